What follows belongs to an exercise in optimizing a design on an open flow for small area, a short achievable clock period and few clock cycles per item; a production flow would make more cautious choices.
At most, simulation tests tie the RTL to the original design; equivalence was not proved.
The runs stand in the order in which they began. Some may have run side by side, so a run need not build on the results above it, and the first need not be the original design.
Some runs may be left out. An edit can pass the tests and still lose a function that they never use.
No functional check of the RTL was part of runs 1, 3 and 4.
Power figures rest on the tool's default switching activity, not on a simulated workload.

==> flow/design.v <==
module hdrs_dec (
    input  wire        clk,
    input  wire        rst,
    input  wire        cmd_valid,
    output wire        cmd_ready,
    input  wire        cmd_op,         
    input  wire        cmd_crc_init,   
    input  wire [4:0]  cmd_nsym,
    input  wire        in_valid,
    output wire        in_ready,
    input  wire [7:0]  in_data,
    output wire        val_valid,
    input  wire        val_ready,
    output wire [31:0] val_data,
    output wire        done,
    output wire [1:0]  done_code,      
    output wire [3:0]  done_sym,
    output wire [9:0]  done_info,
    output wire [4:0]  done_count,
    output wire [6:0]  done_bytes,
    output wire [31:0] done_crc
);
    localparam S_MAX = 16;
    localparam ST_IDLE   = 3'd0;
    localparam ST_BITMAP = 3'd1;
    localparam ST_FIELD  = 3'd2;
    localparam ST_PAY    = 3'd3;
    localparam ST_REFW   = 3'd4;
    localparam ST_OUT    = 3'd5;
    localparam ST_FIN    = 3'd6;
    localparam ST_DONE   = 3'd7;
    localparam OP_REF = 1'b0;
    localparam OP_DEC = 1'b1;
    localparam CODE_OK    = 2'd0;
    localparam CODE_BAD   = 2'd1;
    localparam CODE_RANGE = 2'd2;
    function [31:0] crc_update;
        input [31:0] st;
        input [7:0]  b;
        integer k;
        reg [31:0] c;
        begin
            c = st ^ {24'd0, b};
            for (k = 0; k < 8; k = k + 1)
                c = c[0] ? ((c >> 1) ^ 32'hEDB88320) : (c >> 1);
            crc_update = c;
        end
    endfunction
    reg [2:0]  state;
    reg        op;
    reg [4:0]  nsym;
    reg [4:0]  idx;
    reg [1:0]  bm_idx;      
    reg [15:0] bm;          
    reg [1:0]  sel;         
    reg [9:0]  bit_pos;     
    reg [9:0]  sel_pos;     
    reg [4:0]  count;
    reg [6:0]  byte_cnt;
    reg [31:0] crc;
    reg [1:0]  code;
    reg [3:0]  err_sym;
    reg [9:0]  err_info;
    reg [31:0] outv;
    reg [47:0] sbuf;        
    reg [5:0]  sbuf_cnt;
    reg [31:0] val_mem [0:S_MAX-1];
    reg [5:0] need;
    always @(*) begin
        case (state)
            ST_BITMAP: need = 6'd8;
            ST_FIELD:  need = (op == OP_DEC && bm[idx[3:0]]) ? 6'd2 : 6'd0;
            ST_PAY:    need = (sel == 2'd0) ? 6'd4 : ((sel == 2'd1) ? 6'd8 : 6'd32);
            ST_REFW:   need = 6'd32;
            default:   need = 6'd0;
        endcase
    end
    wire reading  = (state == ST_BITMAP) || (state == ST_FIELD) ||
                    (state == ST_PAY) || (state == ST_REFW);
    wire have     = (sbuf_cnt >= need);
    assign in_ready  = reading && !have;
    wire   in_fire   = in_valid && in_ready;
    wire [31:0] cur_val = val_mem[idx[3:0]];
    wire [31:0] f32     = sbuf[47:16];
    wire [31:0] f_sext  = (sel == 2'd0) ? {{28{sbuf[47]}}, sbuf[47:44]} :
                                          {{24{sbuf[47]}}, sbuf[47:40]};
    wire [32:0] x       = {cur_val[31], cur_val} + {f_sext[31], f_sext};
    wire        x_ovf   = (x[32] != x[31]);
    wire [31:0] new_val = (sel == 2'd2) ? f32 : x[31:0];
    reg [7:0] bm_byte_rev;
    integer j;
    always @(*) begin
        for (j = 0; j < 8; j = j + 1)
            bm_byte_rev[j] = sbuf[47 - j];
    end
    wire [2:0] nbm_bytes = (nsym + 5'd7) >> 3;
    assign cmd_ready  = (state == ST_IDLE);
    assign val_valid  = (state == ST_OUT);
    assign val_data   = outv;
    assign done       = (state == ST_DONE);
    assign done_code  = code;
    assign done_sym   = err_sym;
    assign done_info  = err_info;
    assign done_count = count;
    assign done_bytes = byte_cnt;
    assign done_crc   = crc ^ 32'hFFFFFFFF;
    wire cmd_fire = cmd_valid && cmd_ready;
    wire val_fire = val_valid && val_ready;
    wire bad_nsym = (cmd_nsym == 5'd0) || (cmd_nsym > S_MAX);
    always @(posedge clk) begin
        if (rst) begin
            state    <= ST_IDLE;
            crc      <= 32'hFFFFFFFF;
            sbuf_cnt <= 6'd0;
            code     <= CODE_OK;
        end else begin
            if (in_fire) begin
                sbuf     <= sbuf | ({in_data, 40'd0} >> sbuf_cnt);
                sbuf_cnt <= sbuf_cnt + 6'd8;
                crc      <= crc_update(crc, in_data);
                byte_cnt <= byte_cnt + 7'd1;
            end
            case (state)
                ST_IDLE: begin
                    if (cmd_fire) begin
                        op       <= cmd_op;
                        nsym     <= cmd_nsym;
                        idx      <= 5'd0;
                        bm_idx   <= 2'd0;
                        bm       <= 16'd0;
                        bit_pos  <= 10'd0;
                        count    <= 5'd0;
                        byte_cnt <= 7'd0;
                        sbuf     <= 48'd0;
                        sbuf_cnt <= 6'd0;
                        err_sym  <= 4'd0;
                        err_info <= 10'd0;
                        if (bad_nsym) begin
                            code  <= CODE_BAD;
                            state <= ST_DONE;
                        end else begin
                            code  <= CODE_OK;
                            if (cmd_crc_init)
                                crc <= 32'hFFFFFFFF;
                            state <= (cmd_op == OP_DEC) ? ST_BITMAP : ST_REFW;
                        end
                    end
                end
                ST_BITMAP: begin
                    if (have) begin
                        if (bm_idx == 2'd0) bm[7:0]  <= bm_byte_rev;
                        else                bm[15:8] <= bm_byte_rev;
                        sbuf     <= sbuf << 8;
                        sbuf_cnt <= sbuf_cnt - 6'd8;
                        bit_pos  <= bit_pos + 10'd8;
                        if ({1'b0, bm_idx} == nbm_bytes - 3'd1)
                            state <= ST_FIELD;
                        else
                            bm_idx <= bm_idx + 2'd1;
                    end
                end
                ST_FIELD: begin
                    if (!bm[idx[3:0]]) begin
                        outv  <= cur_val;
                        state <= ST_OUT;
                    end else if (have) begin
                        sbuf     <= sbuf << 2;
                        sbuf_cnt <= sbuf_cnt - 6'd2;
                        bit_pos  <= bit_pos + 10'd2;
                        sel_pos  <= bit_pos;
                        sel      <= sbuf[47:46];
                        if (sbuf[47:46] == 2'd3) begin
                            code     <= CODE_RANGE;
                            err_sym  <= idx[3:0];
                            err_info <= bit_pos;
                            state    <= ST_DONE;
                        end else begin
                            state <= ST_PAY;
                        end
                    end
                end
                ST_PAY: begin
                    if (have) begin
                        sbuf     <= sbuf << need;
                        sbuf_cnt <= sbuf_cnt - need;
                        bit_pos  <= bit_pos + {4'd0, need};
                        if (sel != 2'd2 && x_ovf) begin
                            code     <= CODE_RANGE;
                            err_sym  <= idx[3:0];
                            err_info <= sel_pos;
                            state    <= ST_DONE;
                        end else begin
                            val_mem[idx[3:0]] <= new_val;
                            outv  <= new_val;
                            count <= count + 5'd1;
                            state <= ST_OUT;
                        end
                    end
                end
                ST_REFW: begin
                    if (have) begin
                        sbuf     <= sbuf << 32;
                        sbuf_cnt <= sbuf_cnt - 6'd32;
                        bit_pos  <= bit_pos + 10'd32;
                        val_mem[idx[3:0]] <= f32;
                        outv  <= f32;
                        state <= ST_OUT;
                    end
                end
                ST_OUT: begin
                    if (val_fire) begin
                        if (idx == nsym - 5'd1) begin
                            state <= ST_FIN;
                        end else begin
                            idx   <= idx + 5'd1;
                            state <= (op == OP_DEC) ? ST_FIELD : ST_REFW;
                        end
                    end
                end
                ST_FIN: begin    
                    sbuf     <= 48'd0;
                    sbuf_cnt <= 6'd0;
                    state    <= ST_DONE;
                end
                default: begin   
                    state <= ST_IDLE;
                end
            endcase
        end
    end
endmodule
==> flow/run.sh <==
#!/bin/bash
# synth_recipe.tcl (not shown) runs the flow's synth.tcl, then flattens the netlist and writes it again
# the make line also repeats each setting of config.mk as NAME=value (left out here)
make -C /OpenROAD-flow-scripts/flow DESIGN_CONFIG=/design/flow/config.mk WORK_HOME=/design/flow/orfs CLKGATE_MAP_FILE= SYNTH_SCRIPT=/design/flow/synth_recipe.tcl finish
==> flow/config.mk <==
export PLATFORM = sky130hd
export DESIGN_NAME = hdrs_dec
export DESIGN_NICKNAME = hdrs_dec
export VERILOG_FILES = /design/flow/design.v
export SDC_FILE = /design/flow/constraint.sdc
export NUM_CORES = 4
export LEC_CHECK = 0
export CAP_MARGIN = 20
export CORE_MARGIN = 2
export CORE_UTILIZATION = 40
export PLACE_DENSITY = 0.6
export SLEW_MARGIN = 20
==> flow/constraint.sdc <==
create_clock -name core_clock -period 8.0 [get_ports {clk}]
set_input_delay 1.6000 -clock core_clock [delete_from_list [all_inputs] [get_ports {clk}]]
set_output_delay 1.6000 -clock core_clock [all_outputs]
set_load 0.01 [all_outputs]
==> results of run 1 <==
## sequential cells by signal, summed over array words and instances, names as in the netlist, 7 cells and up, named ones only
| register | cells |
|---|---|
| outv | 32 |
| sbuf | 48 |
| err_info | 9 |
| val_mem | 512 |
| bit_pos | 9 |
| bm | 16 |
| crc | 32 |
| byte_cnt | 7 |
| sel_pos | 9 |
## worst max-delay path, delay by kind of cell (launching register included)
kind / cells / cell delay [ps]
AOI/OAI and AO/OA: 7 / 2360
adders and majority gates: 1 / 390
muxes: 2 / 1050
xor gates and xnor gates: 1 / 160
buffers and inverters: 3 / 1100
and+or+nand+nor: 2 / 420
DFF: 1 / 750
## cell usage in the layout (no fill, tap or decap), drive strengths merged, types with 26 or more instances in the layout
master,instances
mux2i,77
ha,54
o211ai,42
o21ai,205
mux4,165
edfxtp,666
a22oi,41
nor3,34
nand3,32
a21o,26
a21oi,168
clkdlybuf4s50,114
xor2,33
buf,94
inv,69
nand2,262
nor2,154
xnor2,106
clkbuf,111
dfxtp,46
o22ai,27
## kinds of logic (layout without fill, tap and decap cells)
group | Yosys count | in the layout | share of synthesized area (%)
mux | 253 | 253 | 13.2
flops | 712 | 712 | 60.0
buf+inv | 250 | 419 | 2.84
fa+ha+maj | 57 | 57 | 2.11
compound gates | 635 | 635 | 11.2
xor+xnor | 139 | 139 | 3.51
simple gates | 575 | 575 | 7.16
other cells | 1 | 2 | 0.0107
## layout make-up
| type | instances | area (sq um) | area share (%) |
|---|---|---|---|
| clock buffer | 111 | 2180 | 5.43 |
| timing repair buffer | 208 | 1900 | 4.73 |
| clock inverter | 32 | 313 | 0.779 |
| multi-input combinational | 1660 | 13100 | 32.7 |
| inverter | 68 | 255 | 0.636 |
| antenna | 1 | 2.50 | 0.00624 |
| sequential | 712 | 20900 | 52.1 |
| tap | 1155 | 1450 | 3.60 |
## metal layers
layer	vias to the layer above	track usage [%]	part of all wire, %
li1	10315	-	-
met1	12165	32.2	41
met2	1109	39.1	48
met3	207	4.37	7.5
met4	0	7.30	3.2
met5	-	0	0
## final timing paths
| kind | startpoint | endpoint | slack (ps) | depth (start not counted) |
|---|---|---|---|---|
| worst min register to register | code[1] | code[1] | 460 | 2 |
| worst max-delay path | flop | val_mem[2][13] | 1310 | 16 |
| worst min-delay path | code[1] | code[1] | 460 | 2 |
| worst max register to register | flop | val_mem[2][13] | 1310 | 16 |
## synthesized netlist by cell type (5+ instances only)
master,number
o31ai_1,6
or3_1,6
nor2_1,154
a311oi_1,6
edfxtp_1,666
and3_1,18
o21ai_1,42
nor4_1,6
ha_1,54
buf_6,5
nand2b_1,10
o221ai_1,10
xor2_1,33
a221o_1,5
a21oi_1,168
nand3_1,32
a211oi_1,16
a22oi_1,41
o211ai_1,42
nor2b_1,10
dfxtp_1,46
nand4_1,10
nor3_1,33
buf_1,22
and2_1,21
o22ai_1,27
clkbuf_1,144
a31oi_1,20
mux4_2,165
inv_1,63
o21ai_0,163
mux2i_1,77
mux2_2,9
nand2_1,262
a221oi_1,15
buf_2,8
xnor2_1,105
or2_2,5
a21o_1,26
## through the flow
step | hold slack, ps | instances | TNS, ps | setup WS [ps] | utilization (%)
after global routing | 479 | 3947 | 0 | 882 | 46.3
after CTS | 459 | 3946 | 0 | 1230 | 46.3
after global placement | 445 | 3802 | 0 | 1350 | 43.4
after detailed placement | 452 | 3803 | 0 | 1260 | 43.4
final | 456 | 3947 | 0 | 1310 | 46.3
after floorplan | 424 | 2622 | -44020 | -344 | -
==> results by group, run 1 <==
Detailed routing
  • Router iterations before antenna repair: 7
  • Remaining DRCs: 0
  • WL/cell: 27.2 um
  • Vias per inst: ~6.0
  • Routed Antenna Nets: 0
  • Via count: between 20k and 25k
  • Detailed Route WL: approximately 110,000 um
  • Initial detailed-routing violation count: between 2k and 3k

Final layout
  • Layout fillers: ~7.6k
  • Ratio of cells with drive above 1 in the final layout: between 10% and 20%
  • Fin area: around 40,000 sq um
  • Final nets: about 2.8k
  • Layout area overhead: 15.0%

STA
  • RSZ-0062 raised after global routing: no
  • Final setup vio count: 0
  • Slew Limit Fails: 0
  • Clock skew: ~34 ps
  • Hold Fails Final Rpt: 0
  • Slew @ Worst Pin: about 1100 ps
  • Min cycle time layout: about 6700 ps
  • Worst slew margin: 24.3%
  • Final Cycle Share: 83.6%
  • Fmax: about 150 MHz

Clock network
  • Clock tree buffer depth: 3
  • Clk slew on worst S/H paths: roughly 50 ps
  • # clock sinks: 712
  • PostCTS Resize Cnt: 0
  • Inserted Clock Buffers: slightly below 80
  • Worst skew pair latency: 650 ps
  • CTS Root Cell: clkbuf_16
  • # H-tree levels: 3
  • Setup Buffers After CTS: 0
  • CTS tree: done
  • Hold Buf Count CTS: 0

Synth
  • Number of synthesized register bits: 712
  • Top-area cell type share of the netlist area: between 50% and 60%
  • Syn_nets: 2,699
  • Synth area leaders: edfxtp_1, mux4_2, nand2_1
  • Ys Warns: 1
  • Mean post-synth cell area: 13.3 sq um
  • Synthesized netlist cell count: between 2k and 3k
  • Largest area contributor in the netlist: edfxtp_1
  • Synth async-reset ratio: 0%
  • Top_reg_cell synth: edfxtp_1
  • Synth unique cells: 79
  • Seq/Total Area, Yosys: 60.0%
  • Number of enable flip-flop cells after synthesis: between 600 and 700
  • Synthesized cell area: 34,900 sq um

Global routing
  • Initial antenna violation count: 2
  • Vias in the first global route: roughly 24k
  • Total GRT Usage: 23.8%
  • Largest net degree at the start of global routing: about 70
  • First-pass GRT wire length: approximately 160,000 um
  • Gr ovfl total: 0

Placed design
  • Port buffer count: between 100 and 150
  • Placement Cell Area: between 30,000 and 40,000 sq um
  • DP HPWL: approximately 70,000 um
  • GP Congestion: a little over 0.9

Die
  • Core ar.: a little under 90,000 sq um
  • Initial Util: between 40% and 50%
  • Die ar.: ~90,000 sq um
  • Die extent in y: 299 um
  • Boundary Pins: between 100 and 150
  • Die Span X: roughly 300 um
  • Std cell rows: 108

Critical path
  • Critical path peak fanout: 32
  • Critical path cell sequence: buf_12 > mux4_2 > mux4_2 > ha_1 > o21ai_0 > nor2_1 > o41ai_1 > a21oi_1 > o31ai_2 > o31ai_1 > a21o_1 > xnor2_1 > buf_4 > a311o_1 > nor4_2 > buf_4
  • Startpoint types: flop
  • CP arrival: between 6000 and 7000 ps
  • Slowest CP cell: dfxtp_4
  • Crit-path max cell delay: between 700 and 800 ps
  • Worst EP required: 8260 ps
  • Crit end category: flop
  • Critical path class: flop to flop

Run
  • Maximum Capacitance Violations: 0

Run status
  • Status: complete, no violations

Hold path
  • HP Class: flop to flop
Power of run 1 is not shown: the default activity estimate is doubtful for this run.
==> run 2, diff against run 1 <==
==> flow/design.v (replaced) <==
module hdrs_dec (
    input  wire        clk,
    input  wire        rst,
    input  wire        cmd_valid,
    output wire        cmd_ready,
    input  wire        cmd_op,         
    input  wire        cmd_crc_init,   
    input  wire [4:0]  cmd_nsym,
    input  wire        in_valid,
    output wire        in_ready,
    input  wire [7:0]  in_data,
    output wire        val_valid,
    input  wire        val_ready,
    output wire [31:0] val_data,
    output wire        done,
    output wire [1:0]  done_code,      
    output wire [3:0]  done_sym,
    output wire [9:0]  done_info,
    output wire [4:0]  done_count,
    output wire [6:0]  done_bytes,
    output wire [31:0] done_crc
);
    function [31:0] crc_update;
        input [31:0] st;
        input [7:0]  b;
        integer k;
        reg [31:0] c;
        begin
            c = st ^ {24'd0, b};
            for (k = 0; k < 8; k = k + 1)
                c = c[0] ? ((c >> 1) ^ 32'hEDB88320) : (c >> 1);
            crc_update = c;
        end
    endfunction
    function [3:0] popc8;
        input [7:0] v;
        integer k;
        begin
            popc8 = 4'd0;
            for (k = 0; k < 8; k = k + 1)
                popc8 = popc8 + {3'd0, v[k]};
        end
    endfunction
    localparam PS_IDLE = 3'd0;
    localparam PS_BM0  = 3'd1;
    localparam PS_BM1  = 3'd2;
    localparam PS_FLD  = 3'd3;
    localparam PS_WRD  = 3'd4;
    localparam PS_STOP = 3'd5;
    localparam TK_DELTA = 2'd1;
    localparam TK_WORD  = 2'd2;
    localparam TK_ERR   = 2'd3;
    reg        err;                  
    reg        q_valid, q_op, q_init, q_bad, q_itk;
    reg [4:0]  q_n;
    reg        itk_active, itk_exact, itk_initp, itk_ref;
    reg [9:0]  itk_lb;               
    reg [6:0]  itk_taken;            
    reg [31:0] crc;
    reg [31:0] crc_done;
    reg        crc_owed;             
    reg [7:0]  fb0, fb1, fb2, fb3;
    reg [2:0]  fc;
    reg [2:0]  ps;
    reg        p_op, p_init, p_itk;
    reg [4:0]  p_n;
    reg [4:0]  p_fl;                 
    reg [1:0]  p_k;
    reg [6:0]  p_bytes;
    reg [2:0]  bp;
    reg [4:0]  p_cnt;
    reg [23:0] acc;
    reg        p_selc;               
    reg [15:0] bq;
    reg        bq_valid;
    reg [4:0]  bq_n;
    reg        t_valid;
    reg [1:0]  t_kind;
    reg [7:0]  t_pay;
    reg [9:0]  t_pos;
    reg [31:0] w [0:15];
    reg        r_act;
    reg [15:0] r_bm;
    reg [4:0]  r_n;
    reg [4:0]  r_rem;
    reg [2:0]  r_waste;
    reg [1:0]  r_L;                  
    reg        vv, v_last;
    reg        done_r;
    reg [1:0]  d_code;
    reg [3:0]  d_sym;
    reg [9:0]  d_info;
    reg [4:0]  d_count;
    reg [6:0]  d_bytes;
    wire       p_busy   = (ps != PS_IDLE) && (ps != PS_STOP);
    wire [9:0] taken8   = {itk_taken, 3'b000};
    wire       can_cur  = itk_active && (taken8 < itk_lb);
    wire       cmpl     = itk_active && itk_exact && !(taken8 < itk_lb);
    wire       blk      = crc_owed && !done_r;
    wire       ev       = cmpl && !blk;
    wire       src_p    = p_busy && !p_itk;             
    wire       q_ok     = q_valid && !q_bad && !q_itk;
    wire       nxt_ok   = src_p || q_ok;
    wire       sw       = (!itk_active || ev) && nxt_ok;
    wire       n_op     = src_p ? p_op   : q_op;
    wire [4:0] n_n      = src_p ? p_n    : q_n;
    wire       n_init   = src_p ? p_init : q_init;
    wire       room     = (fc != 3'd4);
    wire [9:0] n_lb0    = n_op ? ((n_n > 5'd8) ? 10'd16 : 10'd8) : {n_n, 5'd0};
    assign in_ready = !err && room && (can_cur || sw);
    wire   in_fire  = in_valid && in_ready;
    assign cmd_ready = !q_valid && !err;
    wire   cmd_fire  = cmd_valid && cmd_ready;
    wire [23:0] w24  = {fb0, fb1, fb2};
    wire [23:0] wsh  = w24 << bp;
    wire [9:0]  W    = wsh[23:14];
    wire [5:0]  av   = {fc, 3'b000} - {3'd0, bp};
    wire        has2  = (av >= 6'd2);
    wire        has6  = (av >= 6'd6);
    wire        has8  = (av >= 6'd8);
    wire        has10 = (av >= 6'd10);
    wire [7:0]  byte_rev;
    genvar gi;
    generate
        for (gi = 0; gi < 8; gi = gi + 1) begin : g_rev
            assign byte_rev[gi] = W[9 - gi];
        end
    endgenerate
    wire [7:0]  m0, m1;
    generate
        for (gi = 0; gi < 8; gi = gi + 1) begin : g_mask
            assign m0[gi] = (gi < p_n);
            assign m1[gi] = (gi + 8 < p_n);
        end
    endgenerate
    wire [7:0]  bm_in = byte_rev & ((ps == PS_BM0) ? m0 : m1);
    wire [3:0]  bm_pc = popc8(bm_in);
    wire [4:0]  fl_bm = (ps == PS_BM0) ? {1'b0, bm_pc} : (p_fl + {1'b0, bm_pc});
    wire        t_take;
    wire        bq_take;
    wire        t_free  = !t_valid || t_take;
    wire        bq_free = !bq_valid || bq_take;
    wire        drained = !itk_active && !t_valid && !bq_valid && !r_act && !vv &&
                          !done_r && !crc_owed;
    reg         p_go;
    reg  [3:0]  cons;
    reg         rec_end;         
    reg         emit;
    reg  [1:0]  e_kind;
    reg  [7:0]  e_pay;
    reg  [9:0]  lb_add;
    reg         set_exact;
    reg         acc_sh;
    reg         load_q;
    reg         refuse;
    reg         bq_set;
    reg  [2:0]  ps_n;
    wire        last_fl = (p_fl == 5'd1);
    wire        q_load_ok = q_valid && !q_bad && bq_free;
    always @(*) begin
        p_go      = 1'b0;
        cons      = 4'd0;
        rec_end   = 1'b0;
        emit      = 1'b0;
        e_kind    = TK_DELTA;
        e_pay     = W[7:0];
        lb_add    = 10'd0;
        set_exact = 1'b0;
        acc_sh    = 1'b0;
        load_q    = 1'b0;
        refuse    = 1'b0;
        bq_set    = 1'b0;
        ps_n      = ps;
        case (ps)
            PS_IDLE: begin
                if (q_load_ok)
                    load_q = 1'b1;
                else if (q_valid && q_bad && drained)
                    refuse = 1'b1;
            end
            PS_BM0, PS_BM1: begin
                if (has8) begin
                    p_go   = 1'b1;
                    cons   = 4'd8;
                    lb_add = {4'd0, bm_pc, 1'b0} + {5'd0, bm_pc, 1'b0} + {5'd0, bm_pc, 1'b0};
                    if (ps == PS_BM0 && p_n > 5'd8) begin
                        ps_n = PS_BM1;
                    end else begin
                        bq_set = 1'b1;
                        if (fl_bm == 5'd0) begin
                            rec_end   = 1'b1;
                            set_exact = 1'b1;
                        end else begin
                            ps_n = PS_FLD;
                        end
                    end
                end
            end
            PS_FLD: begin
                case (W[9:8])
                    2'b00: if (t_free && has6) begin
                        p_go = 1'b1; emit = 1'b1; cons = 4'd6;
                        e_pay = {{4{W[7]}}, W[7:4]};
                        rec_end = last_fl;
                    end
                    2'b01: if (t_free && has10) begin
                        p_go = 1'b1; emit = 1'b1; cons = 4'd10;
                        rec_end = last_fl;
                    end
                    2'b10: if (t_free && has10) begin
                        p_go = 1'b1; cons = 4'd10;
                        acc_sh = 1'b1;
                        ps_n = PS_WRD;
                    end
                    default: if (t_free && has2) begin
                        p_go = 1'b1; emit = 1'b1; cons = 4'd2;
                        e_kind = TK_ERR;
                        ps_n = PS_STOP;
                    end
                endcase
                if (has2 && !p_selc) begin
                    lb_add = (W[9:8] == 2'b01) ? 10'd4 : ((W[9:8] == 2'b10) ? 10'd28 : 10'd0);
                    set_exact = last_fl;
                end
            end
            PS_WRD: begin
                if (t_free && has8) begin
                    p_go = 1'b1;
                    cons = 4'd8;
                    if (p_k == 2'd3) begin
                        emit = 1'b1;
                        e_kind = TK_WORD;
                        e_pay = W[9:2];
                        rec_end = last_fl;
                        if (!last_fl) ps_n = p_op ? PS_FLD : PS_WRD;
                    end else begin
                        acc_sh = 1'b1;
                    end
                end
            end
            default: ;
        endcase
        if (rec_end) begin
            if (q_load_ok && !bq_set)
                load_q = 1'b1;
            else
                ps_n = PS_IDLE;
        end
        if (err) begin
            p_go = 1'b0; emit = 1'b0; load_q = 1'b0; refuse = 1'b0; acc_sh = 1'b0;
            set_exact = 1'b0; lb_add = 10'd0; bq_set = 1'b0; rec_end = 1'b0;
        end
    end
    wire [4:0] psum  = {2'd0, bp} + {1'b0, cons};
    wire [1:0] pops  = rec_end ? ((psum + 5'd7) >> 3) : (psum >> 3);
    wire [2:0] bp_n  = rec_end ? 3'd0 : psum[2:0];
    wire q_itk_n = q_itk || (sw && !src_p);
    wire [31:0] head = (r_L == 2'd2) ? w[0] : ((r_L == 2'd1) ? w[4] : w[8]);
    wire [32:0] xs   = {head[31], head} + {{25{t_pay[7]}}, t_pay};
    wire        ovf  = (xs[32] != xs[31]);
    wire [31:0] nv   = (t_kind == TK_WORD) ? {acc, t_pay} : xs[31:0];
    wire ring_free = !vv || val_ready;
    wire val_fire  = vv && val_ready;
    wire is_sym    = (r_rem != 5'd0);
    wire need_tok  = is_sym && r_bm[0];
    wire tok_bad   = (t_kind == TK_ERR) || ((t_kind == TK_DELTA) && ovf);
    wire step      = !err && r_act && ring_free && (!need_tok || (t_valid && !tok_bad));
    wire err_ev    = !err && r_act && ring_free && need_tok && t_valid && tok_bad &&
                     !(vv && v_last);
    wire use_tok   = step && need_tok;
    assign t_take  = use_tok;
    wire rec_last  = is_sym ? ((r_rem == 5'd1) && (r_waste == 3'd0)) : (r_waste == 3'd1);
    wire r_end     = step && rec_last;
    wire r_load    = bq_valid && (!r_act || r_end) && !err;
    assign bq_take = r_load;
    assign val_valid  = vv;
    assign val_data   = w[15];
    assign done       = done_r;
    assign done_code  = d_code;
    assign done_sym   = d_sym;
    assign done_info  = d_info;
    assign done_count = d_count;
    assign done_bytes = d_bytes;
    assign done_crc   = ~crc_done;
    integer i;
    always @(posedge clk) begin
        if (step) begin
            for (i = 0; i < 15; i = i + 1)
                w[i] <= w[i + 1];
            w[15] <= use_tok ? nv : head;
        end
        begin : fifo_data
            reg [7:0] s0, s1, s2, s3;
            reg [2:0] fcp;
            s0 = fb0; s1 = fb1; s2 = fb2; s3 = fb3;
            case (pops)
                2'd1: begin s0 = fb1; s1 = fb2; s2 = fb3; end
                2'd2: begin s0 = fb2; s1 = fb3; end
                2'd3: begin s0 = fb3; end
                default: ;
            endcase
            fcp = fc - {1'b0, pops};
            if (in_fire) begin
                case (fcp)
                    3'd0: s0 = in_data;
                    3'd1: s1 = in_data;
                    3'd2: s2 = in_data;
                    default: s3 = in_data;
                endcase
            end
            fb0 <= s0; fb1 <= s1; fb2 <= s2; fb3 <= s3;
        end
        if (acc_sh)
            acc <= {acc[15:0], (ps == PS_WRD) ? W[9:2] : W[7:0]};
        if (emit) begin
            t_kind <= e_kind;
            t_pay  <= e_pay;
            t_pos  <= {p_bytes, bp};
        end
        if (bq_set) begin
            bq   <= (ps == PS_BM0) ? {8'd0, bm_in} : {bm_in, bq[7:0]};
            bq_n <= p_n;
        end else if (ps == PS_BM0 && p_go) begin
            bq[7:0] <= bm_in;
        end
        if (load_q && !q_op) begin
            for (i = 0; i < 16; i = i + 1)
                bq[i] <= (i < q_n);
            bq_n <= q_n;
        end
        if (r_load) begin
            r_bm  <= bq;
            r_n   <= bq_n;
            r_rem <= bq_n;
            if (bq_n > 5'd12) begin
                r_L <= 2'd2; r_waste <= 3'd0 - bq_n[2:0];         
            end else if (bq_n > 5'd8) begin
                r_L <= 2'd1; r_waste <= 3'd4 - bq_n[2:0];         
            end else begin
                r_L <= 2'd0; r_waste <= 3'd0 - bq_n[2:0];         
            end
        end else if (step) begin
            r_bm <= r_bm >> 1;
            if (is_sym) r_rem <= r_rem - 5'd1;
            else        r_waste <= r_waste - 3'd1;
        end
        if (rst) begin
            err        <= 1'b0;
            q_valid    <= 1'b0;
            q_itk      <= 1'b0;
            itk_active <= 1'b0;
            itk_exact  <= 1'b0;
            itk_initp  <= 1'b0;
            crc        <= 32'hFFFFFFFF;
            crc_done   <= 32'hFFFFFFFF;
            crc_owed   <= 1'b0;
            fc         <= 3'd0;
            bp         <= 3'd0;
            ps         <= PS_IDLE;
            p_itk      <= 1'b0;
            p_selc     <= 1'b0;
            bq_valid   <= 1'b0;
            t_valid    <= 1'b0;
            r_act      <= 1'b0;
            vv         <= 1'b0;
            v_last     <= 1'b0;
            done_r     <= 1'b0;
        end else begin
            if (cmd_fire) begin
                q_valid <= 1'b1;
                q_op    <= cmd_op;
                q_n     <= cmd_nsym;
                q_init  <= cmd_crc_init;
                q_bad   <= (cmd_nsym == 5'd0) || (cmd_nsym > 5'd16);
                q_itk   <= 1'b0;
            end else if (sw && !src_p) begin
                q_itk   <= 1'b1;
            end
            if (sw) begin
                itk_active <= 1'b1;
                itk_lb     <= n_lb0;
                itk_exact  <= !n_op;
                itk_ref    <= !n_op;
                if (in_fire) begin
                    itk_taken <= 7'd1;
                    crc       <= crc_update(n_init ? 32'hFFFFFFFF : crc, in_data);
                    itk_initp <= 1'b0;
                end else begin
                    itk_taken <= 7'd0;
                    itk_initp <= n_init;
                end
            end else begin
                if (ev)
                    itk_active <= 1'b0;
                if (in_fire) begin
                    itk_taken <= itk_taken + 7'd1;
                    crc       <= crc_update(itk_initp ? 32'hFFFFFFFF : crc, in_data);
                    itk_initp <= 1'b0;
                end
                itk_lb <= itk_lb + lb_add;
                if (set_exact)
                    itk_exact <= 1'b1;
            end
            if (ev) begin
                crc_done <= crc;
                d_bytes  <= itk_taken;
                d_count  <= itk_ref ? 5'd0 : p_cnt;
                d_code   <= 2'd0;
            end
            if (ev)
                crc_owed <= 1'b1;
            else if (done_r)
                crc_owed <= 1'b0;
            fc <= fc - {1'b0, pops} + {2'd0, in_fire};
            bp <= bp_n;
            if (p_go)
                p_bytes <= p_bytes + {5'd0, pops};
            ps <= ps_n;
            if (sw && src_p)
                p_itk <= 1'b1;
            if (p_go && (ps == PS_BM0 || ps == PS_BM1)) begin
                p_fl  <= fl_bm;
                p_cnt <= fl_bm;
            end
            if (ps == PS_FLD || ps == PS_WRD)
                p_selc <= (ps == PS_FLD) ? (has2 && !p_go) : 1'b0;
            if (ps == PS_WRD && p_go)
                p_k <= p_k + 2'd1;
            if (ps == PS_FLD && acc_sh)
                p_k <= 2'd1;
            if (emit)
                p_fl <= p_fl - 5'd1;
            if (bq_set)
                bq_valid <= 1'b1;
            else if (bq_take)
                bq_valid <= 1'b0;
            if (refuse) begin
                q_valid <= 1'b0;
                d_code  <= 2'd1;
                d_count <= 5'd0;
            end
            if (load_q) begin
                q_valid <= 1'b0;
                q_itk   <= 1'b0;
                p_itk   <= q_itk_n;
                p_op    <= q_op;
                p_n     <= q_n;
                p_init  <= q_init;
                p_bytes <= 7'd0;
                p_k     <= 2'd0;
                p_selc  <= 1'b0;
                if (q_op) begin
                    ps <= PS_BM0;
                end else begin
                    ps       <= PS_WRD;
                    p_fl     <= q_n;
                    bq_valid <= 1'b1;
                end
            end
            if (emit)
                t_valid <= 1'b1;
            else if (t_take)
                t_valid <= 1'b0;
            if (r_load)
                r_act <= 1'b1;
            else if (r_end)
                r_act <= 1'b0;
            if (step && is_sym) begin
                vv     <= 1'b1;
                v_last <= (r_rem == 5'd1);
            end else if (val_fire) begin
                vv     <= 1'b0;
                v_last <= 1'b0;
            end
            done_r <= (val_fire && v_last) || err_ev || refuse;
            if (err_ev) begin
                err    <= 1'b1;
                d_code <= 2'd2;
                d_sym  <= r_n[3:0] - r_rem[3:0];
                d_info <= t_pos;
            end
        end
    end
endmodule
==> run 2 against run 1 <==
Critical path depth increased by 12. Utilization increased by 0.13 points. Worst hold slack got worse by 63 ps. Critical path type unchanged. First-iteration DRC count decreased by 35%. Highest routed layer unchanged. Worst setup slack got worse by 990 ps. Die area increased by 1.3%.
==> results by group, run 2 <==
Detailed routing
  • Detailed Route WL: 80,000 um
  • Initial detailed-routing violation count: ~1.8k
  • Routed Antenna Nets: 0
  • Via count: 21.6k
  • Router iterations before antenna repair: 8
  • Vias per inst: between 5 and 6
  • Remaining DRCs: 0
  • WL/cell: roughly 20 um

Synth
  • Synth unique cells: slightly below 90
  • Top_reg_cell synth: edfxtp_1
  • Synth area leaders: edfxtp_1, dfxtp_1, xnor2_1
  • Synthesized netlist cell count: 2,723
  • Synth async-reset ratio: 0%
  • Commonest cells post-synth: edfxtp_1, nand2_1, nor2_1
  • Largest area contributor in the netlist: edfxtp_1
  • Most common cell in the netlist: edfxtp_1
  • Ys Warns: 2
  • Number of enable flip-flop cells after synthesis: 692
  • Synthesized cell area: approximately 35,000 sq um
  • Top-area cell type share of the netlist area: a little under 60%
  • Mean post-synth cell area: between 10 and 15 sq um
  • Number of synthesized register bits: roughly 800
  • Seq/Total Area, Yosys: between 60% and 70%
  • Syn_nets: between 2k and 3k

Placed design
  • Dpl cells: ~3.9k
  • Port buffer count: between 100 and 150
  • Post-place setup slack: -342 ps
  • DP HPWL: between 50,000 and 60,000 um
  • GP Congestion: between 0.8 and 0.9

Die
  • Boundary Pins: approximately 120
  • Die Span X: roughly 300 um
  • Initial Util: between 40% and 50%
  • Die extent in y: between 300 and 400 um
  • Die ar.: slightly above 90,000 sq um
  • Std cell rows: approximately 110
  • Core ar.: about 90,000 sq um

Hold path
  • HP Class: flop to flop

STA
  • Hold Worst Slack: approximately 400 ps
  • Final Cycle Share: between 90% and 100%
  • Fmax: 130 MHz
  • Min cycle time layout: 7680 ps
  • Setup_tns: 0 ps
  • Final setup vio count: 0
  • Slew Limit Fails: 0
  • Clock skew: around 48 ps
  • PnR worst setup slack: roughly 320 ps
  • Slew @ Worst Pin: 1150 ps
  • Hold Fails Final Rpt: 0
  • Worst slew margin: between 20% and 30%
  • RSZ-0062 raised after global routing: no

Global routing
  • Largest net degree at the start of global routing: 96
  • Total GRT Usage: between 15 and 20%
  • First-pass GRT wire length: approximately 120,000 um
  • Initial antenna violation count: 0
  • Gr ovfl total: 0
  • Vias in the first global route: approximately 22k

Critical path
  • Startpoint types: flop
  • Critical path peak fanout: 8
  • Critical path class: flop to flop
  • CP arrival: between 8000 and 9000 ps
  • Slowest CP cell: or4_4
  • Crit end category: flop
  • Most used cell, CP: fa_1
  • Crit-path max cell delay: approximately 600 ps
  • Worst EP required: around 8500 ps

Final layout
  • Final nets: 2,974
  • Final core utilization: between 40% and 50%
  • Commonest non-fill, non-tap cell in the layout: edfxtp_1
  • N_diodes: 0
  • Layout area overhead: 15.7%
  • Largest register FFs: around 500
  • Post-Layout Cell Count: roughly 4.1k
  • Ratio of cells with drive above 1 in the final layout: between 10% and 20%
  • Commonest non-fill, non-tap cells in the layout: edfxtp_1, nand2_1, nor2_1
  • Layout fillers: ~7.9k

Power and ir drop
  • VDD IR max: approximately 270 uV
  • Pwr dens: between 300 and 400 nW/um^2
  • Static Leakage: ~0.015 uW

Clock network
  • Clock tree buffer depth: 3
  • CTS Root Cell: clkbuf_16
  • Inserted Clock Buffers: 84
  • CTS tree: done
  • # H-tree levels: 3
  • Worst skew pair latency: roughly 670 ps
  • # clock sinks: around 800
  • Clk slew on worst S/H paths: about 60 ps

Run
  • Maximum Capacitance Violations: 0

Run status
  • Status: complete, no violations
==> run 2: changes by cell type after synthesis, moves of 41 or more <==
cell	change
nand2_1	-46
o21ai_0	-41
dfxtp_1	+65
xnor2_1	+47
mux2_2	+44
mux4_2	-165
clkbuf_1	-49
inv_1	+49
==> run 2: worst paths after layout <==
check	startpoint	end	slack (ps)	cells past startpoint
hold reg to reg	w[14][6]	w[13][6]	390	0
hold / removal	w[14][6]	w[13][6]	390	0
setup / recovery	ps[2]	fb0[4]	320	28
setup reg to reg	ps[2]	fb0[4]	320	28
==> run 2: routing by layer <==
metal	vias up	global-route usage, %	share of wire, %
met3	155	3.16	4.3
met2	518	29.4	49
met5	-	0	0
li1	10234	-	-
met4	0	6.10	3.2
met1	10654	23.0	44
==> run 2: area by class of cell <==
type / count / area [sq um] / area share [%]
repair buffers: 180 / 1720 / 4.22
well taps: 1165 / 1460 / 3.57
multi-input cells: 1670 / 11400 / 28.0
clock inverters: 55 / 657 / 1.61
flip-flops and latches: 803 / 23000 / 56.3
inverters: 114 / 428 / 1.05
clock buffers: 98 / 2160 / 5.30
==> run 2: timing repair <==
| item | in CTS | in global routing |
|---|---|---|
| endpoints found under the setup margin | 32 | 33 |
| pin swaps | 0 | 2 |
| gates resized for setup | 6 | 6 |
| setup buffers | 0 | 1 |
| gates cloned | 0 | 0 |
| hold buffers | 0 | 0 |
==> run 2: through the flow <==
step | instance area, sq um | total power [uW]
floorplan | 35300 | 8280
global placement | 38000 | 9280
detailed placement | 38000 | 9360
CTS | 40800 | 13400
global route | 40900 | 14100
finish | 40900 | 13300
==> run 2: kinds of logic (layout without fill, tap and decap cells) <==
group / count (synthesis) / in the layout / share of synthesized area, %
AO/OA/AOI/OAI: 586 / 586 / 10.6
XOR/XNOR: 225 / 225 / 5.82
other: 1 / 1 / 0.0106
adder cells (fa/ha/maj): 102 / 102 / 3.86
buffers and inverters: 250 / 447 / 2.82
AND/OR/NAND/NOR: 640 / 640 / 8.32
flip-flops: 803 / 803 / 65.1
multiplexers: 116 / 116 / 3.49
==> run 2: critical path: cells and delay by family, from the launching register on <==
family                     cells  cell delay [ps]
buffers and inverters          5              470
DFF                            1              330
muxes                          1              330
adders and majority gates      9             3710
AOI/OAI and AO/OA              5              870
xor gates and xnor gates       2              340
and+or+nand+nor                6             1520
==> run 2: where the power goes <==
group | total (uW) | switching (uW) | internal, uW
logic | 4060 | 2300 | 1750
clock network | 3980 | 1660 | 2320
registers | 5280 | 321 | 4960
Testbench counts for the RTL of run 2, summed over its fixed seeds: cycles 15,712, symbols 9,235.
==> run 3, diff against run 2 <==
==> flow/design.v (replaced) <==
module hdrs_dec (
    input  wire        clk,
    input  wire        rst,
    input  wire        cmd_valid,
    output wire        cmd_ready,
    input  wire        cmd_op,         
    input  wire        cmd_crc_init,   
    input  wire [4:0]  cmd_nsym,
    input  wire        in_valid,
    output wire        in_ready,
    input  wire [7:0]  in_data,
    output wire        val_valid,
    input  wire        val_ready,
    output wire [31:0] val_data,
    output wire        done,
    output wire [1:0]  done_code,      
    output wire [3:0]  done_sym,
    output wire [9:0]  done_info,
    output wire [4:0]  done_count,
    output wire [6:0]  done_bytes,
    output wire [31:0] done_crc
);
    localparam FD = 6;               
    function [31:0] crc_update;
        input [31:0] st;
        input [7:0]  b;
        integer k;
        reg [31:0] c;
        begin
            c = st ^ {24'd0, b};
            for (k = 0; k < 8; k = k + 1)
                c = c[0] ? ((c >> 1) ^ 32'hEDB88320) : (c >> 1);
            crc_update = c;
        end
    endfunction
    localparam PS_IDLE = 3'd0;
    localparam PS_BM0  = 3'd1;
    localparam PS_BM1  = 3'd2;
    localparam PS_FLD  = 3'd3;
    localparam PS_WRD  = 3'd4;
    localparam PS_STOP = 3'd5;
    localparam CK_0  = 3'd0;
    localparam CK_2  = 3'd1;
    localparam CK_6  = 3'd2;
    localparam CK_8  = 3'd3;
    localparam CK_10 = 3'd4;
    localparam CK_16 = 3'd5;
    localparam TK_DELTA = 2'd1;
    localparam TK_WORD  = 2'd2;
    localparam TK_ERR   = 2'd3;
    reg        err;                  
    reg        q_valid, q_op, q_init, q_bad;
    reg [4:0]  q_n;
    reg [7:0]  fb [0:FD-1];
    reg [2:0]  fc;
    reg [2:0]  po;
    reg [2:0]  pav;                  
    reg [31:0] crc;
    reg [31:0] crc_done;
    reg        crc_initp;            
    reg        c_after;              
    reg        crc_owed;             
    reg        bnd_valid;            
    reg [2:0]  bnd_left;
    reg [6:0]  bnd_bytes;
    reg [4:0]  bnd_cnt;
    reg [2:0]  ps;
    reg        p_op;
    reg [4:0]  p_n;
    reg [15:0] p_bm;                 
    reg [1:0]  p_k;
    reg [6:0]  p_bytes;
    reg [2:0]  bp;
    reg [4:0]  p_cnt;
    reg [23:0] acc;
    reg [15:0] bq;
    reg        bq_valid;
    reg [4:0]  bq_n;
    reg        t_valid;
    reg [1:0]  t_kind;
    reg [7:0]  t_pay;
    reg [9:0]  t_pos;
    reg        u_valid;
    reg [1:0]  u_kind;
    reg [7:0]  u_pay;
    reg [9:0]  u_pos;
    reg [31:0] w [0:15];
    reg        r_act;
    reg [15:0] r_bm;
    reg [4:0]  r_n;
    reg [4:0]  r_rem;
    reg [2:0]  r_waste;
    reg [1:0]  r_L;                  
    reg        p15, p14, l15, l14;
    reg        done_r;
    reg        dpend;                
    reg        e_pend;               
    reg [1:0]  d_code;
    reg [3:0]  d_sym;
    reg [9:0]  d_info;
    reg [4:0]  d_count;
    reg [6:0]  d_bytes;
    genvar gi;
    assign in_ready = !err && (fc != FD);
    wire   in_fire  = in_valid && in_ready;
    assign cmd_ready = !q_valid && !err;
    wire   cmd_fire  = cmd_valid && cmd_ready;
    wire       blk     = crc_owed && !done_r;
    wire       ev      = bnd_valid && (bnd_left == 3'd0) && !blk;
    wire       c1      = (po != 3'd0) && !(bnd_valid && bnd_left == 3'd0);
    wire       c2      = (po[2:1] != 2'd0) && !(bnd_valid && bnd_left[2:1] == 2'd0);
    wire [1:0] c_n     = {c2, c1 && !c2};
    wire       c_rst   = crc_initp && c_after;
    wire [31:0] crc_1  = crc_update(c_rst ? 32'hFFFFFFFF : ~crc, fb[0]);
    wire [31:0] crc_nx = ~(c_n[1] ? crc_update(crc_1, fb[1]) : crc_1);
    wire [23:0] w24  = (po[1:0] == 2'd0) ? {fb[0], fb[1], fb[2]} :
                       ((po[1:0] == 2'd1) ? {fb[1], fb[2], fb[3]} : {fb[2], fb[3], fb[4]});
    wire [23:0] wsh  = w24 << bp;
    wire [15:0] W16  = wsh[23:8];
    wire [9:0]  W    = wsh[23:14];
    wire        p_ok = (po <= 3'd2);
    wire [1:0]  nb2  = (bp == 3'd7) ? 2'd2 : 2'd1;
    wire [1:0]  nb6  = (bp >= 3'd3) ? 2'd2 : 2'd1;
    wire [1:0]  nb8  = (bp != 3'd0) ? 2'd2 : 2'd1;
    wire [1:0]  nb10 = (bp == 3'd7) ? 2'd3 : 2'd2;
    wire [1:0]  nb16 = (bp != 3'd0) ? 2'd3 : 2'd2;
    wire        has2  = p_ok && (pav >= {1'b0, nb2});
    wire        has6  = p_ok && (pav >= {1'b0, nb6});
    wire        has8  = p_ok && (pav >= {1'b0, nb8});
    wire        has10 = p_ok && (pav >= {1'b0, nb10});
    wire        has16 = p_ok && (pav >= {1'b0, nb16});
    wire [7:0]  bA, bB;
    generate
        for (gi = 0; gi < 8; gi = gi + 1) begin : g_rev
            assign bA[gi] = W16[15 - gi];
            assign bB[gi] = W16[7 - gi];
        end
    endgenerate
    wire [7:0]  m0, m1;
    generate
        for (gi = 0; gi < 8; gi = gi + 1) begin : g_mask
            assign m0[gi] = (gi < p_n);
            assign m1[gi] = (gi + 8 < p_n);
        end
    endgenerate
    wire        bm_two = (ps == PS_BM0) && (p_n > 5'd8) && has16;
    wire [7:0]  bmA   = bA & ((ps == PS_BM0) ? m0 : m1);
    wire [7:0]  bmB   = bB & m1;
    wire        bm_zero = ((bmA | (bmB & {8{bm_two}}) | ((ps == PS_BM1) ? bq[7:0] : 8'd0)) == 8'd0);
    wire        t_take;
    wire        bq_take;
    wire        t_free   = !u_valid;                            
    wire        acc_free = !(t_valid && t_kind == TK_WORD) &&    
                           !(u_valid && u_kind == TK_WORD);
    wire        bq_free = !bq_valid || bq_take;
    wire        drained = (fc == 3'd0) && !bnd_valid && !t_valid && !bq_valid && !r_act &&
                          !p15 && !p14 && !done_r && !crc_owed && !dpend;
    reg         p_go;
    reg  [2:0]  cons;            
    reg         rec_end;         
    reg         emit;
    reg  [1:0]  e_kind;
    reg  [7:0]  e_pay;
    reg  [1:0]  acc_sh;          
    reg         load_q;
    reg         refuse;
    reg         bq_set;
    reg  [2:0]  ps_n;
    wire [15:0] p_bm_n    = p_bm & (p_bm - 16'd1);
    wire        last_fl   = (p_bm_n == 16'd0);
    wire        q_load_ok = q_valid && !q_bad && bq_free;
    wire        bnd_free  = !bnd_valid || ev;
    always @(*) begin
        p_go      = 1'b0;
        cons      = CK_0;
        rec_end   = 1'b0;
        emit      = 1'b0;
        e_kind    = TK_DELTA;
        e_pay     = W[7:0];
        acc_sh    = 2'd0;
        load_q    = 1'b0;
        refuse    = 1'b0;
        bq_set    = 1'b0;
        ps_n      = ps;
        case (ps)
            PS_IDLE: begin
                if (q_load_ok)
                    load_q = 1'b1;
                else if (q_valid && q_bad && drained)
                    refuse = 1'b1;
            end
            PS_BM0, PS_BM1: begin
                if (has8 && bnd_free) begin
                    p_go   = 1'b1;
                    cons   = bm_two ? CK_16 : CK_8;
                    if (ps == PS_BM0 && p_n > 5'd8 && !bm_two) begin
                        ps_n = PS_BM1;
                    end else begin
                        bq_set = 1'b1;
                        if (bm_zero)
                            rec_end = 1'b1;
                        else
                            ps_n = PS_FLD;
                    end
                end
            end
            PS_FLD: begin
                if (t_free && (!last_fl || bnd_free)) begin
                    case (W[9:8])
                        2'b00: if (has6) begin
                            p_go = 1'b1; emit = 1'b1; cons = CK_6;
                            e_pay = {{4{W[7]}}, W[7:4]};
                            rec_end = last_fl;
                        end
                        2'b01: if (has10) begin
                            p_go = 1'b1; emit = 1'b1; cons = CK_10;
                            rec_end = last_fl;
                        end
                        2'b10: if (has10 && acc_free) begin
                            p_go = 1'b1; cons = CK_10;
                            acc_sh = 2'd1;
                            ps_n = PS_WRD;
                        end
                        default: if (has2) begin
                            p_go = 1'b1; emit = 1'b1; cons = CK_2;
                            e_kind = TK_ERR;
                            ps_n = PS_STOP;
                        end
                    endcase
                end
            end
            PS_WRD: begin
                if (!p_op && p_k == 2'd1) begin
                    if (t_free && acc_free && has16 && (!last_fl || bnd_free)) begin
                        p_go = 1'b1; cons = CK_16;
                        emit = 1'b1; e_kind = TK_WORD; e_pay = W16[7:0];
                        acc_sh = 2'd3;
                        rec_end = last_fl;
                        ps_n = last_fl ? PS_IDLE : PS_WRD;
                    end
                end else if (p_k == 2'd2) begin
                    if (t_free && acc_free && has8 && (!last_fl || bnd_free)) begin
                        p_go = 1'b1; cons = CK_8;
                        emit = 1'b1; e_kind = TK_WORD; e_pay = W16[15:8];
                        rec_end = last_fl;
                        ps_n = last_fl ? PS_IDLE : PS_FLD;
                    end
                end else begin
                    if (acc_free && has16) begin
                        p_go = 1'b1; cons = CK_16;
                        acc_sh = 2'd2;
                    end
                end
            end
            default: ;
        endcase
        if (rec_end) begin
            if (q_load_ok && !bq_set)
                load_q = 1'b1;
            else
                ps_n = PS_IDLE;
        end
        if (err) begin
            p_go = 1'b0; emit = 1'b0; load_q = 1'b0; refuse = 1'b0; acc_sh = 2'd0;
            bq_set = 1'b0; rec_end = 1'b0; cons = CK_0;
        end
    end
    reg  [1:0] pops;
    reg  [2:0] bp_n;
    always @(*) begin
        case (cons)
            CK_2:    begin pops = rec_end ? nb2  : {1'b0, bp[2:1] == 2'd3}; bp_n = bp + 3'd2; end
            CK_6:    begin pops = rec_end ? nb6  : {1'b0, bp >= 3'd2};      bp_n = bp + 3'd6; end
            CK_8:    begin pops = rec_end ? nb8  : 2'd1;                    bp_n = bp;        end
            CK_10:   begin pops = rec_end ? nb10 : ((bp >= 3'd6) ? 2'd2 : 2'd1); bp_n = bp + 3'd2; end
            CK_16:   begin pops = rec_end ? nb16 : 2'd2;                    bp_n = bp;        end
            default: begin pops = 2'd0;                                     bp_n = bp;        end
        endcase
        if (rec_end) bp_n = 3'd0;
    end
    wire [2:0] po_n  = po + {1'b0, pops} - {1'b0, c_n};
    wire [31:0] head = (r_L == 2'd2) ? w[0] : ((r_L == 2'd1) ? w[4] : w[8]);
    wire [32:0] xs   = {head[31], head} + {{25{t_pay[7]}}, t_pay};
    wire [8:0]  lo8  = {1'b0, head[7:0]} + {1'b0, t_pay};
    wire        ovf  = (lo8[8] && !t_pay[7] && head[31:8] == 24'h7FFFFF) ||
                       (!lo8[8] && t_pay[7] && head[31:8] == 24'h800000);
    wire [31:0] nv   = (t_kind == TK_WORD) ? {acc, t_pay} : xs[31:0];
    wire ring_free = !p14;
    wire vv        = p14 || p15;
    wire v_last    = p14 ? l14 : l15;
    wire val_fire  = vv && val_ready;
    wire is_sym    = (r_rem != 5'd0);
    wire need_tok  = is_sym && r_bm[0];
    wire step      = !err && r_act && ring_free && (!need_tok || t_valid);
    wire use_tok   = step && need_tok;
    wire bad       = use_tok && ((t_kind == TK_ERR) || ((t_kind == TK_DELTA) && ovf));
    wire d_want    = dpend || (val_fire && v_last);
    wire d_go      = d_want && crc_owed && !done_r;
    wire e_go      = e_pend && !d_want && !(vv && v_last) && !done_r;
    assign t_take  = use_tok;
    wire rec_last  = is_sym ? ((r_rem == 5'd1) && (r_waste == 3'd0)) : (r_waste == 3'd1);
    wire r_end     = step && rec_last;
    wire r_load    = bq_valid && (!r_act || r_end) && !err;
    assign bq_take = r_load;
    assign val_valid  = vv;
    assign val_data   = p14 ? w[14] : w[15];
    assign done       = done_r;
    assign done_code  = d_code;
    assign done_sym   = d_sym;
    assign done_info  = d_info;
    assign done_count = d_count;
    assign done_bytes = d_bytes;
    assign done_crc   = crc_done;
    integer i;
    always @(posedge clk) begin
        if (step) begin
            for (i = 0; i < 15; i = i + 1)
                w[i] <= w[i + 1];
            w[15] <= use_tok ? nv : head;
        end
        for (i = 0; i < FD; i = i + 1) begin
            if (in_fire && (c2 ? (fc == i + 2) : (c1 ? (fc == i + 1) : (fc == i))))
                fb[i] <= in_data;
            else if (c_n == 2'd1 && i < FD - 1)
                fb[i] <= fb[i + 1];
            else if (c_n == 2'd2 && i < FD - 2)
                fb[i] <= fb[i + 2];
        end
        case (acc_sh)
            2'd1: acc <= {acc[15:0], W[7:0]};
            2'd2: acc <= {acc[7:0], W16};
            2'd3: acc <= {acc[15:0], W16[15:8]};
            default: ;
        endcase
        if (emit && (!t_valid || (t_take && !u_valid))) begin
            t_kind <= e_kind;
            t_pay  <= e_pay;
            t_pos  <= {p_bytes, bp};
        end else if (t_take) begin
            t_kind <= u_kind;
            t_pay  <= u_pay;
            t_pos  <= u_pos;
        end
        if (emit) begin
            u_kind <= e_kind;
            u_pay  <= e_pay;
            u_pos  <= {p_bytes, bp};
        end
        if (p_go && ps == PS_BM0)
            bq <= {bmB & {8{bm_two}}, bmA};
        if (p_go && ps == PS_BM1)
            bq[15:8] <= bmA;
        if (bq_set)
            bq_n <= p_n;
        if (load_q && !q_op) begin
            for (i = 0; i < 16; i = i + 1)
                bq[i] <= (i < q_n);
            bq_n <= q_n;
        end
        if (r_load) begin
            r_bm  <= bq;
            r_n   <= bq_n;
            r_rem <= bq_n;
            if (bq_n > 5'd12) begin
                r_L <= 2'd2; r_waste <= 3'd0 - bq_n[2:0];         
            end else if (bq_n > 5'd8) begin
                r_L <= 2'd1; r_waste <= 3'd4 - bq_n[2:0];         
            end else begin
                r_L <= 2'd0; r_waste <= 3'd0 - bq_n[2:0];         
            end
        end else if (step) begin
            r_bm <= r_bm >> 1;
            if (is_sym) r_rem <= r_rem - 5'd1;
            else        r_waste <= r_waste - 3'd1;
        end
        if (rec_end) begin
            bnd_left  <= po_n;
            bnd_bytes <= p_bytes + {5'd0, pops};
            bnd_cnt   <= (!p_op || ps == PS_BM0 || ps == PS_BM1) ? 5'd0 : p_cnt + 5'd1;
        end else if (bnd_valid) begin
            bnd_left  <= bnd_left - {1'b0, c_n};
        end
        if (rst) begin
            err        <= 1'b0;
            q_valid    <= 1'b0;
            fc         <= 3'd0;
            po         <= 3'd0;
            pav        <= 3'd0;
            crc        <= 32'd0;
            crc_done   <= 32'd0;
            crc_initp  <= 1'b0;
            c_after    <= 1'b1;
            crc_owed   <= 1'b0;
            bnd_valid  <= 1'b0;
            bp         <= 3'd0;
            ps         <= PS_IDLE;
            bq_valid   <= 1'b0;
            t_valid    <= 1'b0;
            u_valid    <= 1'b0;
            r_act      <= 1'b0;
            p15        <= 1'b0;
            p14        <= 1'b0;
            l15        <= 1'b0;
            l14        <= 1'b0;
            done_r     <= 1'b0;
            dpend      <= 1'b0;
            e_pend     <= 1'b0;
        end else begin
            if (cmd_fire) begin
                q_valid <= 1'b1;
                q_op    <= cmd_op;
                q_n     <= cmd_nsym;
                q_init  <= cmd_crc_init;
                q_bad   <= (cmd_nsym == 5'd0) || (cmd_nsym > 5'd16);
            end
            fc <= fc + {2'd0, in_fire} - {1'b0, c_n};
            po <= po_n;
            pav <= pav + {2'd0, in_fire} - {1'b0, pops};
            if (c_n != 2'd0) begin
                crc <= crc_nx;
                if (c_rst) crc_initp <= 1'b0;
            end
            if (ev && !load_q)
                c_after <= 1'b1;
            if (ev) begin
                crc_done <= crc;
                d_bytes  <= bnd_bytes;
                d_count  <= bnd_cnt;
                d_code   <= 2'd0;
            end
            if (rec_end)
                bnd_valid <= 1'b1;
            else if (ev)
                bnd_valid <= 1'b0;
            if (ev)
                crc_owed <= 1'b1;
            else if (done_r)
                crc_owed <= 1'b0;
            bp <= bp_n;
            if (p_go)
                p_bytes <= p_bytes + {5'd0, pops};
            ps <= ps_n;
            if (p_go && (ps == PS_BM0 || ps == PS_BM1)) begin
                p_cnt <= 5'd0;
                if (ps == PS_BM0) p_bm <= {bmB & {8{bm_two}}, bmA};
                else              p_bm[15:8] <= bmA;
            end
            if (ps == PS_WRD && p_go)
                p_k <= (p_k == 2'd2 || (!p_op && p_k == 2'd1)) ? (p_op ? 2'd1 : 2'd0) : p_k + 2'd1;
            if (ps == PS_FLD && acc_sh != 2'd0)
                p_k <= 2'd1;
            if (emit)
            begin
                p_bm  <= p_bm_n;
                p_cnt <= p_cnt + 5'd1;
            end
            if (bq_set)
                bq_valid <= 1'b1;
            else if (bq_take)
                bq_valid <= 1'b0;
            if (refuse) begin
                q_valid <= 1'b0;
                d_code  <= 2'd1;
                d_count <= 5'd0;
            end
            if (load_q) begin
                q_valid <= 1'b0;
                p_op    <= q_op;
                p_n     <= q_n;
                p_bytes <= 7'd0;
                p_k     <= 2'd0;
                if (q_init) crc_initp <= 1'b1;
                c_after <= !(rec_end || (bnd_valid && !ev));
                if (q_op) begin
                    ps <= PS_BM0;
                end else begin
                    ps       <= PS_WRD;
                    for (i = 0; i < 16; i = i + 1)
                        p_bm[i] <= (i < q_n);
                    bq_valid <= 1'b1;
                end
            end
            case ({emit, t_take})
                2'b10: begin
                    if (t_valid) u_valid <= 1'b1;
                    t_valid <= 1'b1;
                end
                2'b01: begin
                    t_valid <= u_valid;
                    u_valid <= 1'b0;
                end
                default: ;
            endcase
            if (r_load)
                r_act <= 1'b1;
            else if (r_end)
                r_act <= 1'b0;
            if (step) begin
                p14 <= p15 && !val_fire;
                l14 <= l15;
                p15 <= is_sym && !bad;
                l15 <= (r_rem == 5'd1);
            end else if (val_fire) begin
                if (p14) p14 <= 1'b0;
                else     p15 <= 1'b0;
            end
            done_r <= d_go || e_go || refuse;
            dpend  <= d_want && !d_go;
            if (bad) begin
                err    <= 1'b1;
                e_pend <= 1'b1;
            end
            if (use_tok && !err) begin       
                d_sym  <= r_n[3:0] - r_rem[3:0];
                d_info <= t_pos;
            end
            if (e_go) begin
                e_pend <= 1'b0;
                d_code <= 2'd2;
            end
        end
    end
endmodule
--- a/flow/config.mk
+++ b/flow/config.mk
@@ -7,6 +7,10 @@
 export LEC_CHECK = 0
+export ABC_AREA = 1
 export CAP_MARGIN = 20
 export CORE_MARGIN = 2
-export CORE_UTILIZATION = 40
-export PLACE_DENSITY = 0.6
+export CORE_UTILIZATION = 50
+export CTS_CLUSTER_DIAMETER = 80
+export CTS_CLUSTER_SIZE = 24
+export PLACE_DENSITY = 0.65
+export SETUP_SLACK_MARGIN = 4.5
 export SLEW_MARGIN = 20
==> run 3 against run 2 <==
Non-clock buffer count rose by 180. Fmax up 95%. Final cell count up 24%. Design area grew 14%. Sequential cell count up 51. Global-route usage is 8.0 points higher. Count of clock-buffer cells in the layout shrank 38. Sequential share of layout area fell by 3.4 points. Clock skew fell by 29 ps.
==> results by group, run 3 <==
Die
  • Die extent in y: 283 um
  • Initial Util: 50.3%
  • Die ar.: between 70,000 and 80,000 sq um
  • Die Span X: approximately 280 um
  • Std cell rows: around 100
  • Boundary Pins: about 120
  • Core ar.: 77,200 sq um

Critical path
  • Worst EP required: approximately 8400 ps
  • CP arrival: approximately 4300 ps
  • Crit end category: flop
  • Critical path class: flop to flop
  • Critical path peak fanout: 8
  • Startpoint types: flop

STA
  • RSZ-0062 raised after global routing: yes
  • Final setup vio count: 0
  • PnR worst setup slack: about 4100 ps
  • Min cycle time layout: 3950 ps
  • Setup_tns: 0 ps
  • Final Cycle Share: between 40% and 50%
  • Clock skew: 19.4 ps
  • Hold Fails Final Rpt: 0
  • Slew Limit Fails: 0
  • Fmax: 253 MHz
  • Slew @ Worst Pin: between 1000 and 1500 ps
  • Hold Worst Slack: 414 ps
  • Worst slew margin: a little under a third

Synth
  • Top-area cell type share of the netlist area: between 50% and 60%
  • Ys Warns: 3
  • Commonest cells post-synth: nand2_1, edfxtp_1, inv_1
  • Synth async-reset ratio: 0%
  • Simple-gate portion of the synthesized area: approximately 17%
  • Seq/Total Area, Yosys: a little under two thirds
  • Number of synthesized register bits: about 850
  • Main combinational cell family by area after synthesis: simple AND/OR/NAND/NOR gates
  • Largest area contributor in the netlist: edfxtp_1
  • Most common cell in the netlist: nand2_1
  • Mux contribution to synthesized area: 0.0870%
  • Syn_nets: ~3.8k
  • Synthesized netlist cell count: between 3k and 4k
  • Compound-cell area share of the yosys netlist: under 10%
  • Mean post-synth cell area: 10.6 sq um
  • Adder-cell share of the synthesized area: roughly 2.4%
  • Xor and xnor area share after synthesis: about 3.5%
  • Synthesized cell area: a little under 40,000 sq um
  • Number of enable flip-flop cells after synthesis: 759
  • Top_reg_cell synth: edfxtp_1
  • Synth area leaders: edfxtp_1, nand2_1, dfxtp_1
  • Synth unique cells: 60

Detailed routing
  • Initial detailed-routing violation count: roughly 2.9k
  • Via count: 28.4k
  • Routed Antenna Nets: 0
  • Detailed Route WL: roughly 110,000 um
  • Router iterations before antenna repair: 6
  • WL/cell: about 21 um
  • Vias per inst: between 5 and 6
  • Remaining DRCs: 0

Final layout
  • Largest register FFs: 512
  • Layout area overhead: 20.5%
  • N_diodes: 0
  • Commonest non-fill, non-tap cells in the layout: nand2_1, edfxtp_1, inv_1
  • Ratio of cells with drive above 1 in the final layout: between 10% and 20%
  • Final nets: 4,069
  • Final core utilization: about three fifths
  • Commonest non-fill, non-tap cell in the layout: nand2_1

Run
  • Maximum Capacitance Violations: 0

Global routing
  • First-pass GRT wire length: around 160,000 um
  • Gr ovfl total: 0
  • Vias in the first global route: between 20k and 30k
  • Largest net degree at the start of global routing: roughly 100
  • Total GRT Usage: roughly a quarter
  • Initial antenna violation count: 0

Clock network
  • CTS Root Cell: clkbuf_16
  • Clk slew on worst S/H paths: 90 ps
  • Worst skew pair latency: ~640 ps
  • CTS tree: done
  • # clock sinks: approximately 850
  • # H-tree levels: 2
  • Clock tree buffer depth: 3
  • Inserted Clock Buffers: 48

Placed design
  • Post-place setup slack: 2790 ps
  • GP Congestion: 0.949
  • Port buffer count: ~110
  • DP HPWL: 67,900 um

Run status
  • Status: complete, no violations

Hold path
  • HP Class: flop to flop
## run 3: changes by cell type in the layout (fill, tap and decap cells not counted), moves of 72 or more
| cell | change |
|---|---|
| nand2_1 | +637 |
| xnor2_1 | -129 |
| nand3_1 | +117 |
| inv_1 | +221 |
| buf_4 | +122 |
| a21oi_1 | -74 |
| o21ai_0 | +72 |
## run 3: worst max-delay path, stage by stage (launching register included)
cell and delay (ps):
edfxtp_1 470, nor2_4 190, nand3_1 140, nand2_1 110, nand2_1 70, nor2_2 90, nand3_2 80, nor2_4 160
nand3_4 210, buf_6 200, nand4_1 90, nand2_2 90, nor2_4 160, nand3_2 120, nand2_2 100, o21ai_4 60
nand4_1 120, ha_2 200, inv_2 40, fa_2 390, nor3_4 210, nand3_2 110, xor2_2 190, inv_1 60
nor2_1 40
## run 3: cell type report
cell class,instances,area (sq um)
inverters,383,1510
clock inverters,21,307
clock buffers,60,1270
multi-input cells,2332,14100
repair buffers,360,3560
repair inverters,1,8.76
well taps,1040,1300
fillers,6270,30400
flip-flops and latches,854,24700
## run 3: kinds of logic after synthesis
family	count (synthesis)
xor gates and xnor gates	134
and+or+nand+nor	1534
DFF	854
other	1
muxes	3
adders and majority gates	69
AOI/OAI and AO/OA	582
buffers and inverters	497
## run 3: routing by layer
layer	track usage [%]	wire (um)	vias up
met5	0	0	-
met1	35.2	44600	13813
met4	9.09	4310	0
met2	42.2	50600	1090
met3	3.11	6790	219
li1	-	-	13263
## run 3: worst paths after layout
kind,from,to,slack (ps),depth (start not counted)
max,p_bm[0],p_bytes[6],4050,24
min,w[5][6],w[4][6],410,0
max reg2reg,p_bm[0],p_bytes[6],4050,24
min reg2reg,w[5][6],w[4][6],410,0
## run 3: stage by stage
stage / cells / area [sq um]
final: 5051 / 46800
after global routing: 5051 / 46800
after CTS: 4964 / 44900
after detailed placement: 4741 / 41200
after global placement: 4741 / 41200
after floorplan: 3674 / 39000
## run 3: timing repair
action	4_1_cts	5_1_grt
setup endpoints to repair	659	479
pin swaps	60	129
hold buffers	0	0
setup buffers	124	81
resized for setup	265	304
cloned	18	4
Power of run 3 is not shown: the default activity estimate is doubtful for this run.
==> run 4, diff against run 3 <==
--- a/flow/config.mk
+++ b/flow/config.mk
@@ -11,4 +11,2 @@
 export CORE_UTILIZATION = 50
-export CTS_CLUSTER_DIAMETER = 80
-export CTS_CLUSTER_SIZE = 24
 export PLACE_DENSITY = 0.65
==> run 4 against run 3 <==
Still clean on timing, DRC and antenna. Critical path depth fell by 3. Utilization rose by 1.8 points. Count of clock-buffer cells in the layout rose by 48. Fmax fell by 3.2%. Register-to-register slack got worse by 130 ps. Clock skew rose by 10 ps. First-iteration DRC count rose by 3.1%. Via count rose by 1.6%. Routed wire length rose by 2.4%.
==> results by group, run 4 <==
Run status
  • Status: complete, no violations

Detailed routing
  • Remaining DRCs: 0
  • Detailed Route WL: ~110,000 um
  • Routed Antenna Nets: 0
  • Vias per inst: 5.60
  • Initial detailed-routing violation count: ~3k
  • Router iterations before antenna repair: 6
  • Via count: about 29k
  • WL/cell: between 20 and 25 um

Final layout
  • Layout area overhead: 24.1%
  • Largest register FFs: 512
  • Final nets: between 4k and 5k
  • Commonest non-fill, non-tap cell in the layout: nand2_1
  • Ratio of cells with drive above 1 in the final layout: 20.1%
  • N_diodes: 0
  • Commonest non-fill, non-tap cells in the layout: nand2_1, edfxtp_1, inv_1

Placed design
  • GP Congestion: 0.949
  • Port buffer count: around 110
  • DP HPWL: roughly 68,000 um

Critical path
  • Critical path class: flop to flop
  • Crit end category: flop
  • Critical path peak fanout: 8
  • Startpoint types: flop
  • CP arrival: approximately 4500 ps
  • Worst EP required: approximately 8400 ps

Clock network
  • CTS tree: done
  • Hold Buf Count CTS: 0
  • Worst skew pair latency: roughly 660 ps
  • CTS Root Cell: clkbuf_16
  • Inserted Clock Buffers: 86
  • # clock sinks: 854
  • # H-tree levels: 3
  • Clk slew on worst S/H paths: 70 ps
  • Clock tree buffer depth: 3

Die
  • Die ar.: around 80,000 sq um
  • Boundary Pins: between 100 and 150
  • Die Span X: 283 um
  • Initial Util: 50.3%
  • Die extent in y: about 280 um
  • Std cell rows: 102
  • Core ar.: between 70,000 and 80,000 sq um

Synth
  • Number of synthesized register bits: around 850
  • Largest area contributor in the netlist: edfxtp_1
  • Ys Warns: 3
  • Number of enable flip-flop cells after synthesis: about 760
  • Commonest cells post-synth: nand2_1, edfxtp_1, inv_1
  • Most common cell in the netlist: nand2_1
  • Main combinational cell family by area after synthesis: simple AND/OR/NAND/NOR gates
  • Syn_nets: approximately 3.8k
  • Xor and xnor area share after synthesis: 3.54%
  • Synthesized cell area: 38,800 sq um
  • Seq/Total Area, Yosys: a little under two thirds
  • Top_reg_cell synth: edfxtp_1
  • Synthesized netlist cell count: 3,674
  • Mux contribution to synthesized area: 0.0870%
  • Simple-gate portion of the synthesized area: around 17%
  • Synth area leaders: edfxtp_1, nand2_1, dfxtp_1
  • Adder-cell share of the synthesized area: roughly 2.4%
  • Mean post-synth cell area: around 11 sq um
  • Compound-cell area share of the yosys netlist: 8.75%
  • Synth async-reset ratio: 0%
  • Synth unique cells: 60
  • Top-area cell type share of the netlist area: around three fifths

STA
  • Hold Worst Slack: about 400 ps
  • Final Cycle Share: around 51%
  • Min cycle time layout: just over 4000 ps
  • Slew Limit Fails: 0
  • Worst slew margin: a little under a third
  • Slew @ Worst Pin: 1030 ps
  • RSZ-0062 raised after global routing: yes
  • Clock skew: about 30 ps
  • Hold Fails Final Rpt: 0
  • Fmax: roughly 250 MHz
  • Final setup vio count: 0

Global routing
  • Vias in the first global route: roughly 27k
  • Initial antenna violation count: 0
  • Total GRT Usage: a little over a quarter
  • Largest net degree at the start of global routing: 102
  • Gr ovfl total: 0
  • First-pass GRT wire length: around 160,000 um

Hold path
  • HP Class: flop to flop

Run
  • Maximum Capacitance Violations: 0
run 4: logic make-up after synthesis:
family / count (synthesis)
compound gates: 582
fa+ha+maj: 69
flops: 854
other cells: 1
mux: 3
xor+xnor: 134
buf+inv: 497
simple gates: 1534
run 4: final timing paths:
check / slack [ps] / from / to / cells past startpoint
max reg2reg: 3920 / p_bm[0] / bnd_left[1] / 21
max: 3920 / p_bm[0] / bnd_left[1] / 21
min reg2reg: 400 / w[9][15] / w[8][15] / 0
min: 400 / w[9][15] / w[8][15] / 0
run 4: routing by layer:
layer,wire (um),vias to the layer above,GRT usage [%]
li1,-,13400,-
met1,45400,13980,35.8
met2,51700,1177,43.1
met3,7200,280,3.87
met4,4680,0,9.62
met5,0,-,0
run 4: timing repair:
action	CTS	global route
gates cloned	18	3
setup buffers	150	80
hold endpoints to repair	0	0
pin swaps	76	123
resized for setup	275	272
setup endpoints to repair	654	515
run 4: worst max-delay path, stage by stage (launching register included):
cell and delay [ps]:
edfxtp_1 470, nor2_4 190, nand2_1 130, nor2_2 190, nand2_1 100, nand2_1 110, nand3_2 120, nor2_4 170
nand3_4 200, nand3_2 130, inv_1 80, nand3_2 80, nand3_4 110, nand2_8 120, nand2_4 70, o21a_1 220
nor2_4 130, inv_2 60, fa_1 550, fa_2 460, nand2_1 80, o21ai_1 60
run 4: layout make-up:
| type | count | area (sq um) |
|---|---|---|
| Fill cell | 6120 | 29000 |
| Sequential cell | 854 | 24700 |
| Multi-Input combinational cell | 2332 | 14100 |
| Timing Repair Buffer | 383 | 3710 |
| Clock buffer | 108 | 2240 |
| Inverter | 383 | 1510 |
| Tap cell | 1040 | 1300 |
| Clock inverter | 52 | 606 |
| Timing Repair inverter | 1 | 8.76 |
run 4: per-stage QoR:
step	instance area [sq um]	util (%)	worst slack, ps	std cells	TNS, ps
2_1_floorplan	39000	-	-1390	3674	-764200
3_3_place_gp	41200	53.3	2750	4741	0
3_5_place_dp	41200	53.3	2790	4741	0
4_1_cts	46500	60.2	4120	5069	0
5_1_grt	48200	62.4	3810	5153	0
6_report	48200	62.4	3920	5153	0
Power of run 4 is not shown: the default activity estimate is doubtful for this run.
==> run 5, diff against run 4 <==
--- a/flow/design.v
+++ b/flow/design.v
@@ -65,2 +65,3 @@
     reg [6:0]  bnd_bytes;
+    reg [1:0]  bnd_pops;             
     reg [4:0]  bnd_cnt;
@@ -71,3 +72,4 @@
     reg [1:0]  p_k;
-    reg [6:0]  p_bytes;
+    reg [6:0]  p_bytes;              
+    reg [1:0]  p_popr;
     reg [2:0]  bp;
@@ -281,4 +283,6 @@
     wire [2:0] po_n  = po + {1'b0, pops} - {1'b0, c_n};
+    wire [6:0] p_be  = p_bytes + {5'd0, p_popr};
     wire [31:0] head = (r_L == 2'd2) ? w[0] : ((r_L == 2'd1) ? w[4] : w[8]);
-    wire [32:0] xs   = {head[31], head} + {{25{t_pay[7]}}, t_pay};
+    wire [23:0] h_up = head[31:8] + 24'd1;
+    wire [23:0] h_dn = head[31:8] - 24'd1;
     wire [8:0]  lo8  = {1'b0, head[7:0]} + {1'b0, t_pay};
@@ -286,3 +290,5 @@
                        (!lo8[8] && t_pay[7] && head[31:8] == 24'h800000);
-    wire [31:0] nv   = (t_kind == TK_WORD) ? {acc, t_pay} : xs[31:0];
+    wire [31:0] nv   = (t_kind == TK_WORD) ? {acc, t_pay} :
+                       {(lo8[8] && !t_pay[7]) ? h_up : ((!lo8[8] && t_pay[7]) ? h_dn : head[31:8]),
+                        lo8[7:0]};
     wire ring_free = !p14;
@@ -298,3 +304,3 @@
     wire d_go      = d_want && crc_owed && !done_r;
-    wire e_go      = e_pend && !d_want && !(vv && v_last) && !done_r;
+    wire e_go      = e_pend && !dpend && !vv && !done_r;
     assign t_take  = use_tok;
@@ -337,3 +343,3 @@
             t_pay  <= e_pay;
-            t_pos  <= {p_bytes, bp};
+            t_pos  <= {p_be, bp};
         end else if (t_take) begin
@@ -346,3 +352,3 @@
             u_pay  <= e_pay;
-            u_pos  <= {p_bytes, bp};
+            u_pos  <= {p_be, bp};
         end
@@ -377,3 +383,4 @@
             bnd_left  <= po_n;
-            bnd_bytes <= p_bytes + {5'd0, pops};
+            bnd_bytes <= p_be;
+            bnd_pops  <= pops;
             bnd_cnt   <= (!p_op || ps == PS_BM0 || ps == PS_BM1) ? 5'd0 : p_cnt + 5'd1;
@@ -426,3 +433,3 @@
                 crc_done <= crc;
-                d_bytes  <= bnd_bytes;
+                d_bytes  <= bnd_bytes + {5'd0, bnd_pops};
                 d_count  <= bnd_cnt;
@@ -439,4 +446,4 @@
             bp <= bp_n;
-            if (p_go)
-                p_bytes <= p_bytes + {5'd0, pops};
+            p_bytes <= p_be;
+            p_popr  <= pops;
             ps <= ps_n;
@@ -470,2 +477,3 @@
                 p_bytes <= 7'd0;
+                p_popr  <= 2'd0;
                 p_k     <= 2'd0;
--- a/flow/config.mk
+++ b/flow/config.mk
@@ -11,2 +11,4 @@
 export CORE_UTILIZATION = 50
+export CTS_CLUSTER_DIAMETER = 80
+export CTS_CLUSTER_SIZE = 24
 export PLACE_DENSITY = 0.65
==> run 5 against run 4 <==
Still clean. Utilization is 2.3 points lower. Synthesized cell count rose by 0.68%. Global-route usage fell by 0.76 points. Register-to-register slack got worse by 40 ps. Sequential share of layout area rose by 3.0 points. Sequential cell count is 4 higher. Worst hold slack better by 5.5 ps. Clock skew grew 21 ps. Worst setup slack got worse by 35 ps. Fmax fell by 0.86%. Non-clock buffer count shrank 80.
==> results by group, run 5 <==
Placed design
  • Port buffer count: between 100 and 150
  • Placement Cell Area: between 40,000 and 50,000 sq um
  • DP HPWL: around 68,000 um
  • GP Congestion: just under 1

Clock network
  • Clock tree buffer depth: 3
  • CTS Root Cell: clkbuf_16
  • # clock sinks: 858
  • # H-tree levels: 2
  • CTS tree: done
  • Inserted Clock Buffers: 47
  • Clk slew on worst S/H paths: around 90 ps
  • Worst skew pair latency: 650 ps

Critical path
  • Worst path bufs/invs: 4
  • Slowest CP cell: fa_1
  • Critical path cell sequence: nor2_4 > nand2_1 > nor2_4 > nand3_2 > nand2_2 > nand3_2 > nor2_4 > nand3_4 > buf_6 > buf_6 > nand4_1 > nand3_2 > nand2_2 > nor2_2 > nand3_2 > o21ai_2 > nor2_2 > inv_2 > fa_1 > fa_2 > xnor2_2 > xor2_1 > inv_1 > o21ai_1
  • WP depth: 24
  • Crit-path max cell delay: slightly below 500 ps
  • CP arrival: roughly 4500 ps
  • Most used cell, CP: nand3_2
  • Startpoint types: flop
  • Worst EP required: between 8000 and 9000 ps
  • Critical path peak fanout: 6
  • Worst reg2reg path depth: 24
  • Crit end category: flop
  • Critical path class: flop to flop
  • Top delay family on crit path: simple AND/OR/NAND/NOR gates

Detailed routing
  • WL/cell: roughly 21 um
  • Initial detailed-routing violation count: ~2.8k
  • Router iterations before antenna repair: 6
  • Vias per inst: roughly 5.6
  • Remaining DRCs: 0
  • Routed Antenna Nets: 0
  • Detailed Route WL: around 100,000 um
  • Via count: 27.9k

Die
  • Die Span X: ~280 um
  • Die ar.: 79,500 sq um
  • Boundary Pins: around 120
  • Die extent in y: between 200 and 300 um
  • Initial Util: between 50% and 60%
  • Std cell rows: about 100
  • Core ar.: 76,200 sq um

Hold path
  • Min-Delay Path Depth: 0
  • HP Class: flop to flop

Global routing
  • Total GRT Usage: between 20% and 30%
  • Vias in the first global route: between 20k and 30k
  • Initial antenna violation count: 0
  • Gr ovfl total: 0
  • Largest net degree at the start of global routing: ~100
  • First-pass GRT wire length: around 150,000 um

Synth
  • Largest area contributor in the netlist: edfxtp_1
  • Seq/Total Area, Yosys: 64.2%
  • Number of synthesized register bits: 858
  • Synth area leaders: edfxtp_1, nand2_1, dfxtp_1
  • Synth unique cells: 67
  • Commonest cells post-synth: nand2_1, edfxtp_1, inv_1
  • Syn_nets: about 3.8k
  • Ys Warns: 3
  • Synth async-reset ratio: 0%
  • Top_reg_cell synth: edfxtp_1
  • Synthesized cell area: 38,600 sq um
  • Number of enable flip-flop cells after synthesis: 763
  • Top-area cell type share of the netlist area: 59.3%
  • Most common cell in the netlist: nand2_1
  • Synthesized netlist cell count: 3,699
  • Mean post-synth cell area: 10.4 sq um

STA
  • Final Cycle Share: 51.5%
  • Clock skew: between 50 and 60 ps
  • Final setup vio count: 0
  • Hold Fails Final Rpt: 0
  • Fmax: between 200 and 250 MHz
  • Worst slew margin: 28.6%
  • Min cycle time layout: ~4000 ps
  • Slew @ Worst Pin: ~1100 ps
  • Hold Worst Slack: approximately 400 ps
  • Slew Limit Fails: 0
  • RSZ-0062 raised after global routing: yes

Final layout
  • Final core utilization: between 60% and 70%
  • Largest register FFs: between 500 and 600
  • Commonest non-fill, non-tap cells in the layout: nand2_1, edfxtp_1, inv_1
  • Fin area: roughly 46,000 sq um
  • Ratio of cells with drive above 1 in the final layout: about 16%
  • N_diodes: 0
  • Layout area overhead: 18.5%
  • Final nets: between 4k and 5k
  • Commonest non-fill, non-tap cell in the layout: nand2_1

Run
  • Maximum Capacitance Violations: 0

Run status
  • Status: complete, no violations
-- run 5: changes by cell type in the layout (fill, tap and decap cells not counted), moves of 19 or more --
cell           change
buf_4             -77
clkbuf_16         -35
clkinv_1          -19
dlygate4sd2_1     -19
nand2_1           +31
nor2_1            +36
o211ai_1          -19
o21ai_1           +24
-- run 5: per-stage QoR --
step / TNS [ps] / cells / setup slack [ps]
global route: 0 / 4992 / 3710
global placement: 0 / 4751 / 2300
CTS: 0 / 4928 / 3940
detailed placement: 0 / 4751 / 2210
finish: 0 / 4992 / 3880
floorplan: -612700 / 3699 / -1250
-- run 5: worst reg2reg max path, cell delays in order (launching register included) --
cell and delay, ps:
edfxtp_1 480, nor2_4 190, nand2_1 110, nor2_4 150, nand3_2 80, nand2_2 90, nand3_2 80, nor2_4 210
nand3_4 210, buf_6 200, buf_6 110, nand4_1 80, nand3_2 110, nand2_2 120, nor2_2 60, nand3_2 70
o21ai_2 60, nor2_2 150, inv_2 70, fa_1 490, fa_2 360, xnor2_2 140, xor2_1 140, inv_1 80
o21ai_1 60
-- run 5: final cells by class --
type,count,area (sq um)
repair inverters,4,28.8
flip-flops and latches,858,24800
multi-input cells,2349,13500
clock inverters,17,299
well taps,1030,1290
clock buffers,53,1220
repair buffers,303,3060
fillers,6221,30400
inverters,378,1520
-- run 5: path summary, 6_finish.rpt --
check | to | from | slack [ps]
setup / recovery | bnd_left[2] | p_bm[2] | 3880
hold / removal | w[1][3] | w[2][3] | 400
setup reg to reg | bnd_left[2] | p_bm[2] | 3880
hold reg to reg | w[1][3] | w[2][3] | 400
-- run 5: logic make-up (layout without fill, tap and decap cells) --
family,count (synthesis),after routing,share of synthesized area (%)
DFF,858,858,64.2
other,1,1,0.00971
adders and majority gates,52,52,1.86
and+or+nand+nor,1580,1589,17.0
buffers and inverters,501,755,5.03
muxes,1,1,0.0292
xor gates and xnor gates,144,144,3.45
AOI/OAI and AO/OA,562,562,8.42
-- run 5: what timing repair did --
item                                    4_1_cts  5_1_grt
endpoints found under the setup margin      597      384
pin swaps                                    59       71
resized for setup                           338      269
gates cloned                                 21        5
hold buffers                                  0        0
setup buffers                                86       59
-- run 5: layer usage --
layer	vias to the layer above	track usage [%]	share of wire, %
li1	13141	-	-
met2	986	42.0	48
met4	0	7.91	3.4
met5	-	0	0
met1	13569	35.8	43
met3	174	2.89	6.3
Testbench counts for the RTL of run 5, summed over its fixed seeds: cycles 14,081, symbols 9,235.
Power of run 5 is not shown: the default activity estimate is doubtful for this run.
==> run 6, diff against run 5 <==
--- a/flow/config.mk
+++ b/flow/config.mk
@@ -14,3 +14,3 @@
 export PLACE_DENSITY = 0.65
-export SETUP_SLACK_MARGIN = 4.5
+export SETUP_SLACK_MARGIN = 5
 export SLEW_MARGIN = 20
==> run 6 against run 5 <==
Worst setup slack worse by 32 ps. Still clean on timing, DRC and antenna. Design area up 7.9%. Sequential share of layout area down 4.0 points. Critical path type unchanged. Global-route usage up 1.3 points. Critical endpoint unchanged. Count of clock-buffer cells in the layout unchanged. Clock skew down 1.5 ps. Routed wire length up 7.4%. Sequential cell count unchanged. First-iteration DRC count up 11%.
==> results by group, run 6 <==
Global routing
  • First-pass GRT wire length: between 150,000 and 200,000 um
  • Initial antenna violation count: 1
  • Vias in the first global route: roughly 27k
  • Gr ovfl total: 0
  • Total GRT Usage: ~27%
  • Largest net degree at the start of global routing: between 100 and 150

Detailed routing
  • Routed Antenna Nets: 0
  • WL/cell: ~22 um
  • Remaining DRCs: 0
  • Vias per inst: between 5 and 6
  • Detailed Route WL: roughly 110,000 um
  • Initial detailed-routing violation count: around 3.2k
  • Via count: 29.2k
  • Router iterations before antenna repair: 6

Clock network
  • Clock tree buffer depth: 3
  • # H-tree levels: 2
  • # clock sinks: around 860
  • Clk slew on worst S/H paths: approximately 90 ps
  • Hold Buf Count CTS: 0
  • Inserted Clock Buffers: 47
  • Worst skew pair latency: between 600 and 700 ps
  • CTS Root Cell: clkbuf_16
  • CTS tree: done

Critical path
  • Startpoint types: flop
  • Setup crit start: p_bm[3]
  • CP arrival: between 4000 and 5000 ps
  • Slowest CP cell: fa_1
  • Crit end category: flop
  • Worst path bufs/invs: 5
  • Top delay family on crit path: simple AND/OR/NAND/NOR gates
  • Worst EP required: 8420 ps
  • RR Startpoint: p_bm[3]
  • Critical path peak fanout: 6
  • Crit-path max cell delay: approximately 490 ps
  • Critical path class: flop to flop

Synth
  • Number of enable flip-flop cells after synthesis: approximately 760
  • Synth unique cells: 67
  • Top-area cell type share of the netlist area: 59.3%
  • Largest area contributor in the netlist: edfxtp_1
  • Synthesized cell area: roughly 39,000 sq um
  • Commonest cells post-synth: nand2_1, edfxtp_1, inv_1
  • Most common cell in the netlist: nand2_1
  • Ys Warns: 3
  • Syn_nets: about 3.8k
  • Synthesized netlist cell count: between 3k and 4k
  • Synth area leaders: edfxtp_1, nand2_1, dfxtp_1
  • Number of synthesized register bits: about 860
  • Top_reg_cell synth: edfxtp_1
  • Mean post-synth cell area: 10.4 sq um
  • Seq/Total Area, Yosys: 64.2%
  • Synth async-reset ratio: 0%

Hold path
  • Hold_sp: w[2][3]
  • HP Class: flop to flop

Die
  • Boundary Pins: about 120
  • Core ar.: 76,200 sq um
  • Initial Util: between 50% and 60%
  • Die extent in y: roughly 280 um
  • Std cell rows: 101
  • Die Span X: between 200 and 300 um
  • Die ar.: 79,500 sq um

Final layout
  • N_diodes: 0
  • Final core utilization: about two thirds
  • Layout fillers: approximately 5.9k
  • Largest register FFs: approximately 510
  • Commonest non-fill, non-tap cells in the layout: nand2_1, edfxtp_1, inv_1
  • Layout area overhead: 27.9%
  • Commonest non-fill, non-tap cell in the layout: nand2_1
  • Final nets: ~4.2k
  • Ratio of cells with drive above 1 in the final layout: about a quarter

Run status
  • Status: complete, no violations

STA
  • RSZ-0062 raised after global routing: yes
  • Final Cycle Share: between 50% and 60%
  • Final setup vio count: 0
  • Slew @ Worst Pin: roughly 1100 ps
  • Fmax: between 200 and 250 MHz
  • Min cycle time layout: ~4100 ps
  • Worst slew margin: 28.5%
  • Slew Limit Fails: 0
  • Clock skew: around 50 ps
  • Hold Fails Final Rpt: 0

Placed design
  • Port buffer count: roughly 110
  • GP Congestion: 0.975
  • DP HPWL: 67,900 um

Run
  • Maximum Capacitance Violations: 0
-- run 6: cell types whose count changed in the layout (fill, tap and decap cells not counted), sizes merged --
cell / delta
clkinv: +5
clkbuf: -12
clkdlybuf4s18: +1
buf: +194
bufbuf: -1
clkinvlp: +6
nand3: +1
clkdlybuf4s15: +2
dlygate4sd2: +44
nand2: +7
clkdlybuf4s50: -61
-- run 6: per-layer routing --
metal	vias up	part of all wire, %	track usage, %
li1	13534	-	-
met1	14201	40	36.6
met2	1215	48	44.1
met3	260	7.4	3.88
met4	2	4.1	9.21
met5	-	0.012	0
-- run 6: timing repair --
action	in CTS	in global routing
gates resized for setup	790	487
setup endpoints to repair	773	579
cloned	34	17
setup buffers	192	114
pin swaps	100	133
endpoints found under the hold margin	0	0
-- run 6: worst register-to-register path: cells and delay by family (launching register included) --
kind	cells	cell delay, ps
buffers and inverters	5	460
flip-flops	1	480
adder cells (fa/ha/maj)	2	870
AND/OR/NAND/NOR	14	1750
XOR/XNOR	2	280
AO/OA/AOI/OAI	2	130
-- run 6: cell families (layout without fill, tap and decap cells) --
kind of cell / after synthesis / after routing / synth area share [%]
DFF: 858 / 858 / 64.2
xor gates and xnor gates: 144 / 144 / 3.45
AOI/OAI and AO/OA: 562 / 562 / 8.42
other: 1 / 1 / 0.00971
and+or+nand+nor: 1580 / 1597 / 17.0
muxes: 1 / 1 / 0.0292
adders and majority gates: 52 / 52 / 1.86
buffers and inverters: 501 / 933 / 5.03
-- run 6: stage by stage --
step	hold WS [ps]	cells	setup TNS (ps)	worst slack [ps]	area [sq um]
after CTS	390	5047	0	3940	46300
after detailed placement	405	4751	0	2210	40900
final	397	5178	0	3850	49400
after floorplan	400	3699	-612700	-1250	38700
after global routing	403	5178	0	3670	49400
after global placement	400	4751	0	2300	40900
-- run 6: cell type report --
type	count	area, sq um	share of cell area [%]
sequential	858	24900	50.3
multi-input combinational	2357	15000	30.3
timing repair buffer	470	5030	10.2
inverter	378	1590	3.22
tap	1030	1290	2.61
clock buffer	53	1220	2.47
clock inverter	17	299	0.605
timing repair inverter	15	140	0.284
-- run 6: path summary, 6_finish.rpt --
path | to | slack (ps) | cells past startpoint
worst min-delay path | w[1][3] | 400 | 0
worst max register to register | bnd_left[2] | 3850 | 25
worst min register to register | w[1][3] | 400 | 0
worst max-delay path | bnd_left[2] | 3850 | 25
Power of run 6 is not shown: the default activity estimate is doubtful for this run.
==> run 7, diff against run 6 <==
--- a/flow/design.v
+++ b/flow/design.v
@@ -71,2 +71,3 @@
     reg [15:0] p_bm;                 
+    reg        last_fl;              
     reg [1:0]  p_k;
@@ -171,3 +172,5 @@
     wire [15:0] p_bm_n    = p_bm & (p_bm - 16'd1);
-    wire        last_fl   = (p_bm_n == 16'd0);
+    wire [15:0] p_bm_nn   = p_bm_n & (p_bm_n - 16'd1);
+    wire [15:0] bm_new    = (ps == PS_BM0) ? {bmB & {8{bm_two}}, bmA} : {bmA, p_bm[7:0]};
+    wire        bm_one    = (bm_new != 16'd0) && ((bm_new & (bm_new - 16'd1)) == 16'd0);
     wire        q_load_ok = q_valid && !q_bad && bq_free;
@@ -451,4 +454,4 @@
                 p_cnt <= 5'd0;
-                if (ps == PS_BM0) p_bm <= {bmB & {8{bm_two}}, bmA};
-                else              p_bm[15:8] <= bmA;
+                p_bm    <= bm_new;
+                last_fl <= bm_one;
             end
@@ -460,3 +463,4 @@
             begin
-                p_bm  <= p_bm_n;
+                p_bm    <= p_bm_n;
+                last_fl <= (p_bm_n != 16'd0) && (p_bm_nn == 16'd0);
                 p_cnt <= p_cnt + 5'd1;
@@ -487,2 +491,3 @@
                         p_bm[i] <= (i < q_n);
+                    last_fl  <= (q_n == 5'd1);
                     bq_valid <= 1'b1;
==> flow/flow/run.sh (new file) <==
#!/bin/bash
# Standard layout; the port buffers use a small plain buffer cell instead of the
# delay buffer the resizer picks by default.
set -e
export BUFFER_PORTS_ARGS="-buffer_cell sky130_fd_sc_hd__buf_2"
bash standard.sh > standard.log 2>&1
==> flow/standard.sh (new file) <==
#!/bin/bash
# synth_recipe.tcl (not shown) runs the flow's synth.tcl, then flattens the netlist and writes it again
# the make line also repeats each setting of config.mk as NAME=value (left out here)
make -C /OpenROAD-flow-scripts/flow DESIGN_CONFIG=/design/flow/config.mk WORK_HOME=/design/flow/orfs CLKGATE_MAP_FILE= SYNTH_SCRIPT=/design/flow/synth_recipe.tcl "${@:-finish}"
--- a/flow/config.mk
+++ b/flow/config.mk
@@ -14,3 +14,3 @@
 export PLACE_DENSITY = 0.65
-export SETUP_SLACK_MARGIN = 5
+export SETUP_SLACK_MARGIN = 4.5
 export SLEW_MARGIN = 20
removed: flow/run.sh
==> run 7 against run 6 <==
Final cell count is essentially flat. Utilization decreased by 6.6 points. Highest routed layer unchanged. Sequential share of layout area grew 4.0 points.
==> results by group, run 7 <==
Clock network
  • Clock tree buffer depth: 3
  • Hold Buf Count CTS: 0
  • CTS Root Cell: clkbuf_16
  • # clock sinks: 859
  • Worst skew pair latency: 650 ps
  • # H-tree levels: 2
  • Clk slew on worst S/H paths: approximately 100 ps
  • Inserted Clock Buffers: between 40 and 50
  • CTS tree: done

Hold path
  • Hold_sp: w[3][8]
  • Hold Path End: w[2][8]
  • HP Class: flop to flop
  • Min-Delay Path Depth: 0

STA
  • Worst slew margin: 29.4%
  • Slew Limit Fails: 0
  • Fmax: roughly 240 MHz
  • Clock skew: approximately 28 ps
  • RSZ-0062 raised after global routing: yes
  • Min cycle time layout: between 4000 and 5000 ps
  • Final Cycle Share: a little over half
  • Final setup vio count: 0
  • Hold Fails Final Rpt: 0
  • Setup_tns: 0 ps
  • Slew @ Worst Pin: between 1000 and 1500 ps

Final layout
  • Layout fillers: about 6.7k
  • Multi-input gate area in the final layout: about 14,000 sq um
  • Commonest non-fill, non-tap cell in the layout: nand2_1
  • Register Area: about 25,000 sq um
  • Largest register FFs: about 500
  • N_diodes: 0
  • Commonest non-fill, non-tap cells in the layout: nand2_1, edfxtp_1, inv_1
  • Ratio of cells with drive above 1 in the final layout: 17.3%
  • Final nets: 4,172
  • Layout area overhead: 16.1%

Die
  • Die extent in y: around 290 um
  • Std cell rows: a little over 100
  • Core ar.: slightly below 80,000 sq um
  • Die Span X: between 200 and 300 um
  • Initial Util: roughly 50%
  • Boundary Pins: roughly 120
  • Die ar.: between 80,000 and 90,000 sq um

Synth
  • Synthesized netlist cell count: 3,887
  • Most common cell in the netlist: nand2_1
  • Synth area leaders: edfxtp_1, nand2_1, dfxtp_1
  • Number of synthesized register bits: around 860
  • Largest area contributor in the netlist: edfxtp_1
  • Ys Warns: 3
  • Mean post-synth cell area: about 10 sq um
  • Syn_nets: 3,959
  • Seq/Total Area, Yosys: approximately 63%
  • Synth async-reset ratio: 0%
  • Top-area cell type share of the netlist area: 58.1%
  • Synth unique cells: between 60 and 70
  • Commonest cells post-synth: nand2_1, edfxtp_1, inv_1
  • Synthesized cell area: approximately 39,000 sq um
  • Number of enable flip-flop cells after synthesis: about 760
  • Top_reg_cell synth: edfxtp_1

Global routing
  • Largest net degree at the start of global routing: around 110
  • First-pass GRT wire length: 161,000 um
  • Initial antenna violation count: 1
  • Vias in the first global route: roughly 27k
  • Gr ovfl total: 0
  • Total GRT Usage: 25.7%

Placed design
  • GP Congestion: 0.973
  • DP HPWL: between 70,000 and 80,000 um
  • Port buffer count: 114

Critical path
  • Critical path peak fanout: 6
  • Worst r2r dst: bnd_left[2]
  • Worst reg2reg path depth: 29
  • CP arrival: between 4000 and 5000 ps
  • Crit-path max cell delay: 370 ps
  • Crit end category: flop
  • Slowest CP cell: dfxtp_4
  • RR Startpoint: bp[2]
  • Startpoint types: flop
  • Reg2Reg Setup Slack: around 3800 ps
  • Critical path class: flop to flop
  • Worst EP required: 8420 ps

Detailed routing
  • Vias per inst: 5.59
  • Router iterations before antenna repair: 6
  • Via count: slightly below 30k
  • Initial detailed-routing violation count: roughly 2.9k
  • Detailed Route WL: approximately 110,000 um
  • WL/cell: 20.7 um
  • Routed Antenna Nets: 0
  • Remaining DRCs: 0

Run status
  • Status: complete, no violations

Run
  • Maximum Capacitance Violations: 0
[run 7: cell types whose count changed after synthesis, moves of 17 or more]
cell | before | now
inv_1 | 360 | 333
nand2_1 | 954 | 1053
xor2_1 | 99 | 82
o21ai_0 | 245 | 275
nand3_1 | 198 | 239
o21ai_1 | 31 | 49
[run 7: worst max-delay path by stage]
stage	startpoint	to	slack, ps	cells after the start
2_1_floorplan	bp[1]	bnd_left[2]	4120	31
3_3_place_gp	bp[1]	t_kind[0]	2250	15
3_5_place_dp	bp[1]	t_kind[0]	2160	15
4_1_cts	bp[1]	bnd_left[2]	4040	26
5_1_grt	bp[2]	bnd_left[2]	3690	26
6_report	bp[2]	bnd_left[2]	3830	29
[run 7: repair_timing]
| action | CTS | global route |
|---|---|---|
| pin swaps | 67 | 87 |
| endpoints found under the setup margin | 516 | 273 |
| cloned | 17 | 2 |
| setup buffers | 89 | 43 |
| resized for setup | 248 | 201 |
[run 7: cells by family (layout without fill, tap and decap cells)]
family / Yosys count / in the layout / share of synthesized area, %
AND/OR/NAND/NOR: 1754 / 1761 / 18.6
flip-flops: 859 / 859 / 62.9
AO/OA/AOI/OAI: 605 / 605 / 8.65
buffers and inverters: 488 / 725 / 4.93
XOR/XNOR: 128 / 128 / 3.03
adder cells (fa/ha/maj): 52 / 52 / 1.82
other: 1 / 1 / 0.00950
[run 7: cell type report]
class / instances / share of cell area, %
Clock buffer: 62 / 2.80
Clock inverter: 19 / 0.653
Inverter: 359 / 3.22
Multi-Input combinational cell: 2547 / 31.0
Sequential cell: 859 / 54.3
Tap cell: 1050 / 2.87
Timing Repair Buffer: 280 / 5.09
Timing Repair inverter: 5 / 0.126
[run 7: stage by stage]
| step | setup slack (ps) | hold slack, ps | instances | area, sq um | util [%] |
|---|---|---|---|---|---|
| finish | 3830 | 419 | 5181 | 45800 | 58.3 |
| detailed placement | 2160 | 405 | 4949 | 41200 | 52.4 |
| global route | 3690 | 426 | 5181 | 45800 | 58.3 |
| floorplan | 4120 | 400 | 3887 | 39700 | - |
| CTS | 4040 | 420 | 5136 | 44700 | 56.9 |
| global placement | 2250 | 400 | 4949 | 41200 | 52.4 |
[run 7: worst max-delay path: cells and delay by family, from the launching register on]
family | cells | cell delay (ps)
buffers and inverters | 5 | 370
flip-flops | 1 | 370
AO/OA/AOI/OAI | 1 | 60
AND/OR/NAND/NOR | 17 | 1810
adder cells (fa/ha/maj) | 4 | 1050
XOR/XNOR | 2 | 290
[run 7: metal layers]
metal  GRT usage (%)  wire length (um)  vias to the layer above
met5               0                11                        -
met4            8.53              3690                        2
met3            3.58              6690                      206
met2            41.9             51100                     1053
met1            35.6             45900                    13945
li1                -                 -                    13731
Testbench counts for the RTL of run 7, summed over its fixed seeds: cycles 14,081, symbols 9,235.
Power of run 7 is not shown: the default activity estimate is doubtful for this run.
==> run 8, diff against run 7 <==
==> flow/run.sh (new file) <==
#!/bin/bash
# synth_recipe.tcl (not shown) runs the flow's synth.tcl, then flattens the netlist and writes it again
# the make line also repeats each setting of config.mk as NAME=value (left out here)
make -C /OpenROAD-flow-scripts/flow DESIGN_CONFIG=/design/flow/config.mk WORK_HOME=/design/flow/orfs CLKGATE_MAP_FILE= SYNTH_SCRIPT=/design/flow/synth_recipe.tcl finish
removed: flow/flow/run.sh
removed: flow/standard.sh
==> run 8 against run 7 <==
Sequential share of layout area fell by 0.99 points. Synthesized cell count is the same. Final cell count up 0.95%. Synthesized area stayed put. Worst setup slack gained 120 ps. Global-route usage is 0.57 points higher. Clock skew increased by 9.7 ps. Critical path type unchanged.
==> results by group, run 8 <==
Clock network
  • # clock sinks: between 800 and 900
  • Clk slew on worst S/H paths: around 100 ps
  • CTS Root Cell: clkbuf_16
  • # H-tree levels: 2
  • Clock tree buffer depth: 3
  • Hold Buf Count CTS: 0
  • Worst skew pair latency: between 600 and 700 ps
  • CTS tree: done
  • Inserted Clock Buffers: 47

STA
  • Fmax: 247 MHz
  • Hold Fails Final Rpt: 0
  • Min cycle time layout: ~4000 ps
  • Hold Worst Slack: roughly 400 ps
  • Final setup vio count: 0
  • Slew Limit Fails: 0
  • Worst slew margin: a little under two fifths
  • Slew @ Worst Pin: about 930 ps
  • Final Cycle Share: around half
  • Clock skew: between 30 and 40 ps
  • Setup_tns: 0 ps
  • RSZ-0062 raised after global routing: yes

Placed design
  • Port buffer count: about 110
  • GP Congestion: roughly 0.97
  • Placement Cell Area: 41,800 sq um
  • DP HPWL: between 70,000 and 80,000 um

Final layout
  • Layout fillers: between 6k and 7k
  • Register Area: ~25,000 sq um
  • Commonest non-fill, non-tap cell in the layout: nand2_1
  • Layout area overhead: 18.2%
  • Largest register FFs: a little over 500
  • Multi-input gate area in the final layout: 14,200 sq um
  • Ratio of cells with drive above 1 in the final layout: around 16%
  • Final nets: approximately 4.2k
  • N_diodes: 0
  • Fin area: about 47,000 sq um
  • Commonest non-fill, non-tap cells in the layout: nand2_1, edfxtp_1, inv_1
  • Final core utilization: slightly below 60%

Global routing
  • Total GRT Usage: between 20% and 30%
  • Largest net degree at the start of global routing: between 100 and 150
  • First-pass GRT wire length: roughly 160,000 um
  • Gr ovfl total: 0
  • Initial antenna violation count: 1
  • Vias in the first global route: about 27k

Detailed routing
  • Vias per inst: 5.65
  • Post-Route M1 WL: about 46,000 um
  • Routed wire length on met2: 51,500 um
  • Router iterations before antenna repair: 6
  • Routed Antenna Nets: 0
  • WL met3: 7480 um
  • Via count: a little under 30k
  • Highest metal used: met5
  • Initial detailed-routing violation count: 3,045
  • Remaining DRCs: 0
  • Detailed Route WL: ~110,000 um
  • WL/cell: around 21 um

Synth
  • Syn_nets: just under 4k
  • Number of synthesized register bits: about 860
  • Synth unique cells: 65
  • Synthesized cell area: around 40,000 sq um
  • Synth area leaders: edfxtp_1, nand2_1, dfxtp_1
  • Seq/Total Area, Yosys: a little over three fifths
  • Largest area contributor in the netlist: edfxtp_1
  • Ys Warns: 3
  • Commonest cells post-synth: nand2_1, edfxtp_1, inv_1
  • Mean post-synth cell area: a little over 10 sq um
  • Number of enable flip-flop cells after synthesis: approximately 760
  • Synthesized netlist cell count: roughly 3.9k
  • Top_reg_cell synth: edfxtp_1
  • Most common cell in the netlist: nand2_1
  • Synth async-reset ratio: 0%
  • Top-area cell type share of the netlist area: about three fifths

Critical path
  • Reg2Reg Setup Slack: approximately 4000 ps
  • RR Startpoint: po[1]
  • Critical path peak fanout: 15
  • Worst path bufs/invs: 6
  • Critical path class: flop to flop
  • Worst EP required: between 8000 and 9000 ps
  • Slowest CP cell: fa_1
  • Crit end category: flop
  • Crit-path max cell delay: just over 500 ps
  • Worst reg2reg path depth: 25
  • CP arrival: between 4000 and 5000 ps
  • Top delay family on crit path: simple AND/OR/NAND/NOR gates
  • Worst r2r dst: bnd_left[2]
  • Startpoint types: flop

Hold path
  • Hold Path End: w[10][5]
  • HP Class: flop to flop
  • Hold_sp: w[11][5]
  • Min-Delay Path Depth: 0

Die
  • Initial Util: 50.2%
  • Std cell rows: between 100 and 150
  • Die ar.: about 80,000 sq um
  • Boundary Pins: approximately 120
  • Die Span X: between 200 and 300 um
  • Die extent in y: 285 um
  • Core ar.: between 70,000 and 80,000 sq um

Run
  • Maximum Capacitance Violations: 0

Run status
  • Status: complete, no violations
-- run 8: cell families (layout without fill, tap and decap cells) --
| family | count (synthesis) | after routing | synth area share (%) |
|---|---|---|---|
| AND/OR/NAND/NOR | 1754 | 1764 | 18.6 |
| adder cells (fa/ha/maj) | 52 | 52 | 1.82 |
| buffers and inverters | 488 | 771 | 4.93 |
| other | 1 | 1 | 0.00950 |
| flip-flops | 859 | 859 | 62.9 |
| XOR/XNOR | 128 | 128 | 3.03 |
| AO/OA/AOI/OAI | 605 | 605 | 8.65 |
-- run 8: repair_timing --
action | 4_1_cts | 5_1_grt
gates resized for setup | 324 | 213
setup buffers | 115 | 48
pin swaps | 73 | 97
endpoints found under the setup margin | 352 | 178
gates cloned | 25 | 1
-- run 8: area by class of cell --
cell class,instances,share of cell area [%]
clock buffers,74,2.78
repair inverters,6,0.166
flip-flops and latches,859,53.3
well taps,1050,2.81
inverters,359,3.19
clock inverters,14,0.477
multi-input cells,2550,30.5
repair buffers,318,6.78
-- run 8: worst max-delay path by stage --
stage          start          end  cells past startpoint
2_1_floorplan  bp[1]  bnd_left[2]                     31
3_3_place_gp   po[1]  bnd_left[2]                     29
3_5_place_dp   bp[2]    t_kind[0]                     18
4_1_cts        bp[1]  bnd_left[2]                     26
5_1_grt        bp[2]  bnd_left[2]                     28
6_report       po[1]  bnd_left[2]                     25
-- run 8: stage by stage --
step | std cells | setup WS (ps)
floorplan | 3887 | 4120
global placement | 4953 | 2960
detailed placement | 4953 | 2910
CTS | 5181 | 4030
global route | 5230 | 3730
finish | 5230 | 3950
-- run 8: per-layer routing --
metal / global-route usage, % / vias to the layer above
li1: - / 13831
met1: 36.6 / 14160
met2: 43.0 / 1246
met3: 3.51 / 286
met4: 7.95 / 2
met5: 0 / -
Power of run 8 is not shown: the default activity estimate is doubtful for this run.
==> run 9, diff against run 8 <==
--- a/flow/design.v
+++ b/flow/design.v
@@ -71,3 +71,2 @@
     reg [15:0] p_bm;                 
-    reg        last_fl;              
     reg [1:0]  p_k;
@@ -172,5 +171,3 @@
     wire [15:0] p_bm_n    = p_bm & (p_bm - 16'd1);
-    wire [15:0] p_bm_nn   = p_bm_n & (p_bm_n - 16'd1);
-    wire [15:0] bm_new    = (ps == PS_BM0) ? {bmB & {8{bm_two}}, bmA} : {bmA, p_bm[7:0]};
-    wire        bm_one    = (bm_new != 16'd0) && ((bm_new & (bm_new - 16'd1)) == 16'd0);
+    wire        last_fl   = (p_bm_n == 16'd0);
     wire        q_load_ok = q_valid && !q_bad && bq_free;
@@ -454,4 +451,4 @@
                 p_cnt <= 5'd0;
-                p_bm    <= bm_new;
-                last_fl <= bm_one;
+                if (ps == PS_BM0) p_bm <= {bmB & {8{bm_two}}, bmA};
+                else              p_bm[15:8] <= bmA;
             end
@@ -463,4 +460,3 @@
             begin
-                p_bm    <= p_bm_n;
-                last_fl <= (p_bm_n != 16'd0) && (p_bm_nn == 16'd0);
+                p_bm  <= p_bm_n;
                 p_cnt <= p_cnt + 5'd1;
@@ -491,3 +487,2 @@
                         p_bm[i] <= (i < q_n);
-                    last_fl  <= (q_n == 5'd1);
                     bq_valid <= 1'b1;
--- a/flow/config.mk
+++ b/flow/config.mk
@@ -13,2 +13,3 @@
 export CTS_CLUSTER_SIZE = 24
+export GPL_TIMING_DRIVEN = 0
 export PLACE_DENSITY = 0.65
@@ -16 +17,2 @@
 export SLEW_MARGIN = 20
+export TNS_END_PERCENT = 5
==> run 9 against run 8 <==
Still clean on timing, DRC and antenna. Design area shrank 3.2%. Count of clock-buffer cells in the layout shrank 21. Worst setup slack lost 230 ps. First-iteration DRC count shrank 6.7%. Critical path depth grew 5. Synthesized area shrank 2.2%. Register-to-register slack lost 230 ps. Sequential share of layout area grew 1.7 points. Via count shrank 6.4%. Clock skew grew 25 ps. Non-clock buffer count grew 46. Utilization shrank 0.098 points. Critical path type unchanged. Critical endpoint unchanged.
==> results by group, run 9 <==
Critical path
  • Top delay family on crit path: simple AND/OR/NAND/NOR gates
  • CP arrival: about 4700 ps
  • RR Startpoint: bp[2]
  • Startpoint types: flop
  • Worst setup endpoint: bnd_left[2]
  • Slowest CP cell: fa_1
  • Worst r2r dst: bnd_left[2]
  • Most used cell, CP: nand3_2
  • Critical path class: flop to flop
  • Worst EP required: between 8000 and 9000 ps
  • Reg2Reg Setup Slack: between 3000 and 4000 ps
  • Setup crit start: bp[2]
  • Worst path bufs/invs: 8
  • Worst reg2reg path depth: 30
  • Crit end category: flop
  • Crit-path max cell delay: about 490 ps
  • WP depth: 30
  • Critical path peak fanout: 8

Synth
  • Synth unique cells: 67
  • Ys Warns: 3
  • Synthesized netlist cell count: about 3.7k
  • Top-area cell type share of the netlist area: between 50 and 60%
  • Synth async-reset ratio: 0%
  • Commonest cells post-synth: nand2_1, edfxtp_1, inv_1
  • Synthesized cell area: approximately 39,000 sq um
  • Mean post-synth cell area: 10.4 sq um
  • Syn_nets: about 3.8k
  • Top_reg_cell synth: edfxtp_1
  • Number of enable flip-flop cells after synthesis: 763
  • Synth area leaders: edfxtp_1, nand2_1, dfxtp_1
  • Most common cell in the netlist: nand2_1
  • Largest area contributor in the netlist: edfxtp_1
  • Seq/Total Area, Yosys: between 60 and 70%
  • Number of synthesized register bits: between 800 and 900

Hold path
  • HP Class: flop to flop

Global routing
  • Largest net degree at the start of global routing: 38
  • Vias in the first global route: about 26k
  • Initial antenna violation count: 0
  • Gr ovfl total: 0
  • First-pass GRT wire length: ~160,000 um
  • Total GRT Usage: around a quarter

STA
  • Hold Fails Final Rpt: 0
  • Final Cycle Share: about 54%
  • Fmax: between 200 and 250 MHz
  • Clock skew: about 63 ps
  • Worst slew margin: between 20% and 30%
  • Final setup vio count: 0
  • RSZ-0062 raised after global routing: yes
  • Slew Limit Fails: 0
  • Min cycle time layout: approximately 4300 ps
  • Slew @ Worst Pin: ~1100 ps

Detailed routing
  • Routed Antenna Nets: 0
  • Initial detailed-routing violation count: approximately 2.8k
  • Vias per inst: 5.48
  • Remaining DRCs: 0
  • Router iterations before antenna repair: 5
  • Detailed Route WL: a little over 100,000 um
  • Via count: 27.6k
  • WL/cell: 20.6 um

Die
  • Die extent in y: around 280 um
  • Core ar.: approximately 76,000 sq um
  • Boundary Pins: 116
  • Die Span X: ~280 um
  • Std cell rows: between 100 and 150
  • Initial Util: just over 50%
  • Die ar.: a little under 80,000 sq um

Final layout
  • Layout area overhead: 17.0%
  • Ratio of cells with drive above 1 in the final layout: between 10 and 15%
  • Final core utilization: 59.3%
  • N_diodes: 0
  • Final nets: 4,064
  • Largest register FFs: roughly 500
  • Commonest non-fill, non-tap cell in the layout: nand2_1
  • Fin area: between 40,000 and 50,000 sq um
  • Commonest non-fill, non-tap cells in the layout: nand2_1, edfxtp_1, inv_1

Clock network
  • Clk slew on worst S/H paths: roughly 100 ps
  • # H-tree levels: 2
  • # clock sinks: 858
  • CTS tree: done
  • Hold Buf Count CTS: 0
  • Inserted Clock Buffers: between 40 and 50
  • CTS Root Cell: clkbuf_16
  • Clock tree buffer depth: 3
  • Worst skew pair latency: about 650 ps

Placed design
  • Port buffer count: between 100 and 150
  • Placement Cell Area: 41,500 sq um
  • GP Congestion: slightly below 1
  • DP HPWL: 76,200 um

Run status
  • Status: complete, no violations

Run
  • Maximum Capacitance Violations: 0
==> run 9: cell types whose count changed after synthesis, moves of 6 or more <==
cell / previous run / this run
nand2_1: 1053 / 954
nand3_1: 239 / 198
o21ai_0: 275 / 245
inv_1: 333 / 360
o21ai_1: 49 / 31
xor2_1: 82 / 99
nor2_1: 306 / 292
a21oi_1: 133 / 120
nand2_2: 23 / 10
inv_2: 22 / 12
nand4_1: 49 / 57
nor2_2: 10 / 4
==> run 9: area by class of cell <==
| cell class | instances | area, sq um |
|---|---|---|
| Multi-Input combinational cell | 2342 | 13000 |
| Inverter | 378 | 1460 |
| Fill cell | 6373 | 31000 |
| Tap cell | 1030 | 1290 |
| Timing Repair inverter | 1 | 5.00 |
| Clock buffer | 53 | 1230 |
| Buffer | 123 | 749 |
| Sequential cell | 858 | 24800 |
| Timing Repair Buffer | 241 | 2410 |
| Clock inverter | 19 | 254 |
==> run 9: how the worst min path moves through the flow <==
stage                     startpoint  cells past startpoint  slack [ps]         to
after floorplan             t_pos[1]                      0         400  d_info[1]
final                        w[6][7]                      0         400    w[5][7]
after global routing         w[6][7]                      0         400    w[5][7]
after CTS                    w[6][7]                      0         390    w[5][7]
after global placement      w[2][20]                      0         400   w[1][20]
after detailed placement   w[11][13]                      0         400  w[10][13]
==> run 9: routing by layer <==
metal	vias to the layer above	GRT usage [%]	routed length [um]
li1	13236	-	-
met1	13280	35.9	44900
met2	938	43.0	49400
met3	172	2.73	6000
met4	0	8.99	3610
met5	-	0	0
==> run 9: metrics by stage <==
step	instances	hold slack (ps)	TNS (ps)	setup WS [ps]
6_report	5045	401	0	3720
5_1_grt	5045	400	0	3520
4_1_cts	5036	387	0	3880
3_5_place_dp	4860	405	0	1850
3_3_place_gp	4842	400	-2608250	-5080
2_1_floorplan	3699	400	-613290	-1260
==> run 9: kinds of logic after synthesis <==
group	Yosys count	share of synthesized area [%]
buffers and inverters	501	5.03
AND/OR/NAND/NOR	1580	17.0
XOR/XNOR	144	3.45
multiplexers	1	0.0292
other	1	0.00971
flip-flops	858	64.2
AO/OA/AOI/OAI	562	8.42
adder cells (fa/ha/maj)	52	1.86
==> run 9: worst reg2reg max path: cells and delay by family (launching register included) <==
kind,cells,cell delay (ps)
AND/OR/NAND/NOR,15,1450
adder cells (fa/ha/maj),3,1120
buffers and inverters,8,680
flip-flops,1,340
XOR/XNOR,2,320
AO/OA/AOI/OAI,2,130
==> run 9: timing repair <==
action / CTS / global route
pin swaps: 68 / 12
resized for setup: 356 / 19
setup buffers: 97 / 9
endpoints found under the setup margin: 542 / 590
cloned: 7 / 0
Testbench counts for the RTL of run 9, summed over its fixed seeds: cycles 14,081, symbols 9,235.
Power of run 9 is not shown: the default activity estimate is doubtful for this run.
==> run 10, diff against run 9 <==
==> flow/flow/run.sh (new file) <==
#!/bin/bash
# Standard layout; the port buffers use a small plain buffer cell instead of the
# delay buffer the resizer picks by default.
set -e
export BUFFER_PORTS_ARGS="-buffer_cell sky130_fd_sc_hd__buf_2"
bash standard.sh > standard.log 2>&1
==> flow/standard.sh (new file) <==
#!/bin/bash
# synth_recipe.tcl (not shown) runs the flow's synth.tcl, then flattens the netlist and writes it again
# the make line also repeats each setting of config.mk as NAME=value (left out here)
make -C /OpenROAD-flow-scripts/flow DESIGN_CONFIG=/design/flow/config.mk WORK_HOME=/design/flow/orfs CLKGATE_MAP_FILE= SYNTH_SCRIPT=/design/flow/synth_recipe.tcl "${@:-finish}"
--- a/flow/config.mk
+++ b/flow/config.mk
@@ -13,3 +13,2 @@
 export CTS_CLUSTER_SIZE = 24
-export GPL_TIMING_DRIVEN = 0
 export PLACE_DENSITY = 0.65
removed: flow/run.sh
==> run 10 against run 9 <==
Register-to-register slack is essentially flat. Sequential cell count stayed put. Worst setup slack better by 3.8 ps. First-iteration DRC count up 2.6%. Die area is the same. Final cell count decreased by 1.5%. Clock skew is 40 ps lower. Routed wire length fell by 1.8%. Utilization is 1.4 points lower. Critical path type unchanged.
==> results by group, run 10 <==
Clock network
  • Inserted Clock Buffers: 46
  • # clock sinks: between 800 and 900
  • Worst skew pair latency: 650 ps
  • CTS tree: done
  • Clock tree buffer depth: 3
  • # H-tree levels: 2
  • CTS Root Cell: clkbuf_16
  • Hold Buf Count CTS: 0
  • Clk slew on worst S/H paths: around 90 ps

STA
  • Min cycle time layout: roughly 4300 ps
  • PnR worst setup slack: between 3000 and 4000 ps
  • Hold Fails Final Rpt: 0
  • Worst slew margin: between 20 and 30%
  • Clock skew: approximately 22 ps
  • RSZ-0062 raised after global routing: yes
  • Fmax: 234 MHz
  • Slew Limit Fails: 0
  • Final setup vio count: 0
  • Final Cycle Share: 53.5%
  • Slew @ Worst Pin: approximately 1100 ps

Detailed routing
  • Detailed Route WL: between 100,000 and 150,000 um
  • Vias per inst: around 5.6
  • Routed Antenna Nets: 0
  • Remaining DRCs: 0
  • Via count: about 28k
  • Initial detailed-routing violation count: between 2k and 3k
  • WL/cell: 20.5 um
  • Router iterations before antenna repair: 8

Critical path
  • Startpoint types: flop
  • Reg2Reg Setup Slack: 3720 ps
  • Critical path class: flop to flop
  • CP arrival: ~4800 ps
  • Worst EP required: ~8500 ps
  • Critical path peak fanout: 8
  • Crit end category: flop
  • Setup crit start: p_bm[0]
  • RR Startpoint: p_bm[0]

Final layout
  • Layout fillers: 6,400
  • Layout area overhead: 14.1%
  • N_diodes: 0
  • Multi-input gate area in the final layout: ~13,000 sq um
  • Commonest non-fill, non-tap cell in the layout: nand2_1
  • Ratio of cells with drive above 1 in the final layout: roughly 14%
  • Fin area: between 40,000 and 50,000 sq um
  • Largest register FFs: between 500 and 600
  • Final core utilization: 57.8%
  • Register Area: ~25,000 sq um
  • Final nets: around 4k
  • Commonest non-fill, non-tap cells in the layout: nand2_1, edfxtp_1, inv_1

Hold path
  • Hold_sp: w[12][27]
  • HP Class: flop to flop

Global routing
  • First-pass GRT wire length: between 150,000 and 200,000 um
  • Initial antenna violation count: 1
  • Largest net degree at the start of global routing: 190
  • Vias in the first global route: 25.7k
  • Gr ovfl total: 0
  • Total GRT Usage: between 20% and 30%

Die
  • Boundary Pins: 116
  • Core ar.: about 76,000 sq um
  • Die ar.: about 80,000 sq um
  • Die Span X: between 200 and 300 um
  • Std cell rows: 101
  • Initial Util: between 50% and 60%
  • Die extent in y: around 280 um

Placed design
  • Placement Cell Area: a little over 40,000 sq um
  • DP HPWL: 67,200 um
  • GP Congestion: 0.951
  • Post-place setup slack: 2250 ps
  • Port buffer count: 114

Synth
  • Synth unique cells: 67
  • Seq/Total Area, Yosys: 64.2%
  • Largest area contributor in the netlist: edfxtp_1
  • Synthesized cell area: just under 40,000 sq um
  • Synthesized netlist cell count: approximately 3.7k
  • Mean post-synth cell area: about 10 sq um
  • Most common cell in the netlist: nand2_1
  • Ys Warns: 3
  • Number of enable flip-flop cells after synthesis: 763
  • Synth area leaders: edfxtp_1, nand2_1, dfxtp_1
  • Top_reg_cell synth: edfxtp_1
  • Top-area cell type share of the netlist area: 59.3%
  • Synth async-reset ratio: 0%
  • Commonest cells post-synth: nand2_1, edfxtp_1, inv_1
  • Syn_nets: 3,771
  • Number of synthesized register bits: around 860

Run status
  • Status: complete, no violations

Run
  • Maximum Capacitance Violations: 0
==> run 10: cell types whose count changed in the layout (fill, tap and decap cells not counted), moves of 24 or more <==
cell	before	now
clkbuf_1	65	13
o21ai_1	57	33
o21ai_0	196	230
clkdlybuf4s50_1	113	0
buf_2	17	114
==> run 10: per-layer routing <==
layer | share of wire [%] | vias up | global-route usage (%)
li1 | - | 13075 | -
met5 | 0.025 | - | 0
met4 | 3.6 | 4 | 8.27
met3 | 6.3 | 199 | 3.35
met2 | 47 | 1031 | 41.0
met1 | 43 | 13272 | 35.1
==> run 10: path summary, 6_finish.rpt <==
path | end | cells past startpoint
worst max-delay path | bnd_left[2] | 24
worst min-delay path | w[11][27] | 0
worst max register to register | bnd_left[2] | 24
worst min register to register | w[11][27] | 0
==> run 10: what timing repair did <==
item                                    CTS  global route
setup buffers                            98            23
pin swaps                                47            38
endpoints found under the setup margin  517           482
gates resized for setup                 182            90
cloned                                   17             4
==> run 10: layout make-up <==
| type | count | area share, % |
|---|---|---|
| repair buffers | 274 | 5.06 |
| multi-input cells | 2348 | 28.9 |
| well taps | 1030 | 2.92 |
| repair inverters | 3 | 0.0397 |
| flip-flops and latches | 858 | 56.3 |
| inverters | 378 | 3.37 |
| clock inverters | 17 | 0.576 |
| clock buffers | 61 | 2.81 |
==> run 10: cells by family (layout without fill, tap and decap cells) <==
| family | count (synthesis) | after routing | share of synthesized area, % |
|---|---|---|---|
| flops | 858 | 858 | 64.2 |
| compound gates | 562 | 562 | 8.42 |
| simple gates | 1580 | 1588 | 17.0 |
| buf+inv | 501 | 733 | 5.03 |
| fa+ha+maj | 52 | 52 | 1.86 |
| xor+xnor | 144 | 144 | 3.45 |
| mux | 1 | 1 | 0.0292 |
| other cells | 1 | 1 | 0.00971 |
==> run 10: through the flow <==
stage / hold slack (ps) / setup TNS, ps / instances
finish: 419 / 0 / 4969
global route: 427 / 0 / 4969
CTS: 419 / 0 / 4942
detailed placement: 405 / 0 / 4749
global placement: 401 / 0 / 4749
floorplan: 400 / -613290 / 3699
==> run 10: critical path, cell delays in order (launching register included) <==
cell	delay (ps)
edfxtp_1	440
nor2_4	250
nand2_4	100
nor2_4	130
nor2_2	60
nor2_1	130
nand3_2	110
nor2_4	200
nand3_4	220
nand3_4	170
nand2_4	80
nand2_4	70
nand3_4	110
nand2_4	140
nand2_2	70
nand2_1	90
nand2_2	90
nor2_4	140
inv_2	60
fa_1	490
fa_2	420
xnor2_2	170
xor2_1	190
inv_1	70
o21ai_1	130
Power of run 10 is not shown: the default activity estimate is doubtful for this run.
==> run 11, diff against run 10 <==
==> flow/run.sh (new file) <==
#!/bin/bash
# synth_recipe.tcl (not shown) runs the flow's synth.tcl, then flattens the netlist and writes it again
# the make line also repeats each setting of config.mk as NAME=value (left out here)
make -C /OpenROAD-flow-scripts/flow DESIGN_CONFIG=/design/flow/config.mk WORK_HOME=/design/flow/orfs CLKGATE_MAP_FILE= SYNTH_SCRIPT=/design/flow/synth_recipe.tcl finish
--- a/flow/config.mk
+++ b/flow/config.mk
@@ -16,2 +16,2 @@
 export SLEW_MARGIN = 20
-export TNS_END_PERCENT = 5
+export TNS_END_PERCENT = 0
removed: flow/flow/run.sh
removed: flow/standard.sh
==> run 11 against run 10 <==
Critical path depth is 11 higher. Fmax is 2.2% lower. Critical endpoint is now p_bm[10]. Non-clock buffer count is 53 lower. Synthesized cell count stayed put. Sequential share of layout area is 0.59 points higher. Via count is 2.2% lower. Global-route usage is 0.63 points lower. Utilization is 0.61 points lower.
==> results by group, run 11 <==
Critical path
  • Critical path class: flop to flop
  • Reg2Reg Setup Slack: about 3600 ps
  • CP arrival: 4870 ps
  • Worst setup endpoint: p_bm[10]
  • WP depth: 35
  • Top delay family on crit path: buffers and inverters
  • Setup crit start: p_bm[3]
  • RR Startpoint: p_bm[3]
  • Critical path peak fanout: 5
  • Most used cell, CP: buf_4
  • Crit end category: flop
  • Crit-path max cell delay: about 470 ps
  • Startpoint types: flop
  • Worst EP required: roughly 8500 ps
  • Worst r2r dst: p_bm[10]
  • Worst reg2reg path depth: 35
  • Worst path bufs/invs: 26
  • Slowest CP cell: edfxtp_1

Clock network
  • # clock sinks: between 800 and 900
  • Inserted Clock Buffers: between 40 and 50
  • # H-tree levels: 2
  • Clk slew on worst S/H paths: ~90 ps
  • Worst skew pair latency: ~660 ps
  • Clock tree buffer depth: 3
  • CTS Root Cell: clkbuf_16
  • CTS tree: done
  • Hold Buf Count CTS: 0

Global routing
  • Gr ovfl total: 0
  • Vias in the first global route: around 25k
  • Total GRT Usage: around 25%
  • Initial antenna violation count: 1
  • First-pass GRT wire length: around 150,000 um
  • Largest net degree at the start of global routing: between 150 and 200

Final layout
  • Largest register FFs: 512
  • Final core utilization: between 50% and 60%
  • Commonest non-fill, non-tap cell in the layout: nand2_1
  • Layout area overhead: 12.9%
  • Ratio of cells with drive above 1 in the final layout: under 10%
  • Register Area: between 20,000 and 25,000 sq um
  • Multi-input gate area in the final layout: between 10,000 and 15,000 sq um
  • Final nets: around 3.9k
  • Layout fillers: 6,468
  • Commonest non-fill, non-tap cells in the layout: nand2_1, edfxtp_1, inv_1

STA
  • Setup_tns: 0 ps
  • RSZ-0062 raised after global routing: yes
  • Fmax: between 200 and 250 MHz
  • Slew Limit Fails: 0
  • Hold Fails Final Rpt: 0
  • Clock skew: 51.1 ps
  • Min cycle time layout: 4370 ps
  • Final setup vio count: 0
  • Slew @ Worst Pin: between 1000 and 1500 ps
  • Hold Worst Slack: 402 ps
  • Final Cycle Share: a little over half
  • PnR worst setup slack: approximately 3600 ps
  • Worst slew margin: between 30% and 40%

Die
  • Boundary Pins: around 120
  • Die extent in y: between 200 and 300 um
  • Die ar.: slightly below 80,000 sq um
  • Std cell rows: 101
  • Core ar.: ~76,000 sq um
  • Die Span X: roughly 280 um
  • Initial Util: about half

Placed design
  • Post-place setup slack: ~2200 ps
  • Port buffer count: 114
  • GP Congestion: around 0.98
  • DP HPWL: about 67,000 um

Synth
  • Mean post-synth cell area: between 10 and 15 sq um
  • Most common cell in the netlist: nand2_1
  • Seq/Total Area, Yosys: approximately 64%
  • Syn_nets: approximately 3.8k
  • Synth unique cells: 67
  • Largest area contributor in the netlist: edfxtp_1
  • Top-area cell type share of the netlist area: about three fifths
  • Synth area leaders: edfxtp_1, nand2_1, dfxtp_1
  • Commonest cells post-synth: nand2_1, edfxtp_1, inv_1
  • Synthesized netlist cell count: about 3.7k
  • Synth async-reset ratio: 0%
  • Top_reg_cell synth: edfxtp_1
  • Number of synthesized register bits: about 860
  • Number of enable flip-flop cells after synthesis: between 700 and 800
  • Synthesized cell area: slightly below 40,000 sq um
  • Ys Warns: 3

Detailed routing
  • Remaining DRCs: 0
  • Via count: ~27k
  • Routed Antenna Nets: 0
  • Vias per inst: 5.49
  • Router iterations before antenna repair: 6
  • Initial detailed-routing violation count: approximately 3k
  • Detailed Route WL: a little under 100,000 um
  • WL/cell: ~20 um

Run status
  • Status: complete, no violations

Hold path
  • HP Class: flop to flop

Run
  • Maximum Capacitance Violations: 0
## run 11: cell counts after synthesis
No cell type changed its count.
## run 11: layout make-up
| type | instances | area share, % |
|---|---|---|
| Antenna cell | 1 | 0.00574 |
| Timing Repair Buffer | 221 | 4.64 |
| Timing Repair inverter | 3 | 0.0402 |
| Tap cell | 1030 | 2.95 |
| Clock buffer | 54 | 2.97 |
| Inverter | 378 | 3.34 |
| Clock inverter | 21 | 0.766 |
| Sequential cell | 858 | 56.9 |
| Multi-Input combinational cell | 2345 | 28.3 |
## run 11: what timing repair did
item / CTS / global route
endpoints found under the setup margin: 694 / 694
setup buffers: 59 / 15
resized for setup: 114 / 14
gates cloned: 7 / 2
pin swaps: 41 / 14
## run 11: worst min-delay path by stage
stage | from | cells after the start | slack (ps) | end
final | w[12][4] | 0 | 400 | w[11][4]
after CTS | w[12][4] | 0 | 390 | w[11][4]
after floorplan | t_pos[1] | 0 | 400 | d_info[1]
after global routing | w[13][0] | 0 | 400 | w[12][0]
after detailed placement | t_pos[9] | 0 | 400 | d_info[9]
after global placement | w[3][4] | 0 | 400 | w[2][4]
## run 11: logic make-up after synthesis
group	share of synthesized area, %
other	0.00971
AOI/OAI and AO/OA	8.42
muxes	0.0292
and+or+nand+nor	17.0
buffers and inverters	5.03
xor gates and xnor gates	3.45
DFF	64.2
adders and majority gates	1.86
## run 11: through the flow
step | area, sq um | std cells
floorplan | 38700 | 3699
global placement | 40900 | 4750
detailed placement | 40900 | 4750
CTS | 43400 | 4891
global route | 43600 | 4910
finish | 43600 | 4911
## run 11: worst register-to-register path: cells and delay by family, from the launching register on
kind | cells | cell delay [ps]
buffers and inverters | 26 | 3160
AND/OR/NAND/NOR | 9 | 640
flip-flops | 1 | 470
## run 11: per-layer routing
layer | track usage [%] | up-vias | wire (um)
li1 | - | 12947 | -
met1 | 34.4 | 12966 | 43700
met2 | 40.5 | 897 | 46100
met3 | 3.18 | 152 | 6060
met4 | 6.78 | 0 | 2720
met5 | 0 | - | 0
Power of run 11 is not shown: the default activity estimate is doubtful for this run.
==> run 12, diff against run 11 <==
--- a/flow/config.mk
+++ b/flow/config.mk
@@ -16,2 +16,2 @@
 export SLEW_MARGIN = 20
-export TNS_END_PERCENT = 0
+export TNS_END_PERCENT = 5
==> run 12 against run 11 <==
Sequential share of layout area shrank 0.76 points. Sequential cell count unchanged. Worst hold slack better by 11 ps. Synthesized area is the same. Critical path depth decreased by 11. Still clean on timing, DRC and antenna. Non-clock buffer count up 31. Synthesized cell count is the same.
==> results by group, run 12 <==
Run status
  • Status: complete, no violations

Final layout
  • Commonest non-fill, non-tap cell in the layout: nand2_1
  • Largest register FFs: a little over 500
  • N_diodes: 0
  • Ratio of cells with drive above 1 in the final layout: a little over a tenth
  • Final nets: ~4.0k
  • Commonest non-fill, non-tap cells in the layout: nand2_1, edfxtp_1, inv_1
  • Layout area overhead: 14.5%
  • Layout fillers: 6,410

Synth
  • Seq/Total Area, Yosys: between 60% and 70%
  • Syn_nets: ~3.8k
  • Top-area cell type share of the netlist area: about 59%
  • Top_reg_cell synth: edfxtp_1
  • Number of enable flip-flop cells after synthesis: ~760
  • Synthesized netlist cell count: 3,699
  • Synth async-reset ratio: 0%
  • Largest area contributor in the netlist: edfxtp_1
  • Synth unique cells: 67
  • Most common cell in the netlist: nand2_1
  • Commonest cells post-synth: nand2_1, edfxtp_1, inv_1
  • Synthesized cell area: between 30,000 and 40,000 sq um
  • Mean post-synth cell area: 10.4 sq um
  • Synth area leaders: edfxtp_1, nand2_1, dfxtp_1
  • Number of synthesized register bits: between 800 and 900
  • Ys Warns: 3

Global routing
  • Initial antenna violation count: 2
  • Most Used Layer, Global Route: met2
  • Met1 usage: 35.0%
  • Total GRT Usage: 25.2%
  • Vias in the first global route: approximately 26k
  • Gr ovfl total: 0
  • Met3 usage: 3.03%
  • First-pass GRT wire length: 152,000 um
  • Grt met2 use: approximately 40%
  • Largest net degree at the start of global routing: between 150 and 200

Detailed routing
  • Vias per inst: 5.55
  • Detailed Route WL: 101,000 um
  • Routed Antenna Nets: 0
  • Initial detailed-routing violation count: a little over 3k
  • Via count: ~27k
  • WL/cell: roughly 20 um
  • Router iterations before antenna repair: 6
  • Remaining DRCs: 0

Clock network
  • Hold Buf Count CTS: 0
  • CTS Root Cell: clkbuf_16
  • Inserted Clock Buffers: 45
  • Clock tree buffer depth: 3
  • CTS tree: done
  • # clock sinks: between 800 and 900
  • Worst skew pair latency: around 650 ps
  • # H-tree levels: 2
  • Clk slew on worst S/H paths: roughly 100 ps

Critical path
  • Critical path class: flop to flop
  • Startpoint types: flop
  • Critical path peak fanout: 6
  • Crit end category: flop
  • CP arrival: between 4000 and 5000 ps
  • Worst EP required: around 8400 ps

STA
  • Worst slew margin: between 30% and 40%
  • Hold Worst Slack: between 400 and 500 ps
  • Fmax: 242 MHz
  • Hold Fails Final Rpt: 0
  • Slew Limit Fails: 0
  • Slew @ Worst Pin: just over 1000 ps
  • Clock skew: between 30 and 40 ps
  • Final setup vio count: 0
  • RSZ-0062 raised after global routing: yes
  • Min cycle time layout: between 4000 and 5000 ps
  • Final Cycle Share: between 50% and 60%

Die
  • Initial Util: between 50% and 60%
  • Die ar.: between 70,000 and 80,000 sq um
  • Std cell rows: between 100 and 150
  • Die Span X: between 200 and 300 um
  • Die extent in y: 282 um
  • Core ar.: about 76,000 sq um
  • Boundary Pins: about 120

Placed design
  • Port buffer count: approximately 110
  • GP Congestion: 0.950
  • DP HPWL: 67,700 um

Hold path
  • HP Class: flop to flop

Run
  • Maximum Capacitance Violations: 0
run 12: changes by cell type in the layout (fill, tap and decap cells not counted), moves of 5 or more:
cell,change
o21ai_0,-15
buf_6,+14
inv_1,-14
o21ai_1,+10
inv_2,+9
buf_4,+8
nor2_1,-8
a31oi_1,-7
a31oi_2,+5
clkbuf_16,-5
inv_4,+5
run 12: area by class of cell:
cell class	count	area, sq um	share of cell area (%)
repair buffers	252	2510	5.67
inverters	378	1470	3.33
well taps	1030	1290	2.92
clock buffers	49	1140	2.58
flip-flops and latches	858	24800	56.2
clock inverters	17	241	0.546
repair inverters	2	10.0	0.0226
multi-input cells	2347	12700	28.8
run 12: per-layer routing:
metal / vias to the layer above / part of all wire (%)
li1: 13013 / -
met1: 13236 / 43
met2: 965 / 47
met3: 170 / 6.2
met4: 2 / 3.5
met5: - / 0.013
run 12: kinds of logic (layout without fill, tap and decap cells):
family | after synthesis | in the layout | synth area share (%)
buffers and inverters | 501 | 698 | 5.03
other | 1 | 1 | 0.00971
AOI/OAI and AO/OA | 562 | 562 | 8.42
xor gates and xnor gates | 144 | 144 | 3.45
muxes | 1 | 1 | 0.0292
adders and majority gates | 52 | 52 | 1.86
DFF | 858 | 858 | 64.2
and+or+nand+nor | 1580 | 1587 | 17.0
run 12: worst max-delay path, cell delays in order, from the launching register on:
cell	delay (ps)
edfxtp_1	490
nor2_4	170
nand2_1	100
nor2_4	160
nand3_2	90
nand2_2	80
nand3_2	100
nor2_4	240
nand3_4	190
nand3_4	140
inv_4	40
nand3_4	70
nand3_4	130
nand2_4	140
nand2_1	90
nand2_1	90
nand2_2	70
nor2_4	130
inv_2	50
fa_1	500
fa_2	420
xnor2_2	150
xor2_1	140
inv_1	80
o21ai_1	60
run 12: what timing repair did:
action | 4_1_cts | 5_1_grt
hold endpoints to repair | 0 | 0
pin swaps | 63 | 27
gates resized for setup | 215 | 35
setup endpoints to repair | 531 | 476
gates cloned | 14 | 1
setup buffers | 90 | 14
run 12: worst paths after layout:
path	cells past startpoint	endpoint	from	slack (ps)
setup / recovery	24	bnd_left[2]	p_bm[3]	3860
hold / removal	0	w[6][23]	w[7][23]	410
setup reg to reg	24	bnd_left[2]	p_bm[3]	3860
hold reg to reg	0	w[6][23]	w[7][23]	410
run 12: stage by stage:
stage / utilization, % / setup slack, ps / instances / cell area (sq um) / setup TNS (ps)
floorplan: - / -1260 / 3699 / 38700 / -613290
global placement: 53.6 / 2350 / 4748 / 40900 / 0
detailed placement: 53.6 / 2210 / 4748 / 40900 / 0
CTS: 57.6 / 3980 / 4918 / 43900 / 0
global route: 58.0 / 3640 / 4933 / 44200 / 0
finish: 58.0 / 3860 / 4933 / 44200 / 0
Power of run 12 is not shown: the default activity estimate is doubtful for this run.
==> run 13, diff against run 12 <==
--- a/flow/config.mk
+++ b/flow/config.mk
@@ -10,8 +10,8 @@
 export CORE_MARGIN = 2
-export CORE_UTILIZATION = 50
+export CORE_UTILIZATION = 55
 export CTS_CLUSTER_DIAMETER = 80
 export CTS_CLUSTER_SIZE = 24
-export PLACE_DENSITY = 0.65
+export PLACE_DENSITY = 0.7
 export SETUP_SLACK_MARGIN = 4.5
 export SLEW_MARGIN = 20
-export TNS_END_PERCENT = 5
+export TNS_END_PERCENT = 10
==> run 13 against run 12 <==
Still clean on timing, DRC and antenna. Die area fell by 9.0%. Sequential cell count did not move. Synthesized cell count did not move. Utilization rose by 6.0 points. Critical path type unchanged.
==> results by group, run 13 <==
Placed design
  • DP HPWL: 67,200 um
  • Post-place setup slack: around 2200 ps
  • GP Congestion: around 0.97
  • Dpl cells: roughly 4.7k
  • Port buffer count: approximately 110

Clock network
  • Clock tree buffer depth: 3
  • Inserted Clock Buffers: between 40 and 50
  • CTS tree: done
  • Hold Buf Count CTS: 0
  • CTS Root Cell: clkbuf_16
  • # clock sinks: around 860
  • Clk slew on worst S/H paths: roughly 90 ps
  • # H-tree levels: 2
  • Worst skew pair latency: between 600 and 700 ps

Die
  • Core ar.: 69,800 sq um
  • Die extent in y: around 270 um
  • Initial Util: 55.3%
  • Die Span X: between 200 and 300 um
  • Boundary Pins: approximately 120
  • Die ar.: between 70,000 and 80,000 sq um
  • Std cell rows: 97

Critical path
  • Most used cell, CP: buf_4
  • Setup crit start: p_bm[0]
  • Worst EP required: 8370 ps
  • Crit end category: flop
  • Critical path class: flop to flop
  • CP arrival: between 4000 and 5000 ps
  • Crit-path max cell delay: approximately 440 ps
  • RR Startpoint: p_bm[0]
  • Startpoint types: flop
  • Critical path peak fanout: 6
  • Slowest CP cell: edfxtp_1

Synth
  • Synth unique cells: 67
  • Synth async-reset ratio: 0%
  • Top-area cell type share of the netlist area: 59.3%
  • Synth area leaders: edfxtp_1, nand2_1, dfxtp_1
  • Most common cell in the netlist: nand2_1
  • Top_reg_cell synth: edfxtp_1
  • Synthesized cell area: 38,600 sq um
  • Number of synthesized register bits: around 860
  • Seq/Total Area, Yosys: about 64%
  • Largest area contributor in the netlist: edfxtp_1
  • Synthesized netlist cell count: 3,699
  • Number of enable flip-flop cells after synthesis: between 700 and 800
  • Ys Warns: 3
  • Mean post-synth cell area: 10.4 sq um
  • Commonest cells post-synth: nand2_1, edfxtp_1, inv_1
  • Syn_nets: around 3.8k

Global routing
  • Vias in the first global route: roughly 26k
  • Largest net degree at the start of global routing: 94
  • Initial antenna violation count: 1
  • First-pass GRT wire length: between 150,000 and 200,000 um
  • Total GRT Usage: approximately 28%
  • Gr ovfl total: 0

Detailed routing
  • Router iterations before antenna repair: 8
  • Vias per inst: approximately 5.7
  • Initial detailed-routing violation count: about 3.3k
  • WL/cell: 20.8 um
  • Remaining DRCs: 0
  • Via count: around 28k
  • Detailed Route WL: between 100,000 and 150,000 um
  • Routed Antenna Nets: 0

Final layout
  • Post-Layout Cell Count: slightly below 5k
  • Final core utilization: 64.0%
  • Commonest non-fill, non-tap cells in the layout: nand2_1, edfxtp_1, inv_1
  • Final nets: between 4k and 5k
  • N_diodes: 0
  • Layout area overhead: 15.6%
  • Ratio of cells with drive above 1 in the final layout: between 10 and 15%
  • Commonest non-fill, non-tap cell in the layout: nand2_1
  • Largest register FFs: 512

STA
  • Fmax: between 200 and 250 MHz
  • Clock skew: 19.9 ps
  • Hold Fails Final Rpt: 0
  • Worst slew margin: between 20 and 30%
  • Slew Limit Fails: 0
  • Final Cycle Share: between 50% and 60%
  • PnR worst setup slack: 3740 ps
  • Slew @ Worst Pin: approximately 1100 ps
  • RSZ-0062 raised after global routing: yes
  • Min cycle time layout: around 4300 ps
  • Final setup vio count: 0

Run status
  • Status: complete, no violations

Hold path
  • Hold_sp: w[11][0]
  • HP Class: flop to flop

Run
  • Maximum Capacitance Violations: 0
==> run 13: routing by layer <==
| layer | GRT usage, % | share of wire [%] | vias to the layer above |
|---|---|---|---|
| met5 | 0 | 0.013 | - |
| met4 | 9.73 | 4.1 | 2 |
| met1 | 37.8 | 42 | 13455 |
| met3 | 4.00 | 6.6 | 238 |
| li1 | - | - | 13097 |
| met2 | 46.1 | 47 | 1066 |
==> run 13: final cells by class <==
type                            count  area (sq um)
Fill cell                        5436         25100
Sequential cell                   858         24800
Multi-Input combinational cell   2346         12900
Timing Repair Buffer              306          2970
Inverter                          378          1470
Tap cell                          940          1180
Clock buffer                       49          1150
Clock inverter                     14           173
Timing Repair inverter              2          10.0
==> run 13: worst paths after layout <==
check | to | slack (ps) | cells past startpoint
setup reg to reg | p_bm[7] | 3740 | 32
setup / recovery | p_bm[7] | 3740 | 32
hold / removal | w[10][0] | 420 | 0
hold reg to reg | w[10][0] | 420 | 0
==> run 13: worst max-delay path: cells and delay by family, from the launching register on <==
kind | cells | cell delay [ps]
AO/OA/AOI/OAI | 1 | 40
buffers and inverters | 24 | 2780
flip-flops | 1 | 440
AND/OR/NAND/NOR | 7 | 760
==> run 13: kinds of logic (layout without fill, tap and decap cells) <==
group | count (synthesis) | in the layout | share of synthesized area (%)
and+or+nand+nor | 1580 | 1586 | 17.0
DFF | 858 | 858 | 64.2
AOI/OAI and AO/OA | 562 | 562 | 8.42
buffers and inverters | 501 | 749 | 5.03
xor gates and xnor gates | 144 | 144 | 3.45
adders and majority gates | 52 | 52 | 1.86
other | 1 | 1 | 0.00971
muxes | 1 | 1 | 0.0292
==> run 13: per-stage QoR <==
stage	instance area, sq um	setup TNS [ps]	hold slack (ps)
CTS	44100	0	415
detailed placement	40700	0	405
global placement	40700	0	400
floorplan	38700	-612700	400
global route	44700	0	412
finish	44700	0	419
==> run 13: repair_timing <==
item                       CTS  global route
pin swaps                   72            47
gates cloned                12             1
resized for setup          223           112
setup buffers              141            17
setup endpoints to repair  744           594
Power of run 13 is not shown: the default activity estimate is doubtful for this run.
==> run 14, diff against run 13 <==
--- a/flow/design.v
+++ b/flow/design.v
@@ -94,3 +94,3 @@
     reg [2:0]  r_waste;
-    reg [1:0]  r_L;                  
+    reg [2:0]  r_L;                  
     reg        p15, p14, l15, l14;
@@ -284,3 +284,12 @@
     wire [6:0] p_be  = p_bytes + {5'd0, p_popr};
-    wire [31:0] head = (r_L == 2'd2) ? w[0] : ((r_L == 2'd1) ? w[4] : w[8]);
+    reg  [31:0] head;
+    always @(*) begin
+        case (r_L)
+            3'd4:    head = w[0];
+            3'd3:    head = w[2];
+            3'd2:    head = w[4];
+            3'd1:    head = w[6];
+            default: head = w[8];
+        endcase
+    end
     wire [23:0] h_up = head[31:8] + 24'd1;
@@ -369,8 +378,7 @@
             r_rem <= bq_n;
-            if (bq_n > 5'd12) begin
-                r_L <= 2'd2; r_waste <= 3'd0 - bq_n[2:0];         
-            end else if (bq_n > 5'd8) begin
-                r_L <= 2'd1; r_waste <= 3'd4 - bq_n[2:0];         
+            if (bq_n > 5'd8) begin
+                r_L <= (bq_n - 5'd7) >> 1;                        
+                r_waste <= {2'd0, bq_n[0]};
             end else begin
-                r_L <= 2'd0; r_waste <= 3'd0 - bq_n[2:0];         
+                r_L <= 3'd0; r_waste <= 3'd0 - bq_n[2:0];         
             end
--- a/flow/config.mk
+++ b/flow/config.mk
@@ -10,8 +10,8 @@
 export CORE_MARGIN = 2
-export CORE_UTILIZATION = 55
+export CORE_UTILIZATION = 50
 export CTS_CLUSTER_DIAMETER = 80
 export CTS_CLUSTER_SIZE = 24
-export PLACE_DENSITY = 0.7
+export PLACE_DENSITY = 0.65
 export SETUP_SLACK_MARGIN = 4.5
 export SLEW_MARGIN = 20
-export TNS_END_PERCENT = 10
+export TNS_END_PERCENT = 5
==> run 14 against run 13 <==
Sequential share of layout area decreased by 0.52 points. Global-route usage decreased by 3.1 points. Final cell count grew 3.4%. Register-to-register slack improved by 220 ps. Critical path type unchanged. Via count up 1.0%. Count of clock-buffer cells in the layout grew 3. Critical path depth is 7 lower.
==> results by group, run 14 <==
STA
  • Slew @ Worst Pin: about 1100 ps
  • Final setup vio count: 0
  • Slew Limit Fails: 0
  • Fmax: ~250 MHz
  • Hold Fails Final Rpt: 0
  • RSZ-0062 raised after global routing: yes
  • Final Cycle Share: around half
  • Min cycle time layout: between 4000 and 5000 ps
  • PnR worst setup slack: 3960 ps
  • Setup_tns: 0 ps
  • Worst slew margin: 27.9%
  • Clock skew: around 28 ps

Synth
  • Mean post-synth cell area: ~10 sq um
  • Synth unique cells: 68
  • Syn_nets: about 3.9k
  • Number of enable flip-flop cells after synthesis: between 700 and 800
  • Top-area cell type share of the netlist area: 58.4%
  • Top_reg_cell synth: edfxtp_1
  • Synthesized cell area: between 30,000 and 40,000 sq um
  • Number of synthesized register bits: 859
  • Commonest cells post-synth: nand2_1, edfxtp_1, inv_1
  • Synthesized netlist cell count: around 3.8k
  • Ys Warns: 3
  • Synth async-reset ratio: 0%
  • Seq/Total Area, Yosys: a little over three fifths
  • Most common cell in the netlist: nand2_1
  • Largest area contributor in the netlist: edfxtp_1
  • Synth area leaders: edfxtp_1, nand2_1, dfxtp_1

Detailed routing
  • WL/cell: between 20 and 25 um
  • Detailed Route WL: approximately 100,000 um
  • Via count: 28.1k
  • Routed Antenna Nets: 0
  • Initial detailed-routing violation count: ~2.9k
  • Vias per inst: 5.56
  • Remaining DRCs: 0
  • Router iterations before antenna repair: 6

Placed design
  • Post-place setup slack: between 2000 and 3000 ps
  • Port buffer count: between 100 and 150
  • GP Congestion: roughly 0.94
  • DP HPWL: ~68,000 um

Global routing
  • Largest net degree at the start of global routing: about 220
  • First-pass GRT wire length: approximately 150,000 um
  • Vias in the first global route: 26.5k
  • Gr ovfl total: 0
  • Initial antenna violation count: 0
  • Total GRT Usage: between 20% and 30%

Clock network
  • CTS tree: done
  • # H-tree levels: 2
  • Clock tree buffer depth: 3
  • Inserted Clock Buffers: 46
  • # clock sinks: between 800 and 900
  • Clk slew on worst S/H paths: 100 ps
  • Hold Buf Count CTS: 0
  • Worst skew pair latency: roughly 630 ps
  • CTS Root Cell: clkbuf_16

Final layout
  • Ratio of cells with drive above 1 in the final layout: around an eighth
  • Commonest non-fill, non-tap cells in the layout: nand2_1, edfxtp_1, inv_1
  • Commonest non-fill, non-tap cell in the layout: nand2_1
  • Largest register FFs: between 500 and 600
  • Layout area overhead: 14.9%
  • N_diodes: 0
  • Final nets: 4,073

Critical path
  • Startpoint types: flop
  • Worst EP required: around 8400 ps
  • Critical path peak fanout: 6
  • Worst path bufs/invs: 7
  • Top delay family on crit path: simple AND/OR/NAND/NOR gates
  • CP arrival: ~4400 ps
  • Critical path class: flop to flop
  • Slowest CP cell: edfxtp_1
  • Most used cell, CP: nand2_2
  • Crit-path max cell delay: 520 ps
  • Crit end category: flop

Die
  • Core ar.: roughly 78,000 sq um
  • Initial Util: 50.6%
  • Die Span X: between 200 and 300 um
  • Boundary Pins: 116
  • Std cell rows: 102
  • Die ar.: 80,800 sq um
  • Die extent in y: 284 um

Run status
  • Status: complete, no violations

Run
  • Maximum Capacitance Violations: 0

Hold path
  • HP Class: flop to flop
[run 14: metal layers]
layer | vias up | global-route usage [%] | wire length (um)
met5 | - | 0 | 0
met1 | 13469 | 34.9 | 44800
li1 | 13330 | - | -
met3 | 203 | 3.57 | 7160
met2 | 1135 | 39.4 | 47600
met4 | 0 | 8.55 | 3570
[run 14: metrics by stage]
stage / util, % / std cells / hold slack, ps / area (sq um)
floorplan: - / 3779 / 400 / 39400
global placement: 53.4 / 4839 / 400 / 41500
detailed placement: 53.4 / 4839 / 405 / 41500
CTS: 57.1 / 5025 / 396 / 44300
global route: 58.2 / 5061 / 395 / 45100
finish: 58.2 / 5061 / 411 / 45100
[run 14: layout make-up]
class,count,area (sq um)
Fill cell,6631,32500
Clock inverter,17,191
Multi-Input combinational cell,2437,13500
Clock buffer,52,1170
Inverter,372,1470
Timing Repair inverter,6,37.5
Sequential cell,859,24900
Timing Repair Buffer,278,2640
Tap cell,1040,1300
[run 14: worst paths after layout]
kind | startpoint | end | slack [ps] | cells past startpoint
max reg2reg | p_bm[2] | bnd_left[2] | 3960 | 25
min | w[13][6] | w[12][6] | 410 | 0
max | p_bm[2] | bnd_left[2] | 3960 | 25
min reg2reg | w[13][6] | w[12][6] | 410 | 0
[run 14: timing repair]
| action | 4_1_cts | 5_1_grt |
|---|---|---|
| resized for setup | 167 | 129 |
| endpoints found under the hold margin | 0 | 0 |
| cloned | 11 | 4 |
| setup buffers | 106 | 30 |
| setup endpoints to repair | 882 | 373 |
| pin swaps | 63 | 68 |
[run 14: cell families after synthesis]
family / Yosys count / share of synthesized area (%)
adder cells (fa/ha/maj): 53 / 1.86
XOR/XNOR: 138 / 3.64
multiplexers: 1 / 0.0255
flip-flops: 859 / 63.2
buffers and inverters: 491 / 4.98
AO/OA/AOI/OAI: 513 / 7.61
other: 1 / 0.00955
AND/OR/NAND/NOR: 1723 / 18.6
Testbench counts for the RTL of run 14, summed over its fixed seeds: cycles 13,733, symbols 9,235.
Power of run 14 is not shown: the default activity estimate is doubtful for this run.
==> run 15, diff against run 14 <==
--- a/flow/config.mk
+++ b/flow/config.mk
@@ -14,3 +14,3 @@
 export PLACE_DENSITY = 0.65
-export SETUP_SLACK_MARGIN = 4.5
+export SETUP_SLACK_MARGIN = 4.25
 export SLEW_MARGIN = 20
==> run 15 against run 14 <==
Still clean. Global-route usage about the same. Worst hold slack better by 3.4 ps. Design area hardly changed. Synthesized area did not move. Via count about the same. Sequential share of layout area is essentially flat. Critical path depth unchanged. Clock skew is 0.54 ps higher. Utilization about the same. Routed wire length decreased by 0.10%. Critical endpoint unchanged.
==> results by group, run 15 <==
Synth
  • Ys Warns: 3
  • Adder-cell share of the synthesized area: around 1.9%
  • Mean post-synth cell area: between 10 and 15 sq um
  • Largest area contributor in the netlist: edfxtp_1
  • Xor and xnor area share after synthesis: about 3.6%
  • Synth async-reset ratio: 0%
  • Simple-gate portion of the synthesized area: a little under a fifth
  • Top-area cell type share of the netlist area: approximately 58%
  • Syn_nets: 3,852
  • Number of synthesized register bits: 859
  • Seq/Total Area, Yosys: roughly 63%
  • Number of enable flip-flop cells after synthesis: ~760
  • Main combinational cell family by area after synthesis: simple AND/OR/NAND/NOR gates
  • Synthesized cell area: approximately 39,000 sq um
  • Mux contribution to synthesized area: less than 1%
  • Commonest cells post-synth: nand2_1, edfxtp_1, inv_1
  • Synth area leaders: edfxtp_1, nand2_1, dfxtp_1
  • Synthesized netlist cell count: ~3.8k
  • Most common cell in the netlist: nand2_1
  • Compound-cell area share of the yosys netlist: under 10%
  • Top_reg_cell synth: edfxtp_1
  • Synth unique cells: a little under 70

STA
  • Min cycle time layout: 4040 ps
  • Slew @ Worst Pin: about 1100 ps
  • PnR worst setup slack: ~4000 ps
  • Fmax: around 250 MHz
  • Final setup vio count: 0
  • Slew Limit Fails: 0
  • Worst slew margin: between 20% and 30%
  • Final Cycle Share: between 50% and 60%
  • Clock skew: 28.1 ps
  • RSZ-0062 raised after global routing: yes
  • Setup_tns: 0 ps
  • Hold Fails Final Rpt: 0

Detailed routing
  • Via count: between 20k and 30k
  • Detailed Route WL: roughly 100,000 um
  • Initial detailed-routing violation count: around 3k
  • Remaining DRCs: 0
  • Router iterations before antenna repair: 6
  • Vias per inst: between 5 and 6
  • WL/cell: roughly 20 um
  • Routed Antenna Nets: 0

Final layout
  • Commonest non-fill, non-tap cells in the layout: nand2_1, edfxtp_1, inv_1
  • Commonest non-fill, non-tap cell in the layout: nand2_1
  • Final nets: approximately 4.1k
  • Layout area overhead: 14.9%
  • Ratio of cells with drive above 1 in the final layout: about an eighth
  • Largest register FFs: 512
  • Final core utilization: about three fifths
  • N_diodes: 0

Critical path
  • Reg2Reg Setup Slack: about 4000 ps
  • Worst r2r dst: bnd_left[2]
  • Startpoint types: flop
  • RR Startpoint: p_bm[2]
  • CP arrival: 4440 ps
  • Worst setup endpoint: bnd_left[2]
  • Critical path peak fanout: 6
  • Crit end category: flop
  • Worst EP required: 8400 ps
  • Setup crit start: p_bm[2]
  • Critical path class: flop to flop
  • Worst reg2reg path depth: 25

Clock network
  • CTS tree: done
  • # H-tree levels: 2
  • # clock sinks: 859
  • Worst skew pair latency: between 600 and 700 ps
  • CTS Root Cell: clkbuf_16
  • Clock tree buffer depth: 3
  • Clk slew on worst S/H paths: 90 ps
  • Hold Buf Count CTS: 0
  • Inserted Clock Buffers: 46

Global routing
  • Total GRT Usage: ~25%
  • Initial antenna violation count: 0
  • First-pass GRT wire length: about 150,000 um
  • Largest net degree at the start of global routing: 218
  • Gr ovfl total: 0
  • Vias in the first global route: between 20k and 30k

Run status
  • Status: complete, no violations

Die
  • Die Span X: between 200 and 300 um
  • Boundary Pins: approximately 120
  • Initial Util: 50.6%
  • Core ar.: 77,600 sq um
  • Std cell rows: just over 100
  • Die extent in y: 284 um
  • Die ar.: 80,800 sq um

Hold path
  • Min-Delay Path Depth: 0
  • HP Class: flop to flop

Placed design
  • GP Congestion: roughly 0.94
  • DP HPWL: a little under 70,000 um
  • Port buffer count: around 110
  • Post-place setup slack: between 2000 and 3000 ps

Run
  • Maximum Capacitance Violations: 0
==> run 15: cells by family after synthesis <==
logic type / count (synthesis)
XOR/XNOR: 138
flip-flops: 859
buffers and inverters: 491
other: 1
AO/OA/AOI/OAI: 513
adder cells (fa/ha/maj): 53
multiplexers: 1
AND/OR/NAND/NOR: 1723
==> run 15: worst min-delay path by stage <==
stage                   start   endpoint  slack, ps
finish               w[13][6]   w[12][6]        410
global route          w[7][0]    w[6][0]        400
CTS                   w[9][4]    w[8][4]        400
detailed placement   w[1][14]   w[0][14]        400
global placement    w[12][29]  w[11][29]        400
floorplan            t_pos[1]  d_info[1]        400
==> run 15: timing repair <==
item / 4_1_cts / 5_1_grt
setup buffers: 104 / 33
gates resized for setup: 162 / 139
pin swaps: 62 / 72
endpoints found under the setup margin: 802 / 332
gates cloned: 11 / 4
==> run 15: cell type report <==
cell class	count	area (sq um)
Fill cell	6624	32500
Sequential cell	859	24900
Multi-Input combinational cell	2437	13500
Timing Repair Buffer	279	2660
Inverter	372	1460
Tap cell	1040	1300
Clock buffer	52	1170
Clock inverter	17	191
Timing Repair inverter	6	37.5
==> run 15: worst max-delay path, stage by stage (launching register included) <==
cell and delay [ps]:
edfxtp_1 530, buf_6 180, inv_4 50, nand2_4 70, o21ai_4 190, nand2_2 90
nor3_4 300, nand4_4 250, buf_6 200, nand4_1 100, nand2_2 80, nor2_4 140
nor2_4 70, nand2_2 90, nor2_1 40, nor2_1 120, nand3_2 110, inv_2 80
ha_4 200, inv_4 50, ha_4 110, inv_2 40, fa_2 380, xor2_2 170
o21ai_1 140, inv_1 40
==> run 15: per-stage QoR <==
| step | hold slack [ps] | std cells | instance area (sq um) |
|---|---|---|---|
| floorplan | 400 | 3779 | 39400 |
| global placement | 400 | 4839 | 41500 |
| detailed placement | 405 | 4839 | 41500 |
| global route | 395 | 5062 | 45100 |
| CTS | 396 | 5023 | 44300 |
| finish | 414 | 5062 | 45100 |
==> run 15: layer usage <==
layer	share of wire (%)	global-route usage [%]
met1	44	34.9
met5	0	0
met2	46	39.4
met3	6.8	3.53
met4	3.6	8.59
Power of run 15 is not shown: the default activity estimate is doubtful for this run.
==> run 16, diff against run 15 <==
--- a/flow/config.mk
+++ b/flow/config.mk
@@ -14,3 +14,3 @@
 export PLACE_DENSITY = 0.65
-export SETUP_SLACK_MARGIN = 4.25
+export SETUP_SLACK_MARGIN = 4.75
 export SLEW_MARGIN = 20
==> run 16 against run 15 <==
First-iteration DRC count up 2.5%. Critical path depth down 1. Die area unchanged. Routed wire length up 1.4%. Critical path type unchanged. Highest routed layer unchanged.
==> results by group, run 16 <==
Critical path
  • Worst reg2reg path depth: 24
  • Most used cell, CP: nand2_2
  • Critical path peak fanout: 6
  • Slowest CP cell: edfxtp_1
  • Crit end category: flop
  • Worst EP required: between 8000 and 9000 ps
  • RR Startpoint: p_bm[4]
  • Worst r2r dst: bnd_left[2]
  • Critical path cell sequence: buf_4 > nand3b_1 > nand2_1 > nand2_2 > nor3_4 > nand4_4 > buf_6 > nand4_1 > nand2_2 > nor2_4 > nor2_4 > nand2_2 > nor2_1 > nor2_1 > nand3_2 > inv_2 > ha_4 > inv_4 > ha_4 > inv_2 > fa_2 > xor2_2 > o21ai_1 > inv_1
  • Critical path class: flop to flop
  • CP arrival: approximately 4500 ps
  • Crit-path max cell delay: 480 ps
  • Worst setup endpoint: bnd_left[2]
  • Setup crit start: p_bm[4]
  • Reg2Reg Setup Slack: 3950 ps
  • Startpoint types: flop

Synth
  • Seq/Total Area, Yosys: between 60% and 70%
  • Commonest cells post-synth: nand2_1, edfxtp_1, inv_1
  • Ys Warns: 3
  • Top_reg_cell synth: edfxtp_1
  • Synth async-reset ratio: 0%
  • Synthesized cell area: around 40,000 sq um
  • Number of synthesized register bits: around 860
  • Number of enable flip-flop cells after synthesis: about 760
  • Top-area cell type share of the netlist area: between 50% and 60%
  • Syn_nets: 3,852
  • Most common cell in the netlist: nand2_1
  • Synth area leaders: edfxtp_1, nand2_1, dfxtp_1
  • Synthesized netlist cell count: roughly 3.8k
  • Mean post-synth cell area: around 10 sq um
  • Largest area contributor in the netlist: edfxtp_1
  • Synth unique cells: between 60 and 70

Clock network
  • CTS Root Cell: clkbuf_16
  • # clock sinks: 859
  • Clock tree buffer depth: 3
  • # H-tree levels: 2
  • CTS tree: done
  • Inserted Clock Buffers: 46
  • Clk slew on worst S/H paths: 100 ps
  • Worst skew pair latency: 630 ps

Detailed routing
  • WL/cell: just over 20 um
  • Detailed Route WL: around 100,000 um
  • Routed Antenna Nets: 0
  • Initial detailed-routing violation count: 3,007
  • Via count: 28.3k
  • Vias per inst: around 5.6
  • Remaining DRCs: 0
  • Router iterations before antenna repair: 7

STA
  • Fmax: around 250 MHz
  • Worst slew margin: 27.8%
  • Slew @ Worst Pin: about 1100 ps
  • Final setup vio count: 0
  • Clock skew: approximately 27 ps
  • Min cycle time layout: 4050 ps
  • Slew Limit Fails: 0
  • Final Cycle Share: between 50% and 60%
  • Setup_tns: 0 ps
  • Hold Fails Final Rpt: 0
  • RSZ-0062 raised after global routing: yes

Placed design
  • Port buffer count: about 110
  • GP Congestion: between 0.9 and 1
  • DP HPWL: around 70,000 um

Die
  • Die extent in y: about 280 um
  • Boundary Pins: about 120
  • Die ar.: 80,800 sq um
  • Std cell rows: 102
  • Core ar.: just under 80,000 sq um
  • Die Span X: ~280 um
  • Initial Util: 50.6%

Global routing
  • First-pass GRT wire length: between 150,000 and 200,000 um
  • Total GRT Usage: 25.0%
  • Initial antenna violation count: 0
  • Largest net degree at the start of global routing: about 220
  • Vias in the first global route: approximately 27k
  • Gr ovfl total: 0

Hold path
  • HP Class: flop to flop

Run status
  • Status: complete, no violations

Final layout
  • Commonest non-fill, non-tap cells in the layout: nand2_1, edfxtp_1, inv_1
  • Final core utilization: 58.8%
  • Largest register FFs: a little over 500
  • Layout fillers: 6,561
  • N_diodes: 0
  • Final nets: just over 4k
  • Commonest non-fill, non-tap cell in the layout: nand2_1
  • Ratio of cells with drive above 1 in the final layout: roughly 14%
  • Layout area overhead: 16.2%

Run
  • Maximum Capacitance Violations: 0
## run 16: worst min path at each step
| stage | cells past startpoint | to | slack [ps] | from |
|---|---|---|---|---|
| floorplan | 0 | d_info[1] | 400 | t_pos[1] |
| global placement | 0 | w[11][29] | 400 | w[12][29] |
| detailed placement | 0 | w[0][14] | 400 | w[1][14] |
| CTS | 0 | w[8][4] | 400 | w[9][4] |
| global route | 0 | w[6][0] | 400 | w[7][0] |
| finish | 0 | w[12][6] | 410 | w[13][6] |
## run 16: kinds of logic (layout without fill, tap and decap cells)
kind of cell    Yosys count  after routing  share of synthesized area (%)
simple gates           1723           1734                           18.6
flops                   859            859                           63.2
compound gates          513            513                           7.61
buf+inv                 491            750                           4.98
xor+xnor                138            138                           3.64
fa+ha+maj                53             53                           1.86
other cells               1              1                        0.00955
mux                       1              1                         0.0255
## run 16: cell type report
cell class	count	area, sq um	area share (%)
Clock inverter	17	191	0.419
Tap cell	1040	1300	2.85
Timing Repair inverter	6	37.5	0.0822
Multi-Input combinational cell	2440	13600	29.9
Sequential cell	859	24900	54.5
Inverter	372	1480	3.24
Clock buffer	52	1170	2.57
Timing Repair Buffer	303	2970	6.50
## run 16: critical path: cells and delay by family (launching register included)
| family | cells | cell delay, ps |
|---|---|---|
| AOI/OAI and AO/OA | 1 | 140 |
| DFF | 1 | 480 |
| buffers and inverters | 6 | 590 |
| adders and majority gates | 3 | 690 |
| and+or+nand+nor | 13 | 1740 |
| xor gates and xnor gates | 1 | 170 |
## run 16: what timing repair did
| item | in CTS | in global routing |
|---|---|---|
| setup buffers | 115 | 46 |
| pin swaps | 66 | 82 |
| endpoints found under the setup margin | 983 | 525 |
| hold buffers | 0 | 0 |
| resized for setup | 178 | 193 |
| cloned | 14 | 4 |
## run 16: per-layer routing
| metal | share of wire, % | vias up | global-route usage (%) | routed length, um |
|---|---|---|---|---|
| li1 | - | 13391 | - | - |
| met1 | 43 | 13546 | 35.2 | 45200 |
| met2 | 46 | 1136 | 39.6 | 47900 |
| met3 | 7.0 | 235 | 3.70 | 7290 |
| met4 | 3.8 | 0 | 8.87 | 3970 |
| met5 | 0 | - | 0 | 0 |
## run 16: through the flow
step	instance area [sq um]	setup WS, ps	instances	hold slack [ps]
floorplan	39400	-1040	3779	400
global placement	41500	2670	4839	400
detailed placement	41500	2570	4839	405
CTS	44500	4080	5037	396
global route	45600	3830	5089	395
finish	45600	3950	5089	413
Power of run 16 is not shown: the default activity estimate is doubtful for this run.

==> port drivers added, routing unchanged <==
The results above use ideal ports. As a check the final layouts listed here were re-extracted and re-timed, cells and wires unchanged.
Step 1: set_driving_cell puts a clkbuf_16 on clk and a buf_2 on each other input, an assumption about the parent block.
Step 2, shift: input delay + t, output delay - t, t = (earliest + latest rising clock arrival at the registers) / 2. This alone moves slack from input paths to output paths.
Three values: ideal, step 1, step 2; two values: the first two.
run	shift t [ns]	setup WS [ns]	hold WS [ns]	cell pins on the clock port's net
run 1	0.693	1.310 / 1.310 / 1.310	0.456 / 0.456 / 0.456	1
run 2	0.710	0.317 / 0.317 / 0.317	0.392 / 0.392 / 0.392	1
run 3	0.692	4.050 / 4.050 / 4.050	0.414 / 0.414 / 0.414	1
run 4	0.712	3.919 / 3.919 / 3.919	0.396 / 0.396 / 0.396	1
run 5	0.686	3.884 / 3.884 / 3.884	0.401 / 0.401 / 0.401	1
run 6	0.699	3.851 / 3.851 / 3.851	0.397 / 0.397 / 0.397	1
run 7	0.700	3.833 / 3.833 / 3.833	0.419 / 0.419 / 0.419	1
run 8	0.693	3.953 / 3.953 / 3.953	0.409 / 0.409 / 0.409	1
run 9	0.681	3.720 / 3.720 / 3.491	0.401 / 0.401 / 0.401	1
run 10	0.698	3.723 / 3.723 / 3.723	0.419 / 0.419 / 0.419	1
run 11	0.701	3.625 / 3.625 / 3.625	0.402 / 0.402 / 0.402	1
run 12	0.697	3.862 / 3.862 / 3.862	0.414 / 0.414 / 0.414	1
run 13	0.685	3.736 / 3.736 / 3.736	0.419 / 0.419 / 0.419	1
run 14	0.686	3.955 / 3.955 / 3.955	0.411 / 0.411 / 0.411	1
run 15	0.686	3.956 / 3.956 / 3.956	0.414 / 0.414 / 0.414	1
run 16	0.681	3.945 / 3.945 / 3.945	0.413 / 0.413 / 0.413	1
After both steps every run listed still meets setup and hold. The setup slack of run 9, which loses most, moves by 0.000 ns with the drivers and by -0.229 ns with both steps.
